What follows belongs to an exercise in optimizing a design on an open flow for small area, a short achievable clock period and few clock cycles per item; a production flow would make more cautious choices.
Only simulation tests tie the RTL to the original design; equivalence was not proved.
The runs stand in the order in which they began. Some may have run side by side, so a run need not build on the results above it, and the first need not be the original design.
The series may have gaps, and a smaller design here may also do less where the tests do not look.
Power and IR drop assume default switching activity.

--- design.v ---
module lbv1_xu (
    input  wire         clk,
    input  wire         rst,
    input  wire         start,
    input  wire [3:0]   op,
    input  wire [3:0]   a_len,
    input  wire [63:0]  a_val,
    input  wire [3:0]   b_len,
    input  wire [63:0]  b_val,
    output wire         busy,
    output wire         done,
    output wire [3:0]   r_len,
    output wire [63:0]  r_val,
    output wire         ovf,
    output wire         dbz
);
    localparam [3:0] OP_ADD = 4'd0,  OP_SUB = 4'd1,  OP_NEG = 4'd2,  OP_MUL = 4'd3,
                     OP_DIV = 4'd4,  OP_REM = 4'd5,  OP_INC = 4'd6,  OP_DEC = 4'd7,
                     OP_AND = 4'd8,  OP_OR  = 4'd9,  OP_XOR = 4'd10, OP_NOT = 4'd11,
                     OP_SHL = 4'd12, OP_SHR = 4'd13;
    localparam [2:0] S_IDLE = 3'd0, S_EXEC = 3'd1, S_MUL = 3'd2, S_DIV = 3'd3, S_DONE = 3'd4;
    reg [2:0]   state;
    reg [3:0]   op_q;
    reg [3:0]   alen_q, blen_q;
    reg [63:0]  a_q, b_q;
    reg [63:0]  acc_q;       
    reg [63:0]  rem_q;       
    reg         lost_q;      
    reg         movf_q;      
    reg [5:0]   k_q;         
    reg [3:0]   r_len_q;
    reg [63:0]  r_val_q;
    reg         ovf_q, dbz_q;
    wire accept = start && (state == S_IDLE || state == S_DONE);
    assign busy  = (state == S_EXEC) || (state == S_MUL) || (state == S_DIV);
    assign done  = (state == S_DONE);
    assign r_len = r_len_q;
    assign r_val = r_val_q;
    assign ovf   = ovf_q;
    assign dbz   = dbz_q;
    wire [3:0] w_len = (alen_q > blen_q) ? alen_q : blen_q;
    wire [3:0] l_len = alen_q;
    wire [6:0]   w_bits = {w_len, 3'b000};
    wire [6:0]   l_bits = {l_len, 3'b000};
    wire [63:0]  mask_w = {64{1'b1}} >> (7'd64 - w_bits);
    wire [63:0]  mask_l = {64{1'b1}} >> (7'd64 - l_bits);
    wire [63:0]  top_w  = mask_w ^ (mask_w >> 1);    
    wire [64:0]  add_s = {1'b0, a_q} + {1'b0, b_q};
    wire [63:0]  sub_d = a_q - b_q;
    wire [63:0]  neg_d = 64'd0 - a_q;
    wire [64:0]  inc_s = {1'b0, a_q} + 65'd1;
    wire [63:0]  dec_d = a_q - 64'd1;
    wire         shamt_big = (|b_q[63:7]) || (b_q[6:0] >= l_bits);
    wire [63:0]  shl_v = shamt_big ? 64'd0 : ((a_q << b_q[5:0]) & mask_l);
    wire [63:0]  shr_v = shamt_big ? 64'd0 : (a_q >> b_q[5:0]);
    reg [63:0]  ex_val;
    reg [3:0]   ex_len;
    reg         ex_ovf;
    always @(*) begin
        ex_val = 64'd0;
        ex_len = w_len;
        ex_ovf = 1'b0;
        case (op_q)
            OP_ADD: begin
                ex_val = add_s[63:0]  & mask_w;
                ex_ovf = |(add_s & ~{1'b0, mask_w});
            end
            OP_SUB: ex_val = sub_d & mask_w;
            OP_NEG: begin ex_val = neg_d & mask_l; ex_len = l_len; end
            OP_INC: begin
                ex_val = inc_s[63:0]  & mask_l;
                ex_len = l_len;
                ex_ovf = |(inc_s & ~{1'b0, mask_l});
            end
            OP_DEC: begin ex_val = dec_d & mask_l; ex_len = l_len; end
            OP_AND: ex_val = a_q & b_q;
            OP_OR:  ex_val = a_q | b_q;
            OP_XOR: ex_val = a_q ^ b_q;
            OP_NOT: begin ex_val = ~a_q & mask_l; ex_len = l_len; end
            OP_SHL: begin ex_val = shl_v; ex_len = l_len; end
            OP_SHR: begin ex_val = shr_v; ex_len = l_len; end
            default: ;
        endcase
    end
    wire [64:0]  mul_s    = {1'b0, acc_q} + {1'b0, b_q};
    wire         mul_c    = |(mul_s & ~{1'b0, mask_w});
    wire [63:0]  mul_acc  = a_q[0] ? (mul_s[63:0]  & mask_w) : acc_q;
    wire         mul_ovf  = movf_q | (a_q[0] & (mul_c | lost_q));
    wire         mul_last = (a_q == 64'd1);
    wire         div_bit = a_q[k_q];
    wire [64:0]  div_r   = {rem_q, div_bit};
    wire         div_ge  = (div_r >= {1'b0, b_q});
    wire [64:0]  div_sub = div_r - {1'b0, b_q};
    wire [63:0]  div_rem = div_ge ? div_sub[63:0]  : div_r[63:0];
    wire [63:0]  div_quo = {acc_q[62:0], div_ge};
    always @(posedge clk) begin
        if (rst) begin
            state <= S_IDLE;
        end else begin
            case (state)
                S_IDLE, S_DONE: begin
                    if (accept) begin
                        op_q   <= op;
                        alen_q <= a_len;
                        blen_q <= b_len;
                        a_q    <= a_val;
                        b_q    <= b_val;
                        state  <= S_EXEC;
                    end else begin
                        state  <= S_IDLE;
                    end
                end
                S_EXEC: begin
                    r_len_q <= ex_len;
                    dbz_q   <= 1'b0;
                    case (op_q)
                        OP_MUL: begin
                            if (a_q == 64'd0 || b_q == 64'd0) begin
                                r_val_q <= 64'd0;
                                ovf_q   <= 1'b0;
                                state   <= S_DONE;
                            end else begin
                                acc_q  <= 64'd0;
                                lost_q <= 1'b0;
                                movf_q <= 1'b0;
                                state  <= S_MUL;
                            end
                        end
                        OP_DIV, OP_REM: begin
                            ovf_q <= 1'b0;
                            if (b_q == 64'd0) begin
                                dbz_q <= 1'b1;
                                state <= S_DONE;
                            end else begin
                                acc_q <= 64'd0;
                                rem_q <= 64'd0;
                                k_q   <= w_bits[5:0] - 6'd1;
                                state <= S_DIV;
                            end
                        end
                        default: begin
                            r_val_q <= ex_val;
                            ovf_q   <= ex_ovf;
                            state   <= S_DONE;
                        end
                    endcase
                end
                S_MUL: begin
                    acc_q  <= mul_acc;
                    movf_q <= mul_ovf;
                    lost_q <= lost_q | (|(b_q & top_w));
                    a_q    <= a_q >> 1;
                    b_q    <= (b_q << 1) & mask_w;
                    if (mul_last) begin
                        r_val_q <= mul_acc;
                        ovf_q   <= mul_ovf;
                        state   <= S_DONE;
                    end
                end
                S_DIV: begin
                    acc_q <= div_quo;
                    rem_q <= div_rem;
                    k_q   <= k_q - 6'd1;
                    if (k_q == 6'd0) begin
                        r_val_q <= (op_q == OP_DIV) ? div_quo : div_rem;
                        state   <= S_DONE;
                    end
                end
                default: state <= S_IDLE;
            endcase
        end
    end
endmodule
--- run.sh ---
#!/bin/bash
# synth_recipe.tcl (not shown) runs the flow's synth.tcl, then flattens the netlist and writes it again
# the make line also repeats each setting of config.mk as NAME=value (left out here)
make -C /OpenROAD-flow-scripts/flow DESIGN_CONFIG=/design/flow/config.mk WORK_HOME=/design/flow/orfs CLKGATE_MAP_FILE= SYNTH_SCRIPT=/design/flow/synth_recipe.tcl finish
--- config.mk ---
export PLATFORM = sky130hd
export DESIGN_NAME = lbv1_xu
export DESIGN_NICKNAME = lbv1_xu
export VERILOG_FILES = /design/flow/design.v
export SDC_FILE = /design/flow/constraint.sdc
export NUM_CORES = 4
export LEC_CHECK = 0
export CAP_MARGIN = 20
export CORE_MARGIN = 2
export CORE_UTILIZATION = 30
export SLEW_MARGIN = 20
--- constraint.sdc ---
create_clock -name core_clock -period 10.0 [get_ports {clk}]
set_input_delay 2.0000 -clock core_clock [delete_from_list [all_inputs] [get_ports {clk}]]
set_output_delay 2.0000 -clock core_clock [all_outputs]
set_load 0.01 [all_outputs]
==> results by group, run 1 <==
Synthesis
  • Mapped cell area: 50500 um^2
  • Synthesized area per cell: ~7.5 um^2
  • EDFF count, synth: 346
  • Post-Syn Instances: 6764
  • Predominant post-synthesis flop cell: edfxtp_1
  • Asr flop ratio synth: 0%
  • Syn Nets: between 7k and 8k
  • #FFs+latches synth: roughly 350
  • Sequential fraction of the synthesis area: about 21%
  • Synthesis Warnings: 1
  • Distinct cell type count after synthesis: between 90 and 100

Power and ir drop
  • Switching part of the total: 42.2%
  • Net Switching: 2.71 mW
  • Leakage: 22.0 nW
  • Combinational power share: about two fifths
  • Pwr/cell area: 113 nW/um^2
  • Max IR drop VDD: between 0.1 and 0.15 mV
  • Sequential Power Share: between 20% and 30%
  • Int Power: about 3.7 mW
  • Clock power share: about 32%
  • Overall power: approximately 6.4 mW

Worst setup path
  • Worst R2R Path Depth: 23
  • Reg-to-reg endpoint: r_val_q[63]
  • Crit-path max FO: 20
  • Worst r2r src: a_q[50]
  • Type of origin of the critical path: register
  • Critical path data required time: 10390 ps
  • Crit Path Class: reg2reg
  • CP endpoint kind: register
  • Crit path DAT: between 7000 and 8000 ps
  • Reg2reg setup slack: around 2600 ps

Drt
  • Final ANT Viol Nets: 0
  • Remaining DRCs: 0
  • Vias: between 50k and 60k
  • DR iter-0 viols: 8063
  • Routed wire length: ~300000 um
  • Wirelength per Cell: 33.5 um
  • Vias per cell: around 6.4
  • DRT Pass-1 Iters: 8

STA
  • Worst Clk Skew: around 54 ps
  • Setup TNS: 0 ps
  • Max Fclk: about 140 MHz
  • WHS: around 600 ps
  • Setup WS post-layout: roughly 2600 ps
  • Crit share post-route: 73.6%
  • Relative slew slack: 13.7%
  • Slew at the pin with the worst max-slew slack: roughly 1300 ps
  • Fin crit period: 7360 ps
  • Final hold viol count: 0
  • Max Slew Vio Count: 0
  • RSZ-0062 raised after global routing: no
  • Finish-stage setup viols: 0

Clocking
  • Clock Sinks: roughly 350
  • H-tree lvl count: 2
  • Clock Latency Late Sink: 690 ps
  • Bufs on Longest Clock Path: 3
  • CTS clk-pin slew, worst paths: around 70 ps
  • CTS tree: built
  • Total CTS buffers: a little under 50
  • CTS Hold Bufs: 0
  • Post-CTS sizing: 0
  • Root buf cell: clkbuf_16
  • Postcts setup bufs: 0

Final layout
  • Layout net count: around 7.2k
  • Final Cell Area: ~57000 um^2
  • Area Growth Syn to Fin: 12.2%
  • Fill count: ~18k
  • Final cell count without fillers: 8916
  • Final core utilization: about a third
  • Share of layout cells above drive strength 1: a little over 7%

GRT
  • All-layer global routing usage: between 30 and 40%
  • First-pass GRT wire length: roughly 410000 um
  • Initial antenna violation count: 23
  • Grt ovf: 0
  • Vias in the first global route: between 50k and 60k
  • Largest net degree at the start of global routing: roughly 150

Min path
  • Min-Delay Path Depth: 1
  • Worst hold path type: reg2reg
  • Worst min-delay path startpoint: acc_q[55]
  • Hold path endpoint: acc_q[56]

Floorplanning
  • Die ar.: 172000 um^2
  • FP Rows: 150
  • Starting Density: ~30%
  • Die Y: 414 um
  • Area of the core: about 170000 um^2
  • I/O pins: about 220
  • Die width: approximately 410 um

Run status
  • Status: complete, no violations

Placed design
  • Post-DP HPWL: between 200000 and 250000 um
  • Pre-CTS setup slack: around 2900 ps
  • Area after DPL: ~55000 um^2
  • Placed Cells: a little under 9k
  • IO Port Bufs: between 200 and 250
  • Gpl congestion: roughly 1.1

Run
  • Max cap viols: 0
[registers in the layout (all words and copies together), names as in the netlist, 3 cells and up]
signal / cells
r_val_q: 64
alen_q: 4
state: 3
blen_q: 4
op_q: 4
rem_q: 64
r_len_q: 4
acc_q: 64
b_q: 64
k_q: 6
a_q: 64
[worst max-delay path, cell delays in order, from the launching register on]
cell      delay, ps
edfxtp_1        830
mux2i_1         300
nor2_1          160
nor2_1           50
o21ai_0         130
o22ai_1         140
nor2_1          290
nand2_1          90
o311ai_0        100
o21ai_0         430
ha_1            400
nor2b_1         170
o211ai_1        110
a21oi_1         290
o21a_1          250
a31o_2          270
a31oi_1         330
o31ai_2         520
a31oi_1         300
o31a_1          600
or4_1           590
o221ai_1        110
nor2_1           70
or4_1           540
[worst max-delay path by stage]
stage                  from           to  slack, ps  depth (start not counted)
floorplan            a_q[0]     acc_q[0]        610                         13
global placement    a_q[50]  r_val_q[63]       2970                         23
detailed placement  a_q[50]  r_val_q[63]       2890                         23
CTS                 a_q[50]  r_val_q[63]       2850                         23
global route        a_q[50]  r_val_q[63]       2290                         23
finish              a_q[50]  r_val_q[63]       2640                         23
[power groups by stage]
stage / registers, mW / logic [mW] / clock network, mW
2_1_floorplan: 1.77 / 1.49 / 0
3_3_place_gp: 1.85 / 2.43 / 0
3_5_place_dp: 1.85 / 2.43 / 0
4_1_cts: 1.82 / 2.44 / 2.07
5_1_grt: 1.83 / 2.64 / 2.11
6_report: 1.83 / 2.53 / 2.06
[cell usage after synthesis (43+ instances only)]
library cell	instances	share of area, %
a211o_1	58	1.0
a211oi_1	92	1.4
a21o_1	181	2.7
a21oi_1	619	6.1
a221oi_1	71	1.2
a22oi_1	52	0.77
a31oi_1	58	0.72
buf_1	74	0.55
buf_2	57	0.56
clkbuf_1	382	2.8
edfxtp_1	346	21
ha_1	368	9.1
inv_1	245	1.8
mux2i_1	202	4.0
mux4_2	80	3.6
nand2_1	684	5.1
nand2b_1	48	0.59
nand3_1	169	1.7
nand4_1	110	1.4
nor2_1	804	6.0
nor3_1	155	1.5
nor4_1	84	1.0
o211ai_1	79	1.2
o21ai_0	583	5.8
o21bai_1	66	0.98
o22ai_1	89	1.1
o31ai_1	87	1.3
or3_1	43	0.53
xnor2_1	250	4.3
xor2_1	67	1.2
[layout by cell type, fill, tap and decap left out, types with 40 or more instances in the layout]
cell               n
nor2_1           796
nand2_1          681
a21oi_1          618
o21ai_0          579
ha_1             368
edfxtp_1         346
xnor2_1          250
inv_1            244
clkdlybuf4s50_1  214
mux2i_1          200
a21o_1           181
nand3_1          167
nor3_1           150
buf_4            146
nand4_1          110
a211oi_1          91
o22ai_1           87
o31ai_1           86
mux4_2            80
o211ai_1          79
nor4_1            74
a221oi_1          71
xor2_1            67
o21bai_1          66
a211o_1           58
a31oi_1           57
a22oi_1           52
clkbuf_16         49
nand2b_1          47
or3_1             43
mux2_2            40
[cells by family after synthesis]
family | after synthesis | share of synthesized area [%]
adders and majority gates | 372 | 9.27
buffers and inverters | 783 | 6.00
AOI/OAI and AO/OA | 2310 | 29.0
DFF | 349 | 20.7
and+or+nand+nor | 2311 | 21.0
muxes | 322 | 8.46
xor gates and xnor gates | 317 | 5.50
[final cells by class]
| class | count | area, um^2 | share of cell area, % |
|---|---|---|---|
| diodes | 7 | 17.5 | 0.0309 |
| clock buffers | 54 | 1240 | 2.20 |
| clock inverters | 36 | 557 | 0.982 |
| inverters | 266 | 1000 | 1.77 |
| multi-input cells | 5632 | 37300 | 65.8 |
| flip-flops and latches | 349 | 10500 | 18.4 |
| well taps | 2204 | 2760 | 4.86 |
| repair buffers | 368 | 3350 | 5.91 |
[routing by layer]
layer  wire length, um  GRT usage [%]  vias to the layer above
li1                  -              -                    24957
met1            119000           42.9                    27894
met2            127000           49.5                     3605
met3             29700           7.26                      704
met4             22600           21.1                       21
met5               217              0                        -
Testbench counts, summed over its fixed seeds: cycles 29,998, items 2,400.
==> run 2, diff against run 1 <==
==> design.v (replaced) <==
module lbv1_xu (
    input  wire         clk,
    input  wire         rst,
    input  wire         start,
    input  wire [3:0]   op,
    input  wire [3:0]   a_len,
    input  wire [63:0]  a_val,
    input  wire [3:0]   b_len,
    input  wire [63:0]  b_val,
    output wire         busy,
    output wire         done,
    output wire [3:0]   r_len,
    output wire [63:0]  r_val,
    output wire         ovf,
    output wire         dbz
);
    localparam [3:0] OP_ADD = 4'd0,  OP_SUB = 4'd1,  OP_NEG = 4'd2,  OP_MUL = 4'd3,
                     OP_DIV = 4'd4,  OP_REM = 4'd5,  OP_INC = 4'd6,  OP_DEC = 4'd7,
                     OP_AND = 4'd8,  OP_OR  = 4'd9,  OP_XOR = 4'd10, OP_NOT = 4'd11,
                     OP_SHL = 4'd12, OP_SHR = 4'd13;
    reg         busy_q, done_q;
    reg         st_exec, st_mul, st_dala, st_div;
    reg [3:0]   op_q;
    reg [3:0]   rl_q;        
    reg [63:0]  a_q, b_q, r_q;
    reg [6:0]   lza_q, lzb_q;
    reg [5:0]   cnt_q;
    reg         ovf_q, dbz_q;
    reg         lost_q, movf_q;
    assign busy  = busy_q;
    assign done  = done_q;
    assign r_len = rl_q;
    assign r_val = r_q;
    assign ovf   = ovf_q;
    assign dbz   = dbz_q;
    wire accept = start && !busy_q;
    function [6:0] clz64(input [63:0] x);
        integer j;
        reg found;
        begin
            clz64 = 7'd64;
            found = 1'b0;
            for (j = 63; j >= 0; j = j - 1)
                if (!found && x[j]) begin
                    clz64 = 7'd63 - j[6:0];
                    found = 1'b1;
                end
        end
    endfunction
    function [63:0] rev64(input [63:0] x);
        integer j;
        begin
            for (j = 0; j < 64; j = j + 1) rev64[j] = x[63-j];
        end
    endfunction
    wire [3:0] in_w    = (a_len > b_len) ? a_len : b_len;
    wire       in_lop  = (op == OP_NEG) || (op == OP_INC) || (op == OP_DEC) ||
                         (op == OP_NOT) || (op == OP_SHL) || (op == OP_SHR);
    wire       in_mul  = (op == OP_MUL);
    wire       in_div  = (op == OP_DIV) || (op == OP_REM);
    wire       in_swap = in_mul && (b_len < a_len);
    reg [63:0] mask_r;       
    integer i;
    always @(*) begin
        for (i = 0; i < 8; i = i + 1)
            mask_r[8*i +: 8] = {8{(rl_q > i)}};
    end
    wire        o_sub = (op_q == OP_SUB);
    wire        o_neg = (op_q == OP_NEG);
    wire        o_inc = (op_q == OP_INC);
    wire        o_dec = (op_q == OP_DEC);
    wire        o_not = (op_q == OP_NOT);
    wire        usesb = (op_q == OP_ADD) || o_sub || (op_q == OP_AND) ||
                        (op_q == OP_OR) || (op_q == OP_XOR) || st_div;
    wire [65:0] cx = st_mul ? {2'b00, r_q} : {2'b00, a_q ^ {64{o_neg}}};
    wire [65:0] cy = st_mul ? ({2'b00, b_q} & {66{a_q[0]}})
                            : {2'b00, (b_q & {64{usesb}}) ^ {64{o_sub | o_dec | o_not | st_div}}};
    wire [65:0] cz = st_mul ? ({1'b0, b_q, 1'b0} & {66{a_q[1]}}) : 66'd0;
    wire        cin = st_div | o_sub | o_neg | o_inc;
    wire [65:0] cs_s = cx ^ cy ^ cz;
    wire [65:0] cs_c = (cx & cy) | (cx & cz) | (cy & cz);
    wire [65:0] sum  = cs_s + {cs_c[64:0], cin};
    wire        is_shr = (op_q == OP_SHR);
    wire [5:0]  d_s    = lzb_q[5:0] - lza_q[5:0];
    wire [63:0] rt_in  = st_dala ? b_q : a_q;
    wire [5:0]  rt_amt = st_dala ? d_s : (is_shr ? (6'd0 - b_q[5:0]) : b_q[5:0]);
    wire [127:0] rt_dbl = {rt_in, rt_in} << rt_amt;
    wire [63:0] rt_out = rt_dbl[127:64];
    reg  [63:0] keep_shl;    
    always @(*) begin
        for (i = 0; i < 64; i = i + 1)
            keep_shl[i] = (i >= b_q[5:0]);
    end
    wire [63:0] keep = is_shr ? rev64(keep_shl) : keep_shl;
    wire        sh_big = is_shr ? (|b_q[63:6])
                                : ((|b_q[63:7]) || (b_q[6:0] >= {rl_q, 3'b000}));
    reg  [63:0] alu;
    always @(*) begin
        case (op_q)
            OP_AND: alu = cs_c[63:0];
            OP_OR:  alu = cs_s[63:0] | cs_c[63:0];
            OP_XOR: alu = cs_s[63:0];
            OP_NOT: alu = cs_s[63:0];
            OP_SHL, OP_SHR: alu = (rt_out & keep) & {64{!sh_big}};
            default: alu = sum[63:0];
        endcase
    end
    wire        alu_ovf = ((op_q == OP_ADD) || o_inc) && (|(sum[64:0] & ~{1'b0, mask_r}));
    wire        m_ovf  = movf_q | (|(sum & ~{2'b00, mask_r})) | (lost_q & (|a_q[1:0]));
    wire        m_lost = lost_q | (|(b_q & ~(mask_r >> 2)));
    wire [63:0] a_rest = a_q >> 2;
    wire        m_last = (a_rest == 64'd0);
    wire        d_ge  = sum[64];
    wire [63:0] d_rem = d_ge ? sum[63:0] : a_q;
    wire [63:0] d_quo = {r_q[62:0], d_ge};
    always @(posedge clk) begin
        if (rst) begin
            busy_q  <= 1'b0;
            done_q  <= 1'b0;
            st_exec <= 1'b0;
            st_mul  <= 1'b0;
            st_dala <= 1'b0;
            st_div  <= 1'b0;
        end else if (!busy_q) begin
            done_q <= 1'b0;
            if (accept) begin
                busy_q  <= 1'b1;
                op_q    <= op;
                rl_q    <= in_lop ? a_len : in_w;
                a_q     <= in_swap ? b_val : a_val;
                b_q     <= in_swap ? a_val : b_val;
                lza_q   <= clz64(a_val);
                lzb_q   <= clz64(b_val);
                r_q     <= 64'd0;
                ovf_q   <= 1'b0;
                dbz_q   <= 1'b0;
                lost_q  <= 1'b0;
                movf_q  <= 1'b0;
                st_mul  <= in_mul;
                st_dala <= in_div;
                st_exec <= !(in_mul || in_div);
            end
        end else begin
            if (st_exec) begin
                r_q     <= alu & mask_r;
                ovf_q   <= alu_ovf;
                st_exec <= 1'b0;
                busy_q  <= 1'b0;
                done_q  <= 1'b1;
            end
            if (st_mul) begin
                r_q    <= sum[63:0] & mask_r;
                a_q    <= a_rest;
                b_q    <= (b_q << 2) & mask_r;
                lost_q <= m_lost;
                movf_q <= m_ovf;
                if (m_last) begin
                    ovf_q  <= m_ovf;
                    st_mul <= 1'b0;
                    busy_q <= 1'b0;
                    done_q <= 1'b1;
                end
            end
            if (st_dala) begin
                st_dala <= 1'b0;
                if (lzb_q[6]) begin
                    dbz_q  <= 1'b1;
                    busy_q <= 1'b0;
                    done_q <= 1'b1;
                end else if (lza_q > lzb_q) begin
                    r_q    <= (op_q == OP_DIV) ? 64'd0 : a_q;
                    busy_q <= 1'b0;
                    done_q <= 1'b1;
                end else begin
                    b_q    <= rt_out;
                    cnt_q  <= d_s;
                    st_div <= 1'b1;
                end
            end
            if (st_div) begin
                a_q   <= d_rem;
                b_q   <= b_q >> 1;
                r_q   <= d_quo;
                cnt_q <= cnt_q - 6'd1;
                if (cnt_q == 6'd0) begin
                    r_q    <= (op_q == OP_DIV) ? d_quo : d_rem;
                    st_div <= 1'b0;
                    busy_q <= 1'b0;
                    done_q <= 1'b1;
                end
            end
        end
    end
endmodule
==> run 2 against run 1 <==
Critical path type unchanged. Register-to-register slack got worse by 570 ps. Clock power decreased by about 40%. Critical path depth decreased by 1. Die area decreased by 28%. Synthesized area decreased by 28%. Clock skew decreased by 26 ps. Still clean. Sequential power decreased by 27%. Maximum frequency decreased by 7.2%. Clock-buffer cell count decreased by 12. Largest cell class unchanged. Via count decreased by 25%. Non-clock buffer count decreased by 30. Setup slack got worse by 570 ps.
==> results by group, run 2 <==
Worst setup path
  • Critical path data required time: around 10000 ps
  • Crit-path max FO: 33
  • Worst R2R Path Depth: 22
  • CP endpoint kind: register
  • Setup crit end: a_q[17]
  • Type of origin of the critical path: register
  • CP Launch Point: op_q[2]
  • Reg2reg setup slack: just over 2000 ps
  • Worst r2r src: op_q[2]
  • Reg-to-reg endpoint: a_q[17]
  • Crit Path Class: reg2reg
  • Crit path DAT: around 8300 ps

STA
  • Fin crit period: between 7000 and 8000 ps
  • Final hold viol count: 0
  • Max Slew Vio Count: 0
  • Crit share post-route: around four fifths
  • Slew at the pin with the worst max-slew slack: 1300 ps
  • Setup WS post-layout: between 2000 and 2500 ps
  • Finish-stage setup viols: 0
  • Max Fclk: about 130 MHz
  • Setup TNS: 0 ps
  • WHS: roughly 540 ps
  • Worst Clk Skew: 28.1 ps
  • RSZ-0062 raised after global routing: no
  • Relative slew slack: between 10% and 20%

Final layout
  • Layout net count: about 5.0k
  • Biggest regs: a_q (64), b_q (64), r_q (64)
  • Fill count: approximately 13k
  • Most frequent cells in the layout: a21oi_1 (545), nand2_1 (422), nor2_1 (380)
  • Final cell count without fillers: about 6.4k
  • Commonest non-fill, non-tap cell in the layout: a21oi_1
  • Final Cell Area: 41000 um^2
  • Share of layout cells above drive strength 1: between 8 and 9%
  • Area Growth Syn to Fin: 12.6%
  • Final core utilization: 34.2%

Drt
  • Final ANT Viol Nets: 0
  • Routed wire length: roughly 230000 um
  • Vias: around 43k
  • DR iter-0 viols: 7334
  • DRT Pass-1 Iters: 7
  • Remaining DRCs: 0
  • Vias per cell: around 6.7
  • Wirelength per Cell: about 36 um

Floorplanning
  • Die ar.: ~120000 um^2
  • Starting Density: a little over 30%
  • I/O pins: between 200 and 250
  • Die Y: 352 um
  • Area of the core: 120000 um^2
  • FP Rows: about 130
  • Die width: between 300 and 400 um

Synthesis
  • Synthesis Warnings: 1
  • Cell taking the most area after synthesis: edfxtp_1
  • Asr flop ratio synth: 0%
  • Post-synthesis xor/xnor area fraction: between 2 and 3%
  • Sequential fraction of the synthesis area: a little under a fifth
  • Mapped cell area: about 36000 um^2
  • Adder-cell share of the synthesized area: roughly 6.7%
  • Predominant post-synthesis flop cell: edfxtp_1
  • Synth top cells by count: a21oi_1 (546), nand2_1 (425), nor2_1 (387)
  • Ranking of synthesized cells by area: edfxtp_1 (18%), mux2i_1 (10%), a21oi_1 (7.5%), nand2_1 (4.4%), a211oi_1 (4.0%)
  • Distinct cell type count after synthesis: a little over 90
  • Post-synthesis mux area share: between 10% and 20%
  • Count leader, synth: a21oi_1
  • #FFs+latches synth: 230
  • Synthesized area per cell: 7.54 um^2
  • Syn Nets: about 5k
  • Largest family of logic cells by synthesized area: compound AO/OA/AOI/OAI gates
  • Yosys top cell area share: 18.5%
  • Simple-gate share of the synthesized area: a little under a fifth
  • Post-Syn Instances: ~4.8k
  • Compound-Gate Fraction of Synth Area: a little under a third
  • EDFF count, synth: approximately 220

Clocking
  • CTS clk-pin slew, worst paths: 60 ps
  • Postcts setup bufs: 0
  • H-tree lvl count: 2
  • Post-CTS sizing: 0
  • Bufs on Longest Clock Path: 3
  • Clock Sinks: 230
  • CTS Hold Bufs: 0
  • Root buf cell: clkbuf_16
  • Total CTS buffers: 34
  • CTS tree: built
  • Clock Latency Late Sink: 620 ps

GRT
  • All-layer global routing usage: 35.2%
  • First-pass GRT wire length: 314000 um
  • Grt ovf: 0
  • Largest net degree at the start of global routing: 153
  • Vias in the first global route: 38.7k
  • Initial antenna violation count: 18

Power and ir drop
  • Pwr/cell area: ~140 nW/um^2
  • Max IR drop VDD: between 0.1 and 0.15 mV
  • Overall power: ~5.5 mW
  • Leakage: approximately 15 nW

Placed design
  • Gpl congestion: ~1.0
  • Placed Cells: approximately 6.3k
  • Post-DP HPWL: ~180000 um
  • Pre-CTS setup slack: 2310 ps
  • Area after DPL: between 30000 and 40000 um^2
  • IO Port Bufs: approximately 210

Run status
  • Status: complete, no violations

Min path
  • Worst hold path type: reg2reg
  • Min-Delay Path Depth: 1

Run
  • Max cap viols: 0
run 2: cell count changes in the layout (fill, tap and decap cells not counted), moves of 94 or more:
cell      previous run  this run
o21ai_0            579       216
edfxtp_1           346       224
mux2i_1            200       372
nand2_1            681       422
nand3_1            167        73
nor2_1             796       380
a211oi_1            91       193
ha_1               368        90
a21o_1             181        46
nor2b_1             35       169
xnor2_1            250        98
run 2: area by class of cell:
type                            count  area, um^2  area share [%]
Inverter                          230         870            2.12
Multi-Input combinational cell   3906       27100            66.1
Clock buffer                       42         891            2.17
Timing Repair Buffer              338        3100            7.55
Antenna cell                       10        25.0          0.0610
Sequential cell                   230        6860            16.7
Clock inverter                     19         141           0.345
Tap cell                         1612        2020            4.92
run 2: critical path, stage by stage (launching register included):
cell and delay (ps):
edfxtp_1 570, nand2b_1 270, nor3_2 130, buf_4 560, buf_4 670, xnor2_1 130, nor2_1 110, a21oi_1 70
fa_1 550, inv_1 50, ha_1 360, o21ai_0 140, nor2_1 70, o41ai_1 670, o31ai_1 330, a21boi_0 310
a21oi_1 190, o21ai_0 390, and2_2 500, buf_4 590, mux2_2 420, a211oi_1 390, a21oi_1 70
run 2: metal layers:
layer	vias up	track usage, %	routed length [um]
li1	17961	-	-
met1	20536	44.8	87300
met2	3481	51.2	94300
met3	786	8.99	27500
met4	12	26.1	20900
met5	-	0	75
run 2: logic make-up after synthesis:
family                   Yosys count
flip-flops                       230
AO/OA/AOI/OAI                   1677
multiplexers                     507
buffers and inverters            697
adder cells (fa/ha/maj)          156
XOR/XNOR                         123
AND/OR/NAND/NOR                 1443
run 2: how the worst min path moves through the flow:
| stage | start | endpoint | slack, ps |
|---|---|---|---|
| after floorplan | done_q | done_q | 510 |
| after global placement | done_q | done_q | 510 |
| after CTS | done_q | done_q | 540 |
| final | done_q | done_q | 540 |
| after global routing | done_q | done_q | 550 |
| after detailed placement | done_q | done_q | 510 |
run 2: report_power, final:
part	total [mW]	internal (mW)	switching [mW]
Combinational	2.98	0.973	2.01
Sequential	1.34	1.15	0.185
Clock	1.23	0.663	0.565
Testbench counts for the RTL of run 2, summed over its fixed seeds: cycles 11,856, items 2,400.
==> run 3, diff against run 2 <==
==> design.v (replaced) <==
module lbv1_xu (
    input  wire         clk,
    input  wire         rst,
    input  wire         start,
    input  wire [3:0]   op,
    input  wire [3:0]   a_len,
    input  wire [63:0]  a_val,
    input  wire [3:0]   b_len,
    input  wire [63:0]  b_val,
    output wire         busy,
    output wire         done,
    output wire [3:0]   r_len,
    output wire [63:0]  r_val,
    output wire         ovf,
    output wire         dbz
);
    localparam [3:0] OP_ADD = 4'd0,  OP_SUB = 4'd1,  OP_NEG = 4'd2,  OP_MUL = 4'd3,
                     OP_DIV = 4'd4,  OP_REM = 4'd5,  OP_INC = 4'd6,  OP_DEC = 4'd7,
                     OP_AND = 4'd8,  OP_OR  = 4'd9,  OP_XOR = 4'd10, OP_NOT = 4'd11,
                     OP_SHL = 4'd12, OP_SHR = 4'd13;
    reg         busy_q, done_q;
    reg         st_exec, st_mul, st_dala, st_div, st_fix;
    reg         c_xneg;      
    reg         c_yb;        
    reg         c_yinv;      
    reg         c_zb;        
    reg         c_zor;       
    reg         c_cin;       
    reg         c_carry;     
    reg         c_arith;     
    reg         f_div;       
    reg         f_aovf;      
    reg         f_shift, f_shr;
    reg [3:0]   rl_q;        
    reg [7:0]   m8_q;        
    reg [65:0]  r_q;
    reg [63:0]  a_q, b_q;
    reg [6:0]   lza_q, lzb_q;
    reg [5:0]   amt_q;       
    reg [5:0]   cnt_q;
    reg         dbz_q;
    reg         lost_q, movf_q;
    integer i;
    reg [63:0] mask_r;       
    always @(*) begin
        for (i = 0; i < 8; i = i + 1)
            mask_r[8*i +: 8] = {8{m8_q[i]}};
    end
    wire r_hi = (|r_q[65:64]) || (|(r_q[63:0] & ~mask_r));
    assign busy  = busy_q;
    assign done  = done_q;
    assign r_len = rl_q;
    assign r_val = r_q[63:0] & mask_r;
    assign ovf   = movf_q | (f_aovf & r_hi);
    assign dbz   = dbz_q;
    wire accept = start && !busy_q;
    function [6:0] clz64(input [63:0] x);
        integer j;
        reg found;
        begin
            clz64 = 7'd64;
            found = 1'b0;
            for (j = 63; j >= 0; j = j - 1)
                if (!found && x[j]) begin
                    clz64 = 7'd63 - j[6:0];
                    found = 1'b1;
                end
        end
    endfunction
    wire [3:0]  in_w     = (a_len > b_len) ? a_len : b_len;
    wire        in_shift = (op == OP_SHL) || (op == OP_SHR);
    wire        in_lop   = (op == OP_NEG) || (op == OP_INC) || (op == OP_DEC) ||
                           (op == OP_NOT) || in_shift;
    wire [3:0]  in_rl    = in_lop ? a_len : in_w;
    wire        in_mul   = (op == OP_MUL);
    wire        in_div   = (op == OP_DIV) || (op == OP_REM);
    wire        in_swap  = in_mul && (b_len < a_len);
    wire [63:0] in_m     = in_swap ? b_val : a_val;      
    wire [65:0] cx = r_q ^ {2'b00, {64{c_xneg}}};
    wire [65:0] cy = {{2{c_yinv}}, (b_q & {64{c_yb}}) ^ {64{c_yinv}}};
    wire [65:0] cz = {1'b0, (b_q[63] & c_zb), (b_q[62:0] & {63{c_zb}}) | {63{c_zor}}, c_zor};
    wire [65:0] cs_s = cx ^ cy ^ cz;
    wire [65:0] cs_c = (cx & cy) | (cx & cz) | (cy & cz);
    wire [65:0] ad_x = cs_s & {66{!c_carry}};
    wire [65:0] ad_y = c_arith ? {cs_c[64:0], c_cin} : (cs_c & {66{c_carry}});
    wire [65:0] sum  = ad_x + ad_y;
    wire [5:0]  d_s    = lzb_q[5:0] - lza_q[5:0];
    wire [5:0]  rt_amt = st_dala ? d_s : amt_q;
    reg  [63:0] rt_out;
    always @(*) begin
        rt_out = b_q;
        for (i = 0; i < 6; i = i + 1)
            if (rt_amt[i]) rt_out = (rt_out << (1 << i)) | (rt_out >> (64 - (1 << i)));
    end
    reg  [63:0] keep_shl;    
    reg  [63:0] keep_shr;    
    always @(*) begin
        for (i = 0; i < 64; i = i + 1) begin
            keep_shl[i] = (i >= r_q[5:0]);
            keep_shr[i] = ((63 - i) >= r_q[5:0]);
        end
    end
    wire        sh_big = f_shr ? (|r_q[63:6])
                               : ((|r_q[63:7]) || (r_q[6:0] >= {rl_q, 3'b000}));
    wire [63:0] sh_res = rt_out & (f_shr ? keep_shr : keep_shl) & {64{!sh_big}};
    wire        m_ovf  = movf_q | r_hi | (lost_q & (|a_q[1:0]));
    wire        m_lost = lost_q | (|b_q[63:62]);
    wire [63:0] a_rest = a_q >> 2;
    wire        m_last = (a_rest == 64'd0);
    wire        d_neg  = sum[64];                
    wire [63:0] d_quo  = {a_q[62:0], !d_neg};
    wire        d_last = (cnt_q == 6'd0);
    always @(posedge clk) begin
        if (rst) begin
            busy_q  <= 1'b0;
            done_q  <= 1'b0;
            st_exec <= 1'b0;
            st_mul  <= 1'b0;
            st_dala <= 1'b0;
            st_div  <= 1'b0;
            st_fix  <= 1'b0;
        end else if (!busy_q) begin
            done_q <= 1'b0;
            if (accept) begin
                busy_q  <= 1'b1;
                rl_q    <= in_rl;
                for (i = 0; i < 8; i = i + 1)
                    m8_q[i] <= (in_rl > i);
                r_q     <= {2'b00, in_mul ? 64'd0 : (in_shift ? b_val : a_val)};
                a_q     <= in_div ? 64'd0 : in_m;
                b_q     <= (in_swap || in_shift) ? a_val : b_val;
                lza_q   <= clz64(a_val);
                lzb_q   <= clz64(b_val);
                amt_q   <= (op == OP_SHR) ? (6'd0 - b_val[5:0]) : b_val[5:0];
                dbz_q   <= 1'b0;
                lost_q  <= 1'b0;
                movf_q  <= 1'b0;
                f_div   <= (op == OP_DIV);
                f_aovf  <= (op == OP_ADD) || (op == OP_INC) || in_mul;
                f_shift <= in_shift;
                f_shr   <= (op == OP_SHR);
                c_xneg  <= (op == OP_NEG);
                c_yb    <= in_mul ? in_m[0] :
                           ((op == OP_ADD) || (op == OP_SUB) || (op == OP_AND) ||
                            (op == OP_OR) || (op == OP_XOR));
                c_yinv  <= (op == OP_SUB) || (op == OP_DEC) || (op == OP_NOT);
                c_zb    <= in_mul && in_m[1];
                c_zor   <= (op == OP_OR);
                c_cin   <= (op == OP_SUB) || (op == OP_NEG) || (op == OP_INC);
                c_carry <= (op == OP_AND) || (op == OP_OR);
                c_arith <= !((op == OP_AND) || (op == OP_OR) || (op == OP_XOR) ||
                             (op == OP_NOT));
                st_mul  <= in_mul;
                st_dala <= in_div;
                st_exec <= !(in_mul || in_div);
            end
        end else begin
            if (st_exec) begin
                r_q     <= f_shift ? {2'b00, sh_res} : sum;
                st_exec <= 1'b0;
                busy_q  <= 1'b0;
                done_q  <= 1'b1;
            end
            if (st_mul) begin
                r_q    <= sum;
                a_q    <= a_rest;
                b_q    <= b_q << 2;
                c_yb   <= a_q[2];
                c_zb   <= a_q[3];
                lost_q <= m_lost;
                movf_q <= m_ovf;
                if (m_last) begin
                    st_mul <= 1'b0;
                    busy_q <= 1'b0;
                    done_q <= 1'b1;
                end
            end
            if (st_dala) begin
                st_dala <= 1'b0;
                if (lzb_q[6]) begin
                    dbz_q  <= 1'b1;
                    busy_q <= 1'b0;
                    done_q <= 1'b1;
                end else if (lza_q > lzb_q) begin
                    if (f_div) r_q <= 66'd0;
                    busy_q <= 1'b0;
                    done_q <= 1'b1;
                end else begin
                    b_q     <= rt_out;
                    cnt_q   <= d_s;
                    c_yb    <= 1'b1;
                    c_yinv  <= 1'b1;
                    c_cin   <= 1'b1;
                    st_div  <= 1'b1;
                end
            end
            if (st_div) begin
                r_q    <= sum;
                a_q    <= d_quo;
                cnt_q  <= cnt_q - 6'd1;
                c_yinv <= !d_neg;
                c_cin  <= !d_neg;
                if (!d_last)
                    b_q <= b_q >> 1;
                if (d_last) begin
                    st_div <= 1'b0;
                    if (f_div) begin
                        r_q    <= {2'b00, d_quo};
                        busy_q <= 1'b0;
                        done_q <= 1'b1;
                    end else begin
                        c_yb   <= d_neg;
                        c_yinv <= 1'b0;
                        c_cin  <= 1'b0;
                        st_fix <= 1'b1;
                    end
                end
            end
            if (st_fix) begin
                r_q    <= sum;
                st_fix <= 1'b0;
                busy_q <= 1'b0;
                done_q <= 1'b1;
            end
        end
    end
endmodule
--- a/config.mk
+++ b/config.mk
@@ -7,5 +7,6 @@
 export LEC_CHECK = 0
 export CAP_MARGIN = 20
 export CORE_MARGIN = 2
-export CORE_UTILIZATION = 30
+export CORE_UTILIZATION = 50
+export SETUP_SLACK_MARGIN = 5
 export SLEW_MARGIN = 20
==> run 3 against run 2 <==
Sequential power rose by 13%. Cell count fell by 20%. Still clean. Combinational power is essentially flat. Final area is 5.9% lower. Non-clock buffer count grew 22.
==> results by group, run 3 <==
Final layout
  • Biggest regs: r_q (66), a_q (64), b_q (64)
  • Most frequent cells in the layout: mux2i_1 (497), nand2_1 (432), a21oi_1 (391)
  • Fill count: ~6.0k
  • Final cell count without fillers: between 5k and 6k
  • Largest register FFs: 66
  • Commonest non-fill, non-tap cell in the layout: mux2i_1
  • Area Growth Syn to Fin: 16.5%
  • Share of layout cells above drive strength 1: 10.7%
  • Layout net count: ~4.5k
  • Largest Register: r_q
  • Sequential Area: approximately 7600 um^2
  • Multi-input gate area: 25000 um^2

Floorplanning
  • FP Rows: 94
  • Die ar.: between 60000 and 70000 um^2
  • Starting Density: between 50 and 60%
  • Die Y: 261 um
  • Area of the core: around 66000 um^2
  • Die width: ~260 um
  • I/O pins: roughly 220

Placed design
  • Placed Cells: 4963
  • Gpl congestion: approximately 1.1
  • IO Port Bufs: between 200 and 250
  • Post-DP HPWL: between 100000 and 150000 um

Drt
  • Vias per cell: 7.39
  • Routed wl met2: slightly above 70000 um
  • Met3 wire len: between 30000 and 40000 um
  • DR top layer: met5
  • Wirelength per Cell: 36.4 um
  • Final ANT Viol Nets: 0
  • DR iter-0 viols: approximately 6.8k
  • Vias: around 38k
  • DRT Pass-1 Iters: 10
  • Wire length on met1: 66900 um
  • Routed wire length: between 150000 and 200000 um
  • Remaining DRCs: 0

Clocking
  • Root buf cell: clkbuf_16
  • Bufs on Longest Clock Path: 3
  • H-tree lvl count: 1
  • Clock Sinks: 254
  • CTS Hold Bufs: 0
  • Total CTS buffers: 31
  • CTS clk-pin slew, worst paths: about 70 ps
  • CTS tree: built
  • Clock Latency Late Sink: between 600 and 700 ps

Synthesis
  • Syn Nets: roughly 4.4k
  • Distinct cell type count after synthesis: a little under 90
  • Predominant post-synthesis flop cell: edfxtp_1
  • Mapped cell area: about 33000 um^2
  • Cell taking the most area after synthesis: edfxtp_1
  • #FFs+latches synth: between 200 and 300
  • Synth top cells by count: mux2i_1 (515), nand2_1 (436), a21oi_1 (398)
  • Synthesis Warnings: 1
  • Yosys top cell area share: between 20% and 30%
  • Sequential fraction of the synthesis area: about 23%
  • Post-Syn Instances: 4115
  • Ranking of synthesized cells by area: edfxtp_1 (22%), mux2i_1 (16%), a21oi_1 (6.0%), nand2_1 (4.9%), nor2_1 (4.1%)
  • Asr flop ratio synth: 0%
  • Count leader, synth: mux2i_1
  • Synthesized area per cell: about 8.1 um^2
  • EDFF count, synth: roughly 250

STA
  • Fin crit period: between 5000 and 6000 ps
  • Relative slew slack: about 8.9%
  • Max Slew Vio Count: 0
  • Slew at the pin with the worst max-slew slack: approximately 1400 ps
  • Crit share post-route: 50.6%
  • Worst Clk Skew: about 21 ps
  • Max Fclk: ~200 MHz
  • Final hold viol count: 0
  • Finish-stage setup viols: 0
  • Setup TNS: 0 ps
  • WHS: 479 ps
  • RSZ-0062 raised after global routing: yes

Worst setup path
  • CP most frequent cell: mux2i_1
  • Type of origin of the critical path: register
  • Slowest CP cell: mux4_2
  • Crit path DAT: between 5000 and 6000 ps
  • Critical path data required time: roughly 10000 ps
  • CP endpoint kind: register
  • Crit Path Class: reg2reg
  • Crit-path max FO: 60
  • Critical-path cell list: inv_1 > ha_1 > inv_1 > fa_1 > mux2i_4 > buf_12 > buf_12 > mux2i_1 > mux2i_1 > mux4_2 > mux2i_1 > mux2i_1 > nor2_1 > a211oi_1 > a21oi_1 > a21oi_1
  • Max incr delay on CP: 540 ps

GRT
  • Grt ovf: 0
  • Vias in the first global route: 34.1k
  • First-pass GRT wire length: around 250000 um
  • All-layer global routing usage: 51.6%
  • Largest net degree at the start of global routing: around 170
  • Initial antenna violation count: 9

Power and ir drop
  • Max IR drop VDD: 0.138 mV
  • Leakage: roughly 14 nW
  • Pwr/cell area: roughly 150 nW/um^2

Run status
  • Status: complete, no violations

Min path
  • Worst hold path type: reg2reg

Run
  • Max cap viols: 0
==> run 3: changes by cell type after synthesis, moves of 62 or more <==
cell      change
o22ai_1      +92
xor2_1       +62
clkbuf_1    -142
nor2b_1     -101
a21oi_1     -148
inv_1       -137
a211oi_1     -79
mux2i_1     +136
==> run 3: metrics by stage <==
stage / utilization (%) / instance area, um^2 / worst slack [ps] / total power [mW]
finish: 58.7 / 38600 / 4940 / 5.67
global route: 58.7 / 38600 / 4930 / 5.77
CTS: 57.2 / 37600 / 4910 / 5.29
detailed placement: 54.7 / 36000 / 3780 / 4.07
global placement: 54.7 / 35900 / 3840 / 4.07
floorplan: - / 33200 / 4980 / 2.99
==> run 3: final timing paths <==
| kind | start | end | slack [ps] | cells past startpoint |
|---|---|---|---|---|
| max | lzb_q[0] | b_q[21] | 4940 | 16 |
| min | done_q | done_q | 480 | 1 |
| max reg2reg | lzb_q[0] | b_q[21] | 4940 | 16 |
| min reg2reg | done_q | done_q | 480 | 1 |
==> run 3: cells by family after synthesis <==
kind of cell               count (synthesis)  share of synthesized area [%]
muxes                                    588                           18.7
buffers and inverters                    415                           4.87
adders and majority gates                154                           7.33
xor gates and xnor gates                 195                           5.15
DFF                                      254                           22.8
and+or+nand+nor                         1267                           17.6
AOI/OAI and AO/OA                       1242                           23.5
==> run 3: area by class of cell <==
type / count / area share, %
antenna: 7 / 0.0454
clock buffer: 37 / 2.07
clock inverter: 19 / 0.447
inverter: 97 / 0.959
multi-input combinational: 3447 / 64.7
sequential: 254 / 19.6
tap: 864 / 2.80
timing repair buffer: 360 / 9.38
==> run 3: timing repair <==
item / 4_1_cts / 5_1_grt
pin swaps: 10 / 30
setup buffers: 27 / 24
resized for setup: 89 / 139
cloned: 2 / 6
setup endpoints to repair: 137 / 147
==> run 3: worst max-delay path, delay by kind of cell (launching register included) <==
family,cells,cell delay [ps]
buffers and inverters,4,670
multiplexers,6,2170
adder cells (fa/ha/maj),2,670
AO/OA/AOI/OAI,3,520
flip-flops,1,500
AND/OR/NAND/NOR,1,210
==> run 3: routing by layer <==
| metal | track usage (%) | up-vias |
|---|---|---|
| met1 | 66.3 | 17918 |
| met2 | 69.2 | 3391 |
| met5 | 0.139 | - |
| met4 | 31.9 | 14 |
| li1 | - | 15540 |
| met3 | 24.4 | 730 |
==> run 3: power by group <==
group	internal, mW	switching [mW]
sequential	1.29	0.227
clock	0.641	0.528
combinational	1.06	1.93
Testbench counts for the RTL of run 3, summed over its fixed seeds: cycles 11,928, items 2,400.
==> run 4, diff against run 3 <==
==> design.v (replaced) <==
module lbv1_xu (
    input  wire         clk,
    input  wire         rst,
    input  wire         start,
    input  wire [3:0]   op,
    input  wire [3:0]   a_len,
    input  wire [63:0]  a_val,
    input  wire [3:0]   b_len,
    input  wire [63:0]  b_val,
    output wire         busy,
    output wire         done,
    output wire [3:0]   r_len,
    output wire [63:0]  r_val,
    output wire         ovf,
    output wire         dbz
);
    localparam [3:0] OP_ADD = 4'd0,  OP_SUB = 4'd1,  OP_NEG = 4'd2,  OP_MUL = 4'd3,
                     OP_DIV = 4'd4,  OP_REM = 4'd5,  OP_INC = 4'd6,  OP_DEC = 4'd7,
                     OP_AND = 4'd8,  OP_OR  = 4'd9,  OP_XOR = 4'd10, OP_NOT = 4'd11,
                     OP_SHL = 4'd12, OP_SHR = 4'd13;
    reg         st_exec, st_mul, st_dala, st_div, st_fix;
    reg         done_q;
    reg         c_xr, c_xa;  
    reg         c_xneg;      
    reg         c_yb;        
    reg         c_yinv;      
    reg         c_zb;        
    reg         c_zor;       
    reg         c_cin;       
    reg         c_carry;     
    reg         c_arith;     
    reg         f_div;       
    reg         f_aovf;      
    reg         f_shift, f_shr;
    reg         f_dgo;       
    reg         f_dbz;       
    reg [3:0]   rl_q;        
    reg [65:0]  r_q;
    reg [63:0]  a_q, b_q;
    reg [6:0]   lza_q, lzb_q;
    reg [5:0]   cnt_q;
    reg         dlast_q;     
    reg         mlast_q;     
    reg         lost_q, movf_q;
    reg [3:0]   out_rl;
    reg [7:0]   out_m8;      
    reg         out_aovf, out_movf, out_dbz;
    integer i;
    reg [63:0] mask_r;
    always @(*) begin
        for (i = 0; i < 8; i = i + 1)
            mask_r[8*i +: 8] = {8{out_m8[i]}};
    end
    wire r_hi = (|r_q[65:64]) || (|(r_q[63:0] & ~mask_r));
    assign busy  = (st_mul & !mlast_q) | (st_dala & f_dgo) | (st_div & !(dlast_q & f_div));
    assign done  = done_q;
    assign r_len = out_rl;
    assign r_val = r_q[63:0] & mask_r;
    assign ovf   = out_movf | (out_aovf & r_hi);
    assign dbz   = out_dbz;
    wire working = st_exec | st_mul | st_dala | st_div | st_fix;
    wire fin     = working & !busy;              
    wire accept  = start & !busy;
    function [6:0] clz64(input [63:0] x);
        reg [31:0] z2, c2;
        reg [15:0] z4; reg [31:0] c4;
        reg [7:0]  z8; reg [23:0] c8;
        reg [3:0]  z16; reg [15:0] c16;
        reg [1:0]  z32; reg [9:0] c32;
        integer k;
        begin
            for (k = 0; k < 32; k = k + 1) begin
                z2[k] = ~x[2*k+1] & ~x[2*k];
                c2[k] = ~x[2*k+1];
            end
            for (k = 0; k < 16; k = k + 1) begin
                z4[k] = z2[2*k+1] & z2[2*k];
                c4[2*k +: 2] = z2[2*k+1] ? {1'b1, c2[2*k]} : {1'b0, c2[2*k+1]};
            end
            for (k = 0; k < 8; k = k + 1) begin
                z8[k] = z4[2*k+1] & z4[2*k];
                c8[3*k +: 3] = z4[2*k+1] ? {1'b1, c4[4*k +: 2]} : {1'b0, c4[4*k+2 +: 2]};
            end
            for (k = 0; k < 4; k = k + 1) begin
                z16[k] = z8[2*k+1] & z8[2*k];
                c16[4*k +: 4] = z8[2*k+1] ? {1'b1, c8[6*k +: 3]} : {1'b0, c8[6*k+3 +: 3]};
            end
            for (k = 0; k < 2; k = k + 1) begin
                z32[k] = z16[2*k+1] & z16[2*k];
                c32[5*k +: 5] = z16[2*k+1] ? {1'b1, c16[8*k +: 4]} : {1'b0, c16[8*k+4 +: 4]};
            end
            clz64 = (z32[1] & z32[0]) ? 7'd64 :
                    (z32[1] ? {2'b01, c32[0 +: 5]} : {2'b00, c32[5 +: 5]});
        end
    endfunction
    wire [3:0]  in_w     = (a_len > b_len) ? a_len : b_len;
    wire        in_shift = (op == OP_SHL) || (op == OP_SHR);
    wire        in_lop   = (op == OP_NEG) || (op == OP_INC) || (op == OP_DEC) ||
                           (op == OP_NOT) || in_shift;
    wire        in_mul   = (op == OP_MUL);
    wire        in_div   = (op == OP_DIV) || (op == OP_REM);
    wire        in_swap  = (in_mul && (b_len < a_len)) || in_shift;
    wire [63:0] in_a     = in_swap ? b_val : a_val;
    wire [63:0] in_b     = in_swap ? a_val : b_val;
    wire [6:0]  in_lza   = clz64(a_val);
    wire [6:0]  in_lzb   = clz64(b_val);
    wire        in_dbz   = in_lzb[6];
    wire        in_q0    = in_lza > in_lzb;      
    wire [65:0] cx = ((r_q & {66{c_xr}}) | {2'b00, a_q & {64{c_xa}}}) ^ {2'b00, {64{c_xneg}}};
    wire [65:0] cy = {{2{c_yinv}}, (b_q & {64{c_yb}}) ^ {64{c_yinv}}};
    wire [65:0] cz = {1'b0, b_q & {64{c_zb}}, 1'b0} | {2'b00, {64{c_zor}}};
    wire [65:0] cs_s = cx ^ cy ^ cz;
    wire [65:0] cs_c = (cx & cy) | (cx & cz) | (cy & cz);
    wire [65:0] ad_x = cs_s & {66{!c_carry}};
    wire [65:0] ad_y = c_arith ? {cs_c[64:0], c_cin} : (cs_c & {66{c_carry}});
    wire [65:0] sum  = ad_x + ad_y;
    wire [5:0]  d_s    = lzb_q[5:0] - lza_q[5:0];
    wire [5:0]  rt_amt = st_dala ? d_s : (f_shr ? (6'd0 - a_q[5:0]) : a_q[5:0]);
    reg  [63:0] rt_out;
    always @(*) begin
        rt_out = b_q;
        for (i = 0; i < 6; i = i + 1)
            if (rt_amt[i]) rt_out = (rt_out << (1 << i)) | (rt_out >> (64 - (1 << i)));
    end
    reg  [63:0] keep_shl;    
    reg  [63:0] keep_shr;    
    always @(*) begin
        for (i = 0; i < 64; i = i + 1) begin
            keep_shl[i] = (i >= a_q[5:0]);
            keep_shr[i] = ((63 - i) >= a_q[5:0]);
        end
    end
    wire        sh_big = f_shr ? (|a_q[63:6])
                               : ((|a_q[63:7]) || (a_q[6:0] >= {rl_q, 3'b000}));
    wire [63:0] sh_res = rt_out & (f_shr ? keep_shr : keep_shl) & {64{!sh_big}};
    reg  [63:0] mask_w;      
    always @(*) begin
        for (i = 0; i < 8; i = i + 1)
            mask_w[8*i +: 8] = {8{(rl_q > i)}};
    end
    wire        acc_hi = c_xr && ((|r_q[65:64]) || (|(r_q[63:0] & ~mask_w)));
    wire        m_ovf  = movf_q | acc_hi | (lost_q & (|a_q[1:0]));
    wire        m_lost = lost_q | (|b_q[63:62]);
    wire [63:0] a_rest = a_q >> 2;
    wire        d_neg  = sum[64];                
    wire [63:0] d_quo  = {a_q[62:0], !d_neg};
    always @(posedge clk) begin
        if (st_exec)
            r_q <= f_shift ? {2'b00, sh_res} : sum;
        else if (st_div && dlast_q && f_div)
            r_q <= {2'b00, d_quo};
        else if (working)
            r_q <= sum;
    end
    wire        div_cont = st_div && !dlast_q;
    reg         yinv_other, cin_other;
    always @(*) begin
        yinv_other = c_yinv;
        cin_other  = c_cin;
        if (accept) begin
            yinv_other = (op == OP_SUB) || (op == OP_DEC);
            cin_other  = (op == OP_SUB) || (op == OP_NEG) || (op == OP_INC);
        end else if (st_dala) begin
            yinv_other = 1'b1;
            cin_other  = 1'b1;
        end else if (st_div) begin
            yinv_other = 1'b0;
            cin_other  = 1'b0;
        end
    end
    always @(posedge clk) begin
        c_yinv <= div_cont ? !d_neg : yinv_other;
        c_cin  <= div_cont ? !d_neg : cin_other;
    end
    always @(posedge clk) begin
        if (rst) begin
            done_q <= 1'b0;
        end else begin
            done_q <= fin;
            if (fin) begin
                out_rl   <= rl_q;
                for (i = 0; i < 8; i = i + 1)
                    out_m8[i] <= (rl_q > i);
                out_aovf <= f_aovf;
                out_movf <= st_mul & m_ovf;
                out_dbz  <= st_dala & f_dbz;
            end
        end
    end
    always @(posedge clk) begin
        if (rst) begin
            st_exec <= 1'b0;
            st_mul  <= 1'b0;
            st_dala <= 1'b0;
            st_div  <= 1'b0;
            st_fix  <= 1'b0;
        end else if (accept) begin
            rl_q    <= in_lop ? a_len : in_w;
            a_q     <= in_a;
            b_q     <= in_b;
            lza_q   <= in_lza;
            lzb_q   <= in_lzb;
            lost_q  <= 1'b0;
            movf_q  <= 1'b0;
            mlast_q <= (in_a[63:2] == 62'd0);
            f_div   <= (op == OP_DIV);
            f_aovf  <= (op == OP_ADD) || (op == OP_INC) || in_mul;
            f_shift <= in_shift;
            f_shr   <= (op == OP_SHR);
            f_dbz   <= in_dbz;
            f_dgo   <= !in_dbz && !in_q0;
            c_xr    <= 1'b0;
            c_xa    <= !in_mul && !(in_div && (op == OP_DIV) && (in_dbz || in_q0));
            c_xneg  <= (op == OP_NEG) || (op == OP_NOT);
            c_yb    <= in_mul ? in_a[0] :
                       ((op == OP_ADD) || (op == OP_SUB) || (op == OP_AND) ||
                        (op == OP_OR) || (op == OP_XOR));
            c_zb    <= in_mul && in_a[1];
            c_zor   <= (op == OP_OR);
            c_carry <= (op == OP_AND) || (op == OP_OR);
            c_arith <= !((op == OP_AND) || (op == OP_OR) || (op == OP_XOR));
            st_exec <= !(in_mul || in_div);
            st_mul  <= in_mul;
            st_dala <= in_div;
            st_div  <= 1'b0;
            st_fix  <= 1'b0;
        end else begin
            if (fin) begin
                st_exec <= 1'b0;
                st_mul  <= 1'b0;
                st_dala <= 1'b0;
                st_div  <= 1'b0;
                st_fix  <= 1'b0;
            end
            if (st_mul) begin
                a_q     <= a_rest;
                b_q     <= b_q << 2;
                c_xr    <= 1'b1;
                c_yb    <= a_q[2];
                c_zb    <= a_q[3];
                mlast_q <= (a_q[63:4] == 60'd0);
                lost_q  <= m_lost;
                movf_q  <= m_ovf;
            end
            if (st_dala && f_dgo) begin
                a_q     <= 64'd0;
                b_q     <= rt_out;
                cnt_q   <= d_s;
                dlast_q <= (d_s == 6'd0);
                c_xr    <= 1'b1;
                c_xa    <= 1'b0;
                c_yb    <= 1'b1;
                st_dala <= 1'b0;
                st_div  <= 1'b1;
            end
            if (st_div) begin
                a_q     <= d_quo;
                cnt_q   <= cnt_q - 6'd1;
                dlast_q <= (cnt_q == 6'd1);
                if (!dlast_q)
                    b_q <= b_q >> 1;
                if (dlast_q && !f_div) begin
                    c_yb   <= d_neg;
                    st_div <= 1'b0;
                    st_fix <= 1'b1;
                end
            end
        end
    end
endmodule
==> run 4 against run 3 <==
Via count is 3.4% lower. Critical path depth shrank 3. Non-clock buffer count grew 6. Global-route usage down 4.7 points. Core utilization is 0.24 points lower.
==> results by group, run 4 <==
Run status
  • Status: complete, no violations

Floorplanning
  • FP Rows: 94
  • Area of the core: 65600 um^2
  • Die Y: 261 um
  • Die ar.: between 60000 and 70000 um^2
  • Die width: roughly 260 um
  • I/O pins: 215
  • Starting Density: between 50% and 60%

GRT
  • First-pass GRT wire length: approximately 230000 um
  • Grt ovf: 0
  • Initial antenna violation count: 6
  • Largest net degree at the start of global routing: 132
  • Vias in the first global route: ~32k
  • All-layer global routing usage: ~47%
  • Met2 usage: 62.9%
  • Met3 usage: approximately 20%
  • Met1 Use GR: between 60% and 70%
  • GR peak layer: met1

STA
  • Worst Clk Skew: 34.8 ps
  • Setup WS post-layout: ~5000 ps
  • Max Fclk: between 150 and 200 MHz
  • Crit share post-route: between 50% and 60%
  • Setup TNS: 0 ps
  • WHS: ~420 ps
  • Max Slew Vio Count: 0
  • RSZ-0062 raised after global routing: yes
  • Finish-stage setup viols: 0
  • Fin crit period: 5050 ps
  • Final hold viol count: 0
  • Relative slew slack: between 10% and 20%
  • Slew at the pin with the worst max-slew slack: around 1200 ps

Placed design
  • Post-DP HPWL: ~120000 um
  • Area after DPL: around 36000 um^2
  • Pre-CTS setup slack: approximately 3600 ps
  • Gpl congestion: 1.10
  • IO Port Bufs: 214

Synthesis
  • Mapped cell area: around 33000 um^2
  • Sequential fraction of the synthesis area: a little under a quarter
  • Post-synthesis xor/xnor area fraction: slightly below 5%
  • Syn Nets: between 4k and 5k
  • Yosys top cell area share: a little under a quarter
  • #FFs+latches synth: about 260
  • Asr flop ratio synth: 0%
  • EDFF count, synth: 251
  • Simple-gate share of the synthesized area: 18.6%
  • Post-synthesis mux area share: between 15 and 20%
  • Largest family of logic cells by synthesized area: compound AO/OA/AOI/OAI gates
  • Synth top cells by count: nand2_1 (579), a21oi_1 (400), nor2_1 (335)
  • Count leader, synth: nand2_1
  • Compound-Gate Fraction of Synth Area: 24.6%
  • Ranking of synthesized cells by area: edfxtp_1 (23%), mux2i_1 (9.9%), nand2_1 (6.6%), a21oi_1 (6.0%), fa_1 (4.0%)
  • Post-Syn Instances: ~4.1k
  • Synthesized area per cell: 7.99 um^2
  • Predominant post-synthesis flop cell: edfxtp_1
  • Adder-cell share of the synthesized area: around 7.5%
  • Synthesis Warnings: 1
  • Distinct cell type count after synthesis: 85
  • Cell taking the most area after synthesis: edfxtp_1

Drt
  • Vias: roughly 36k
  • Vias per cell: approximately 7.2
  • Wirelength per Cell: 33.0 um
  • Routed wire length: approximately 170000 um
  • Final ANT Viol Nets: 0
  • DRT Pass-1 Iters: 7
  • DR iter-0 viols: between 6k and 7k
  • Remaining DRCs: 0

Clocking
  • CTS clk-pin slew, worst paths: around 60 ps
  • Bufs on Longest Clock Path: 3
  • Clock Sinks: ~260
  • Clock Latency Late Sink: ~610 ps
  • CTS tree: built
  • Total CTS buffers: 35
  • H-tree lvl count: 2
  • Root buf cell: clkbuf_16
  • CTS Hold Bufs: 0

Final layout
  • Biggest regs: r_q (66), a_q (64), b_q (64)
  • Commonest non-fill, non-tap cell in the layout: nand2_1
  • Largest Register: r_q
  • Layout net count: 4464
  • Final Cell Area: approximately 38000 um^2
  • Most frequent cells in the layout: nand2_1 (568), a21oi_1 (381), mux2i_1 (320)
  • Area Growth Syn to Fin: 15.8%
  • Share of layout cells above drive strength 1: roughly an eighth
  • Largest register FFs: 66
  • Fill count: around 6.0k

Min path
  • Worst hold path type: reg2reg
  • Worst min-delay path startpoint: f_aovf

Power and ir drop
  • Overall power: 7.20 mW
  • Leakage: 15.0 nW
  • Pwr/cell area: ~190 nW/um^2
  • Max IR drop VDD: about 0.12 mV

Worst setup path
  • Crit path DAT: around 5400 ps
  • Crit-path max FO: 16
  • Type of origin of the critical path: register
  • Crit Path Class: reg2reg
  • CP Launch Point: a_q[1]
  • CP endpoint kind: register
  • Worst r2r src: a_q[1]
  • Critical path data required time: 10300 ps

Run
  • Max cap viols: 0
==> run 4: changes by cell type in the layout (fill, tap and decap cells not counted), sizes merged, moves of 34 or more <==
| cell | delta |
|---|---|
| a21o | +34 |
| a22oi | +64 |
| clkdlybuf4s50 | -68 |
| mux2i | -183 |
| mux4 | +40 |
| nand2 | +143 |
| o22ai | -89 |
| xnor2 | -35 |
==> run 4: critical path, cell delays in order (launching register included) <==
cell and delay, ps:
edfxtp_1 320, buf_4 360, inv_1 260, ha_1 340, ha_1 350, mux2i_1 370
mux2_4 420, mux4_2 630, a211oi_1 290, a21oi_1 110, mux2i_1 240, mux2i_1 270
a32oi_1 600, o21ai_0 160
==> run 4: cell families after synthesis <==
| kind of cell | Yosys count |
|---|---|
| adder cells (fa/ha/maj) | 158 |
| XOR/XNOR | 188 |
| flip-flops | 257 |
| multiplexers | 426 |
| AND/OR/NAND/NOR | 1362 |
| buffers and inverters | 474 |
| AO/OA/AOI/OAI | 1280 |
==> run 4: path summary, 6_finish.rpt <==
kind                            slack [ps]  cells past startpoint        to
worst min register to register         420                      0  out_aovf
worst min-delay path                   420                      0  out_aovf
worst max-delay path                  4950                     13   r_q[32]
worst max register to register        4950                     13   r_q[32]
==> run 4: cell type report <==
type                    count  area, um^2  share of cell area (%)
clock buffers              43         916                    2.39
flip-flops and latches    257        7670                    20.0
diodes                      5        12.5                  0.0326
clock inverters            19         287                   0.746
inverters                  87         334                   0.870
repair buffers            366        3500                    9.13
multi-input cells        3416       24600                    64.0
well taps                 864        1080                    2.82
==> run 4: routing by layer <==
layer	share of wire [%]	wire length, um
met3	16	27000
met2	39	65800
met5	0.020	34
met1	38	63400
met4	6.4	10700
==> run 4: through the flow <==
step | utilization (%) | cells
floorplan | - | 4145
global placement | 54.2 | 4924
detailed placement | 54.2 | 4924
CTS | 57.2 | 5018
global route | 58.5 | 5052
finish | 58.5 | 5057
==> run 4: repair_timing <==
action | CTS | global route
setup endpoints to repair | 81 | 63
pin swaps | 45 | 55
gates resized for setup | 202 | 173
setup buffers | 30 | 32
cloned | 2 | 2
==> run 4: power breakdown <==
group / switching (mW) / leakage, nW / total [mW] / internal, mW
logic: 2.54 / 12.0 / 4.04 / 1.49
registers: 0.367 / 2.45 / 1.80 / 1.43
clock network: 0.574 / 0.584 / 1.37 / 0.792
total: 3.48 / 15.0 / 7.20 / 3.72
Testbench counts for the RTL of run 4, summed over its fixed seeds: cycles 9,536, items 2,400.
==> run 5, diff against run 4 <==
--- a/design.v
+++ b/design.v
@@ -32,8 +32,6 @@
     reg         f_div;       
     reg         f_aovf;      
     reg         f_shift, f_shr;
-    reg         f_dgo;       
-    reg         f_dbz;       
     reg [3:0]   rl_q;        
     reg [65:0]  r_q;
     reg [63:0]  a_q, b_q;
@@ -52,7 +50,10 @@
             mask_r[8*i +: 8] = {8{out_m8[i]}};
     end
     wire r_hi = (|r_q[65:64]) || (|(r_q[63:0] & ~mask_r));
-    assign busy  = (st_mul & !mlast_q) | (st_dala & f_dgo) | (st_div & !(dlast_q & f_div));
+    wire d_dbz = lzb_q[6];
+    wire d_q0  = lza_q > lzb_q;
+    wire d_go  = !d_dbz && !d_q0;
+    assign busy  = (st_mul & !mlast_q) | (st_dala & d_go) | (st_div & !(dlast_q & f_div));
     assign done  = done_q;
     assign r_len = out_rl;
     assign r_val = r_q[63:0] & mask_r;
@@ -104,8 +105,6 @@
     wire [63:0] in_b     = in_swap ? a_val : b_val;
     wire [6:0]  in_lza   = clz64(a_val);
     wire [6:0]  in_lzb   = clz64(b_val);
-    wire        in_dbz   = in_lzb[6];
-    wire        in_q0    = in_lza > in_lzb;      
     wire [65:0] cx = ((r_q & {66{c_xr}}) | {2'b00, a_q & {64{c_xa}}}) ^ {2'b00, {64{c_xneg}}};
     wire [65:0] cy = {{2{c_yinv}}, (b_q & {64{c_yb}}) ^ {64{c_yinv}}};
     wire [65:0] cz = {1'b0, b_q & {64{c_zb}}, 1'b0} | {2'b00, {64{c_zor}}};
@@ -145,12 +144,34 @@
     wire        d_neg  = sum[64];                
     wire [63:0] d_quo  = {a_q[62:0], !d_neg};
     always @(posedge clk) begin
-        if (st_exec)
-            r_q <= f_shift ? {2'b00, sh_res} : sum;
+        if (st_exec && f_shift)
+            r_q <= {2'b00, sh_res};
+        else if (st_dala && f_div && !d_go)
+            r_q <= 66'd0;                
         else if (st_div && dlast_q && f_div)
             r_q <= {2'b00, d_quo};
-        else if (working)
+        else
             r_q <= sum;
+    end
+    always @(posedge clk) begin
+        if (accept)
+            a_q <= in_a;
+        else if (st_dala)
+            a_q <= 64'd0;                
+        else if (st_div)
+            a_q <= d_quo;
+        else
+            a_q <= a_rest;               
+    end
+    always @(posedge clk) begin
+        if (accept)
+            b_q <= in_b;
+        else if (st_dala)
+            b_q <= rt_out;               
+        else if (st_div)
+            b_q <= dlast_q ? b_q : (b_q >> 1);
+        else
+            b_q <= b_q << 2;             
     end
     wire        div_cont = st_div && !dlast_q;
     reg         yinv_other, cin_other;
@@ -183,7 +204,7 @@
                     out_m8[i] <= (rl_q > i);
                 out_aovf <= f_aovf;
                 out_movf <= st_mul & m_ovf;
-                out_dbz  <= st_dala & f_dbz;
+                out_dbz  <= st_dala & d_dbz;
             end
         end
     end
@@ -196,8 +217,6 @@
             st_fix  <= 1'b0;
         end else if (accept) begin
             rl_q    <= in_lop ? a_len : in_w;
-            a_q     <= in_a;
-            b_q     <= in_b;
             lza_q   <= in_lza;
             lzb_q   <= in_lzb;
             lost_q  <= 1'b0;
@@ -207,10 +226,8 @@
             f_aovf  <= (op == OP_ADD) || (op == OP_INC) || in_mul;
             f_shift <= in_shift;
             f_shr   <= (op == OP_SHR);
-            f_dbz   <= in_dbz;
-            f_dgo   <= !in_dbz && !in_q0;
             c_xr    <= 1'b0;
-            c_xa    <= !in_mul && !(in_div && (op == OP_DIV) && (in_dbz || in_q0));
+            c_xa    <= !in_mul;
             c_xneg  <= (op == OP_NEG) || (op == OP_NOT);
             c_yb    <= in_mul ? in_a[0] :
                        ((op == OP_ADD) || (op == OP_SUB) || (op == OP_AND) ||
@@ -233,8 +250,6 @@
                 st_fix  <= 1'b0;
             end
             if (st_mul) begin
-                a_q     <= a_rest;
-                b_q     <= b_q << 2;
                 c_xr    <= 1'b1;
                 c_yb    <= a_q[2];
                 c_zb    <= a_q[3];
@@ -242,9 +257,7 @@
                 lost_q  <= m_lost;
                 movf_q  <= m_ovf;
             end
-            if (st_dala && f_dgo) begin
-                a_q     <= 64'd0;
-                b_q     <= rt_out;
+            if (st_dala && d_go) begin
                 cnt_q   <= d_s;
                 dlast_q <= (d_s == 6'd0);
                 c_xr    <= 1'b1;
@@ -254,11 +267,8 @@
                 st_div  <= 1'b1;
             end
             if (st_div) begin
-                a_q     <= d_quo;
                 cnt_q   <= cnt_q - 6'd1;
                 dlast_q <= (cnt_q == 6'd1);
-                if (!dlast_q)
-                    b_q <= b_q >> 1;
                 if (dlast_q && !f_div) begin
                     c_yb   <= d_neg;
                     st_div <= 1'b0;
==> run 5 against run 4 <==
Still clean. Routed wire length shrank 15%. Die area shrank 11%. Critical path depth is the same. Clock power shrank 5%. Worst hold slack gained 2.5 ps. Sequential power is essentially flat. Via count shrank 14%. Non-clock buffer count shrank 85. First-iteration DRC count shrank 15%. Highest routed layer unchanged.
==> results by group, run 5 <==
Run status
  • Status: complete, no violations

Floorplanning
  • Die Y: around 250 um
  • FP Rows: 89
  • Starting Density: between 50% and 60%
  • Die ar.: roughly 61000 um^2
  • I/O pins: 215
  • Area of the core: 58700 um^2
  • Die width: between 200 and 250 um

Worst setup path
  • Crit path DAT: around 5400 ps
  • CP Launch Point: lza_q[0]
  • CP most frequent cell: mux2i_1
  • Crit-path leading delay family: compound AO/OA/AOI/OAI gates
  • Reg2reg setup slack: 4900 ps
  • Type of origin of the critical path: register
  • Buf/Inv on CP: 3
  • Worst r2r src: lza_q[0]
  • Slowest CP cell: a21oi_1
  • Max incr delay on CP: 580 ps
  • Critical path data required time: slightly above 10000 ps
  • Crit Path Class: reg2reg
  • Crit-path max FO: 35
  • Critical-path cell list: inv_1 > ha_1 > a21oi_4 > buf_4 > buf_6 > mux2i_1 > mux2i_1 > mux2i_1 > o22ai_1 > a21oi_1 > mux2i_1 > o21ai_1 > mux2i_1
  • CP endpoint kind: register

GRT
  • Grt ovf: 0
  • First-pass GRT wire length: approximately 200000 um
  • Largest net degree at the start of global routing: between 90 and 100
  • Vias in the first global route: 29.3k
  • All-layer global routing usage: a little under half
  • Initial antenna violation count: 4

Power and ir drop
  • Int Power: ~4.1 mW
  • Max IR drop VDD: 0.138 mV
  • Pwr/cell area: 252 nW/um^2
  • Leakage: about 14 nW
  • Sequential Power Share: 21.0%
  • Combinational power share: between 60 and 70%
  • Switching part of the total: ~52%
  • Net Switching: around 4.4 mW
  • Clock power share: roughly 15%

STA
  • Final hold viol count: 0
  • Fin crit period: a little over 5000 ps
  • Max Fclk: approximately 200 MHz
  • Setup TNS: 0 ps
  • Crit share post-route: 51.0%
  • Max Slew Vio Count: 0
  • Slew at the pin with the worst max-slew slack: between 1000 and 1500 ps
  • Worst Clk Skew: roughly 33 ps
  • Relative slew slack: ~11%
  • RSZ-0062 raised after global routing: yes
  • Finish-stage setup viols: 0

Final layout
  • Layout net count: 3937
  • Largest register FFs: 66
  • Fill count: roughly 5.3k
  • Commonest non-fill, non-tap cell in the layout: mux2i_1
  • Largest Register: r_q
  • Area Growth Syn to Fin: 13.9%
  • Sequential Area: 6360 um^2
  • Biggest regs: r_q (66), a_q (64), b_q (64)
  • Multi-input gate area: around 22000 um^2
  • Share of layout cells above drive strength 1: between 8 and 9%
  • Most frequent cells in the layout: mux2i_1 (420), a21oi_1 (273), nand2_1 (244)
  • Final Cell Area: approximately 34000 um^2

Synthesis
  • Count leader, synth: mux2i_1
  • Synth top cells by count: mux2i_1 (434), a21oi_1 (276), nor2_1 (249)
  • Mapped cell area: a little under 30000 um^2
  • Sequential fraction of the synthesis area: a little over a fifth
  • Yosys top cell area share: 14.7%
  • Ranking of synthesized cells by area: mux2i_1 (15%), edfxtp_1 (12%), dfxtp_1 (9.2%), mux2_2 (4.7%), a21oi_1 (4.7%)
  • Synthesized area per cell: between 8 and 9 um^2
  • Post-Syn Instances: ~3.6k
  • EDFF count, synth: about 120
  • Cell taking the most area after synthesis: mux2i_1
  • Syn Nets: 3899
  • Asr flop ratio synth: 0%
  • Predominant post-synthesis flop cell: dfxtp_1
  • #FFs+latches synth: around 260
  • Synthesis Warnings: 1
  • Distinct cell type count after synthesis: between 70 and 80

Placed design
  • IO Port Bufs: ~210
  • Gpl congestion: around 1.1
  • Post-DP HPWL: 111000 um
  • Area after DPL: around 32000 um^2

Clocking
  • Clock Sinks: approximately 260
  • H-tree lvl count: 2
  • Root buf cell: clkbuf_16
  • Clock Latency Late Sink: 590 ps
  • CTS Hold Bufs: 0
  • Bufs on Longest Clock Path: 3
  • Total CTS buffers: 34
  • CTS tree: built
  • CTS clk-pin slew, worst paths: about 60 ps

Drt
  • Vias: roughly 31k
  • Routed wire length: approximately 140000 um
  • Wirelength per Cell: roughly 32 um
  • Remaining DRCs: 0
  • DRT Pass-1 Iters: 9
  • Final ANT Viol Nets: 0
  • DR iter-0 viols: 5341
  • Vias per cell: approximately 7

Min path
  • Worst hold path type: reg2reg
  • Worst min-delay path startpoint: f_aovf

Run
  • Max cap viols: 0
run 5: changes by cell type after synthesis, sizes merged, moves of 50 or more:
cell,change
mux2,+90
a21oi,-124
nand3,+50
a31oi,-59
mux4,-60
nor2,-87
nand2,-334
edfxtp,-130
dfxtp,+130
clkbuf,-98
mux2i,+103
run 5: cells by family after synthesis:
group                    synth area share, %
XOR/XNOR                                5.82
buffers and inverters                   4.99
adder cells (fa/ha/maj)                 8.41
AND/OR/NAND/NOR                         16.6
flip-flops                              21.6
AO/OA/AOI/OAI                           23.1
multiplexers                            19.6
run 5: layer usage:
metal  global-route usage, %  vias up  share of wire [%]
li1                        -    13470                  -
met1                    60.9    15017                 39
met2                    63.5     2450                 40
met3                    14.5      390                 14
met4                    26.1        4                6.8
met5                       0        -              0.021
run 5: power by group through the flow:
stage	Clock, mW	Combinational (mW)	Sequential (mW)
after floorplan	0	3.21	1.53
after global placement	0	5.01	1.74
after detailed placement	0	5.04	1.74
after CTS	1.29	5.09	1.73
after global routing	1.33	5.63	1.77
final	1.30	5.40	1.78
run 5: path summary, 6_finish.rpt:
| check | to | depth (start not counted) |
|---|---|---|
| worst max-delay path | b_q[58] | 13 |
| worst min-delay path | out_aovf | 0 |
| worst max register to register | b_q[58] | 13 |
| worst min register to register | out_aovf | 0 |
run 5: cell type report:
type / count / area share (%)
diodes: 3 / 0.0224
clock buffers: 43 / 2.76
clock inverters: 19 / 0.723
inverters: 89 / 1.00
multi-input cells: 2973 / 65.5
flip-flops and latches: 257 / 18.9
well taps: 773 / 2.88
repair buffers: 281 / 8.18
run 5: timing repair:
| item | in CTS | in global routing |
|---|---|---|
| setup endpoints to repair | 98 | 96 |
| gates resized for setup | 40 | 50 |
| setup buffers | 5 | 2 |
| cloned | 1 | 0 |
| pin swaps | 6 | 11 |
run 5: stage by stage:
step | worst slack, ps | hold slack, ps | util [%] | total power, mW | instances
floorplan | 5410 | 400 | - | 4.74 | 3598
global placement | 4230 | 418 | 54.5 | 6.75 | 4364
detailed placement | 4090 | 416 | 54.5 | 6.78 | 4365
CTS | 4980 | 429 | 56.9 | 8.11 | 4433
global route | 4890 | 437 | 57.2 | 8.73 | 4436
finish | 4900 | 425 | 57.2 | 8.48 | 4438
Testbench counts for the RTL of run 5, summed over its fixed seeds: cycles 9,536, items 2,400.
==> run 6, diff against run 5 <==
--- a/design.v
+++ b/design.v
@@ -21,35 +21,36 @@
     reg         st_exec, st_mul, st_dala, st_div, st_fix;
     reg         done_q;
     reg         c_xr, c_xa;  
-    reg         c_xneg;      
-    reg         c_yb;        
+    reg         c_y1;        
+    reg         c_y2;
     reg         c_yinv;      
-    reg         c_zb;        
-    reg         c_zor;       
     reg         c_cin;       
-    reg         c_carry;     
-    reg         c_arith;     
     reg         f_div;       
     reg         f_aovf;      
     reg         f_shift, f_shr;
+    reg         f_logic, f_and, f_or;    
     reg [3:0]   rl_q;        
     reg [65:0]  r_q;
-    reg [63:0]  a_q, b_q;
+    reg [63:0]  a_q;
+    reg [64:0]  b_q;
     reg [6:0]   lza_q, lzb_q;
     reg [5:0]   cnt_q;
     reg         dlast_q;     
     reg         mlast_q;     
-    reg         lost_q, movf_q;
     reg [3:0]   out_rl;
     reg [7:0]   out_m8;      
-    reg         out_aovf, out_movf, out_dbz;
+    reg         out_aovf;    
+    reg         out_mgt;     
+    reg         out_meq;     
+    reg         out_dbz;
     integer i;
     reg [63:0] mask_r;
     always @(*) begin
         for (i = 0; i < 8; i = i + 1)
             mask_r[8*i +: 8] = {8{out_m8[i]}};
     end
-    wire r_hi = (|r_q[65:64]) || (|(r_q[63:0] & ~mask_r));
+    wire r_hi  = (|r_q[65:64]) || (|(r_q[63:0] & ~mask_r));
+    wire r_bit = r_q[{out_rl, 3'b000}];      
     wire d_dbz = lzb_q[6];
     wire d_q0  = lza_q > lzb_q;
     wire d_go  = !d_dbz && !d_q0;
@@ -57,7 +58,7 @@
     assign done  = done_q;
     assign r_len = out_rl;
     assign r_val = r_q[63:0] & mask_r;
-    assign ovf   = out_movf | (out_aovf & r_hi);
+    assign ovf   = (out_aovf & r_hi) | out_mgt | (out_meq & r_bit);
     assign dbz   = out_dbz;
     wire working = st_exec | st_mul | st_dala | st_div | st_fix;
     wire fin     = working & !busy;              
@@ -100,24 +101,23 @@
                            (op == OP_NOT) || in_shift;
     wire        in_mul   = (op == OP_MUL);
     wire        in_div   = (op == OP_DIV) || (op == OP_REM);
-    wire        in_swap  = (in_mul && (b_len < a_len)) || in_shift;
+    wire        in_logic = (op == OP_AND) || (op == OP_OR) || (op == OP_XOR);
+    wire        in_swap  = (in_mul && (b_len < a_len)) || in_shift ||
+                           (op == OP_NEG) || (op == OP_NOT);
     wire [63:0] in_a     = in_swap ? b_val : a_val;
     wire [63:0] in_b     = in_swap ? a_val : b_val;
     wire [6:0]  in_lza   = clz64(a_val);
     wire [6:0]  in_lzb   = clz64(b_val);
-    wire [65:0] cx = ((r_q & {66{c_xr}}) | {2'b00, a_q & {64{c_xa}}}) ^ {2'b00, {64{c_xneg}}};
-    wire [65:0] cy = {{2{c_yinv}}, (b_q & {64{c_yb}}) ^ {64{c_yinv}}};
-    wire [65:0] cz = {1'b0, b_q & {64{c_zb}}, 1'b0} | {2'b00, {64{c_zor}}};
-    wire [65:0] cs_s = cx ^ cy ^ cz;
-    wire [65:0] cs_c = (cx & cy) | (cx & cz) | (cy & cz);
-    wire [65:0] ad_x = cs_s & {66{!c_carry}};
-    wire [65:0] ad_y = c_arith ? {cs_c[64:0], c_cin} : (cs_c & {66{c_carry}});
-    wire [65:0] sum  = ad_x + ad_y;
+    wire [65:0] cx = (r_q & {66{c_xr}}) | {2'b00, a_q & {64{c_xa}}};
+    wire [65:0] cy = (({1'b0, b_q} & {66{c_y1}}) | ({b_q, 1'b0} & {66{c_y2}})) ^ {66{c_yinv}};
+    wire [65:0] sum = cx + cy + {65'd0, c_cin};
+    wire [63:0] lg = f_and ? (a_q & b_q[63:0]) :
+                     f_or  ? (a_q | b_q[63:0]) : (a_q ^ b_q[63:0]);
     wire [5:0]  d_s    = lzb_q[5:0] - lza_q[5:0];
     wire [5:0]  rt_amt = st_dala ? d_s : (f_shr ? (6'd0 - a_q[5:0]) : a_q[5:0]);
     reg  [63:0] rt_out;
     always @(*) begin
-        rt_out = b_q;
+        rt_out = b_q[63:0];
         for (i = 0; i < 6; i = i + 1)
             if (rt_amt[i]) rt_out = (rt_out << (1 << i)) | (rt_out >> (64 - (1 << i)));
     end
@@ -132,20 +132,21 @@
     wire        sh_big = f_shr ? (|a_q[63:6])
                                : ((|a_q[63:7]) || (a_q[6:0] >= {rl_q, 3'b000}));
     wire [63:0] sh_res = rt_out & (f_shr ? keep_shr : keep_shl) & {64{!sh_big}};
-    reg  [63:0] mask_w;      
-    always @(*) begin
-        for (i = 0; i < 8; i = i + 1)
-            mask_w[8*i +: 8] = {8{(rl_q > i)}};
-    end
-    wire        acc_hi = c_xr && ((|r_q[65:64]) || (|(r_q[63:0] & ~mask_w)));
-    wire        m_ovf  = movf_q | acc_hi | (lost_q & (|a_q[1:0]));
-    wire        m_lost = lost_q | (|b_q[63:62]);
-    wire [63:0] a_rest = a_q >> 2;
+    function [2:0] booth(input m1, input m0, input mb);    
+        booth = {m0 ^ mb, (m1 & !m0 & !mb) | (!m1 & m0 & mb), m1 & !(m0 & mb)};
+    endfunction
+    wire [2:0]  bd_in   = booth(in_a[1], in_a[0], 1'b0);       
+    wire [2:0]  bd_next = booth(a_q[3], a_q[2], a_q[1]);       
+    wire [63:0] a_rest  = a_q >> 2;
+    wire [7:0]  m_bits  = 8'd128 - {1'b0, lza_q} - {1'b0, lzb_q};
+    wire [7:0]  m_lim   = {1'b0, rl_q, 3'b000} + 8'd1;
     wire        d_neg  = sum[64];                
     wire [63:0] d_quo  = {a_q[62:0], !d_neg};
     always @(posedge clk) begin
         if (st_exec && f_shift)
             r_q <= {2'b00, sh_res};
+        else if (st_exec && f_logic)
+            r_q <= {2'b00, lg};
         else if (st_dala && f_div && !d_go)
             r_q <= 66'd0;                
         else if (st_div && dlast_q && f_div)
@@ -165,9 +166,9 @@
     end
     always @(posedge clk) begin
         if (accept)
-            b_q <= in_b;
+            b_q <= {1'b0, in_b};
         else if (st_dala)
-            b_q <= rt_out;               
+            b_q <= {1'b0, rt_out};       
         else if (st_div)
             b_q <= dlast_q ? b_q : (b_q >> 1);
         else
@@ -179,8 +180,13 @@
         yinv_other = c_yinv;
         cin_other  = c_cin;
         if (accept) begin
-            yinv_other = (op == OP_SUB) || (op == OP_DEC);
-            cin_other  = (op == OP_SUB) || (op == OP_NEG) || (op == OP_INC);
+            yinv_other = in_mul ? bd_in[0] :
+                         ((op == OP_SUB) || (op == OP_DEC) || (op == OP_NEG) || (op == OP_NOT));
+            cin_other  = in_mul ? bd_in[0] :
+                         ((op == OP_SUB) || (op == OP_NEG) || (op == OP_INC));
+        end else if (st_mul) begin
+            yinv_other = bd_next[0];
+            cin_other  = bd_next[0];
         end else if (st_dala) begin
             yinv_other = 1'b1;
             cin_other  = 1'b1;
@@ -203,7 +209,8 @@
                 for (i = 0; i < 8; i = i + 1)
                     out_m8[i] <= (rl_q > i);
                 out_aovf <= f_aovf;
-                out_movf <= st_mul & m_ovf;
+                out_mgt  <= st_mul && (m_bits > m_lim);
+                out_meq  <= st_mul && (m_bits == m_lim);
                 out_dbz  <= st_dala & d_dbz;
             end
         end
@@ -219,23 +226,19 @@
             rl_q    <= in_lop ? a_len : in_w;
             lza_q   <= in_lza;
             lzb_q   <= in_lzb;
-            lost_q  <= 1'b0;
-            movf_q  <= 1'b0;
-            mlast_q <= (in_a[63:2] == 62'd0);
+            mlast_q <= (in_a[63:1] == 63'd0);
             f_div   <= (op == OP_DIV);
-            f_aovf  <= (op == OP_ADD) || (op == OP_INC) || in_mul;
+            f_aovf  <= (op == OP_ADD) || (op == OP_INC);
             f_shift <= in_shift;
             f_shr   <= (op == OP_SHR);
+            f_logic <= in_logic;
+            f_and   <= (op == OP_AND);
+            f_or    <= (op == OP_OR);
             c_xr    <= 1'b0;
-            c_xa    <= !in_mul;
-            c_xneg  <= (op == OP_NEG) || (op == OP_NOT);
-            c_yb    <= in_mul ? in_a[0] :
-                       ((op == OP_ADD) || (op == OP_SUB) || (op == OP_AND) ||
-                        (op == OP_OR) || (op == OP_XOR));
-            c_zb    <= in_mul && in_a[1];
-            c_zor   <= (op == OP_OR);
-            c_carry <= (op == OP_AND) || (op == OP_OR);
-            c_arith <= !((op == OP_AND) || (op == OP_OR) || (op == OP_XOR));
+            c_xa    <= !in_mul && (op != OP_NEG) && (op != OP_NOT);
+            c_y1    <= in_mul ? bd_in[2] :
+                       ((op == OP_ADD) || (op == OP_SUB) || (op == OP_NEG) || (op == OP_NOT));
+            c_y2    <= in_mul && bd_in[1];
             st_exec <= !(in_mul || in_div);
             st_mul  <= in_mul;
             st_dala <= in_div;
@@ -251,18 +254,16 @@
             end
             if (st_mul) begin
                 c_xr    <= 1'b1;
-                c_yb    <= a_q[2];
-                c_zb    <= a_q[3];
-                mlast_q <= (a_q[63:4] == 60'd0);
-                lost_q  <= m_lost;
-                movf_q  <= m_ovf;
+                c_y1    <= bd_next[2];
+                c_y2    <= bd_next[1];
+                mlast_q <= (a_q[63:3] == 61'd0);
             end
             if (st_dala && d_go) begin
                 cnt_q   <= d_s;
                 dlast_q <= (d_s == 6'd0);
                 c_xr    <= 1'b1;
                 c_xa    <= 1'b0;
-                c_yb    <= 1'b1;
+                c_y1    <= 1'b1;
                 st_dala <= 1'b0;
                 st_div  <= 1'b1;
             end
@@ -270,7 +271,7 @@
                 cnt_q   <= cnt_q - 6'd1;
                 dlast_q <= (cnt_q == 6'd1);
                 if (dlast_q && !f_div) begin
-                    c_yb   <= d_neg;
+                    c_y1   <= d_neg;
                     st_div <= 1'b0;
                     st_fix <= 1'b1;
                 end
==> flow/run.sh (new file) <==
#!/bin/bash
set -euo pipefail
export SETUP_SLACK_MARGIN=5.5
bash standard.sh > standard.log 2>&1
==> standard.sh (new file) <==
#!/bin/bash
# synth_recipe.tcl (not shown) runs the flow's synth.tcl, then flattens the netlist and writes it again
# the make line also repeats each setting of config.mk as NAME=value (left out here)
make -C /OpenROAD-flow-scripts/flow DESIGN_CONFIG=/design/flow/config.mk WORK_HOME=/design/flow/orfs CLKGATE_MAP_FILE= SYNTH_SCRIPT=/design/flow/synth_recipe.tcl "${@:-finish}"
--- a/config.mk
+++ b/config.mk
@@ -8,5 +8,4 @@
 export CAP_MARGIN = 20
 export CORE_MARGIN = 2
 export CORE_UTILIZATION = 50
-export SETUP_SLACK_MARGIN = 5
 export SLEW_MARGIN = 20
removed: run.sh
==> run 6 against run 5 <==
Largest power group unchanged. Highest routed layer unchanged. Sequential share of layout area fell by 2.2 points. Global-route usage rose by 2.0 points. Die area rose by 10%. Final area rose by 12%. Setup slack improved by 310 ps. Maximum frequency rose by 6.5%. Non-clock buffer count rose by 76. First-iteration DRC count rose by 13%.
==> results by group, run 6 <==
Run status
  • Status: complete, no violations

Drt
  • Vias: around 36k
  • Final ANT Viol Nets: 0
  • DRT Pass-1 Iters: 7
  • Vias per cell: 6.99
  • Routed wire length: roughly 170000 um
  • DR iter-0 viols: 6049
  • Remaining DRCs: 0
  • Wirelength per Cell: about 32 um

Synthesis
  • Yosys top cell area share: between 15 and 20%
  • Asr flop ratio synth: 0%
  • Largest family of logic cells by synthesized area: compound AO/OA/AOI/OAI gates
  • Post-synthesis mux area share: roughly a fifth
  • Mapped cell area: 32500 um^2
  • Simple-gate share of the synthesized area: approximately 16%
  • Synth top cells by count: mux2i_1 (533), nand2_1 (328), a21oi_1 (327)
  • Synthesized area per cell: around 8 um^2
  • Post-Syn Instances: about 4.2k
  • Ranking of synthesized cells by area: mux2i_1 (16%), edfxtp_1 (11%), ha_1 (9.1%), dfxtp_1 (8.4%), a21oi_1 (5.0%)
  • EDFF count, synth: about 120
  • Predominant post-synthesis flop cell: dfxtp_1
  • Distinct cell type count after synthesis: 93
  • Cell taking the most area after synthesis: mux2i_1
  • Syn Nets: around 4.5k
  • Adder-cell share of the synthesized area: 9.38%
  • Synthesis Warnings: 1
  • Compound-Gate Fraction of Synth Area: roughly a quarter
  • #FFs+latches synth: between 200 and 300
  • Count leader, synth: mux2i_1
  • Post-synthesis xor/xnor area fraction: between 3 and 4%
  • Sequential fraction of the synthesis area: roughly a fifth

Clocking
  • Root buf cell: clkbuf_16
  • H-tree lvl count: 2
  • Bufs on Longest Clock Path: 3
  • CTS Hold Bufs: 0
  • Clock Sinks: ~260
  • Total CTS buffers: 36
  • CTS tree: built
  • Clock Latency Late Sink: 590 ps
  • CTS clk-pin slew, worst paths: about 60 ps

Power and ir drop
  • Sequential Power Share: between 20% and 30%
  • Leakage: 15.3 nW
  • Int Power: between 4 and 5 mW
  • Pwr/cell area: between 200 and 250 nW/um^2
  • Max IR drop VDD: roughly 0.13 mV
  • Clock power share: about 16%
  • Overall power: roughly 8.6 mW
  • Switching part of the total: between 50% and 60%
  • Combinational power share: a little over three fifths
  • Net Switching: between 4 and 5 mW

Placed design
  • Gpl congestion: 1.11
  • IO Port Bufs: 214
  • Post-DP HPWL: 126000 um
  • Pre-CTS setup slack: 4360 ps

Floorplanning
  • Die Y: between 200 and 300 um
  • Die width: about 260 um
  • Area of the core: ~64000 um^2
  • I/O pins: between 200 and 250
  • FP Rows: just over 90
  • Starting Density: about 50%
  • Die ar.: approximately 67000 um^2

STA
  • Max Slew Vio Count: 0
  • Setup WS post-layout: around 5200 ps
  • Finish-stage setup viols: 0
  • RSZ-0062 raised after global routing: yes
  • Setup TNS: 0 ps
  • Max Fclk: 209 MHz
  • Fin crit period: 4790 ps
  • Crit share post-route: 47.9%
  • Final hold viol count: 0
  • Worst Clk Skew: roughly 40 ps
  • Slew at the pin with the worst max-slew slack: just over 1000 ps
  • Relative slew slack: a little under a third

Worst setup path
  • Type of origin of the critical path: register
  • CP endpoint kind: register
  • Crit path DAT: 5260 ps
  • Critical path data required time: around 10000 ps
  • Crit Path Class: reg2reg
  • Crit-path max FO: 36

Min path
  • Worst hold path type: reg2reg

GRT
  • Initial antenna violation count: 15
  • Grt ovf: 0
  • Vias in the first global route: around 32k
  • Largest net degree at the start of global routing: around 120
  • All-layer global routing usage: 47.3%
  • First-pass GRT wire length: 231000 um

Final layout
  • Biggest regs: r_q (66), b_q (65), a_q (64)
  • Share of layout cells above drive strength 1: a little under a tenth
  • Layout net count: about 4.6k
  • Area Growth Syn to Fin: 16.1%
  • Commonest non-fill, non-tap cell in the layout: mux2i_1
  • Largest Register: r_q
  • Final core utilization: roughly three fifths
  • Largest register FFs: 66
  • Most frequent cells in the layout: mux2i_1 (476), nand2_1 (326), a21oi_1 (320)

Run
  • Max cap viols: 0
run 6: metal layers:
metal	wire [um]	global-route usage, %	up-vias
met1	65200	64.6	17051
met5	117	0	-
met4	11300	25.3	10
met3	26100	18.1	472
li1	-	-	15515
met2	64000	63.5	2842
run 6: what timing repair did:
item / CTS / global route
pin swaps: 13 / 10
gates cloned: 5 / 8
setup buffers: 20 / 28
setup endpoints to repair: 230 / 193
resized for setup: 110 / 95
run 6: path summary, 6_finish.rpt:
kind | startpoint | to | slack (ps) | depth (start not counted)
min reg2reg | rl_q[2] | out_rl[2] | 440 | 0
max | a_q[45] | r_q[47] | 5210 | 10
min | rl_q[2] | out_rl[2] | 440 | 0
max reg2reg | a_q[45] | r_q[47] | 5210 | 10
run 6: final cells by class:
cell class	count	area [um^2]
inverter	254	980
tap	855	1070
fill	6122	26600
timing repair inverter	1	5.00
sequential	256	6320
clock inverter	17	201
antenna	14	35.0
multi-input combinational	3329	24400
clock buffer	49	1000
timing repair buffer	357	3680
run 6: cell families (layout without fill, tap and decap cells):
group | Yosys count | count (layout)
simple gates | 1112 | 1112
other cells | 0 | 14
buf+inv | 571 | 678
flops | 256 | 256
xor+xnor | 132 | 132
compound gates | 1255 | 1256
fa+ha+maj | 241 | 241
mux | 588 | 588
run 6: power groups by stage:
stage	Sequential [mW]	Clock (mW)	Combinational, mW
2_1_floorplan	1.52	0	3.15
3_3_place_gp	1.78	0	4.81
3_5_place_dp	1.77	0	4.81
4_1_cts	1.76	1.36	4.95
5_1_grt	1.80	1.39	5.60
6_report	1.82	1.37	5.38
run 6: critical path, stage by stage (launching register included):
cell	delay, ps
dfxtp_1	460
nor4_1	480
nand4_1	150
nor3_1	650
nand4_1	590
nor4_4	420
buf_4	480
nand2_1	230
a21oi_1	650
a22oi_1	330
o21ai_0	190
run 6: through the flow:
step	instances	hold WS, ps	instance area, um^2
final	5132	443	37700
after global routing	5118	456	37700
after CTS	5082	445	36900
after detailed placement	4991	435	34900
after global placement	4991	429	34900
after floorplan	4155	400	32500
Testbench counts for the RTL of run 6, summed over its fixed seeds: cycles 9,710, items 2,400.
==> run 7, diff against run 6 <==
--- a/design.v
+++ b/design.v
@@ -21,18 +21,23 @@
     reg         st_exec, st_mul, st_dala, st_div, st_fix;
     reg         done_q;
     reg         c_xr, c_xa;  
-    reg         c_y1;        
-    reg         c_y2;
+    reg         c_xneg;      
+    reg         c_yb;        
     reg         c_yinv;      
+    reg         c_y2;        
+    reg         c_z1, c_z2;  
+    reg         c_zinv;
     reg         c_cin;       
+    reg         c_cin2;      
+    reg         c_carry;     
+    reg         c_arith;     
     reg         f_div;       
     reg         f_aovf;      
     reg         f_shift, f_shr;
-    reg         f_logic, f_and, f_or;    
     reg [3:0]   rl_q;        
     reg [65:0]  r_q;
     reg [63:0]  a_q;
-    reg [64:0]  b_q;
+    reg [65:0]  b_q;
     reg [6:0]   lza_q, lzb_q;
     reg [5:0]   cnt_q;
     reg         dlast_q;     
@@ -101,18 +106,20 @@
                            (op == OP_NOT) || in_shift;
     wire        in_mul   = (op == OP_MUL);
     wire        in_div   = (op == OP_DIV) || (op == OP_REM);
-    wire        in_logic = (op == OP_AND) || (op == OP_OR) || (op == OP_XOR);
-    wire        in_swap  = (in_mul && (b_len < a_len)) || in_shift ||
-                           (op == OP_NEG) || (op == OP_NOT);
+    wire        in_swap  = (in_mul && (b_len < a_len)) || in_shift;
     wire [63:0] in_a     = in_swap ? b_val : a_val;
     wire [63:0] in_b     = in_swap ? a_val : b_val;
     wire [6:0]  in_lza   = clz64(a_val);
     wire [6:0]  in_lzb   = clz64(b_val);
-    wire [65:0] cx = (r_q & {66{c_xr}}) | {2'b00, a_q & {64{c_xa}}};
-    wire [65:0] cy = (({1'b0, b_q} & {66{c_y1}}) | ({b_q, 1'b0} & {66{c_y2}})) ^ {66{c_yinv}};
-    wire [65:0] sum = cx + cy + {65'd0, c_cin};
-    wire [63:0] lg = f_and ? (a_q & b_q[63:0]) :
-                     f_or  ? (a_q | b_q[63:0]) : (a_q ^ b_q[63:0]);
+    wire [65:0] cx = ((r_q & {66{c_xr}}) | {2'b00, a_q & {64{c_xa}}}) ^ {2'b00, {64{c_xneg}}};
+    wire [65:0] cy = ((b_q & {66{c_yb}}) | ({b_q[64:0], 1'b0} & {66{c_y2}})) ^ {66{c_yinv}};
+    wire [65:0] cz = (({b_q[63:0], 2'b00} & {66{c_z1}}) | ({b_q[62:0], 3'b000} & {66{c_z2}})) ^
+                     {66{c_zinv}};
+    wire [65:0] cs_s = cx ^ cy ^ cz;
+    wire [65:0] cs_c = (cx & cy) | (cx & cz) | (cy & cz);
+    wire [65:0] ad_x = cs_s & {66{!c_carry}};
+    wire [65:0] ad_y = c_arith ? {cs_c[64:0], c_cin} : (cs_c & {66{c_carry}});
+    wire [65:0] sum  = ad_x + ad_y + {65'd0, c_cin2};
     wire [5:0]  d_s    = lzb_q[5:0] - lza_q[5:0];
     wire [5:0]  rt_amt = st_dala ? d_s : (f_shr ? (6'd0 - a_q[5:0]) : a_q[5:0]);
     reg  [63:0] rt_out;
@@ -135,18 +142,18 @@
     function [2:0] booth(input m1, input m0, input mb);    
         booth = {m0 ^ mb, (m1 & !m0 & !mb) | (!m1 & m0 & mb), m1 & !(m0 & mb)};
     endfunction
-    wire [2:0]  bd_in   = booth(in_a[1], in_a[0], 1'b0);       
-    wire [2:0]  bd_next = booth(a_q[3], a_q[2], a_q[1]);       
-    wire [63:0] a_rest  = a_q >> 2;
-    wire [7:0]  m_bits  = 8'd128 - {1'b0, lza_q} - {1'b0, lzb_q};
-    wire [7:0]  m_lim   = {1'b0, rl_q, 3'b000} + 8'd1;
+    wire [2:0]  bd0_in   = booth(in_a[1], in_a[0], 1'b0);      
+    wire [2:0]  bd1_in   = booth(in_a[3], in_a[2], in_a[1]);
+    wire [2:0]  bd0_next = booth(a_q[5], a_q[4], a_q[3]);      
+    wire [2:0]  bd1_next = booth(a_q[7], a_q[6], a_q[5]);
+    wire [63:0] a_rest   = a_q >> 4;
+    wire [7:0]  m_bits   = 8'd128 - {1'b0, lza_q} - {1'b0, lzb_q};
+    wire [7:0]  m_lim    = {1'b0, rl_q, 3'b000} + 8'd1;
     wire        d_neg  = sum[64];                
     wire [63:0] d_quo  = {a_q[62:0], !d_neg};
     always @(posedge clk) begin
         if (st_exec && f_shift)
             r_q <= {2'b00, sh_res};
-        else if (st_exec && f_logic)
-            r_q <= {2'b00, lg};
         else if (st_dala && f_div && !d_go)
             r_q <= 66'd0;                
         else if (st_div && dlast_q && f_div)
@@ -166,13 +173,13 @@
     end
     always @(posedge clk) begin
         if (accept)
-            b_q <= {1'b0, in_b};
+            b_q <= {2'b00, in_b};
         else if (st_dala)
-            b_q <= {1'b0, rt_out};       
+            b_q <= {2'b00, rt_out};      
         else if (st_div)
             b_q <= dlast_q ? b_q : (b_q >> 1);
         else
-            b_q <= b_q << 2;             
+            b_q <= b_q << 4;             
     end
     wire        div_cont = st_div && !dlast_q;
     reg         yinv_other, cin_other;
@@ -180,13 +187,11 @@
         yinv_other = c_yinv;
         cin_other  = c_cin;
         if (accept) begin
-            yinv_other = in_mul ? bd_in[0] :
-                         ((op == OP_SUB) || (op == OP_DEC) || (op == OP_NEG) || (op == OP_NOT));
-            cin_other  = in_mul ? bd_in[0] :
-                         ((op == OP_SUB) || (op == OP_NEG) || (op == OP_INC));
+            yinv_other = in_mul ? bd0_in[0] : ((op == OP_SUB) || (op == OP_DEC));
+            cin_other  = in_mul ? bd0_in[0] : ((op == OP_SUB) || (op == OP_NEG) || (op == OP_INC));
         end else if (st_mul) begin
-            yinv_other = bd_next[0];
-            cin_other  = bd_next[0];
+            yinv_other = bd0_next[0];
+            cin_other  = bd0_next[0];
         end else if (st_dala) begin
             yinv_other = 1'b1;
             cin_other  = 1'b1;
@@ -226,19 +231,24 @@
             rl_q    <= in_lop ? a_len : in_w;
             lza_q   <= in_lza;
             lzb_q   <= in_lzb;
-            mlast_q <= (in_a[63:1] == 63'd0);
+            mlast_q <= (in_a[63:3] == 61'd0);
             f_div   <= (op == OP_DIV);
             f_aovf  <= (op == OP_ADD) || (op == OP_INC);
             f_shift <= in_shift;
             f_shr   <= (op == OP_SHR);
-            f_logic <= in_logic;
-            f_and   <= (op == OP_AND);
-            f_or    <= (op == OP_OR);
             c_xr    <= 1'b0;
-            c_xa    <= !in_mul && (op != OP_NEG) && (op != OP_NOT);
-            c_y1    <= in_mul ? bd_in[2] :
-                       ((op == OP_ADD) || (op == OP_SUB) || (op == OP_NEG) || (op == OP_NOT));
-            c_y2    <= in_mul && bd_in[1];
+            c_xa    <= !in_mul;
+            c_xneg  <= (op == OP_NEG) || (op == OP_NOT);
+            c_yb    <= in_mul ? bd0_in[2] :
+                       ((op == OP_ADD) || (op == OP_SUB) || (op == OP_AND) ||
+                        (op == OP_OR) || (op == OP_XOR));
+            c_y2    <= in_mul && bd0_in[1];
+            c_z1    <= in_mul && bd1_in[2];
+            c_z2    <= in_mul && bd1_in[1];
+            c_zinv  <= in_mul ? bd1_in[0] : (op == OP_OR);
+            c_cin2  <= in_mul && bd1_in[0];
+            c_carry <= (op == OP_AND) || (op == OP_OR);
+            c_arith <= !((op == OP_AND) || (op == OP_OR) || (op == OP_XOR));
             st_exec <= !(in_mul || in_div);
             st_mul  <= in_mul;
             st_dala <= in_div;
@@ -254,16 +264,20 @@
             end
             if (st_mul) begin
                 c_xr    <= 1'b1;
-                c_y1    <= bd_next[2];
-                c_y2    <= bd_next[1];
-                mlast_q <= (a_q[63:3] == 61'd0);
+                c_yb    <= bd0_next[2];
+                c_y2    <= bd0_next[1];
+                c_z1    <= bd1_next[2];
+                c_z2    <= bd1_next[1];
+                c_zinv  <= bd1_next[0];
+                c_cin2  <= bd1_next[0];
+                mlast_q <= (a_q[63:7] == 57'd0);
             end
             if (st_dala && d_go) begin
                 cnt_q   <= d_s;
                 dlast_q <= (d_s == 6'd0);
                 c_xr    <= 1'b1;
                 c_xa    <= 1'b0;
-                c_y1    <= 1'b1;
+                c_yb    <= 1'b1;
                 st_dala <= 1'b0;
                 st_div  <= 1'b1;
             end
@@ -271,7 +285,7 @@
                 cnt_q   <= cnt_q - 6'd1;
                 dlast_q <= (cnt_q == 6'd1);
                 if (dlast_q && !f_div) begin
-                    c_y1   <= d_neg;
+                    c_yb   <= d_neg;
                     st_div <= 1'b0;
                     st_fix <= 1'b1;
                 end
==> run.sh (new file) <==
#!/bin/bash
# synth_recipe.tcl (not shown) runs the flow's synth.tcl, then flattens the netlist and writes it again
# the make line also repeats each setting of config.mk as NAME=value (left out here)
make -C /OpenROAD-flow-scripts/flow DESIGN_CONFIG=/design/flow/config.mk WORK_HOME=/design/flow/orfs CLKGATE_MAP_FILE= SYNTH_SCRIPT=/design/flow/synth_recipe.tcl finish
--- a/config.mk
+++ b/config.mk
@@ -8,4 +8,5 @@
 export CAP_MARGIN = 20
 export CORE_MARGIN = 2
 export CORE_UTILIZATION = 50
+export SETUP_SLACK_MARGIN = 5
 export SLEW_MARGIN = 20
removed: flow/run.sh
removed: standard.sh
==> run 7 against run 6 <==
Cell count fell by 5.1%. Synthesized cell count fell by 3.5%. Sequential power rose by 2%. Critical path type unchanged. Critical endpoint is now r_q[57].
==> results by group, run 7 <==
Final layout
  • Share of layout cells above drive strength 1: between 9 and 10%
  • Commonest non-fill, non-tap cell in the layout: mux2i_1
  • Most frequent cells in the layout: mux2i_1 (470), a21oi_1 (337), nor2_1 (261)
  • Biggest regs: b_q (66), r_q (66), a_q (64)
  • Fill count: between 6k and 7k
  • Layout net count: 4300
  • Final core utilization: 56.9%
  • Area Growth Syn to Fin: 12.7%

Placed design
  • Gpl congestion: about 1.1
  • IO Port Bufs: around 210
  • Post-DP HPWL: 126000 um

Synthesis
  • Compound-Gate Fraction of Synth Area: approximately a quarter
  • Syn Nets: 4334
  • Adder-cell share of the synthesized area: roughly 8.4%
  • Mapped cell area: between 30000 and 40000 um^2
  • Largest family of logic cells by synthesized area: compound AO/OA/AOI/OAI gates
  • Distinct cell type count after synthesis: 89
  • #FFs+latches synth: about 260
  • Yosys top cell area share: about 14%
  • Post-synthesis xor/xnor area fraction: 6.79%
  • Predominant post-synthesis flop cell: dfxtp_1
  • Ranking of synthesized cells by area: mux2i_1 (14%), edfxtp_1 (11%), dfxtp_1 (8.3%), a21oi_1 (5.2%), a22oi_1 (4.7%)
  • Count leader, synth: mux2i_1
  • Synthesis Warnings: 1
  • Simple-gate share of the synthesized area: 13.9%
  • Asr flop ratio synth: 0%
  • Post-synthesis mux area share: roughly a fifth
  • Sequential fraction of the synthesis area: about a fifth
  • Post-Syn Instances: 4009
  • Synthesized area per cell: a little over 8 um^2
  • Cell taking the most area after synthesis: mux2i_1
  • EDFF count, synth: about 120
  • Synth top cells by count: mux2i_1 (479), a21oi_1 (343), clkbuf_1 (275)

Clocking
  • Clock Sinks: 261
  • H-tree lvl count: 2
  • CTS clk-pin slew, worst paths: about 60 ps
  • Root buf cell: clkbuf_16
  • Clock Latency Late Sink: slightly below 600 ps
  • Total CTS buffers: 35
  • Bufs on Longest Clock Path: 3
  • CTS tree: built

Power and ir drop
  • Combinational power share: 62.4%
  • Sequential Power Share: 21.6%
  • Int Power: between 4 and 5 mW
  • Net Switching: between 4 and 5 mW
  • Leakage: 15.1 nW
  • Switching part of the total: 50.5%
  • Max IR drop VDD: about 0.13 mV
  • Clock power share: between 15 and 20%
  • Pwr/cell area: approximately 230 nW/um^2

Drt
  • DR iter-0 viols: ~5.4k
  • Vias: between 30k and 40k
  • Vias per cell: a little over 7
  • DRT Pass-1 Iters: 8
  • Routed wire length: 166000 um
  • Final ANT Viol Nets: 0
  • Wirelength per Cell: between 30 and 40 um
  • Remaining DRCs: 0

STA
  • Crit share post-route: just over 50%
  • Fin crit period: 5080 ps
  • Max Slew Vio Count: 0
  • RSZ-0062 raised after global routing: no
  • Worst Clk Skew: 32.3 ps
  • Setup TNS: 0 ps
  • Finish-stage setup viols: 0
  • Max Fclk: a little under 200 MHz
  • Slew at the pin with the worst max-slew slack: roughly 1200 ps
  • Final hold viol count: 0
  • Relative slew slack: ~15%

Run status
  • Status: complete, no violations

Worst setup path
  • Worst R2R Path Depth: 10
  • Critical path data required time: 10490 ps
  • Reg-to-reg endpoint: r_q[57]
  • Crit-path max FO: 53
  • CP endpoint kind: register
  • Type of origin of the critical path: register
  • Reg2reg setup slack: roughly 4900 ps
  • Crit path DAT: between 5000 and 6000 ps
  • Crit Path Class: reg2reg
  • Worst r2r src: a_q[4]

Floorplanning
  • Die Y: roughly 260 um
  • I/O pins: about 220
  • Starting Density: 50.5%
  • Die ar.: about 69000 um^2
  • FP Rows: 94
  • Area of the core: 65900 um^2
  • Die width: roughly 260 um

Min path
  • Hold path endpoint: out_aovf
  • Min-Delay Path Depth: 0
  • Worst min-delay path startpoint: f_aovf
  • Worst hold path type: reg2reg

GRT
  • All-layer global routing usage: 47.0%
  • Grt ovf: 0
  • Vias in the first global route: between 30k and 40k
  • First-pass GRT wire length: approximately 230000 um
  • Initial antenna violation count: 4
  • Largest net degree at the start of global routing: 172

Run
  • Max cap viols: 0
==> run 7: changes by cell type after synthesis, moves of 43 or more <==
| cell | delta |
|---|---|
| o211ai_1 | -43 |
| nand2_1 | -100 |
| xor2_1 | +133 |
| clkbuf_1 | +79 |
| a22oi_1 | +128 |
| o21ai_0 | -122 |
| mux2i_1 | -54 |
| ha_1 | -125 |
| fa_1 | +66 |
| a22o_1 | -51 |
| inv_1 | -147 |
| mux2_2 | +67 |
==> run 7: area by class of cell <==
type	count	area, um^2	share of cell area [%]
inverters	105	394	1.05
flip-flops and latches	261	6470	17.3
well taps	864	1080	2.88
clock buffers	48	1030	2.74
repair buffers	316	3150	8.41
multi-input cells	3256	25200	67.1
clock inverters	16	188	0.501
diodes	4	10.0	0.0267
==> run 7: per-layer routing <==
| metal | GRT usage [%] | routed length (um) |
|---|---|---|
| met2 | 67.8 | 68300 |
| met3 | 12.8 | 20000 |
| met4 | 34.2 | 14500 |
| met1 | 60.2 | 62800 |
| met5 | 0 | 34 |
==> run 7: worst max-delay path, stage by stage, from the launching register on <==
cell and delay [ps]:
dfxtp_1 310, inv_1 560, ha_1 390, a31oi_1 160
xnor2_1 290, a221oi_4 350, buf_4 430, buf_4 780
mux2i_1 990, a32oi_1 500, o21ai_0 180
==> run 7: logic make-up after synthesis <==
kind of cell,Yosys count
and+or+nand+nor,952
xor gates and xnor gates,257
AOI/OAI and AO/OA,1239
muxes,625
DFF,261
adders and majority gates,182
buffers and inverters,493
==> run 7: how the worst max path moves through the flow <==
stage                  start      end  slack [ps]  cells past startpoint
floorplan             c_yinv  r_q[60]        5160                     17
global placement    a_len[1]   c_zinv        4190                     12
detailed placement  a_len[1]   c_zinv        4200                     12
CTS                     c_xa  r_q[60]        4910                     16
global route            c_xa  r_q[60]        4970                     17
finish                a_q[4]  r_q[57]        4920                     10
==> run 7: what timing repair did <==
action,in CTS,in global routing
setup buffers,7,8
gates cloned,2,2
hold buffers,0,0
gates resized for setup,47,60
setup endpoints to repair,68,54
pin swaps,4,10
==> run 7: metrics by stage <==
step,total power [mW],hold WS (ps),cells,setup slack [ps],cell area (um^2)
after global routing,8.95,442,4866,4970,37500
after floorplan,4.99,400,4009,5160,33300
after global placement,6.87,405,4782,4190,35600
final,8.61,426,4870,4920,37500
after detailed placement,6.87,406,4782,4200,35600
after CTS,8.29,420,4855,4910,37100
==> run 7: power by group through the flow <==
stage | clock (mW) | combinational (mW) | sequential, mW
after global routing | 1.41 | 5.70 | 1.84
after detailed placement | 0 | 5.03 | 1.84
after floorplan | 0 | 3.49 | 1.50
final | 1.38 | 5.37 | 1.86
after global placement | 0 | 5.03 | 1.84
after CTS | 1.37 | 5.10 | 1.82
Testbench counts for the RTL of run 7, summed over its fixed seeds: cycles 8,221, items 2,400.
==> run 8, diff against run 7 <==
--- a/design.v
+++ b/design.v
@@ -43,7 +43,6 @@
     reg         dlast_q;     
     reg         mlast_q;     
     reg [3:0]   out_rl;
-    reg [7:0]   out_m8;      
     reg         out_aovf;    
     reg         out_mgt;     
     reg         out_meq;     
@@ -52,7 +51,7 @@
     reg [63:0] mask_r;
     always @(*) begin
         for (i = 0; i < 8; i = i + 1)
-            mask_r[8*i +: 8] = {8{out_m8[i]}};
+            mask_r[8*i +: 8] = {8{(out_rl > i)}};
     end
     wire r_hi  = (|r_q[65:64]) || (|(r_q[63:0] & ~mask_r));
     wire r_bit = r_q[{out_rl, 3'b000}];      
@@ -121,24 +120,22 @@
     wire [65:0] ad_y = c_arith ? {cs_c[64:0], c_cin} : (cs_c & {66{c_carry}});
     wire [65:0] sum  = ad_x + ad_y + {65'd0, c_cin2};
     wire [5:0]  d_s    = lzb_q[5:0] - lza_q[5:0];
-    wire [5:0]  rt_amt = st_dala ? d_s : (f_shr ? (6'd0 - a_q[5:0]) : a_q[5:0]);
+    wire [6:0]  sh_r   = f_shr ? (7'd64 - {1'b0, a_q[5:0]}) : {1'b0, a_q[5:0]};
+    wire [5:0]  rt_amt = st_dala ? d_s : sh_r[5:0];
     reg  [63:0] rt_out;
     always @(*) begin
         rt_out = b_q[63:0];
         for (i = 0; i < 6; i = i + 1)
             if (rt_amt[i]) rt_out = (rt_out << (1 << i)) | (rt_out >> (64 - (1 << i)));
     end
-    reg  [63:0] keep_shl;    
-    reg  [63:0] keep_shr;    
-    always @(*) begin
-        for (i = 0; i < 64; i = i + 1) begin
-            keep_shl[i] = (i >= a_q[5:0]);
-            keep_shr[i] = ((63 - i) >= a_q[5:0]);
-        end
+    reg  [63:0] keep;
+    always @(*) begin
+        for (i = 0; i < 64; i = i + 1)
+            keep[i] = (i >= sh_r) ^ f_shr;
     end
     wire        sh_big = f_shr ? (|a_q[63:6])
                                : ((|a_q[63:7]) || (a_q[6:0] >= {rl_q, 3'b000}));
-    wire [63:0] sh_res = rt_out & (f_shr ? keep_shr : keep_shl) & {64{!sh_big}};
+    wire [63:0] sh_res = rt_out & keep & {64{!sh_big}};
     function [2:0] booth(input m1, input m0, input mb);    
         booth = {m0 ^ mb, (m1 & !m0 & !mb) | (!m1 & m0 & mb), m1 & !(m0 & mb)};
     endfunction
@@ -211,8 +208,6 @@
             done_q <= fin;
             if (fin) begin
                 out_rl   <= rl_q;
-                for (i = 0; i < 8; i = i + 1)
-                    out_m8[i] <= (rl_q > i);
                 out_aovf <= f_aovf;
                 out_mgt  <= st_mul && (m_bits > m_lim);
                 out_meq  <= st_mul && (m_bits == m_lim);
==> run 8 against run 7 <==
Sequential share of layout area decreased by 0.056 points. Core utilization increased by 0.37 points. Global-route usage decreased by 4.3 points. Combinational power increased by 21%. Via count decreased by 3.7%. Synthesized cell count decreased by 3.6%. Clock power decreased by 12%. Critical path type is now in2reg.
==> results by group, run 8 <==
Run status
  • Status: complete, no violations

Synthesis
  • Synthesis Warnings: 1
  • Post-Syn Instances: a little under 4k
  • Predominant post-synthesis flop cell: dfxtp_1
  • Ranking of synthesized cells by area: mux2i_1 (13%), edfxtp_1 (11%), dfxtp_1 (8.6%), a22oi_1 (4.6%), fa_1 (4.4%)
  • Count leader, synth: mux2i_1
  • Yosys top cell area share: between 10 and 15%
  • Synth top cells by count: mux2i_1 (414), nor2_1 (268), a21oi_1 (251)
  • Cell taking the most area after synthesis: mux2i_1
  • Asr flop ratio synth: 0%
  • Sequential fraction of the synthesis area: 19.4%
  • Synthesized area per cell: 8.30 um^2
  • Distinct cell type count after synthesis: between 90 and 100
  • #FFs+latches synth: around 250
  • Syn Nets: 4187
  • Mapped cell area: around 32000 um^2
  • EDFF count, synth: roughly 120

Drt
  • Remaining DRCs: 0
  • Vias per cell: 7.03
  • DRT Pass-1 Iters: 7
  • DR iter-0 viols: 5167
  • Routed wire length: 148000 um
  • Final ANT Viol Nets: 0
  • Wirelength per Cell: between 30 and 40 um
  • Vias: ~33k

STA
  • Final hold viol count: 0
  • Setup WS post-layout: roughly 5000 ps
  • Relative slew slack: between 10% and 20%
  • Crit share post-route: between 40% and 50%
  • Max Fclk: 203 MHz
  • Fin crit period: 4930 ps
  • RSZ-0062 raised after global routing: yes
  • WHS: 428 ps
  • Setup TNS: 0 ps
  • Max Slew Vio Count: 0
  • Slew at the pin with the worst max-slew slack: between 1000 and 1500 ps
  • Finish-stage setup viols: 0
  • Worst Clk Skew: a little over 40 ps

Final layout
  • Commonest non-fill, non-tap cell in the layout: mux2i_1
  • Most frequent cells in the layout: mux2i_1 (412), nor2_1 (265), a21oi_1 (243)
  • Share of layout cells above drive strength 1: about a tenth
  • Biggest regs: b_q (66), r_q (66), a_q (64)
  • Layout net count: ~4.2k
  • Area Growth Syn to Fin: 12.9%

Worst setup path
  • Critical path data required time: 10490 ps
  • Crit path DAT: 5420 ps
  • Crit Path Class: in2reg
  • Crit-path max FO: 4
  • CP endpoint kind: register
  • Type of origin of the critical path: input pin

Clocking
  • Clock Sinks: between 200 and 300
  • CTS clk-pin slew, worst paths: ~70 ps
  • Root buf cell: clkbuf_16
  • CTS tree: built
  • H-tree lvl count: 1
  • Total CTS buffers: 30
  • Bufs on Longest Clock Path: 3
  • Clock Latency Late Sink: about 640 ps
  • CTS Hold Bufs: 0

GRT
  • All-layer global routing usage: a little over two fifths
  • Grt ovf: 0
  • Vias in the first global route: 31.4k
  • First-pass GRT wire length: around 210000 um
  • Initial antenna violation count: 5
  • Largest net degree at the start of global routing: roughly 140

Floorplanning
  • Die ar.: 66200 um^2
  • Area of the core: 63200 um^2
  • Starting Density: around half
  • Die Y: ~260 um
  • Die width: approximately 260 um
  • FP Rows: 92
  • I/O pins: roughly 220

Run
  • Max cap viols: 0

Placed design
  • Gpl congestion: around 1.1
  • IO Port Bufs: between 200 and 250
  • Post-DP HPWL: 114000 um
  • Pre-CTS setup slack: between 4000 and 5000 ps

Power and ir drop
  • Pwr/cell area: 265 nW/um^2
  • Leakage: about 15 nW
  • Max IR drop VDD: between 0.1 and 0.15 mV
  • Overall power: about 9.6 mW

Min path
  • Worst hold path type: reg2reg
[run 8: cell type report]
cell class	instances	area, um^2
diodes	1	2.50
clock buffers	36	826
clock inverters	19	231
fillers	5673	27000
inverters	89	337
multi-input cells	3170	24400
flip-flops and latches	253	6220
well taps	846	1060
repair buffers	316	3110
[run 8: critical path, stage by stage]
cell and delay, ps:
clkdlybuf4s50_1 450, inv_1 50, ha_1 280, a21o_1 190, a21o_1 180, a21oi_1 370, a21oi_4 170, mux2i_1 460
inv_1 160, ha_1 230, o41ai_2 620, a31o_2 250
[run 8: worst paths after layout]
path | startpoint | slack (ps) | endpoint | depth (start not counted)
worst max-delay path | a_len[1] | 5070 | c_zinv | 12
worst max register to register | c_xr | 5090 | r_q[46] | 17
worst min-delay path | f_aovf | 430 | out_aovf | 0
worst min register to register | f_aovf | 430 | out_aovf | 0
[run 8: timing repair]
action,4_1_cts,5_1_grt
endpoints found under the setup margin,65,55
pin swaps,7,11
setup buffers,23,14
resized for setup,50,47
cloned,0,2
[run 8: where the power goes]
group | total, mW | switching, mW | internal, mW | leakage, nW
Sequential | 1.86 | 0.507 | 1.35 | 2.33
Combinational | 6.52 | 4.02 | 2.50 | 11.8
Clock | 1.21 | 0.511 | 0.695 | 0.523
Total | 9.58 | 5.04 | 4.54 | 14.7
[run 8: cell families after synthesis]
group                      synth area share [%]
and+or+nand+nor                            15.4
AOI/OAI and AO/OA                          23.0
xor gates and xnor gates                   8.35
adders and majority gates                  8.62
muxes                                      19.4
buffers and inverters                      5.84
DFF                                        19.4
[run 8: through the flow]
| stage | util [%] | cells | instance area, um^2 |
|---|---|---|---|
| 2_1_floorplan | - | 3865 | 32100 |
| 3_3_place_gp | 54.3 | 4635 | 34300 |
| 3_5_place_dp | 54.3 | 4635 | 34300 |
| 4_1_cts | 56.7 | 4713 | 35800 |
| 5_1_grt | 57.3 | 4729 | 36200 |
| 6_report | 57.3 | 4730 | 36200 |
[run 8: metal layers]
layer | up-vias | GRT usage, % | wire length (um) | share of wire [%]
met5 | - | 0.804 | 103 | 0.069
met1 | 15983 | 56.7 | 57700 | 39
met3 | 438 | 12.0 | 19300 | 13
met2 | 2481 | 63.0 | 61800 | 42
li1 | 14345 | - | - | -
met4 | 6 | 21.9 | 9410 | 6.3
Testbench counts for the RTL of run 8, summed over its fixed seeds: cycles 8,221, items 2,400.
==> run 9, diff against run 8 <==
--- a/design.v
+++ b/design.v
@@ -121,7 +121,7 @@
     wire [65:0] sum  = ad_x + ad_y + {65'd0, c_cin2};
     wire [5:0]  d_s    = lzb_q[5:0] - lza_q[5:0];
     wire [6:0]  sh_r   = f_shr ? (7'd64 - {1'b0, a_q[5:0]}) : {1'b0, a_q[5:0]};
-    wire [5:0]  rt_amt = st_dala ? d_s : sh_r[5:0];
+    wire [5:0]  rt_amt = st_dala ? d_s : (st_div ? 6'd0 : sh_r[5:0]);
     reg  [63:0] rt_out;
     always @(*) begin
         rt_out = b_q[63:0];
@@ -171,10 +171,10 @@
     always @(posedge clk) begin
         if (accept)
             b_q <= {2'b00, in_b};
-        else if (st_dala)
+        else if (st_dala || (st_div && dlast_q))
             b_q <= {2'b00, rt_out};      
         else if (st_div)
-            b_q <= dlast_q ? b_q : (b_q >> 1);
+            b_q <= b_q >> 1;
         else
             b_q <= b_q << 4;             
     end
==> run 9 against run 8 <==
Maximum frequency shrank 4.2%. Combinational power shrank 1%. Via count shrank 0.76%. Critical path depth grew 1. Sequential cell count is the same. Clock-buffer cell count grew 5. Clock power shrank 9%. Sequential share of layout area shrank 1.3 points. Synthesized area shrank 3.9%. Register-to-register slack lost 240 ps. Highest routed layer unchanged.
==> results by group, run 9 <==
Run status
  • Status: complete, no violations

Synthesis
  • Count leader, synth: mux2i_1
  • Syn Nets: around 4.2k
  • Sequential fraction of the synthesis area: 18.1%
  • #FFs+latches synth: 253
  • Predominant post-synthesis flop cell: dfxtp_1
  • Asr flop ratio synth: 0%
  • Ranking of synthesized cells by area: dfxtp_1 (13%), mux2i_1 (12%), mux2_2 (5.9%), a21oi_1 (5.3%), xor2_1 (5.1%)
  • EDFF count, synth: around 50
  • Distinct cell type count after synthesis: 89
  • Mapped cell area: roughly 31000 um^2
  • Cell taking the most area after synthesis: dfxtp_1
  • Synth top cells by count: mux2i_1 (381), nand2_1 (378), a21oi_1 (326)
  • Yosys top cell area share: between 10% and 20%
  • Synthesized area per cell: between 7 and 8 um^2
  • Post-Syn Instances: a little under 4k
  • Synthesis Warnings: 1

Final layout
  • Final cell count without fillers: 4719
  • Biggest regs: b_q (66), r_q (66), a_q (64)
  • Layout net count: between 4k and 5k
  • Share of layout cells above drive strength 1: between 10% and 20%
  • Most frequent cells in the layout: nand2_1 (376), mux2i_1 (375), a21oi_1 (317)
  • Commonest non-fill, non-tap cell in the layout: nand2_1
  • Area Growth Syn to Fin: 13.8%

Floorplanning
  • Area of the core: just over 60000 um^2
  • Die Y: 252 um
  • I/O pins: 215
  • FP Rows: 91
  • Die ar.: about 64000 um^2
  • Starting Density: between 50% and 60%
  • Die width: roughly 250 um

STA
  • Max Fclk: 194 MHz
  • Setup TNS: 0 ps
  • Final hold viol count: 0
  • Max Slew Vio Count: 0
  • Slew at the pin with the worst max-slew slack: around 1300 ps
  • Worst Clk Skew: ~25 ps
  • Fin crit period: between 5000 and 6000 ps
  • Finish-stage setup viols: 0
  • Crit share post-route: 51.5%
  • RSZ-0062 raised after global routing: yes
  • Relative slew slack: ~7.5%

Worst setup path
  • Slowest CP cell: mux2i_1
  • Type of origin of the critical path: register
  • Crit path DAT: 5710 ps
  • Critical-path cell list: inv_1 > ha_1 > inv_1 > fa_1 > a22o_4 > buf_6 > mux2i_1 > mux2i_1 > mux2i_1 > mux2i_1 > mux2i_1 > mux2i_1 > a31o_2
  • Max incr delay on CP: roughly 1000 ps
  • CP endpoint kind: register
  • Critical path data required time: approximately 11000 ps
  • Worst R2R Path Depth: 13
  • Crit Path Class: reg2reg
  • Worst r2r src: lzb_q[0]
  • Reg2reg setup slack: between 4000 and 5000 ps
  • CP most frequent cell: mux2i_1
  • Crit-path max FO: 56
  • Reg-to-reg endpoint: r_q[10]

Clocking
  • CTS tree: built
  • H-tree lvl count: 1
  • CTS clk-pin slew, worst paths: approximately 70 ps
  • Clock Sinks: 253
  • Bufs on Longest Clock Path: 3
  • Total CTS buffers: 30
  • Clock Latency Late Sink: 610 ps
  • Root buf cell: clkbuf_16

Placed design
  • Gpl congestion: about 1.1
  • Post-DP HPWL: about 110000 um
  • IO Port Bufs: approximately 210
  • Placed Cells: 4623

Power and ir drop
  • Pwr/cell area: 266 nW/um^2
  • Overall power: around 9.3 mW
  • Leakage: 14.0 nW
  • Max IR drop VDD: around 0.18 mV

Drt
  • Vias: between 30k and 40k
  • Remaining DRCs: 0
  • DRT Pass-1 Iters: 6
  • Vias per cell: about 7
  • DR iter-0 viols: around 4.9k
  • Routed wire length: 144000 um
  • Wirelength per Cell: roughly 30 um
  • Final ANT Viol Nets: 0

Min path
  • Min-Delay Path Depth: 0
  • Worst min-delay path startpoint: f_aovf
  • Worst hold path type: reg2reg
  • Hold path endpoint: out_aovf

GRT
  • Vias in the first global route: around 31k
  • All-layer global routing usage: roughly 43%
  • Largest net degree at the start of global routing: ~110
  • Grt ovf: 0
  • First-pass GRT wire length: ~200000 um
  • Initial antenna violation count: 8

Run
  • Max cap viols: 0
## run 9: changes by cell type after synthesis, moves of 25 or more
| cell | before | now |
|---|---|---|
| a31oi_1 | 14 | 123 |
| mux2i_1 | 414 | 381 |
| mux4_2 | 32 | 1 |
| mux2_2 | 114 | 162 |
| o21ai_1 | 42 | 3 |
| nor2_1 | 268 | 230 |
| dfxtp_1 | 138 | 202 |
| a2111oi_0 | 27 | 2 |
| nand3_1 | 108 | 32 |
| edfxtp_1 | 115 | 51 |
| nor2b_1 | 123 | 92 |
| clkbuf_1 | 224 | 249 |
| a21oi_1 | 251 | 326 |
| nand2_1 | 224 | 378 |
## run 9: cell type report
type                    count  area [um^2]
multi-input cells        3211        24100
repair buffers            312         3120
well taps                 790          988
clock inverters            14         95.1
clock buffers              41          865
inverters                  95          358
flip-flops and latches    253         5580
fillers                  5664        26300
diodes                      3         7.51
## run 9: where the power goes
part	switching [mW]	internal (mW)
Combinational	4.00	2.43
Sequential	0.482	1.30
Clock	0.500	0.605
## run 9: timing repair
| item | 4_1_cts | 5_1_grt |
|---|---|---|
| hold buffers | 0 | 0 |
| cloned | 0 | 4 |
| setup buffers | 20 | 13 |
| endpoints found under the setup margin | 64 | 55 |
| pin swaps | 5 | 12 |
| resized for setup | 54 | 88 |
## run 9: how the worst max path moves through the flow
stage               to  slack [ps]  cells past startpoint      from
6_report       r_q[10]        4850                     13  lzb_q[0]
3_3_place_gp    c_zinv        4150                     13  a_len[1]
4_1_cts           busy        5000                      7  lzb_q[4]
5_1_grt        r_q[55]        4930                     17      c_xa
2_1_floorplan   c_yinv        5150                     18    c_yinv
3_5_place_dp    c_zinv        4060                     13  a_len[1]
## run 9: per-layer routing
layer  GRT usage, %  wire length, um  vias to the layer above
met5              0               35                        -
met4           21.4             9080                        6
met3           11.1            18500                      398
met2           61.9            58800                     2483
met1           59.3            58000                    15824
li1               -                -                    14288
## run 9: worst max-delay path, delay by kind of cell, from the launching register on
kind / cells / cell delay, ps
DFF: 1 / 470
buffers and inverters: 3 / 690
AOI/OAI and AO/OA: 2 / 600
muxes: 6 / 2430
adders and majority gates: 2 / 840
## run 9: cell families (layout without fill, tap and decap cells)
| family | after synthesis | after routing | synth area share [%] |
|---|---|---|---|
| xor+xnor | 320 | 320 | 9.09 |
| other cells | 0 | 3 | 0 |
| buf+inv | 435 | 462 | 5.79 |
| compound gates | 1146 | 1146 | 24.1 |
| flops | 253 | 253 | 18.1 |
| mux | 545 | 545 | 18.4 |
| fa+ha+maj | 179 | 179 | 8.97 |
| simple gates | 1021 | 1021 | 15.5 |
## run 9: through the flow
stage / hold WS, ps / utilization, % / area [um^2] / setup slack, ps
after floorplan: 400 / - / 30800 / 5150
after global placement: 409 / 53.9 / 33100 / 4150
after detailed placement: 410 / 53.9 / 33100 / 4060
after CTS: 419 / 56.2 / 34500 / 5000
after global routing: 423 / 57.1 / 35100 / 4930
final: 416 / 57.1 / 35100 / 4850
Testbench counts for the RTL of run 9, summed over its fixed seeds: cycles 8,221, items 2,400.
==> run 10, diff against run 9 <==
--- a/design.v
+++ b/design.v
@@ -21,7 +21,6 @@
     reg         st_exec, st_mul, st_dala, st_div, st_fix;
     reg         done_q;
     reg         c_xr, c_xa;  
-    reg         c_xneg;      
     reg         c_yb;        
     reg         c_yinv;      
     reg         c_y2;        
@@ -105,12 +104,13 @@
                            (op == OP_NOT) || in_shift;
     wire        in_mul   = (op == OP_MUL);
     wire        in_div   = (op == OP_DIV) || (op == OP_REM);
-    wire        in_swap  = (in_mul && (b_len < a_len)) || in_shift;
+    wire        in_swap  = (in_mul && (b_len < a_len)) || in_shift ||
+                           (op == OP_NEG) || (op == OP_NOT);
     wire [63:0] in_a     = in_swap ? b_val : a_val;
     wire [63:0] in_b     = in_swap ? a_val : b_val;
     wire [6:0]  in_lza   = clz64(a_val);
     wire [6:0]  in_lzb   = clz64(b_val);
-    wire [65:0] cx = ((r_q & {66{c_xr}}) | {2'b00, a_q & {64{c_xa}}}) ^ {2'b00, {64{c_xneg}}};
+    wire [65:0] cx = (r_q & {66{c_xr}}) | {2'b00, a_q & {64{c_xa}}};
     wire [65:0] cy = ((b_q & {66{c_yb}}) | ({b_q[64:0], 1'b0} & {66{c_y2}})) ^ {66{c_yinv}};
     wire [65:0] cz = (({b_q[63:0], 2'b00} & {66{c_z1}}) | ({b_q[62:0], 3'b000} & {66{c_z2}})) ^
                      {66{c_zinv}};
@@ -184,7 +184,8 @@
         yinv_other = c_yinv;
         cin_other  = c_cin;
         if (accept) begin
-            yinv_other = in_mul ? bd0_in[0] : ((op == OP_SUB) || (op == OP_DEC));
+            yinv_other = in_mul ? bd0_in[0] : ((op == OP_SUB) || (op == OP_DEC) ||
+                                               (op == OP_NEG) || (op == OP_NOT));
             cin_other  = in_mul ? bd0_in[0] : ((op == OP_SUB) || (op == OP_NEG) || (op == OP_INC));
         end else if (st_mul) begin
             yinv_other = bd0_next[0];
@@ -232,11 +233,10 @@
             f_shift <= in_shift;
             f_shr   <= (op == OP_SHR);
             c_xr    <= 1'b0;
-            c_xa    <= !in_mul;
-            c_xneg  <= (op == OP_NEG) || (op == OP_NOT);
+            c_xa    <= !in_mul && (op != OP_NEG) && (op != OP_NOT);
             c_yb    <= in_mul ? bd0_in[2] :
                        ((op == OP_ADD) || (op == OP_SUB) || (op == OP_AND) ||
-                        (op == OP_OR) || (op == OP_XOR));
+                        (op == OP_OR) || (op == OP_XOR) || (op == OP_NEG) || (op == OP_NOT));
             c_y2    <= in_mul && bd0_in[1];
             c_z1    <= in_mul && bd1_in[2];
             c_z2    <= in_mul && bd1_in[1];
==> run 10 against run 9 <==
Synthesized area increased by 2.8%. First-iteration DRC count increased by 12%. Non-clock buffer count increased by 4. Die area increased by 2.7%. Via count increased by 7.7%. Largest cell class unchanged. Clock power increased by 13%. Cell count increased by 5.2%. Critical endpoint is now r_q[12]. Synthesized cell count increased by 5.3%. Maximum frequency increased by 0.64%. Critical path depth decreased by 2. Still clean. Sequential power decreased by 3%. Register-to-register slack improved by 30 ps.
==> results by group, run 10 <==
Clocking
  • CTS Hold Bufs: 0
  • Root buf cell: clkbuf_16
  • Clock Sinks: about 250
  • CTS tree: built
  • CTS clk-pin slew, worst paths: approximately 70 ps
  • Clock Latency Late Sink: around 620 ps
  • Bufs on Longest Clock Path: 3
  • Total CTS buffers: 29
  • H-tree lvl count: 1

Final layout
  • Share of layout cells above drive strength 1: ~10%
  • Final Cell Area: between 30000 and 40000 um^2
  • Layout net count: between 4k and 5k
  • Commonest non-fill, non-tap cell in the layout: mux2i_1
  • Final cell count without fillers: 4965
  • Most frequent cells in the layout: mux2i_1 (262), nand2_1 (260), o21ai_0 (259)
  • Area Growth Syn to Fin: 12.7%
  • Biggest regs: b_q (66), r_q (66), a_q (64)

Synthesis
  • Yosys top cell area share: 12.8%
  • Compound-Gate Fraction of Synth Area: 28.3%
  • Syn Nets: about 4.4k
  • Largest family of logic cells by synthesized area: compound AO/OA/AOI/OAI gates
  • Synth top cells by count: o21ai_0 (271), mux2i_1 (270), nand2_1 (265)
  • Predominant post-synthesis flop cell: dfxtp_1
  • Post-synthesis mux area share: 14.3%
  • Synthesis Warnings: 1
  • Simple-gate share of the synthesized area: a little under a fifth
  • Mapped cell area: between 30000 and 40000 um^2
  • Adder-cell share of the synthesized area: under 10%
  • Count leader, synth: o21ai_0
  • Synthesized area per cell: 7.72 um^2
  • Asr flop ratio synth: 0%
  • #FFs+latches synth: 252
  • Post-synthesis xor/xnor area fraction: about 6.7%
  • Cell taking the most area after synthesis: dfxtp_1
  • Sequential fraction of the synthesis area: approximately 18%
  • Ranking of synthesized cells by area: dfxtp_1 (13%), mux2i_1 (8.5%), mux2_2 (5.6%), a22oi_1 (4.8%), edfxtp_1 (4.7%)
  • Post-Syn Instances: 4106
  • EDFF count, synth: 50
  • Distinct cell type count after synthesis: slightly below 100

STA
  • Finish-stage setup viols: 0
  • Fin crit period: 5120 ps
  • Worst Clk Skew: just under 30 ps
  • Max Slew Vio Count: 0
  • Relative slew slack: roughly 15%
  • Max Fclk: approximately 200 MHz
  • Final hold viol count: 0
  • Setup WS post-layout: ~4900 ps
  • RSZ-0062 raised after global routing: yes
  • Slew at the pin with the worst max-slew slack: between 1000 and 1500 ps
  • Crit share post-route: between 50% and 60%
  • Setup TNS: 0 ps

Drt
  • Met3 wire len: 22900 um
  • Routed wl met2: 63500 um
  • Final ANT Viol Nets: 0
  • Vias: roughly 36k
  • DR top layer: met5
  • Vias per cell: about 7
  • DRT Pass-1 Iters: 9
  • Wirelength per Cell: roughly 32 um
  • DR iter-0 viols: 5460
  • Wire length on met1: just under 60000 um
  • Routed wire length: between 150000 and 200000 um
  • Remaining DRCs: 0

Floorplanning
  • Die width: ~260 um
  • Die Y: approximately 260 um
  • Area of the core: 62900 um^2
  • I/O pins: roughly 220
  • Die ar.: about 65000 um^2
  • Starting Density: 50.4%
  • FP Rows: 92

Power and ir drop
  • Leakage: ~14 nW
  • Pwr/cell area: between 200 and 250 nW/um^2
  • Max IR drop VDD: between 0.1 and 0.15 mV
  • Overall power: approximately 8.5 mW

Placed design
  • Gpl congestion: ~1.1
  • Placed Cells: around 4.9k
  • IO Port Bufs: 214
  • Pre-CTS setup slack: 3800 ps
  • Area after DPL: ~34000 um^2
  • Post-DP HPWL: between 100000 and 150000 um

Worst setup path
  • Critical-path cell list: buf_4 > clkinv_1 > buf_4 > a21o_1 > xnor2_1 > nand2_1 > and3_4 > buf_4 > mux2i_2 > o21ai_0 > o32ai_1
  • Crit-path max FO: 47
  • Type of origin of the critical path: register
  • CP most frequent cell: buf_4
  • Buf/Inv on CP: 4
  • Max incr delay on CP: a little under 700 ps
  • Crit-path leading delay family: buffers and inverters
  • CP endpoint kind: register
  • Crit path DAT: 5640 ps
  • Critical path data required time: 10520 ps
  • Crit Path Class: reg2reg
  • Slowest CP cell: mux2i_2

GRT
  • First-pass GRT wire length: between 200000 and 250000 um
  • Largest net degree at the start of global routing: around 110
  • All-layer global routing usage: a little under half
  • Initial antenna violation count: 14
  • Vias in the first global route: roughly 33k
  • Grt ovf: 0

Run
  • Max cap viols: 0

Run status
  • Status: complete, no violations

Min path
  • Worst hold path type: reg2reg
run 10: cell count changes after synthesis, sizes merged, moves of 26 or more:
cell,change
nand3,+208
o211ai,+115
nand2,-112
o21ai,+112
mux2i,-109
a21oi,-72
xnor2,-52
a31oi,-50
and3,+43
buf,+37
xor2,-26
run 10: final timing paths:
kind	start	to	slack [ps]	depth (start not counted)
max reg2reg	f_shr	r_q[12]	4880	11
min	f_aovf	out_aovf	420	0
max	f_shr	r_q[12]	4880	11
min reg2reg	f_aovf	out_aovf	420	0
run 10: timing repair:
action                     in CTS  in global routing
pin swaps                       3                  3
setup buffers                  15                  5
setup endpoints to repair      61                 75
gates cloned                    0                  0
resized for setup              37                 48
run 10: cell type report:
type / instances / area (um^2)
clock buffer: 35 / 798
sequential: 252 / 5550
tap: 846 / 1060
inverter: 102 / 385
fill: 5996 / 27200
multi-input combinational: 3390 / 24600
antenna: 5 / 12.5
timing repair buffer: 316 / 3040
clock inverter: 19 / 289
run 10: logic make-up (layout without fill, tap and decap cells):
| family | count (synthesis) | after routing |
|---|---|---|
| flip-flops | 252 | 252 |
| AO/OA/AOI/OAI | 1360 | 1360 |
| XOR/XNOR | 242 | 242 |
| other | 0 | 5 |
| multiplexers | 431 | 431 |
| adder cells (fa/ha/maj) | 179 | 179 |
| buffers and inverters | 464 | 472 |
| AND/OR/NAND/NOR | 1178 | 1178 |
run 10: per-layer routing:
metal,vias up,GRT usage (%)
li1,15389,-
met1,16843,58.8
met2,2712,66.0
met3,589,17.0
met4,20,27.3
met5,-,0
run 10: through the flow:
step	util, %	hold WS (ps)
after floorplan	-	400
after global placement	54.2	406
after detailed placement	54.3	412
after CTS	56.4	426
after global routing	56.8	448
final	56.8	425
run 10: where the power goes:
part | internal (mW) | switching (mW)
clock | 0.731 | 0.509
combinational | 2.01 | 3.53
sequential | 1.27 | 0.452
total | 4.01 | 4.49
Testbench counts for the RTL of run 10, summed over its fixed seeds: cycles 8,221, items 2,400.

==> afterwards: timing with drivers on the ports <==
How much do the figures lean on ideal ports? The routed layouts below were timed once more, with nothing changed but the port constraints.
Step 1 (the two cells are an assumption about what drives the block):
set clk [get_ports {clk}]
set_driving_cell -lib_cell sky130_fd_sc_hd__clkbuf_16 $clk
set_driving_cell -lib_cell sky130_fd_sc_hd__buf_2 [delete_from_list [all_inputs] $clk]
Step 2 adds t to the input delays and takes it off the output delays; t is the mean of the earliest and latest rising clock arrival at the registers after step 1. Input paths then give back, and output paths get back, about the clock's delay inside the block.
Slacks: no drivers / after step 1 / after step 2; pairs: no drivers / after step 1.
| run | t (ns) | slack for setup (ns) | hold slack, ns | latest minus earliest clock arrival (ns) | worst data-port slew with drivers (ns) |
|---|---|---|---|---|---|
| run 1 | 0.741 | 2.641 / 2.641 / 2.641 | 0.598 / 0.598 / 0.598 | 0.055 / 0.054 | 0.11 |
| run 2 | 0.686 | 2.067 / 2.067 / 2.067 | 0.536 / 0.536 / 0.536 | 0.028 / 0.028 | 0.09 |
| run 3 | 0.674 | 4.937 / 4.937 / 4.375 | 0.479 / 0.479 / 0.479 | 0.021 / 0.020 | 0.05 |
| run 4 | 0.657 | 4.951 / 4.951 / 4.350 | 0.423 / 0.423 / 0.423 | 0.035 / 0.035 | 0.08 |
| run 5 | 0.642 | 4.902 / 4.878 / 4.596 | 0.425 / 0.425 / 0.425 | 0.033 / 0.032 | 0.05 |
| run 6 | 0.630 | 5.210 / 5.183 / 4.890 | 0.443 / 0.443 / 0.443 | 0.040 / 0.040 | 0.05 |
| run 7 | 0.623 | 4.921 / 4.921 / 4.543 | 0.426 / 0.426 / 0.426 | 0.033 / 0.032 | 0.06 |
| run 8 | 0.682 | 5.066 / 5.024 / 4.413 | 0.428 / 0.428 / 0.428 | 0.041 / 0.041 | 0.06 |
| run 9 | 0.659 | 4.849 / 4.849 / 4.380 | 0.416 / 0.416 / 0.416 | 0.025 / 0.025 | 0.04 |
| run 10 | 0.665 | 4.882 / 4.882 / 4.302 | 0.425 / 0.425 / 0.425 | 0.030 / 0.029 | 0.08 |
After both steps every run listed still meets setup and hold. For run 8, which loses most, drivers alone change the setup slack by -0.042 ns; drivers and shift together by -0.653 ns.
